Source: an optimization exercise on an open RTL-to-GDS flow (aim: small area, a short achievable clock period and few clock cycles per item). Production flows keep margins and buffers that such runs may drop.
Only simulation tests tie the RTL to the original design; equivalence was not proved.
Runs are listed by start time; runs that overlapped did not see each other's results, and the first one shown may already differ from the original design.
Not every run is shown, and edits may drop behaviour that the tests do not exercise.
No activity file was given, so power comes from the tool's default toggle rates.

==> flow/design.v <==
module mdsb_div (
    input  wire        clk,
    input  wire        rst,
    input  wire        start,
    input  wire [47:0] num,
    input  wire [47:0] den,
    output reg         busy,
    output reg         done,
    output wire [47:0] quo
);
    reg [47:0] q;
    reg [47:0] r;
    reg [47:0] d;
    reg [5:0]  count;
    wire [48:0] shifted = {r, q[47]};
    wire [48:0] trial   = shifted - {1'b0, d};
    wire        fits    = ~trial[48];
    assign quo = q;
    always @(posedge clk) begin
        if (rst) begin
            busy  <= 1'b0;
            done  <= 1'b0;
            count <= 6'd0;
            q     <= 48'd0;
            r     <= 48'd0;
            d     <= 48'd0;
        end else begin
            done <= 1'b0;
            if (!busy) begin
                if (start) begin
                    busy  <= 1'b1;
                    count <= 6'd48;
                    q     <= num;
                    r     <= 48'd0;
                    d     <= den;
                end
            end else begin
                if (fits) begin
                    r <= trial[47:0];
                    q <= {q[46:0], 1'b1};
                end else begin
                    r <= shifted[47:0];
                    q <= {q[46:0], 1'b0};
                end
                count <= count - 6'd1;
                if (count == 6'd1) begin
                    busy <= 1'b0;
                    done <= 1'b1;
                end
            end
        end
    end
endmodule
module mdsb (
    input  wire        clk,
    input  wire        rst,
    input  wire        cmd_valid,
    output wire        cmd_ready,
    input  wire [63:0] cmd,
    output reg         rsp_valid,
    output reg  [63:0] rsp
);
    localparam [31:0] ONE       = 32'h8000_0000;
    localparam [63:0] RSP_OK    = 64'h0000_0000_0000_0000;
    localparam [63:0] RSP_VALID = 64'h0800_0000_0000_0000;
    localparam [63:0] ERR_ILL   = 64'h9000_0000_0000_0000;
    localparam [63:0] ERR_BAD   = 64'hA000_0000_0000_0000;
    localparam [63:0] ERR_UNSET = 64'hB000_0000_0000_0000;
    localparam [47:0] RATE_NUM  = 48'd2147483647999;
    localparam [1:0] ENV_IDLE = 2'd0, ENV_ATTACK = 2'd1, ENV_RELEASE = 2'd2;
    localparam [1:0] MP_STATUS = 2'd0, MP_DATA1 = 2'd1, MP_DATA2 = 2'd2;
    localparam [1:0] PEND_ARATE = 2'd0, PEND_RRATE = 2'd1, PEND_DELTA = 2'd2;
    localparam RB_AW  = 4;
    localparam RB_CAP = 16;
    localparam MQ_AW  = 3;
    localparam MQ_CAP = 8;
    reg [1:0]  env_phase;
    reg [31:0] env_out;
    reg [31:0] env_arate;
    reg        arate_set;
    reg [31:0] env_rrate;
    reg        rrate_set;
    reg [31:0] osc_phase;
    reg [23:0] osc_sr;
    reg        sr_set;
    reg [31:0] osc_freq;
    reg        freq_set;
    reg [31:0] osc_delta;
    wire       delta_set = sr_set & freq_set;
    reg [31:0]      rb_mem [0:RB_CAP-1];
    reg [RB_AW-1:0] rb_head;
    reg [RB_AW-1:0] rb_tail;
    reg [RB_AW:0]   rb_size;
    reg [1:0]  mp_state;
    reg [7:0]  mp_status;
    reg [6:0]  mp_data1;
    reg [15:0]      mq_mem [0:MQ_CAP-1];
    reg [MQ_AW-1:0] mq_head;
    reg [MQ_AW-1:0] mq_tail;
    reg [MQ_AW:0]   mq_size;
    reg [16:0] lut [0:255];
    initial $readmemh("mdsb_sine.hex", lut);
    reg        pend;
    reg [1:0]  pend_kind;
    reg        pend_sat;
    wire [7:0]  op   = cmd[63:56];
    wire [7:0]  rsv  = cmd[55:48];
    wire [47:0] opnd = cmd[47:0];
    wire [23:0] op_t = opnd[47:24];
    wire [23:0] op_s = opnd[23:0];
    wire [31:0] op_w = opnd[31:0];
    wire [15:0] op_i = opnd[15:0];
    wire [7:0]  op_b = opnd[7:0];
    reg legal;
    always @(*) begin
        case (op)
            8'h00, 8'h01, 8'h10, 8'h11, 8'h14, 8'h15, 8'h16,
            8'h20, 8'h23, 8'h24, 8'h31, 8'h33, 8'h34,
            8'h41, 8'h42, 8'h43:       legal = (opnd == 48'd0);
            8'h12, 8'h13:              legal = 1'b1;
            8'h21:                     legal = (opnd[47:24] == 24'd0);
            8'h22, 8'h30:              legal = (opnd[47:32] == 16'd0);
            8'h32:                     legal = (opnd[47:16] == 32'd0);
            8'h40:                     legal = (opnd[47:8] == 40'd0);
            default:                   legal = 1'b0;
        endcase
        if (rsv != 8'd0)
            legal = 1'b0;
    end
    assign cmd_ready = ~pend;
    wire accept = cmd_valid & cmd_ready;
    wire [47:0] rate_d = op_t * op_s;
    reg         div_start;
    reg  [47:0] div_num;
    reg  [47:0] div_den;
    wire        div_busy;
    wire        div_done;
    wire [47:0] div_quo;
    mdsb_div u_div (
        .clk   (clk),
        .rst   (rst),
        .start (div_start),
        .num   (div_num),
        .den   (div_den),
        .busy  (div_busy),
        .done  (div_done),
        .quo   (div_quo)
    );
    wire [32:0] env_sum    = {1'b0, env_out} + {1'b0, env_arate};
    wire        env_up_hit = (env_sum >= {1'b0, ONE});
    wire        env_dn_hit = (env_out <= env_rrate);
    reg [1:0]  env_phase_nx;
    reg [31:0] env_out_nx;
    always @(*) begin
        env_phase_nx = env_phase;
        env_out_nx   = env_out;
        case (env_phase)
            ENV_ATTACK: begin
                if (env_up_hit) begin
                    env_out_nx   = ONE;
                    env_phase_nx = ENV_RELEASE;
                end else begin
                    env_out_nx = env_sum[31:0];
                end
            end
            ENV_RELEASE: begin
                if (env_dn_hit) begin
                    env_out_nx   = 32'd0;
                    env_phase_nx = ENV_IDLE;
                end else begin
                    env_out_nx = env_out - env_rrate;
                end
            end
            default: ;
        endcase
    end
    wire env_step_unset = (env_phase == ENV_ATTACK  && !arate_set) ||
                          (env_phase == ENV_RELEASE && !rrate_set);
    wire [7:0]  lut_idx  = osc_phase[31:24];
    wire [7:0]  lut_nxt  = lut_idx + 8'd1;
    wire [23:0] lut_frac = osc_phase[23:0];
    wire signed [16:0] lut_a = lut[lut_idx];
    wire signed [16:0] lut_b = lut[lut_nxt];
    wire signed [17:0] lut_diff = lut_b - lut_a;
    wire signed [42:0] lut_prod = lut_diff * $signed({1'b0, lut_frac});
    wire signed [18:0] lut_step = lut_prod >>> 24;
    wire signed [18:0] osc_y    = lut_a + lut_step;
    wire [3:0] b_hi      = op_b[7:4];
    wire       b_recog   = (b_hi == 4'h8) || (b_hi == 4'h9) || (b_hi == 4'hA) ||
                           (b_hi == 4'hB) || (b_hi == 4'hE);
    wire [1:0] note_kind = (mp_status[7:4] == 4'h9) ? 2'd0 :
                           (mp_status[7:4] == 4'h8) ? 2'd1 : 2'd2;
    wire [15:0] note     = {note_kind, mp_data1, op_b[6:0]};
    wire [RB_AW-1:0] rb_at_slot = rb_head + op_i[RB_AW-1:0];
    always @(posedge clk) begin
        if (rst) begin
            env_phase <= ENV_IDLE;
            env_out   <= 32'd0;
            env_arate <= 32'd0;
            arate_set <= 1'b0;
            env_rrate <= 32'd0;
            rrate_set <= 1'b0;
            osc_phase <= 32'd0;
            osc_sr    <= 24'd0;
            sr_set    <= 1'b0;
            osc_freq  <= 32'd0;
            freq_set  <= 1'b0;
            osc_delta <= 32'd0;
            rb_head   <= {RB_AW{1'b0}};
            rb_tail   <= {RB_AW{1'b0}};
            rb_size   <= {(RB_AW+1){1'b0}};
            mp_state  <= MP_STATUS;
            mp_status <= 8'h00;
            mp_data1  <= 7'd0;
            mq_head   <= {MQ_AW{1'b0}};
            mq_tail   <= {MQ_AW{1'b0}};
            mq_size   <= {(MQ_AW+1){1'b0}};
            pend      <= 1'b0;
            pend_kind <= PEND_ARATE;
            pend_sat  <= 1'b0;
            rsp_valid <= 1'b0;
            rsp       <= RSP_OK;
        end else begin
            rsp_valid <= 1'b0;
            if (pend && div_done) begin
                pend      <= 1'b0;
                rsp_valid <= 1'b1;
                rsp       <= RSP_OK;
                case (pend_kind)
                    PEND_ARATE: begin
                        env_arate <= pend_sat ? ONE : div_quo[31:0] + 32'd1;
                        arate_set <= 1'b1;
                    end
                    PEND_RRATE: begin
                        env_rrate <= pend_sat ? ONE : div_quo[31:0] + 32'd1;
                        rrate_set <= 1'b1;
                    end
                    default: begin
                        osc_delta <= div_quo[31:0];
                    end
                endcase
            end
            if (accept) begin
                rsp_valid <= 1'b1;
                rsp       <= RSP_OK;
                if (!legal) begin
                    rsp <= ERR_ILL;
                end else begin
                    case (op)
                        8'h01: begin
                            env_phase <= ENV_IDLE;
                            env_out   <= 32'd0;
                            arate_set <= 1'b0;
                            rrate_set <= 1'b0;
                            osc_phase <= 32'd0;
                            sr_set    <= 1'b0;
                            freq_set  <= 1'b0;
                            rb_head   <= {RB_AW{1'b0}};
                            rb_tail   <= {RB_AW{1'b0}};
                            rb_size   <= {(RB_AW+1){1'b0}};
                            mp_state  <= MP_STATUS;
                            mp_status <= 8'h00;
                            mp_data1  <= 7'd0;
                            mq_head   <= {MQ_AW{1'b0}};
                            mq_tail   <= {MQ_AW{1'b0}};
                            mq_size   <= {(MQ_AW+1){1'b0}};
                        end
                        8'h10: begin
                            if (env_step_unset) begin
                                rsp <= ERR_UNSET;
                            end else begin
                                env_phase <= env_phase_nx;
                                env_out   <= env_out_nx;
                                rsp <= RSP_VALID | {30'd0, env_phase_nx, env_out_nx};
                            end
                        end
                        8'h11: env_phase <= ENV_ATTACK;
                        8'h12, 8'h13: begin
                            if (op_s == 24'd0) begin
                                rsp <= ERR_BAD;
                            end else begin
                                rsp_valid <= 1'b0;
                                pend      <= 1'b1;
                                pend_kind <= (op == 8'h12) ? PEND_ARATE : PEND_RRATE;
                                pend_sat  <= (rate_d <= 48'd1000);
                            end
                        end
                        8'h14: rsp <= RSP_VALID | {30'd0, env_phase, env_out};
                        8'h15: rsp <= arate_set ? (RSP_VALID | {32'd0, env_arate}) : ERR_UNSET;
                        8'h16: rsp <= rrate_set ? (RSP_VALID | {32'd0, env_rrate}) : ERR_UNSET;
                        8'h20: begin
                            if (!delta_set) begin
                                rsp <= ERR_UNSET;
                            end else begin
                                osc_phase <= osc_phase + osc_delta;
                                rsp <= RSP_VALID | {32'd0, {13{osc_y[18]}}, osc_y};
                            end
                        end
                        8'h21: begin
                            if (op_s == 24'd0) begin
                                rsp <= ERR_BAD;
                            end else begin
                                osc_sr <= op_s;
                                sr_set <= 1'b1;
                                if (freq_set) begin
                                    rsp_valid <= 1'b0;
                                    pend      <= 1'b1;
                                    pend_kind <= PEND_DELTA;
                                end
                            end
                        end
                        8'h22: begin
                            osc_freq <= op_w;
                            freq_set <= 1'b1;
                            if (sr_set) begin
                                rsp_valid <= 1'b0;
                                pend      <= 1'b1;
                                pend_kind <= PEND_DELTA;
                            end
                        end
                        8'h23: rsp <= RSP_VALID | {32'd0, osc_phase};
                        8'h24: rsp <= delta_set ? (RSP_VALID | {32'd0, osc_delta}) : ERR_UNSET;
                        8'h30: begin
                            rb_mem[rb_tail] <= op_w;
                            rb_tail <= rb_tail + 1'b1;
                            if (rb_size == RB_CAP[RB_AW:0])
                                rb_head <= rb_head + 1'b1;
                            else
                                rb_size <= rb_size + 1'b1;
                        end
                        8'h31: begin
                            if (rb_size != 0) begin
                                rsp     <= RSP_VALID | {32'd0, rb_mem[rb_head]};
                                rb_head <= rb_head + 1'b1;
                                rb_size <= rb_size - 1'b1;
                            end
                        end
                        8'h32: rsp <= RSP_VALID | {32'd0, rb_mem[rb_at_slot]};
                        8'h33: begin
                            rb_head <= {RB_AW{1'b0}};
                            rb_tail <= {RB_AW{1'b0}};
                            rb_size <= {(RB_AW+1){1'b0}};
                        end
                        8'h34: rsp <= RSP_VALID | {{(64-RB_AW-1){1'b0}}, rb_size};
                        8'h40: begin
                            if (op_b[7]) begin
                                mp_data1 <= 7'd0;
                                if (b_recog) begin
                                    mp_status <= op_b;
                                    mp_state  <= MP_DATA1;
                                end else begin
                                    mp_status <= 8'h00;
                                    mp_state  <= MP_STATUS;
                                end
                            end else begin
                                case (mp_state)
                                    MP_DATA1: begin
                                        mp_data1 <= op_b[6:0];
                                        mp_state <= MP_DATA2;
                                    end
                                    MP_DATA2: begin
                                        if (mq_size != MQ_CAP[MQ_AW:0]) begin
                                            mq_mem[mq_tail] <= note;
                                            mq_tail <= mq_tail + 1'b1;
                                            mq_size <= mq_size + 1'b1;
                                        end
                                        mp_data1 <= 7'd0;
                                        mp_state <= MP_DATA1;
                                    end
                                    default: ;
                                endcase
                            end
                        end
                        8'h41: rsp <= RSP_VALID | {63'd0, (mq_size != 0)};
                        8'h42: begin
                            if (mq_size != 0) begin
                                rsp     <= RSP_VALID | {48'd0, mq_mem[mq_head]};
                                mq_head <= mq_head + 1'b1;
                                mq_size <= mq_size - 1'b1;
                            end
                        end
                        8'h43: rsp <= RSP_VALID | {24'd0, {(16-MQ_AW-1){1'b0}}, mq_size,
                                                   1'b0, mp_data1, mp_status, 6'd0, mp_state};
                        default: ;
                    endcase
                end
            end
        end
    end
    always @(*) begin
        div_start = 1'b0;
        div_num   = RATE_NUM;
        div_den   = rate_d;
        if (accept && legal) begin
            case (op)
                8'h12, 8'h13: div_start = (op_s != 24'd0);
                8'h21: begin
                    div_start = (op_s != 24'd0) && freq_set;
                    div_num   = {osc_freq, 16'd0};
                    div_den   = {24'd0, op_s};
                end
                8'h22: begin
                    div_start = sr_set;
                    div_num   = {op_w, 16'd0};
                    div_den   = {24'd0, osc_sr};
                end
                default: ;
            endcase
        end
    end
endmodule
==> flow/mdsb_sine.hex <==
00000
00324
00648
0096b
00c8c
00fab
012c8
015e2
018f9
01c0c
01f1a
02224
02528
02827
02b1f
02e11
030fc
033df
036ba
0398d
03c57
03f17
041ce
0447b
0471d
049b4
04c40
04ec0
05134
0539b
055f6
05843
05a82
05cb4
05ed7
060ec
062f2
064e9
066d0
068a7
06a6e
06c24
06dca
06f5f
070e3
07255
073b6
07505
07642
0776c
07885
0798a
07a7d
07b5d
07c2a
07ce4
07d8a
07e1e
07e9d
07f0a
07f62
07fa7
07fd9
07ff6
08000
07ff6
07fd9
07fa7
07f62
07f0a
07e9d
07e1e
07d8a
07ce4
07c2a
07b5d
07a7d
0798a
07885
0776c
07642
07505
073b6
07255
070e3
06f5f
06dca
06c24
06a6e
068a7
066d0
064e9
062f2
060ec
05ed7
05cb4
05a82
05843
055f6
0539b
05134
04ec0
04c40
049b4
0471d
0447b
041ce
03f17
03c57
0398d
036ba
033df
030fc
02e11
02b1f
02827
02528
02224
01f1a
01c0c
018f9
015e2
012c8
00fab
00c8c
0096b
00648
00324
00000
1fcdc
1f9b8
1f695
1f374
1f055
1ed38
1ea1e
1e707
1e3f4
1e0e6
1dddc
1dad8
1d7d9
1d4e1
1d1ef
1cf04
1cc21
1c946
1c673
1c3a9
1c0e9
1be32
1bb85
1b8e3
1b64c
1b3c0
1b140
1aecc
1ac65
1aa0a
1a7bd
1a57e
1a34c
1a129
19f14
19d0e
19b17
19930
19759
19592
193dc
19236
190a1
18f1d
18dab
18c4a
18afb
189be
18894
1877b
18676
18583
184a3
183d6
1831c
18276
181e2
18163
180f6
1809e
18059
18027
1800a
18000
1800a
18027
18059
1809e
180f6
18163
181e2
18276
1831c
183d6
184a3
18583
18676
1877b
18894
189be
18afb
18c4a
18dab
18f1d
190a1
19236
193dc
19592
19759
19930
19b17
19d0e
19f14
1a129
1a34c
1a57e
1a7bd
1aa0a
1ac65
1aecc
1b140
1b3c0
1b64c
1b8e3
1bb85
1be32
1c0e9
1c3a9
1c673
1c946
1cc21
1cf04
1d1ef
1d4e1
1d7d9
1dad8
1dddc
1e0e6
1e3f4
1e707
1ea1e
1ed38
1f055
1f374
1f695
1f9b8
1fcdc
==> flow/run.sh <==
#!/bin/bash
# synth_recipe.tcl (not shown) runs the flow's synth.tcl, then flattens the netlist and writes it again
# the make line also repeats each setting of config.mk as NAME=value (left out here)
make -C /OpenROAD-flow-scripts/flow DESIGN_CONFIG=/design/flow/config.mk WORK_HOME=/design/flow/orfs CLKGATE_MAP_FILE= SYNTH_SCRIPT=/design/flow/synth_recipe.tcl finish
==> flow/config.mk <==
export PLATFORM = sky130hd
export DESIGN_NAME = mdsb
export DESIGN_NICKNAME = mdsb
export VERILOG_FILES = /design/flow/design.v
export SDC_FILE = /design/flow/constraint.sdc
export NUM_CORES = 4
export LEC_CHECK = 0
export CAP_MARGIN = 20
export CORE_MARGIN = 2
export CORE_UTILIZATION = 40
export SLEW_MARGIN = 20
export SYNTH_MEMORY_MAX_BITS = 16384
==> flow/constraint.sdc <==
create_clock -name core_clock -period 15.0 [get_ports {clk}]
set_input_delay 3.0000 -clock core_clock [delete_from_list [all_inputs] [get_ports {clk}]]
set_output_delay 3.0000 -clock core_clock [all_outputs]
set_load 0.01 [all_outputs]
==> metrics.csv, run 1 <==
metric,value,unit
detailed_place.area,0.108,mm2
grtUsageMet3,5.29,%
setup.worst_path.end_class,flop,
worst-path-max-fanout,18,
grt_busiest_layer,met2,
clk-insertion-delay-late,0.83,ns
clkSinkCount,1121,
finalHoldViolCount,0,
grt.overflow.total,0,
cts-buffers-inserted,130,
min_delay_path_depth,2,
register_area,0.0289,mm2
ios,133,
grt_setup_unrepaired,no,
synth.avg_cell_area,9.30,um2
total_leakage_power,44.3,nW
drc,0,
postSynthCellCount,11000,
post_drt_antenna_nets,0,
max_slew.worst_pin.slew,1.21,ns
setup.worst_path.class,reg2reg,
report.final.setup_viol,0,
final_instance_area,0.113,mm2
post_cts_hold_buffer_count,0,
max-vdd-ir-drop,0.000693,V
place_ws,0.388,ns
wire_per_inst,28.4,um
status,"complete, no violations",
whs,0.412,ns
synth.most_common_cell,sky130_fd_sc_hd__nand2_1,
final_layout_size_suffix_gt1_share,10.8,%
root_buffer,sky130_fd_sc_hd__clkbuf_16,
cts_max_level,4,
startpoint_type,flop,
grt_antenna_before_repair,27,
groute.layer.met2.usage,50.5,%
yosysUniqueCellTypes,114,
via_per_inst,6.13,
worst_r2r_endpoint,rsp[30],
area_growth_syn_to_layout,10.3,%
cell_area_after_synthesis,0.102,mm2
die_height,510,um
synth_edf_count,640,
die_width,510,um
final_critical_path_share_of_the_clock_period,94.2,%
global_route.usage.met1,39.1,%
synth.ff_latch_count,1121,
min_path_type,reg2reg,
post-route-worst-setup-slack,0.866,ns
synth-warning-count,2,
cts.path.max_buffers,3,
crit-reg2reg-launch,osc_phase[24],
max_cap_violations,0,
reg2reg_slack,0.87,ns
synth.cells.most_frequent,"sky130_fd_sc_hd__nand2_1, sky130_fd_sc_hd__inv_1, sky130_fd_sc_hd__fa_1",
power_density,159,mW/mm2
io_buffers,106,
die_area,0.260,mm2
post-route-min-period,14.13,ns
grt_pass1_wl,599,mm
synth_largest_area_cell,sky130_fd_sc_hd__edfxtp_1,
global_route.usage.total,31.0,%
design.core.area,0.254,mm2
synthFlopType,sky130_fd_sc_hd__edfxtp_1,
multiInputGateArea,0.0667,mm2
fillCellCount,24500,
first_global_vias,88600,
first_iter_violations,9489,
skew,0.0943,ns
maximum_number_of_pins_on_one_net_before_global_route_repair,108,
timing.final.max_slew_violations,0,
slew_headroom,19.1,%
cts_tree,done,
drtPass1Iterations,9,
post_synth_main_area_contributors,"sky130_fd_sc_hd__edfxtp_1, sky130_fd_sc_hd__fa_1, sky130_fd_sc_hd__dfxtp_1",
cpPeakStageDelay,0.51,ns
worstPathRequired,15.65,ns
most_common_cell_on_crit_path,sky130_fd_sc_hd__fa_1,
synth.top_cell.area_share,18.8,%
setup-tns-final,0,ns
critPathSlowestCell,sky130_fd_sc_hd__fa_1,
worst_ep_arrival_time,14.79,ns
dpl.hpwl,296,mm
start_util,40.3,%
yosysSeqAreaShare,28.2,%
detail_route.wirelength,408,mm
layout.nets,12300,
detailroute.via_count,88100,
share_of_synthesized_flip_flops_with_an_asynchronous_set_or_reset,0,%
hold_end,osc_delta[4],
timing.fmax,0.0708,GHz
holdCritStartpoint,u_div.q[4],
clock_transition_time_at_the_flip_flop_clock_pins_of_the_worst_setup_and_hold_paths,0.06,ns
timing.reg2reg.worst_path_depth,66,
placementRows,185,
routabilityCongestion,0.994,
critical path: cells and delay by family, from the launching register on:
family | cells | cell delay (ns)
xor+xnor | 2 | 0.33
flops | 1 | 0.38
buf+inv | 15 | 2.05
fa+ha+maj | 12 | 4.84
mux | 1 | 0.17
simple gates | 9 | 1.15
compound gates | 27 | 5.07
how the worst max path moves through the flow:
stage | from | end | slack [ns]
2_1_floorplan | osc_phase[26] | rsp[20] | 1.42
3_3_place_gp | osc_phase[24] | rsp[31] | 0.28
3_5_place_dp | osc_phase[24] | rsp[31] | 0.39
4_1_cts | osc_phase[24] | rsp[31] | 0.34
5_1_grt | osc_phase[24] | rsp[30] | 0.02
6_report | osc_phase[24] | rsp[30] | 0.87
layer usage:
metal / share of wire, % / up-vias
met3: 7.9 / 1048
met1: 39 / 44500
met5: 0.021 / -
met4: 6.3 / 12
li1: - / 38100
met2: 47 / 4401
repair_timing:
action                                 in CTS  in global routing
setup buffers                               0                  4
endpoints found under the hold margin       0                  0
gates resized for setup                     0                 35
setup endpoints to repair                   0                 18
registers in the layout, indices dropped and copies added, names as in the netlist, 38 cells and up, named ones only:
register and cells:
rsp 38, u_div.d 48, rb_mem 512, u_div.r 48, u_div.q 48, mq_mem 128
metrics by stage:
stage | cells | utilization, % | power (mW)
6_report | 14400 | 44.4 | 17.9
3_5_place_dp | 14100 | 42.5 | 14.5
2_1_floorplan | 11000 | - | 11.2
3_3_place_gp | 14100 | 42.5 | 14.4
5_1_grt | 14400 | 44.4 | 19.3
4_1_cts | 14300 | 44.3 | 17.9
logic make-up after synthesis:
logic type                 share of synthesized area (%)
muxes                                               8.23
AOI/OAI and AO/OA                                   15.5
xor gates and xnor gates                            2.18
and+or+nand+nor                                     15.4
adders and majority gates                           23.2
other                                            0.00366
buffers and inverters                               7.35
DFF                                                 28.2
power by group:
part | leakage (nW) | total, mW | switching, mW | internal (mW)
clock | 2.16 | 3.37 | 1.42 | 1.95
sequential | 9.47 | 3.24 | 0.000733 | 3.24
combinational | 32.7 | 11.3 | 7.09 | 4.22
cell usage in the layout, fill, tap and decap left out, drive strengths merged, types with 83 or more instances in the layout:
cell,netlist,layout
a31oi,83,83
inv,1121,1123
a211oi,197,197
xor2,104,105
ha,547,547
a21oi,761,761
nor3,158,158
a22oi,142,142
and2,331,331
mux4,322,322
nor2b,103,103
edfxtp,640,640
a21o,110,110
o211ai,116,116
mux2i,102,102
fa,842,842
nand3,183,183
xnor2,151,151
buf,193,469
o21ai,406,406
nor2,665,665
dfxtp,481,481
clkbuf,624,161
nand2b,91,91
nand2,1602,1602
area by class of cell:
class / instances / share of cell area (%)
antenna: 11 / 0.0244
clock buffer: 161 / 3.06
clock inverter: 72 / 0.964
inverter: 1125 / 3.74
multi-input combinational: 7964 / 59.1
sequential: 1121 / 25.6
tap: 3366 / 3.73
timing repair buffer: 543 / 3.84
Testbench counts, summed over its fixed seeds: cycles 35,121, items 25,460.
==> run 2, diff against run 1 <==
==> flow/design.v (replaced) <==
module mdsb_qrom (input wire [6:0] a, output reg [15:0] qa, output reg [9:0] d);
    always @(*) begin
        case (a)
            7'd0: begin qa = 16'd0; d = 10'd804; end
            7'd1: begin qa = 16'd804; d = 10'd804; end
            7'd2: begin qa = 16'd1608; d = 10'd803; end
            7'd3: begin qa = 16'd2411; d = 10'd801; end
            7'd4: begin qa = 16'd3212; d = 10'd799; end
            7'd5: begin qa = 16'd4011; d = 10'd797; end
            7'd6: begin qa = 16'd4808; d = 10'd794; end
            7'd7: begin qa = 16'd5602; d = 10'd791; end
            7'd8: begin qa = 16'd6393; d = 10'd787; end
            7'd9: begin qa = 16'd7180; d = 10'd782; end
            7'd10: begin qa = 16'd7962; d = 10'd778; end
            7'd11: begin qa = 16'd8740; d = 10'd772; end
            7'd12: begin qa = 16'd9512; d = 10'd767; end
            7'd13: begin qa = 16'd10279; d = 10'd760; end
            7'd14: begin qa = 16'd11039; d = 10'd754; end
            7'd15: begin qa = 16'd11793; d = 10'd747; end
            7'd16: begin qa = 16'd12540; d = 10'd739; end
            7'd17: begin qa = 16'd13279; d = 10'd731; end
            7'd18: begin qa = 16'd14010; d = 10'd723; end
            7'd19: begin qa = 16'd14733; d = 10'd714; end
            7'd20: begin qa = 16'd15447; d = 10'd704; end
            7'd21: begin qa = 16'd16151; d = 10'd695; end
            7'd22: begin qa = 16'd16846; d = 10'd685; end
            7'd23: begin qa = 16'd17531; d = 10'd674; end
            7'd24: begin qa = 16'd18205; d = 10'd663; end
            7'd25: begin qa = 16'd18868; d = 10'd652; end
            7'd26: begin qa = 16'd19520; d = 10'd640; end
            7'd27: begin qa = 16'd20160; d = 10'd628; end
            7'd28: begin qa = 16'd20788; d = 10'd615; end
            7'd29: begin qa = 16'd21403; d = 10'd603; end
            7'd30: begin qa = 16'd22006; d = 10'd589; end
            7'd31: begin qa = 16'd22595; d = 10'd575; end
            7'd32: begin qa = 16'd23170; d = 10'd562; end
            7'd33: begin qa = 16'd23732; d = 10'd547; end
            7'd34: begin qa = 16'd24279; d = 10'd533; end
            7'd35: begin qa = 16'd24812; d = 10'd518; end
            7'd36: begin qa = 16'd25330; d = 10'd503; end
            7'd37: begin qa = 16'd25833; d = 10'd487; end
            7'd38: begin qa = 16'd26320; d = 10'd471; end
            7'd39: begin qa = 16'd26791; d = 10'd455; end
            7'd40: begin qa = 16'd27246; d = 10'd438; end
            7'd41: begin qa = 16'd27684; d = 10'd422; end
            7'd42: begin qa = 16'd28106; d = 10'd405; end
            7'd43: begin qa = 16'd28511; d = 10'd388; end
            7'd44: begin qa = 16'd28899; d = 10'd370; end
            7'd45: begin qa = 16'd29269; d = 10'd353; end
            7'd46: begin qa = 16'd29622; d = 10'd335; end
            7'd47: begin qa = 16'd29957; d = 10'd317; end
            7'd48: begin qa = 16'd30274; d = 10'd298; end
            7'd49: begin qa = 16'd30572; d = 10'd281; end
            7'd50: begin qa = 16'd30853; d = 10'd261; end
            7'd51: begin qa = 16'd31114; d = 10'd243; end
            7'd52: begin qa = 16'd31357; d = 10'd224; end
            7'd53: begin qa = 16'd31581; d = 10'd205; end
            7'd54: begin qa = 16'd31786; d = 10'd186; end
            7'd55: begin qa = 16'd31972; d = 10'd166; end
            7'd56: begin qa = 16'd32138; d = 10'd148; end
            7'd57: begin qa = 16'd32286; d = 10'd127; end
            7'd58: begin qa = 16'd32413; d = 10'd109; end
            7'd59: begin qa = 16'd32522; d = 10'd88; end
            7'd60: begin qa = 16'd32610; d = 10'd69; end
            7'd61: begin qa = 16'd32679; d = 10'd50; end
            7'd62: begin qa = 16'd32729; d = 10'd29; end
            7'd63: begin qa = 16'd32758; d = 10'd10; end
            7'd64: begin qa = 16'd32768; d = 10'd10; end
            7'd65: begin qa = 16'd32758; d = 10'd29; end
            7'd66: begin qa = 16'd32729; d = 10'd50; end
            7'd67: begin qa = 16'd32679; d = 10'd69; end
            7'd68: begin qa = 16'd32610; d = 10'd88; end
            7'd69: begin qa = 16'd32522; d = 10'd109; end
            7'd70: begin qa = 16'd32413; d = 10'd127; end
            7'd71: begin qa = 16'd32286; d = 10'd148; end
            7'd72: begin qa = 16'd32138; d = 10'd166; end
            7'd73: begin qa = 16'd31972; d = 10'd186; end
            7'd74: begin qa = 16'd31786; d = 10'd205; end
            7'd75: begin qa = 16'd31581; d = 10'd224; end
            7'd76: begin qa = 16'd31357; d = 10'd243; end
            7'd77: begin qa = 16'd31114; d = 10'd261; end
            7'd78: begin qa = 16'd30853; d = 10'd281; end
            7'd79: begin qa = 16'd30572; d = 10'd298; end
            7'd80: begin qa = 16'd30274; d = 10'd317; end
            7'd81: begin qa = 16'd29957; d = 10'd335; end
            7'd82: begin qa = 16'd29622; d = 10'd353; end
            7'd83: begin qa = 16'd29269; d = 10'd370; end
            7'd84: begin qa = 16'd28899; d = 10'd388; end
            7'd85: begin qa = 16'd28511; d = 10'd405; end
            7'd86: begin qa = 16'd28106; d = 10'd422; end
            7'd87: begin qa = 16'd27684; d = 10'd438; end
            7'd88: begin qa = 16'd27246; d = 10'd455; end
            7'd89: begin qa = 16'd26791; d = 10'd471; end
            7'd90: begin qa = 16'd26320; d = 10'd487; end
            7'd91: begin qa = 16'd25833; d = 10'd503; end
            7'd92: begin qa = 16'd25330; d = 10'd518; end
            7'd93: begin qa = 16'd24812; d = 10'd533; end
            7'd94: begin qa = 16'd24279; d = 10'd547; end
            7'd95: begin qa = 16'd23732; d = 10'd562; end
            7'd96: begin qa = 16'd23170; d = 10'd575; end
            7'd97: begin qa = 16'd22595; d = 10'd589; end
            7'd98: begin qa = 16'd22006; d = 10'd603; end
            7'd99: begin qa = 16'd21403; d = 10'd615; end
            7'd100: begin qa = 16'd20788; d = 10'd628; end
            7'd101: begin qa = 16'd20160; d = 10'd640; end
            7'd102: begin qa = 16'd19520; d = 10'd652; end
            7'd103: begin qa = 16'd18868; d = 10'd663; end
            7'd104: begin qa = 16'd18205; d = 10'd674; end
            7'd105: begin qa = 16'd17531; d = 10'd685; end
            7'd106: begin qa = 16'd16846; d = 10'd695; end
            7'd107: begin qa = 16'd16151; d = 10'd704; end
            7'd108: begin qa = 16'd15447; d = 10'd714; end
            7'd109: begin qa = 16'd14733; d = 10'd723; end
            7'd110: begin qa = 16'd14010; d = 10'd731; end
            7'd111: begin qa = 16'd13279; d = 10'd739; end
            7'd112: begin qa = 16'd12540; d = 10'd747; end
            7'd113: begin qa = 16'd11793; d = 10'd754; end
            7'd114: begin qa = 16'd11039; d = 10'd760; end
            7'd115: begin qa = 16'd10279; d = 10'd767; end
            7'd116: begin qa = 16'd9512; d = 10'd772; end
            7'd117: begin qa = 16'd8740; d = 10'd778; end
            7'd118: begin qa = 16'd7962; d = 10'd782; end
            7'd119: begin qa = 16'd7180; d = 10'd787; end
            7'd120: begin qa = 16'd6393; d = 10'd791; end
            7'd121: begin qa = 16'd5602; d = 10'd794; end
            7'd122: begin qa = 16'd4808; d = 10'd797; end
            7'd123: begin qa = 16'd4011; d = 10'd799; end
            7'd124: begin qa = 16'd3212; d = 10'd801; end
            7'd125: begin qa = 16'd2411; d = 10'd803; end
            7'd126: begin qa = 16'd1608; d = 10'd804; end
            7'd127: begin qa = 16'd804; d = 10'd804; end
            default: begin qa = 16'd0; d = 10'd0; end
        endcase
    end
endmodule
module mdsb (
    input  wire        clk,
    input  wire        rst,
    input  wire        cmd_valid,
    output wire        cmd_ready,
    input  wire [63:0] cmd,
    output reg         rsp_valid,
    output wire [63:0] rsp
);
    localparam [31:0] ONE = 32'h8000_0000;
    localparam [1:0] ENV_IDLE = 2'd0, ENV_ATTACK = 2'd1, ENV_RELEASE = 2'd2;
    localparam [1:0] MP_STATUS = 2'd0, MP_DATA1 = 2'd1, MP_DATA2 = 2'd2;
    localparam [2:0] DS_IDLE = 3'd0, DS_MUL = 3'd1, DS_XF = 3'd2, DS_DL = 3'd3,
                     DS_PRE  = 3'd4, DS_DIV = 3'd5, DS_FIN = 3'd6;
    reg [1:0]  env_phase;
    reg [31:0] env_out;
    reg [31:0] env_arate;
    reg        arate_set;
    reg [31:0] env_rrate;
    reg        rrate_set;
    reg [31:0] osc_phase;
    reg [23:0] osc_sr;
    reg        sr_set;
    reg [31:0] osc_freq;
    reg        freq_set;
    reg [31:0] osc_delta;
    wire       delta_set = sr_set & freq_set;
    reg [31:0] rb_mem [0:15];
    reg [3:0]  rb_head;
    reg [3:0]  rb_tail;
    reg [4:0]  rb_size;
    reg [1:0]  mp_state;
    reg [7:0]  mp_status;
    reg [6:0]  mp_data1;
    reg [15:0] mq_mem [0:7];
    reg [2:0]  mq_head;
    reg [2:0]  mq_tail;
    reg [3:0]  mq_size;
    reg [63:0] c;
    reg        cv;
    reg        rdy;
    reg        c_div, c_envd, c_oscd, c_step;
    assign cmd_ready = rdy;
    wire [7:0] iop    = cmd[63:56];
    wire       i_div  = (iop == 8'h12) | (iop == 8'h13) | (iop == 8'h21) | (iop == 8'h22);
    wire       i_envd = (iop == 8'h10) | (iop == 8'h15) | (iop == 8'h16);
    wire       i_oscd = (iop == 8'h20) | (iop == 8'h24);
    wire       i_step = (iop == 8'h20);
    reg  [2:0] ds;
    reg        dk_osc;       
    reg        dk_rr;        
    wire       busy     = (ds != DS_IDLE);
    wire       pend_env = busy & ~dk_osc;
    wire       pend_osc = busy & dk_osc;
    reg        ych1, ych2;
    wire       y_ok = ~ych1 & ~ych2;
    wire stall = (c_div & busy) | (c_envd & pend_env) | (c_oscd & pend_osc) | (c_step & ~y_ok);
    wire exec  = cv & ~stall;
    wire [7:0]  op   = c[63:56];
    wire [7:0]  rsv  = c[55:48];
    wire [47:0] opnd = c[47:0];
    wire [23:0] op_s = opnd[23:0];
    wire [31:0] op_w = opnd[31:0];
    wire [7:0]  op_b = opnd[7:0];
    reg legal;
    always @(*) begin
        case (op)
            8'h00, 8'h01, 8'h10, 8'h11, 8'h14, 8'h15, 8'h16,
            8'h20, 8'h23, 8'h24, 8'h31, 8'h33, 8'h34,
            8'h41, 8'h42, 8'h43:       legal = (opnd == 48'd0);
            8'h12, 8'h13:              legal = 1'b1;
            8'h21:                     legal = (opnd[47:24] == 24'd0);
            8'h22, 8'h30:              legal = (opnd[47:32] == 16'd0);
            8'h32:                     legal = (opnd[47:16] == 32'd0);
            8'h40:                     legal = (opnd[47:8] == 40'd0);
            default:                   legal = 1'b0;
        endcase
        if (rsv != 8'd0)
            legal = 1'b0;
    end
    wire ex   = exec & legal;
    wire s_nz = (op_s != 24'd0);
    wire x_sysrst  = ex & (op == 8'h01);
    wire x_oscstep = ex & (op == 8'h20) & delta_set;
    wire x_rate    = ex & ((op == 8'h12) | (op == 8'h13)) & s_nz;
    wire x_delta   = ex & (((op == 8'h21) & s_nz & freq_set) | ((op == 8'h22) & sr_set));
    wire        env_att = (env_phase == ENV_ATTACK);
    wire [32:0] env_sum = {1'b0, env_out} + {1'b0, env_att ? env_arate : ~env_rrate} + {32'd0, ~env_att};
    wire        env_up_hit = env_sum[32] | env_sum[31];
    wire        env_dn_hit = (env_out <= env_rrate);
    reg [1:0]  env_phase_nx;
    reg [31:0] env_out_nx;
    always @(*) begin
        env_phase_nx = env_phase;
        env_out_nx   = env_out;
        case (env_phase)
            ENV_ATTACK: begin
                if (env_up_hit) begin
                    env_out_nx   = ONE;
                    env_phase_nx = ENV_RELEASE;
                end else begin
                    env_out_nx = env_sum[31:0];
                end
            end
            ENV_RELEASE: begin
                if (env_dn_hit) begin
                    env_out_nx   = 32'd0;
                    env_phase_nx = ENV_IDLE;
                end else begin
                    env_out_nx = env_sum[31:0];
                end
            end
            default: ;
        endcase
    end
    wire env_step_unset = (env_phase == ENV_ATTACK  && !arate_set) ||
                          (env_phase == ENV_RELEASE && !rrate_set);
    wire [31:0] osc_phase_sum = osc_phase + osc_delta;
    wire [31:0] osc_phase_d   = x_oscstep ? osc_phase_sum :
                                x_sysrst  ? 32'd0 : osc_phase;
    wire [15:0] rom_qa;
    wire [9:0]  rom_d;
    mdsb_qrom u_rom (.a(osc_phase_d[30:24]), .qa(rom_qa), .d(rom_d));
    reg [15:0] ya_qa;
    reg [9:0]  ya_d;
    reg        ya_n1, ya_n2;
    reg [9:0]  yb_f;
    reg        yb_st;
    reg [16:0] y_r;
    wire [33:0] yb_x = ya_d * osc_phase[23:0];
    wire [10:0] yc_h = {1'b0, yb_f} - {10'd0, ya_n2 & ~yb_st};
    wire [10:0] yc_g = yc_h ^ {11{ya_n2}};
    wire [16:0] yc_y = ({1'b0, ya_qa} ^ {17{ya_n1}}) + {{6{yc_g[10]}}, yc_g} + {16'd0, ya_n1};
    always @(posedge clk) begin
        ya_qa <= rom_qa;
        ya_d  <= rom_d;
        ya_n1 <= osc_phase_d[31];
        ya_n2 <= osc_phase_d[31] ^ osc_phase_d[30];
        yb_f  <= yb_x[33:24];
        yb_st <= (yb_x[23:0] != 24'd0);
        y_r   <= yc_y;
    end
    wire ych1_d = rst | x_oscstep | x_sysrst;
    always @(posedge clk) begin
        ych1 <= ych1_d;
        ych2 <= rst | ych1;
    end
    reg [40:0] R;
    reg [40:0] Dv;
    reg [31:0] Q;
    reg [4:0]  cnt;
    reg        ovf, sat, lead;
    wire dmul = (ds == DS_MUL);
    wire [42:0] st1_b   = dmul ? (Q[31] ? {2'b00, Dv} : 43'd0) : ~{2'b00, Dv};
    wire [42:0] st1_sum = {1'b0, R, dmul ? 1'b0 : Q[31]} + st1_b + {42'd0, ~dmul};
    wire        st1_q   = ~st1_sum[42] & ~ovf;
    wire [40:0] st1_r   = (dmul | st1_q) ? st1_sum[40:0] : {R[39:0], Q[31]};
    wire        st1_ov  = ovf | (dmul & (st1_sum[42] | st1_sum[41]));
    wire [42:0] st2_b   = dmul ? (Q[30] ? {2'b00, Dv} : 43'd0) : ~{2'b00, Dv};
    wire [42:0] st2_sum = {1'b0, st1_r, dmul ? 1'b0 : Q[30]} + st2_b + {42'd0, ~dmul};
    wire        st2_q   = ~st2_sum[42] & ~st1_ov;
    wire [40:0] st2_r   = (dmul | st2_q) ? st2_sum[40:0] : {st1_r[39:0], Q[30]};
    wire        st2_ov  = st1_ov | (dmul & (st2_sum[42] | st2_sum[41]));
    wire        fhi_lt_s = ({8'd0, osc_freq[31:16]} < osc_sr);
    wire        skip8    = lead & (Q[31:24] == 8'd0) & (cnt[4:3] != 2'd0);
    wire [31:0] rate_q1  = Q + {31'd0, (R != 41'd0)};
    always @(posedge clk) begin
        if (rst) begin
            ds <= DS_IDLE;
        end else begin
            case (ds)
                DS_IDLE: begin
                    if (x_rate) begin
                        ds     <= DS_MUL;
                        dk_osc <= 1'b0;
                        dk_rr  <= op[0];
                        R      <= 41'd0;
                        Dv     <= {17'd0, op_s};
                        Q      <= {opnd[47:24], 8'd0};
                        cnt    <= 5'd24;
                        ovf    <= 1'b0;
                        lead   <= 1'b1;
                    end else if (x_delta) begin
                        ds     <= DS_DL;
                        dk_osc <= 1'b1;
                    end
                end
                DS_MUL: begin
                    if (skip8) begin
                        Q   <= {Q[23:0], 8'd0};
                        cnt <= cnt - 5'd8;
                        if (cnt == 5'd8) ds <= DS_XF;
                    end else begin
                        R    <= st2_r;
                        ovf  <= st2_ov;
                        Q    <= {Q[29:0], 2'b00};
                        lead <= lead & ~Q[31] & ~Q[30];
                        cnt  <= cnt - 5'd2;
                        if (cnt == 5'd2) ds <= DS_XF;
                    end
                end
                DS_XF: begin
                    Dv  <= R;
                    R   <= 41'd500;
                    Q   <= 32'd0;
                    sat <= ~ovf & (R <= 41'd1000);
                    cnt <= 5'd16;
                    ds  <= DS_DIV;
                end
                DS_DL: begin
                    Dv  <= {17'd0, osc_sr};
                    ovf <= 1'b0;
                    if (fhi_lt_s) begin
                        R   <= {25'd0, osc_freq[31:16]};
                        Q   <= {osc_freq[15:0], 16'd0};
                        cnt <= 5'd16;
                        ds  <= DS_DIV;
                    end else begin
                        R   <= 41'd0;
                        Q   <= {osc_freq[31:16], 16'd0};
                        cnt <= 5'd8;
                        ds  <= DS_PRE;
                    end
                end
                DS_PRE: begin
                    R   <= st2_r;
                    cnt <= cnt - 5'd1;
                    if (cnt == 5'd1) begin
                        Q   <= {osc_freq[15:0], 16'd0};
                        cnt <= 5'd16;
                        ds  <= DS_DIV;
                    end else begin
                        Q   <= {Q[29:0], st1_q, st2_q};
                    end
                end
                DS_DIV: begin
                    R   <= st2_r;
                    Q   <= {Q[29:0], st1_q, st2_q};
                    cnt <= cnt - 5'd1;
                    if (cnt == 5'd1) ds <= DS_FIN;
                end
                default: begin  
                    ds <= DS_IDLE;
                end
            endcase
            if (x_sysrst)
                ds <= DS_IDLE;
        end
    end
    wire fin = (ds == DS_FIN);
    wire [31:0] rate_val = sat ? ONE : rate_q1;
    wire busy_n     = x_rate | x_delta | (busy & ~fin & ~x_sysrst);
    wire dk_osc_n   = (x_rate | x_delta) ? x_delta : dk_osc;
    wire y_ok_n     = ~ych1_d & ~ych1;
    wire cv_n       = rdy ? cmd_valid : cv;
    wire cdiv_n     = rdy ? i_div  : c_div;
    wire cenvd_n    = rdy ? i_envd : c_envd;
    wire coscd_n    = rdy ? i_oscd : c_oscd;
    wire cstep_n    = rdy ? i_step : c_step;
    wire stall_n    = (cdiv_n & busy_n) | (cenvd_n & busy_n & ~dk_osc_n) |
                      (coscd_n & busy_n & dk_osc_n) | (cstep_n & ~y_ok_n);
    always @(posedge clk) begin
        if (rst) begin
            cv  <= 1'b0;
            rdy <= 1'b1;
        end else begin
            cv  <= cv_n;
            rdy <= ~(cv_n & stall_n);
        end
        if (rdy) begin
            c      <= cmd;
            c_div  <= i_div;
            c_envd <= i_envd;
            c_oscd <= i_oscd;
            c_step <= i_step;
        end
    end
    wire [3:0] b_hi      = op_b[7:4];
    wire       b_recog   = (b_hi == 4'h8) || (b_hi == 4'h9) || (b_hi == 4'hA) ||
                           (b_hi == 4'hB) || (b_hi == 4'hE);
    wire [1:0] note_kind = (mp_status[7:4] == 4'h9) ? 2'd0 :
                           (mp_status[7:4] == 4'h8) ? 2'd1 : 2'd2;
    wire [15:0] note     = {note_kind, mp_data1, op_b[6:0]};
    wire [3:0]  rb_rd_slot = rb_head + opnd[3:0];
    wire [31:0] rb_rd      = rb_mem[rb_rd_slot];
    wire [15:0] mq_rd      = mq_mem[mq_head];
    reg        r_err;
    reg [1:0]  r_code;
    reg        r_vld;
    reg [33:0] r_data;
    assign rsp = {r_err, 1'b0, r_code, r_vld, 25'd0, r_data};
    reg        n_err;
    reg [1:0]  n_code;
    reg        n_vld;
    reg [33:0] n_data;
    always @(*) begin
        n_err  = 1'b0;
        n_code = 2'd0;
        n_vld  = 1'b0;
        n_data = 34'd0;
        if (!legal) begin
            n_err  = 1'b1;
            n_code = 2'd1;
        end else begin
            case (op)
                8'h10: begin
                    if (env_step_unset) begin
                        n_err = 1'b1; n_code = 2'd3;
                    end else begin
                        n_vld = 1'b1; n_data = {env_phase_nx, env_out_nx};
                    end
                end
                8'h12, 8'h13, 8'h21: begin
                    if (!s_nz) begin
                        n_err = 1'b1; n_code = 2'd2;
                    end
                end
                8'h14: begin n_vld = 1'b1; n_data = {env_phase, env_out}; end
                8'h15: begin
                    if (arate_set) begin n_vld = 1'b1; n_data = {2'b00, env_arate}; end
                    else begin n_err = 1'b1; n_code = 2'd3; end
                end
                8'h16: begin
                    if (rrate_set) begin n_vld = 1'b1; n_data = {2'b00, env_rrate}; end
                    else begin n_err = 1'b1; n_code = 2'd3; end
                end
                8'h20: begin
                    if (delta_set) begin n_vld = 1'b1; n_data = {2'b00, {15{y_r[16]}}, y_r}; end
                    else begin n_err = 1'b1; n_code = 2'd3; end
                end
                8'h23: begin n_vld = 1'b1; n_data = {2'b00, osc_phase}; end
                8'h24: begin
                    if (delta_set) begin n_vld = 1'b1; n_data = {2'b00, osc_delta}; end
                    else begin n_err = 1'b1; n_code = 2'd3; end
                end
                8'h31: begin
                    if (rb_size != 5'd0) begin n_vld = 1'b1; n_data = {2'b00, rb_rd}; end
                end
                8'h32: begin n_vld = 1'b1; n_data = {2'b00, rb_rd}; end
                8'h34: begin n_vld = 1'b1; n_data = {29'd0, rb_size}; end
                8'h41: begin n_vld = 1'b1; n_data = {33'd0, (mq_size != 4'd0)}; end
                8'h42: begin
                    if (mq_size != 4'd0) begin n_vld = 1'b1; n_data = {18'd0, mq_rd}; end
                end
                8'h43: begin
                    n_vld  = 1'b1;
                    n_data = {6'd0, mq_size, 1'b0, mp_data1, mp_status, 6'd0, mp_state};
                end
                default: ;
            endcase
        end
    end
    always @(posedge clk) begin
        if (rst)
            rsp_valid <= 1'b0;
        else
            rsp_valid <= exec;
        r_err  <= n_err;
        r_code <= n_code;
        r_vld  <= n_vld;
        r_data <= n_data;
    end
    always @(posedge clk) begin
        if (rst) begin
            env_phase <= ENV_IDLE;
            env_out   <= 32'd0;
            arate_set <= 1'b0;
            rrate_set <= 1'b0;
            osc_phase <= 32'd0;
            sr_set    <= 1'b0;
            freq_set  <= 1'b0;
            rb_head   <= 4'd0;
            rb_tail   <= 4'd0;
            rb_size   <= 5'd0;
            mp_state  <= MP_STATUS;
            mp_status <= 8'h00;
            mp_data1  <= 7'd0;
            mq_head   <= 3'd0;
            mq_tail   <= 3'd0;
            mq_size   <= 4'd0;
        end else begin
            osc_phase <= osc_phase_d;
            if (fin) begin
                if (dk_osc) begin
                    osc_delta <= Q;
                end else if (dk_rr) begin
                    env_rrate <= rate_val;
                    rrate_set <= 1'b1;
                end else begin
                    env_arate <= rate_val;
                    arate_set <= 1'b1;
                end
            end
            if (ex) begin
                case (op)
                    8'h01: begin
                        env_phase <= ENV_IDLE;
                        env_out   <= 32'd0;
                        arate_set <= 1'b0;
                        rrate_set <= 1'b0;
                        sr_set    <= 1'b0;
                        freq_set  <= 1'b0;
                        rb_head   <= 4'd0;
                        rb_tail   <= 4'd0;
                        rb_size   <= 5'd0;
                        mp_state  <= MP_STATUS;
                        mp_status <= 8'h00;
                        mp_data1  <= 7'd0;
                        mq_head   <= 3'd0;
                        mq_tail   <= 3'd0;
                        mq_size   <= 4'd0;
                    end
                    8'h10: begin
                        if (!env_step_unset) begin
                            env_phase <= env_phase_nx;
                            env_out   <= env_out_nx;
                        end
                    end
                    8'h11: env_phase <= ENV_ATTACK;
                    8'h21: begin
                        if (s_nz) begin
                            osc_sr <= op_s;
                            sr_set <= 1'b1;
                        end
                    end
                    8'h22: begin
                        osc_freq <= op_w;
                        freq_set <= 1'b1;
                    end
                    8'h30: begin
                        rb_mem[rb_tail] <= op_w;
                        rb_tail <= rb_tail + 4'd1;
                        if (rb_size == 5'd16)
                            rb_head <= rb_head + 4'd1;
                        else
                            rb_size <= rb_size + 5'd1;
                    end
                    8'h31: begin
                        if (rb_size != 5'd0) begin
                            rb_head <= rb_head + 4'd1;
                            rb_size <= rb_size - 5'd1;
                        end
                    end
                    8'h33: begin
                        rb_head <= 4'd0;
                        rb_tail <= 4'd0;
                        rb_size <= 5'd0;
                    end
                    8'h40: begin
                        if (op_b[7]) begin
                            mp_data1 <= 7'd0;
                            if (b_recog) begin
                                mp_status <= op_b;
                                mp_state  <= MP_DATA1;
                            end else begin
                                mp_status <= 8'h00;
                                mp_state  <= MP_STATUS;
                            end
                        end else begin
                            case (mp_state)
                                MP_DATA1: begin
                                    mp_data1 <= op_b[6:0];
                                    mp_state <= MP_DATA2;
                                end
                                MP_DATA2: begin
                                    if (mq_size != 4'd8) begin
                                        mq_mem[mq_tail] <= note;
                                        mq_tail <= mq_tail + 3'd1;
                                        mq_size <= mq_size + 4'd1;
                                    end
                                    mp_data1 <= 7'd0;
                                    mp_state <= MP_DATA1;
                                end
                                default: ;
                            endcase
                        end
                    end
                    8'h42: begin
                        if (mq_size != 4'd0) begin
                            mq_head <= mq_head + 3'd1;
                            mq_size <= mq_size - 4'd1;
                        end
                    end
                    default: ;
                endcase
            end
        end
    end
endmodule
removed: flow/mdsb_sine.hex
==> run 2 against run 1 <==
Effect of this change:
- still clean on timing, DRC and antenna
- first-iteration DRC count fell by 41%
- global-route usage is 6.7 points lower
- power fell by 38%
- cell count down 40%
- critical path depth down 32
- via count decreased by 42%
- final area is 31% lower
- utilization increased by 0.68 points
- largest power group is now registers
- highest routed layer unchanged
==> metrics.csv, run 2 <==
metric,value,unit
status,"complete, no violations",
first_global_vias,49300,
min_path_type,reg2reg,
wire_per_inst,25.5,um
cts-buffers-inserted,135,
clkSinkCount,1199,
reg_top3,"rb_mem x512, mq_mem x128, c x64",
synth_largest_area_cell,sky130_fd_sc_hd__edfxtp_1,
timing.final.max_slew_violations,0,
grt_setup_unrepaired,no,
synth.ff_latch_count,1199,
drtPass1Iterations,16,
cts_tree,done,
synthFlopType,sky130_fd_sc_hd__edfxtp_1,
die_area,0.177,mm2
setup.worst_path.end_class,flop,
max_slew.worst_pin.slew,1.13,ns
report.final.setup_viol,0,
first_iter_violations,5632,
layout.core_utilization,45.1,%
dpl.hpwl,150,mm
postSynthCellCount,6112,
post_drt_antenna_nets,0,
io_buffers,106,
cpPeakStageDelay,0.86,ns
post-cts-setup-buffers,0,
grt_antenna_before_repair,8,
total_leakage_power,28.6,nW
largest_reg_flops,512,
clock_transition_time_at_the_flip_flop_clock_pins_of_the_worst_setup_and_hold_paths,0.06,ns
final_instance_area,0.0776,mm2
die_height,421,um
commonest_non_fill_non_tap_cell_in_the_layout,sky130_fd_sc_hd__edfxtp_1,
area_growth_syn_to_layout,11.7,%
startpoint_type,flop,
synth.most_common_cell,sky130_fd_sc_hd__edfxtp_1,
clk-insertion-delay-late,0.81,ns
global_route.usage.total,24.3,%
slew_headroom,23.6,%
finalHoldViolCount,0,
critPathSlowestCell,sky130_fd_sc_hd__and2_2,
max-vdd-ir-drop,0.000141,V
synth.top_cell.area_share,42.3,%
cts_max_level,4,
cell_area_after_synthesis,0.0695,mm2
reg2reg_slack,3.64,ns
share_of_synthesized_flip_flops_with_an_asynchronous_set_or_reset,0,%
post-route-min-period,11.36,ns
drc,0,
final_cell_mix,"sky130_fd_sc_hd__edfxtp_1, sky130_fd_sc_hd__nand2_1, sky130_fd_sc_hd__nor2_1",
synth.cells.most_frequent,"sky130_fd_sc_hd__edfxtp_1, sky130_fd_sc_hd__nand2_1, sky130_fd_sc_hd__nor2_1",
detailed_place.area,0.0731,mm2
final_critical_path_share_of_the_clock_period,75.7,%
power_density,143,mW/mm2
final_layout_size_suffix_gt1_share,10.1,%
detail_route.wirelength,218,mm
start_util,40.4,%
setup.worst_path.class,reg2reg,
placementRows,152,
cts_resized,0,
design.core.area,0.172,mm2
skew,0.0460,ns
reg_with_most_ffs,rb_mem,
worst_ep_arrival_time,12.02,ns
synth-warning-count,2,
maximum_number_of_pins_on_one_net_before_global_route_repair,73,
post_cts_hold_buffer_count,0,
routabilityCongestion,0.983,
max_cap_violations,0,
cts.path.max_buffers,3,
root_buffer,sky130_fd_sc_hd__clkbuf_16,
synth.avg_cell_area,11.4,um2
yosysUniqueCellTypes,107,
worst-path-max-fanout,51,
grt_pass1_wl,322,mm
via_per_inst,5.93,
die_width,421,um
yosysSeqAreaShare,48.7,%
ios,133,
post_synth_main_area_contributors,"sky130_fd_sc_hd__edfxtp_1, sky130_fd_sc_hd__dfxtp_1, sky130_fd_sc_hd__ha_1",
layout.nets,6718,
setup-tns-final,0,ns
synth_edf_count,980,
timing.fmax,0.0881,GHz
grt.overflow.total,0,
worstPathRequired,15.66,ns
detailroute.via_count,50800,
most_common_cell_on_crit_path,sky130_fd_sc_hd__buf_4,
-- run 2: cell count changes in the layout (fill, tap and decap cells not counted), sizes merged, moves of 140 or more --
cell / change
inv: -819
nor2: -258
and2: -140
nand2: -1028
a21oi: -380
ha: -222
edfxtp: +340
mux4: -162
fa: -657
buf: -347
dfxtp: -262
-- run 2: through the flow --
stage | worst slack, ns | hold slack [ns] | power [mW] | cells
after floorplan | 6.93 | 0.424 | 6.86 | 6137
after global placement | 3.50 | 0.443 | 7.79 | 8314
final | 3.64 | 0.477 | 11.1 | 8564
after CTS | 3.36 | 0.476 | 11.1 | 8560
after global routing | 2.81 | 0.509 | 11.7 | 8560
after detailed placement | 3.37 | 0.470 | 7.82 | 8314
-- run 2: cells by family (layout without fill, tap and decap cells) --
group	Yosys count	count (layout)	synth area share [%]
compound gates	1510	1510	14.2
simple gates	1682	1682	11.5
buf+inv	661	774	3.96
fa+ha+maj	510	510	11.2
other cells	1	30	0.00540
mux	300	300	7.29
xor+xnor	249	249	3.15
flops	1199	1199	48.7
-- run 2: routing by layer --
| metal | track usage [%] | wire length (um) | vias up |
|---|---|---|---|
| met5 | 0 | 24 | - |
| li1 | - | - | 22800 |
| met2 | 39.9 | 104000 | 2138 |
| met3 | 4.23 | 16300 | 417 |
| met4 | 9.22 | 8540 | 4 |
| met1 | 32.1 | 89500 | 25400 |
-- run 2: worst max-delay path, delay by kind of cell (launching register included) --
| family | cells | cell delay, ns |
|---|---|---|
| adder cells (fa/ha/maj) | 3 | 1.00 |
| multiplexers | 1 | 0.42 |
| flip-flops | 1 | 0.31 |
| buffers and inverters | 5 | 1.88 |
| AND/OR/NAND/NOR | 10 | 3.39 |
| AO/OA/AOI/OAI | 15 | 4.13 |
-- run 2: worst paths after layout --
path | start | to | cells past startpoint
setup / recovery | ds[0] | R[33] | 34
hold reg to reg | ych1 | ych2 | 1
hold / removal | ych1 | ych2 | 1
setup reg to reg | ds[0] | R[33] | 34
-- run 2: final cells by class --
type / instances / area, um2
Fill cell: 15900 / 94500
Sequential cell: 1199 / 33800
Multi-Input combinational cell: 4277 / 33300
Clock buffer: 181 / 3680
Tap cell: 2310 / 2890
Timing Repair Buffer: 227 / 1970
Inverter: 301 / 1130
Clock inverter: 65 / 783
Antenna cell: 4 / 10.0
-- run 2: where the power goes --
group          internal [mW]  leakage (nW)  switching [mW]
clock network           1.89          2.14            1.43
registers               3.84          10.7           0.257
logic                   1.51          15.8            2.20
Testbench counts for the RTL of run 2, summed over its fixed seeds: cycles 35,121, items 25,460.
==> run 3, diff against run 2 <==
--- a/flow/design.v
+++ b/flow/design.v
@@ -171,7 +171,10 @@
     reg [2:0]  mq_head;
     reg [2:0]  mq_tail;
     reg [3:0]  mq_size;
-    reg [63:0] c;
+    reg [7:0]  c_op;         
+    reg        c_legal;      
+    reg        c_snz;        
+    reg [47:0] c_opnd;       
     reg        cv;
     reg        rdy;
     reg        c_div, c_envd, c_oscd, c_step;
@@ -181,6 +184,29 @@
     wire       i_envd = (iop == 8'h10) | (iop == 8'h15) | (iop == 8'h16);
     wire       i_oscd = (iop == 8'h20) | (iop == 8'h24);
     wire       i_step = (iop == 8'h20);
+    wire [47:0] iopnd = cmd[47:0];
+    wire        iz0 = (iopnd[7:0]   == 8'd0);
+    wire        iz1 = (iopnd[15:8]  == 8'd0);
+    wire        iz2 = (iopnd[23:16] == 8'd0);
+    wire        iz3 = (iopnd[31:24] == 8'd0);
+    wire        iz4 = (iopnd[47:32] == 16'd0);
+    reg         i_legal;
+    always @(*) begin
+        case (iop)
+            8'h00, 8'h01, 8'h10, 8'h11, 8'h14, 8'h15, 8'h16,
+            8'h20, 8'h23, 8'h24, 8'h31, 8'h33, 8'h34,
+            8'h41, 8'h42, 8'h43:       i_legal = iz0 & iz1 & iz2 & iz3 & iz4;
+            8'h12, 8'h13:              i_legal = 1'b1;
+            8'h21:                     i_legal = iz3 & iz4;
+            8'h22, 8'h30:              i_legal = iz4;
+            8'h32:                     i_legal = iz2 & iz3 & iz4;
+            8'h40:                     i_legal = iz1 & iz2 & iz3 & iz4;
+            default:                   i_legal = 1'b0;
+        endcase
+        if (cmd[55:48] != 8'd0)
+            i_legal = 1'b0;
+    end
+    wire        i_snz = ~(iz0 & iz1 & iz2);
     reg  [2:0] ds;
     reg        dk_osc;       
     reg        dk_rr;        
@@ -191,30 +217,14 @@
     wire       y_ok = ~ych1 & ~ych2;
     wire stall = (c_div & busy) | (c_envd & pend_env) | (c_oscd & pend_osc) | (c_step & ~y_ok);
     wire exec  = cv & ~stall;
-    wire [7:0]  op   = c[63:56];
-    wire [7:0]  rsv  = c[55:48];
-    wire [47:0] opnd = c[47:0];
-    wire [23:0] op_s = opnd[23:0];
-    wire [31:0] op_w = opnd[31:0];
-    wire [7:0]  op_b = opnd[7:0];
-    reg legal;
-    always @(*) begin
-        case (op)
-            8'h00, 8'h01, 8'h10, 8'h11, 8'h14, 8'h15, 8'h16,
-            8'h20, 8'h23, 8'h24, 8'h31, 8'h33, 8'h34,
-            8'h41, 8'h42, 8'h43:       legal = (opnd == 48'd0);
-            8'h12, 8'h13:              legal = 1'b1;
-            8'h21:                     legal = (opnd[47:24] == 24'd0);
-            8'h22, 8'h30:              legal = (opnd[47:32] == 16'd0);
-            8'h32:                     legal = (opnd[47:16] == 32'd0);
-            8'h40:                     legal = (opnd[47:8] == 40'd0);
-            default:                   legal = 1'b0;
-        endcase
-        if (rsv != 8'd0)
-            legal = 1'b0;
-    end
+    wire [7:0]  op    = c_op;
+    wire        legal = c_legal;
+    wire [47:0] opnd  = c_opnd;
+    wire [23:0] op_s  = opnd[23:0];
+    wire [31:0] op_w  = opnd[31:0];
+    wire [7:0]  op_b  = opnd[7:0];
     wire ex   = exec & legal;
-    wire s_nz = (op_s != 24'd0);
+    wire s_nz = c_snz;
     wire x_sysrst  = ex & (op == 8'h01);
     wire x_oscstep = ex & (op == 8'h20) & delta_set;
     wire x_rate    = ex & ((op == 8'h12) | (op == 8'h13)) & s_nz;
@@ -259,21 +269,27 @@
     reg [15:0] ya_qa;
     reg [9:0]  ya_d;
     reg        ya_n1, ya_n2;
-    reg [9:0]  yb_f;
-    reg        yb_st;
+    reg [21:0] yb_hi;        
+    reg [9:0]  yb_lo;        
+    reg        yb_lnz;       
     reg [16:0] y_r;
-    wire [33:0] yb_x = ya_d * osc_phase[23:0];
-    wire [10:0] yc_h = {1'b0, yb_f} - {10'd0, ya_n2 & ~yb_st};
-    wire [10:0] yc_g = yc_h ^ {11{ya_n2}};
-    wire [16:0] yc_y = ({1'b0, ya_qa} ^ {17{ya_n1}}) + {{6{yc_g[10]}}, yc_g} + {16'd0, ya_n1};
+    wire [21:0] yb_phi = ya_d * osc_phase[23:12];
+    wire [21:0] yb_plo = ya_d * osc_phase[11:0];
+    wire [21:0] yc_s   = yb_hi + {12'd0, yb_lo};
+    wire [9:0]  yc_f   = yc_s[21:12];                          
+    wire        yc_st  = yb_lnz | (yc_s[11:0] != 12'd0);       
+    wire [10:0] yc_h   = {1'b0, yc_f} - {10'd0, ya_n2 & ~yc_st};
+    wire [10:0] yc_g   = yc_h ^ {11{ya_n2}};
+    wire [16:0] yc_y   = ({1'b0, ya_qa} ^ {17{ya_n1}}) + {{6{yc_g[10]}}, yc_g} + {16'd0, ya_n1};
     always @(posedge clk) begin
-        ya_qa <= rom_qa;
-        ya_d  <= rom_d;
-        ya_n1 <= osc_phase_d[31];
-        ya_n2 <= osc_phase_d[31] ^ osc_phase_d[30];
-        yb_f  <= yb_x[33:24];
-        yb_st <= (yb_x[23:0] != 24'd0);
-        y_r   <= yc_y;
+        ya_qa  <= rom_qa;
+        ya_d   <= rom_d;
+        ya_n1  <= osc_phase_d[31];
+        ya_n2  <= osc_phase_d[31] ^ osc_phase_d[30];
+        yb_hi  <= yb_phi;
+        yb_lo  <= yb_plo[21:12];
+        yb_lnz <= (yb_plo[11:0] != 12'd0);
+        y_r    <= yc_y;
     end
     wire ych1_d = rst | x_oscstep | x_sysrst;
     always @(posedge clk) begin
@@ -291,11 +307,6 @@
     wire        st1_q   = ~st1_sum[42] & ~ovf;
     wire [40:0] st1_r   = (dmul | st1_q) ? st1_sum[40:0] : {R[39:0], Q[31]};
     wire        st1_ov  = ovf | (dmul & (st1_sum[42] | st1_sum[41]));
-    wire [42:0] st2_b   = dmul ? (Q[30] ? {2'b00, Dv} : 43'd0) : ~{2'b00, Dv};
-    wire [42:0] st2_sum = {1'b0, st1_r, dmul ? 1'b0 : Q[30]} + st2_b + {42'd0, ~dmul};
-    wire        st2_q   = ~st2_sum[42] & ~st1_ov;
-    wire [40:0] st2_r   = (dmul | st2_q) ? st2_sum[40:0] : {st1_r[39:0], Q[30]};
-    wire        st2_ov  = st1_ov | (dmul & (st2_sum[42] | st2_sum[41]));
     wire        fhi_lt_s = ({8'd0, osc_freq[31:16]} < osc_sr);
     wire        skip8    = lead & (Q[31:24] == 8'd0) & (cnt[4:3] != 2'd0);
     wire [31:0] rate_q1  = Q + {31'd0, (R != 41'd0)};
@@ -326,12 +337,12 @@
                         cnt <= cnt - 5'd8;
                         if (cnt == 5'd8) ds <= DS_XF;
                     end else begin
-                        R    <= st2_r;
-                        ovf  <= st2_ov;
-                        Q    <= {Q[29:0], 2'b00};
-                        lead <= lead & ~Q[31] & ~Q[30];
-                        cnt  <= cnt - 5'd2;
-                        if (cnt == 5'd2) ds <= DS_XF;
+                        R    <= st1_r;
+                        ovf  <= st1_ov;
+                        Q    <= {Q[30:0], 1'b0};
+                        lead <= lead & ~Q[31];
+                        cnt  <= cnt - 5'd1;
+                        if (cnt == 5'd1) ds <= DS_XF;
                     end
                 end
                 DS_XF: begin
@@ -339,7 +350,7 @@
                     R   <= 41'd500;
                     Q   <= 32'd0;
                     sat <= ~ovf & (R <= 41'd1000);
-                    cnt <= 5'd16;
+                    cnt <= 5'd0;
                     ds  <= DS_DIV;
                 end
                 DS_DL: begin
@@ -348,29 +359,29 @@
                     if (fhi_lt_s) begin
                         R   <= {25'd0, osc_freq[31:16]};
                         Q   <= {osc_freq[15:0], 16'd0};
-                        cnt <= 5'd16;
+                        cnt <= 5'd0;
                         ds  <= DS_DIV;
                     end else begin
                         R   <= 41'd0;
                         Q   <= {osc_freq[31:16], 16'd0};
-                        cnt <= 5'd8;
+                        cnt <= 5'd16;
                         ds  <= DS_PRE;
                     end
                 end
                 DS_PRE: begin
-                    R   <= st2_r;
+                    R   <= st1_r;
                     cnt <= cnt - 5'd1;
                     if (cnt == 5'd1) begin
                         Q   <= {osc_freq[15:0], 16'd0};
-                        cnt <= 5'd16;
+                        cnt <= 5'd0;
                         ds  <= DS_DIV;
                     end else begin
-                        Q   <= {Q[29:0], st1_q, st2_q};
+                        Q   <= {Q[30:0], st1_q};
                     end
                 end
                 DS_DIV: begin
-                    R   <= st2_r;
-                    Q   <= {Q[29:0], st1_q, st2_q};
+                    R   <= st1_r;
+                    Q   <= {Q[30:0], st1_q};
                     cnt <= cnt - 5'd1;
                     if (cnt == 5'd1) ds <= DS_FIN;
                 end
@@ -403,7 +414,10 @@
             rdy <= ~(cv_n & stall_n);
         end
         if (rdy) begin
-            c      <= cmd;
+            c_op    <= iop;
+            c_legal <= i_legal;
+            c_snz   <= i_snz;
+            c_opnd  <= iopnd;
             c_div  <= i_div;
             c_envd <= i_envd;
             c_oscd <= i_oscd;
==> flow/flow/run.sh (new file) <==
#!/bin/bash
set -euo pipefail
bash standard.sh SETUP_SLACK_MARGIN=10 finish > flow_make.log 2>&1
==> flow/standard.sh (new file) <==
#!/bin/bash
# synth_recipe.tcl (not shown) runs the flow's synth.tcl, then flattens the netlist and writes it again
# the make line also repeats each setting of config.mk as NAME=value (left out here)
make -C /OpenROAD-flow-scripts/flow DESIGN_CONFIG=/design/flow/config.mk WORK_HOME=/design/flow/orfs CLKGATE_MAP_FILE= SYNTH_SCRIPT=/design/flow/synth_recipe.tcl "${@:-finish}"
removed: flow/run.sh
==> run 3 against run 2 <==
Effect of this change:
- still clean
- register-to-register slack gained 5.8 ns
- critical path depth shrank 4
- via count down 2.5%
- critical path type unchanged
==> metrics.csv, run 3 <==
metric,value,unit
detailed_place.area,0.0719,mm2
start_util,40.3,%
cts-buffers-inserted,136,
first_iter_violations,5352,
cell_area_after_synthesis,0.0682,mm2
cts.path.max_buffers,3,
timing.final.max_slew_violations,0,
register_area,0.0341,mm2
total_leakage_power,29.0,nW
synth.ff_latch_count,1215,
reg_with_most_ffs,rb_mem,
via_per_inst,5.96,
first_global_vias,48400,
cpPeakStageDelay,0.39,ns
share_of_synthesized_flip_flops_with_an_asynchronous_set_or_reset,0,%
worst-path-max-fanout,3,
status,"complete, no violations",
area_growth_syn_to_layout,15.1,%
global_route.usage.total,24.2,%
max_slew.worst_pin.slew,1.18,ns
final_cell_mix,"sky130_fd_sc_hd__edfxtp_1, sky130_fd_sc_hd__nand2_1, sky130_fd_sc_hd__a21oi_1",
ios,133,
synth_edf_count,974,
drtPass1Iterations,6,
min_path_type,reg2reg,
yosysUniqueCellTypes,96,
wire_per_inst,25.9,um
timing.reg2reg.worst_path_depth,30,
synth.top_cell.area_share,42.9,%
place_ws,8.05,ns
final_critical_path_share_of_the_clock_period,36.9,%
setup.worst_path.class,reg2reg,
max_cap_violations,0,
max-vdd-ir-drop,0.000130,V
die_width,417,um
skew,0.0644,ns
clkSinkCount,1215,
post-route-min-period,5.53,ns
synth.avg_cell_area,11.6,um2
grt.overflow.total,0,
synth_largest_area_cell,sky130_fd_sc_hd__edfxtp_1,
finalHoldViolCount,0,
postSynthCellCount,5869,
finalNonFillerCells,8307,
post_drt_antenna_nets,0,
routabilityCongestion,0.956,
synth.most_common_cell,sky130_fd_sc_hd__edfxtp_1,
yosysSeqAreaShare,50.0,%
worst_ep_arrival_time,6.24,ns
post-route-worst-setup-slack,9.47,ns
post_cts_hold_buffer_count,0,
layout.nets,6549,
cts_max_level,4,
die_area,0.174,mm2
maximum_number_of_pins_on_one_net_before_global_route_repair,83,
cts_tree,done,
final_instance_area,0.0785,mm2
fillCellCount,15300,
startpoint_type,flop,
drc,0,
synth-warning-count,2,
whs,0.469,ns
largest_reg_flops,512,
detailroute.via_count,49500,
layout.core_utilization,46.4,%
worst_r2r_endpoint,y_r[14],
design.core.area,0.169,mm2
holdCritStartpoint,ych1,
die_height,417,um
commonest_non_fill_non_tap_cell_in_the_layout,sky130_fd_sc_hd__edfxtp_1,
slew_headroom,20.6,%
grt_pass1_wl,315,mm
report.final.setup_viol,0,
final_layout_size_suffix_gt1_share,14.0,%
setup-tns-final,0,ns
fin_total_pwr,8.82,mW
clock_transition_time_at_the_flip_flop_clock_pins_of_the_worst_setup_and_hold_paths,0.06,ns
worstPathRequired,15.71,ns
multiInputGateArea,0.0328,mm2
reg2reg_slack,9.47,ns
placementRows,151,
critPathSlowestCell,sky130_fd_sc_hd__fa_2,
dpl.hpwl,144,mm
timing.critical_path.from,yb_hi[0],
power_density,112,mW/mm2
reg_top3,"rb_mem x512, mq_mem x128, c_opnd x48",
numPlacedInstances,7980,
setup.worst_path.end_class,flop,
synthFlopType,sky130_fd_sc_hd__edfxtp_1,
synth.cells.most_frequent,"sky130_fd_sc_hd__edfxtp_1, sky130_fd_sc_hd__nand2_1, sky130_fd_sc_hd__a21oi_1",
detail_route.wirelength,215,mm
antenna_cells_inserted,0,
io_buffers,106,
crit-reg2reg-launch,yb_hi[0],
root_buffer,sky130_fd_sc_hd__clkbuf_16,
grt_setup_unrepaired,yes,
clk-insertion-delay-late,0.83,ns
crit_end,y_r[14],
timing.fmax,0.181,GHz
grt_antenna_before_repair,7,
post_synth_main_area_contributors,"sky130_fd_sc_hd__edfxtp_1, sky130_fd_sc_hd__dfxtp_1, sky130_fd_sc_hd__ha_1",
-- run 3: where the power goes --
part / internal, mW / switching [mW]
sequential: 3.80 / 0.175
clock: 1.95 / 1.46
combinational: 0.563 / 0.871
total: 6.31 / 2.51
-- run 3: worst min-delay path by stage --
stage,to,slack [ns],depth (start not counted)
final,ych2,0.47,1
after floorplan,dk_rr,0.42,0
after global placement,ych2,0.46,1
after detailed placement,ych2,0.45,1
after CTS,ych2,0.46,1
after global routing,ych2,0.48,1
-- run 3: area by class of cell --
type	instances	share of cell area, %
timing repair buffer	310	3.76
multi-input combinational	4017	41.8
clock inverter	72	1.28
tap	2218	3.54
inverter	301	1.50
sequential	1215	43.5
clock buffer	174	4.61
-- run 3: repair_timing --
item	4_1_cts	5_1_grt
endpoints found under the setup margin	191	151
setup buffers	47	28
gates cloned	4	1
pin swaps	58	49
gates resized for setup	192	105
-- run 3: cell families after synthesis --
kind of cell    after synthesis  share of synthesized area, %
simple gates               1547                          10.8
compound gates             1439                          14.3
flops                      1215                          50.0
buf+inv                     663                          3.94
fa+ha+maj                   501                          11.0
mux                         268                          6.92
xor+xnor                    235                          3.02
other cells                   1                       0.00550
-- run 3: worst max-delay path: cells and delay by family (launching register included) --
kind | cells | cell delay (ns)
buf+inv | 2 | 0.18
simple gates | 6 | 0.73
compound gates | 15 | 2.46
mux | 1 | 0.31
flops | 1 | 0.35
xor+xnor | 2 | 0.24
fa+ha+maj | 4 | 1.17
-- run 3: routing by layer --
layer / global-route usage [%] / wire length, um / vias up
li1: - / - / 22200
met1: 31.9 / 88600 / 24900
met3: 4.14 / 15500 / 399
met2: 39.5 / 102000 / 2014
met4: 9.72 / 9100 / 6
met5: 0 / 41 / -
Testbench counts for the RTL of run 3, summed over its fixed seeds: cycles 35,121, items 25,460.
==> run 4, diff against run 3 <==
--- a/flow/design.v
+++ b/flow/design.v
@@ -1,135 +1,394 @@
-module mdsb_qrom (input wire [6:0] a, output reg [15:0] qa, output reg [9:0] d);
+module mdsb_qrom (input wire [7:0] a, output reg [15:0] qa, output reg [10:0] ds);
     always @(*) begin
+        case (a[6:0])
+            7'd0: qa = 16'd0;
+            7'd1: qa = 16'd804;
+            7'd2: qa = 16'd1608;
+            7'd3: qa = 16'd2411;
+            7'd4: qa = 16'd3212;
+            7'd5: qa = 16'd4011;
+            7'd6: qa = 16'd4808;
+            7'd7: qa = 16'd5602;
+            7'd8: qa = 16'd6393;
+            7'd9: qa = 16'd7180;
+            7'd10: qa = 16'd7962;
+            7'd11: qa = 16'd8740;
+            7'd12: qa = 16'd9512;
+            7'd13: qa = 16'd10279;
+            7'd14: qa = 16'd11039;
+            7'd15: qa = 16'd11793;
+            7'd16: qa = 16'd12540;
+            7'd17: qa = 16'd13279;
+            7'd18: qa = 16'd14010;
+            7'd19: qa = 16'd14733;
+            7'd20: qa = 16'd15447;
+            7'd21: qa = 16'd16151;
+            7'd22: qa = 16'd16846;
+            7'd23: qa = 16'd17531;
+            7'd24: qa = 16'd18205;
+            7'd25: qa = 16'd18868;
+            7'd26: qa = 16'd19520;
+            7'd27: qa = 16'd20160;
+            7'd28: qa = 16'd20788;
+            7'd29: qa = 16'd21403;
+            7'd30: qa = 16'd22006;
+            7'd31: qa = 16'd22595;
+            7'd32: qa = 16'd23170;
+            7'd33: qa = 16'd23732;
+            7'd34: qa = 16'd24279;
+            7'd35: qa = 16'd24812;
+            7'd36: qa = 16'd25330;
+            7'd37: qa = 16'd25833;
+            7'd38: qa = 16'd26320;
+            7'd39: qa = 16'd26791;
+            7'd40: qa = 16'd27246;
+            7'd41: qa = 16'd27684;
+            7'd42: qa = 16'd28106;
+            7'd43: qa = 16'd28511;
+            7'd44: qa = 16'd28899;
+            7'd45: qa = 16'd29269;
+            7'd46: qa = 16'd29622;
+            7'd47: qa = 16'd29957;
+            7'd48: qa = 16'd30274;
+            7'd49: qa = 16'd30572;
+            7'd50: qa = 16'd30853;
+            7'd51: qa = 16'd31114;
+            7'd52: qa = 16'd31357;
+            7'd53: qa = 16'd31581;
+            7'd54: qa = 16'd31786;
+            7'd55: qa = 16'd31972;
+            7'd56: qa = 16'd32138;
+            7'd57: qa = 16'd32286;
+            7'd58: qa = 16'd32413;
+            7'd59: qa = 16'd32522;
+            7'd60: qa = 16'd32610;
+            7'd61: qa = 16'd32679;
+            7'd62: qa = 16'd32729;
+            7'd63: qa = 16'd32758;
+            7'd64: qa = 16'd32768;
+            7'd65: qa = 16'd32758;
+            7'd66: qa = 16'd32729;
+            7'd67: qa = 16'd32679;
+            7'd68: qa = 16'd32610;
+            7'd69: qa = 16'd32522;
+            7'd70: qa = 16'd32413;
+            7'd71: qa = 16'd32286;
+            7'd72: qa = 16'd32138;
+            7'd73: qa = 16'd31972;
+            7'd74: qa = 16'd31786;
+            7'd75: qa = 16'd31581;
+            7'd76: qa = 16'd31357;
+            7'd77: qa = 16'd31114;
+            7'd78: qa = 16'd30853;
+            7'd79: qa = 16'd30572;
+            7'd80: qa = 16'd30274;
+            7'd81: qa = 16'd29957;
+            7'd82: qa = 16'd29622;
+            7'd83: qa = 16'd29269;
+            7'd84: qa = 16'd28899;
+            7'd85: qa = 16'd28511;
+            7'd86: qa = 16'd28106;
+            7'd87: qa = 16'd27684;
+            7'd88: qa = 16'd27246;
+            7'd89: qa = 16'd26791;
+            7'd90: qa = 16'd26320;
+            7'd91: qa = 16'd25833;
+            7'd92: qa = 16'd25330;
+            7'd93: qa = 16'd24812;
+            7'd94: qa = 16'd24279;
+            7'd95: qa = 16'd23732;
+            7'd96: qa = 16'd23170;
+            7'd97: qa = 16'd22595;
+            7'd98: qa = 16'd22006;
+            7'd99: qa = 16'd21403;
+            7'd100: qa = 16'd20788;
+            7'd101: qa = 16'd20160;
+            7'd102: qa = 16'd19520;
+            7'd103: qa = 16'd18868;
+            7'd104: qa = 16'd18205;
+            7'd105: qa = 16'd17531;
+            7'd106: qa = 16'd16846;
+            7'd107: qa = 16'd16151;
+            7'd108: qa = 16'd15447;
+            7'd109: qa = 16'd14733;
+            7'd110: qa = 16'd14010;
+            7'd111: qa = 16'd13279;
+            7'd112: qa = 16'd12540;
+            7'd113: qa = 16'd11793;
+            7'd114: qa = 16'd11039;
+            7'd115: qa = 16'd10279;
+            7'd116: qa = 16'd9512;
+            7'd117: qa = 16'd8740;
+            7'd118: qa = 16'd7962;
+            7'd119: qa = 16'd7180;
+            7'd120: qa = 16'd6393;
+            7'd121: qa = 16'd5602;
+            7'd122: qa = 16'd4808;
+            7'd123: qa = 16'd4011;
+            7'd124: qa = 16'd3212;
+            7'd125: qa = 16'd2411;
+            7'd126: qa = 16'd1608;
+            7'd127: qa = 16'd804;
+            default: qa = 16'd0;
+        endcase
         case (a)
-            7'd0: begin qa = 16'd0; d = 10'd804; end
-            7'd1: begin qa = 16'd804; d = 10'd804; end
-            7'd2: begin qa = 16'd1608; d = 10'd803; end
-            7'd3: begin qa = 16'd2411; d = 10'd801; end
-            7'd4: begin qa = 16'd3212; d = 10'd799; end
-            7'd5: begin qa = 16'd4011; d = 10'd797; end
-            7'd6: begin qa = 16'd4808; d = 10'd794; end
-            7'd7: begin qa = 16'd5602; d = 10'd791; end
-            7'd8: begin qa = 16'd6393; d = 10'd787; end
-            7'd9: begin qa = 16'd7180; d = 10'd782; end
-            7'd10: begin qa = 16'd7962; d = 10'd778; end
-            7'd11: begin qa = 16'd8740; d = 10'd772; end
-            7'd12: begin qa = 16'd9512; d = 10'd767; end
-            7'd13: begin qa = 16'd10279; d = 10'd760; end
-            7'd14: begin qa = 16'd11039; d = 10'd754; end
-            7'd15: begin qa = 16'd11793; d = 10'd747; end
-            7'd16: begin qa = 16'd12540; d = 10'd739; end
-            7'd17: begin qa = 16'd13279; d = 10'd731; end
-            7'd18: begin qa = 16'd14010; d = 10'd723; end
-            7'd19: begin qa = 16'd14733; d = 10'd714; end
-            7'd20: begin qa = 16'd15447; d = 10'd704; end
-            7'd21: begin qa = 16'd16151; d = 10'd695; end
-            7'd22: begin qa = 16'd16846; d = 10'd685; end
-            7'd23: begin qa = 16'd17531; d = 10'd674; end
-            7'd24: begin qa = 16'd18205; d = 10'd663; end
-            7'd25: begin qa = 16'd18868; d = 10'd652; end
-            7'd26: begin qa = 16'd19520; d = 10'd640; end
-            7'd27: begin qa = 16'd20160; d = 10'd628; end
-            7'd28: begin qa = 16'd20788; d = 10'd615; end
-            7'd29: begin qa = 16'd21403; d = 10'd603; end
-            7'd30: begin qa = 16'd22006; d = 10'd589; end
-            7'd31: begin qa = 16'd22595; d = 10'd575; end
-            7'd32: begin qa = 16'd23170; d = 10'd562; end
-            7'd33: begin qa = 16'd23732; d = 10'd547; end
-            7'd34: begin qa = 16'd24279; d = 10'd533; end
-            7'd35: begin qa = 16'd24812; d = 10'd518; end
-            7'd36: begin qa = 16'd25330; d = 10'd503; end
-            7'd37: begin qa = 16'd25833; d = 10'd487; end
-            7'd38: begin qa = 16'd26320; d = 10'd471; end
-            7'd39: begin qa = 16'd26791; d = 10'd455; end
-            7'd40: begin qa = 16'd27246; d = 10'd438; end
-            7'd41: begin qa = 16'd27684; d = 10'd422; end
-            7'd42: begin qa = 16'd28106; d = 10'd405; end
-            7'd43: begin qa = 16'd28511; d = 10'd388; end
-            7'd44: begin qa = 16'd28899; d = 10'd370; end
-            7'd45: begin qa = 16'd29269; d = 10'd353; end
-            7'd46: begin qa = 16'd29622; d = 10'd335; end
-            7'd47: begin qa = 16'd29957; d = 10'd317; end
-            7'd48: begin qa = 16'd30274; d = 10'd298; end
-            7'd49: begin qa = 16'd30572; d = 10'd281; end
-            7'd50: begin qa = 16'd30853; d = 10'd261; end
-            7'd51: begin qa = 16'd31114; d = 10'd243; end
-            7'd52: begin qa = 16'd31357; d = 10'd224; end
-            7'd53: begin qa = 16'd31581; d = 10'd205; end
-            7'd54: begin qa = 16'd31786; d = 10'd186; end
-            7'd55: begin qa = 16'd31972; d = 10'd166; end
-            7'd56: begin qa = 16'd32138; d = 10'd148; end
-            7'd57: begin qa = 16'd32286; d = 10'd127; end
-            7'd58: begin qa = 16'd32413; d = 10'd109; end
-            7'd59: begin qa = 16'd32522; d = 10'd88; end
-            7'd60: begin qa = 16'd32610; d = 10'd69; end
-            7'd61: begin qa = 16'd32679; d = 10'd50; end
-            7'd62: begin qa = 16'd32729; d = 10'd29; end
-            7'd63: begin qa = 16'd32758; d = 10'd10; end
-            7'd64: begin qa = 16'd32768; d = 10'd10; end
-            7'd65: begin qa = 16'd32758; d = 10'd29; end
-            7'd66: begin qa = 16'd32729; d = 10'd50; end
-            7'd67: begin qa = 16'd32679; d = 10'd69; end
-            7'd68: begin qa = 16'd32610; d = 10'd88; end
-            7'd69: begin qa = 16'd32522; d = 10'd109; end
-            7'd70: begin qa = 16'd32413; d = 10'd127; end
-            7'd71: begin qa = 16'd32286; d = 10'd148; end
-            7'd72: begin qa = 16'd32138; d = 10'd166; end
-            7'd73: begin qa = 16'd31972; d = 10'd186; end
-            7'd74: begin qa = 16'd31786; d = 10'd205; end
-            7'd75: begin qa = 16'd31581; d = 10'd224; end
-            7'd76: begin qa = 16'd31357; d = 10'd243; end
-            7'd77: begin qa = 16'd31114; d = 10'd261; end
-            7'd78: begin qa = 16'd30853; d = 10'd281; end
-            7'd79: begin qa = 16'd30572; d = 10'd298; end
-            7'd80: begin qa = 16'd30274; d = 10'd317; end
-            7'd81: begin qa = 16'd29957; d = 10'd335; end
-            7'd82: begin qa = 16'd29622; d = 10'd353; end
-            7'd83: begin qa = 16'd29269; d = 10'd370; end
-            7'd84: begin qa = 16'd28899; d = 10'd388; end
-            7'd85: begin qa = 16'd28511; d = 10'd405; end
-            7'd86: begin qa = 16'd28106; d = 10'd422; end
-            7'd87: begin qa = 16'd27684; d = 10'd438; end
-            7'd88: begin qa = 16'd27246; d = 10'd455; end
-            7'd89: begin qa = 16'd26791; d = 10'd471; end
-            7'd90: begin qa = 16'd26320; d = 10'd487; end
-            7'd91: begin qa = 16'd25833; d = 10'd503; end
-            7'd92: begin qa = 16'd25330; d = 10'd518; end
-            7'd93: begin qa = 16'd24812; d = 10'd533; end
-            7'd94: begin qa = 16'd24279; d = 10'd547; end
-            7'd95: begin qa = 16'd23732; d = 10'd562; end
-            7'd96: begin qa = 16'd23170; d = 10'd575; end
-            7'd97: begin qa = 16'd22595; d = 10'd589; end
-            7'd98: begin qa = 16'd22006; d = 10'd603; end
-            7'd99: begin qa = 16'd21403; d = 10'd615; end
-            7'd100: begin qa = 16'd20788; d = 10'd628; end
-            7'd101: begin qa = 16'd20160; d = 10'd640; end
-            7'd102: begin qa = 16'd19520; d = 10'd652; end
-            7'd103: begin qa = 16'd18868; d = 10'd663; end
-            7'd104: begin qa = 16'd18205; d = 10'd674; end
-            7'd105: begin qa = 16'd17531; d = 10'd685; end
-            7'd106: begin qa = 16'd16846; d = 10'd695; end
-            7'd107: begin qa = 16'd16151; d = 10'd704; end
-            7'd108: begin qa = 16'd15447; d = 10'd714; end
-            7'd109: begin qa = 16'd14733; d = 10'd723; end
-            7'd110: begin qa = 16'd14010; d = 10'd731; end
-            7'd111: begin qa = 16'd13279; d = 10'd739; end
-            7'd112: begin qa = 16'd12540; d = 10'd747; end
-            7'd113: begin qa = 16'd11793; d = 10'd754; end
-            7'd114: begin qa = 16'd11039; d = 10'd760; end
-            7'd115: begin qa = 16'd10279; d = 10'd767; end
-            7'd116: begin qa = 16'd9512; d = 10'd772; end
-            7'd117: begin qa = 16'd8740; d = 10'd778; end
-            7'd118: begin qa = 16'd7962; d = 10'd782; end
-            7'd119: begin qa = 16'd7180; d = 10'd787; end
-            7'd120: begin qa = 16'd6393; d = 10'd791; end
-            7'd121: begin qa = 16'd5602; d = 10'd794; end
-            7'd122: begin qa = 16'd4808; d = 10'd797; end
-            7'd123: begin qa = 16'd4011; d = 10'd799; end
-            7'd124: begin qa = 16'd3212; d = 10'd801; end
-            7'd125: begin qa = 16'd2411; d = 10'd803; end
-            7'd126: begin qa = 16'd1608; d = 10'd804; end
-            7'd127: begin qa = 16'd804; d = 10'd804; end
-            default: begin qa = 16'd0; d = 10'd0; end
+            8'd0: ds = 11'sd804;
+            8'd1: ds = 11'sd804;
+            8'd2: ds = 11'sd803;
+            8'd3: ds = 11'sd801;
+            8'd4: ds = 11'sd799;
+            8'd5: ds = 11'sd797;
+            8'd6: ds = 11'sd794;
+            8'd7: ds = 11'sd791;
+            8'd8: ds = 11'sd787;
+            8'd9: ds = 11'sd782;
+            8'd10: ds = 11'sd778;
+            8'd11: ds = 11'sd772;
+            8'd12: ds = 11'sd767;
+            8'd13: ds = 11'sd760;
+            8'd14: ds = 11'sd754;
+            8'd15: ds = 11'sd747;
+            8'd16: ds = 11'sd739;
+            8'd17: ds = 11'sd731;
+            8'd18: ds = 11'sd723;
+            8'd19: ds = 11'sd714;
+            8'd20: ds = 11'sd704;
+            8'd21: ds = 11'sd695;
+            8'd22: ds = 11'sd685;
+            8'd23: ds = 11'sd674;
+            8'd24: ds = 11'sd663;
+            8'd25: ds = 11'sd652;
+            8'd26: ds = 11'sd640;
+            8'd27: ds = 11'sd628;
+            8'd28: ds = 11'sd615;
+            8'd29: ds = 11'sd603;
+            8'd30: ds = 11'sd589;
+            8'd31: ds = 11'sd575;
+            8'd32: ds = 11'sd562;
+            8'd33: ds = 11'sd547;
+            8'd34: ds = 11'sd533;
+            8'd35: ds = 11'sd518;
+            8'd36: ds = 11'sd503;
+            8'd37: ds = 11'sd487;
+            8'd38: ds = 11'sd471;
+            8'd39: ds = 11'sd455;
+            8'd40: ds = 11'sd438;
+            8'd41: ds = 11'sd422;
+            8'd42: ds = 11'sd405;
+            8'd43: ds = 11'sd388;
+            8'd44: ds = 11'sd370;
+            8'd45: ds = 11'sd353;
+            8'd46: ds = 11'sd335;
+            8'd47: ds = 11'sd317;
+            8'd48: ds = 11'sd298;
+            8'd49: ds = 11'sd281;
+            8'd50: ds = 11'sd261;
+            8'd51: ds = 11'sd243;
+            8'd52: ds = 11'sd224;
+            8'd53: ds = 11'sd205;
+            8'd54: ds = 11'sd186;
+            8'd55: ds = 11'sd166;
+            8'd56: ds = 11'sd148;
+            8'd57: ds = 11'sd127;
+            8'd58: ds = 11'sd109;
+            8'd59: ds = 11'sd88;
+            8'd60: ds = 11'sd69;
+            8'd61: ds = 11'sd50;
+            8'd62: ds = 11'sd29;
+            8'd63: ds = 11'sd10;
+            8'd64: ds = -11'sd10;
+            8'd65: ds = -11'sd29;
+            8'd66: ds = -11'sd50;
+            8'd67: ds = -11'sd69;
+            8'd68: ds = -11'sd88;
+            8'd69: ds = -11'sd109;
+            8'd70: ds = -11'sd127;
+            8'd71: ds = -11'sd148;
+            8'd72: ds = -11'sd166;
+            8'd73: ds = -11'sd186;
+            8'd74: ds = -11'sd205;
+            8'd75: ds = -11'sd224;
+            8'd76: ds = -11'sd243;
+            8'd77: ds = -11'sd261;
+            8'd78: ds = -11'sd281;
+            8'd79: ds = -11'sd298;
+            8'd80: ds = -11'sd317;
+            8'd81: ds = -11'sd335;
+            8'd82: ds = -11'sd353;
+            8'd83: ds = -11'sd370;
+            8'd84: ds = -11'sd388;
+            8'd85: ds = -11'sd405;
+            8'd86: ds = -11'sd422;
+            8'd87: ds = -11'sd438;
+            8'd88: ds = -11'sd455;
+            8'd89: ds = -11'sd471;
+            8'd90: ds = -11'sd487;
+            8'd91: ds = -11'sd503;
+            8'd92: ds = -11'sd518;
+            8'd93: ds = -11'sd533;
+            8'd94: ds = -11'sd547;
+            8'd95: ds = -11'sd562;
+            8'd96: ds = -11'sd575;
+            8'd97: ds = -11'sd589;
+            8'd98: ds = -11'sd603;
+            8'd99: ds = -11'sd615;
+            8'd100: ds = -11'sd628;
+            8'd101: ds = -11'sd640;
+            8'd102: ds = -11'sd652;
+            8'd103: ds = -11'sd663;
+            8'd104: ds = -11'sd674;
+            8'd105: ds = -11'sd685;
+            8'd106: ds = -11'sd695;
+            8'd107: ds = -11'sd704;
+            8'd108: ds = -11'sd714;
+            8'd109: ds = -11'sd723;
+            8'd110: ds = -11'sd731;
+            8'd111: ds = -11'sd739;
+            8'd112: ds = -11'sd747;
+            8'd113: ds = -11'sd754;
+            8'd114: ds = -11'sd760;
+            8'd115: ds = -11'sd767;
+            8'd116: ds = -11'sd772;
+            8'd117: ds = -11'sd778;
+            8'd118: ds = -11'sd782;
+            8'd119: ds = -11'sd787;
+            8'd120: ds = -11'sd791;
+            8'd121: ds = -11'sd794;
+            8'd122: ds = -11'sd797;
+            8'd123: ds = -11'sd799;
+            8'd124: ds = -11'sd801;
+            8'd125: ds = -11'sd803;
+            8'd126: ds = -11'sd804;
+            8'd127: ds = -11'sd804;
+            8'd128: ds = -11'sd804;
+            8'd129: ds = -11'sd804;
+            8'd130: ds = -11'sd803;
+            8'd131: ds = -11'sd801;
+            8'd132: ds = -11'sd799;
+            8'd133: ds = -11'sd797;
+            8'd134: ds = -11'sd794;
+            8'd135: ds = -11'sd791;
+            8'd136: ds = -11'sd787;
+            8'd137: ds = -11'sd782;
+            8'd138: ds = -11'sd778;
+            8'd139: ds = -11'sd772;
+            8'd140: ds = -11'sd767;
+            8'd141: ds = -11'sd760;
+            8'd142: ds = -11'sd754;
+            8'd143: ds = -11'sd747;
+            8'd144: ds = -11'sd739;
+            8'd145: ds = -11'sd731;
+            8'd146: ds = -11'sd723;
+            8'd147: ds = -11'sd714;
+            8'd148: ds = -11'sd704;
+            8'd149: ds = -11'sd695;
+            8'd150: ds = -11'sd685;
+            8'd151: ds = -11'sd674;
+            8'd152: ds = -11'sd663;
+            8'd153: ds = -11'sd652;
+            8'd154: ds = -11'sd640;
+            8'd155: ds = -11'sd628;
+            8'd156: ds = -11'sd615;
+            8'd157: ds = -11'sd603;
+            8'd158: ds = -11'sd589;
+            8'd159: ds = -11'sd575;
+            8'd160: ds = -11'sd562;
+            8'd161: ds = -11'sd547;
+            8'd162: ds = -11'sd533;
+            8'd163: ds = -11'sd518;
+            8'd164: ds = -11'sd503;
+            8'd165: ds = -11'sd487;
+            8'd166: ds = -11'sd471;
+            8'd167: ds = -11'sd455;
+            8'd168: ds = -11'sd438;
+            8'd169: ds = -11'sd422;
+            8'd170: ds = -11'sd405;
+            8'd171: ds = -11'sd388;
+            8'd172: ds = -11'sd370;
+            8'd173: ds = -11'sd353;
+            8'd174: ds = -11'sd335;
+            8'd175: ds = -11'sd317;
+            8'd176: ds = -11'sd298;
+            8'd177: ds = -11'sd281;
+            8'd178: ds = -11'sd261;
+            8'd179: ds = -11'sd243;
+            8'd180: ds = -11'sd224;
+            8'd181: ds = -11'sd205;
+            8'd182: ds = -11'sd186;
+            8'd183: ds = -11'sd166;
+            8'd184: ds = -11'sd148;
+            8'd185: ds = -11'sd127;
+            8'd186: ds = -11'sd109;
+            8'd187: ds = -11'sd88;
+            8'd188: ds = -11'sd69;
+            8'd189: ds = -11'sd50;
+            8'd190: ds = -11'sd29;
+            8'd191: ds = -11'sd10;
+            8'd192: ds = 11'sd10;
+            8'd193: ds = 11'sd29;
+            8'd194: ds = 11'sd50;
+            8'd195: ds = 11'sd69;
+            8'd196: ds = 11'sd88;
+            8'd197: ds = 11'sd109;
+            8'd198: ds = 11'sd127;
+            8'd199: ds = 11'sd148;
+            8'd200: ds = 11'sd166;
+            8'd201: ds = 11'sd186;
+            8'd202: ds = 11'sd205;
+            8'd203: ds = 11'sd224;
+            8'd204: ds = 11'sd243;
+            8'd205: ds = 11'sd261;
+            8'd206: ds = 11'sd281;
+            8'd207: ds = 11'sd298;
+            8'd208: ds = 11'sd317;
+            8'd209: ds = 11'sd335;
+            8'd210: ds = 11'sd353;
+            8'd211: ds = 11'sd370;
+            8'd212: ds = 11'sd388;
+            8'd213: ds = 11'sd405;
+            8'd214: ds = 11'sd422;
+            8'd215: ds = 11'sd438;
+            8'd216: ds = 11'sd455;
+            8'd217: ds = 11'sd471;
+            8'd218: ds = 11'sd487;
+            8'd219: ds = 11'sd503;
+            8'd220: ds = 11'sd518;
+            8'd221: ds = 11'sd533;
+            8'd222: ds = 11'sd547;
+            8'd223: ds = 11'sd562;
+            8'd224: ds = 11'sd575;
+            8'd225: ds = 11'sd589;
+            8'd226: ds = 11'sd603;
+            8'd227: ds = 11'sd615;
+            8'd228: ds = 11'sd628;
+            8'd229: ds = 11'sd640;
+            8'd230: ds = 11'sd652;
+            8'd231: ds = 11'sd663;
+            8'd232: ds = 11'sd674;
+            8'd233: ds = 11'sd685;
+            8'd234: ds = 11'sd695;
+            8'd235: ds = 11'sd704;
+            8'd236: ds = 11'sd714;
+            8'd237: ds = 11'sd723;
+            8'd238: ds = 11'sd731;
+            8'd239: ds = 11'sd739;
+            8'd240: ds = 11'sd747;
+            8'd241: ds = 11'sd754;
+            8'd242: ds = 11'sd760;
+            8'd243: ds = 11'sd767;
+            8'd244: ds = 11'sd772;
+            8'd245: ds = 11'sd778;
+            8'd246: ds = 11'sd782;
+            8'd247: ds = 11'sd787;
+            8'd248: ds = 11'sd791;
+            8'd249: ds = 11'sd794;
+            8'd250: ds = 11'sd797;
+            8'd251: ds = 11'sd799;
+            8'd252: ds = 11'sd801;
+            8'd253: ds = 11'sd803;
+            8'd254: ds = 11'sd804;
+            8'd255: ds = 11'sd804;
+            default: ds = 11'sd0;
         endcase
     end
 endmodule
@@ -232,7 +491,7 @@
     wire        env_att = (env_phase == ENV_ATTACK);
     wire [32:0] env_sum = {1'b0, env_out} + {1'b0, env_att ? env_arate : ~env_rrate} + {32'd0, ~env_att};
     wire        env_up_hit = env_sum[32] | env_sum[31];
-    wire        env_dn_hit = (env_out <= env_rrate);
+    wire        env_dn_hit = ~env_sum[32] | (env_sum[31:0] == 32'd0);    
     reg [1:0]  env_phase_nx;
     reg [31:0] env_out_nx;
     always @(*) begin
@@ -263,33 +522,21 @@
     wire [31:0] osc_phase_sum = osc_phase + osc_delta;
     wire [31:0] osc_phase_d   = x_oscstep ? osc_phase_sum :
                                 x_sysrst  ? 32'd0 : osc_phase;
-    wire [15:0] rom_qa;
-    wire [9:0]  rom_d;
-    mdsb_qrom u_rom (.a(osc_phase_d[30:24]), .qa(rom_qa), .d(rom_d));
-    reg [15:0] ya_qa;
-    reg [9:0]  ya_d;
-    reg        ya_n1, ya_n2;
-    reg [21:0] yb_hi;        
-    reg [9:0]  yb_lo;        
-    reg        yb_lnz;       
+    wire [15:0]        rom_qa;
+    wire signed [10:0] rom_ds;
+    mdsb_qrom u_rom (.a(osc_phase[31:24]), .qa(rom_qa), .ds(rom_ds));
+    wire        y_n1 = osc_phase[31];
+    reg signed [22:0] yb_hi;    
+    reg signed [10:0] yb_lo;    
     reg [16:0] y_r;
-    wire [21:0] yb_phi = ya_d * osc_phase[23:12];
-    wire [21:0] yb_plo = ya_d * osc_phase[11:0];
-    wire [21:0] yc_s   = yb_hi + {12'd0, yb_lo};
-    wire [9:0]  yc_f   = yc_s[21:12];                          
-    wire        yc_st  = yb_lnz | (yc_s[11:0] != 12'd0);       
-    wire [10:0] yc_h   = {1'b0, yc_f} - {10'd0, ya_n2 & ~yc_st};
-    wire [10:0] yc_g   = yc_h ^ {11{ya_n2}};
-    wire [16:0] yc_y   = ({1'b0, ya_qa} ^ {17{ya_n1}}) + {{6{yc_g[10]}}, yc_g} + {16'd0, ya_n1};
+    wire signed [23:0] yb_phi = rom_ds * $signed({1'b0, osc_phase[23:12]});
+    wire signed [23:0] yb_plo = rom_ds * $signed({1'b0, osc_phase[11:0]});
+    wire [28:0] yc_t = {({1'b0, rom_qa} ^ {17{y_n1}}), 12'd0} + {16'd0, y_n1, 12'd0} +
+                       {{6{yb_hi[22]}}, yb_hi} + {{18{yb_lo[10]}}, yb_lo};
     always @(posedge clk) begin
-        ya_qa  <= rom_qa;
-        ya_d   <= rom_d;
-        ya_n1  <= osc_phase_d[31];
-        ya_n2  <= osc_phase_d[31] ^ osc_phase_d[30];
-        yb_hi  <= yb_phi;
-        yb_lo  <= yb_plo[21:12];
-        yb_lnz <= (yb_plo[11:0] != 12'd0);
-        y_r    <= yc_y;
+        yb_hi <= yb_phi[22:0];
+        yb_lo <= yb_plo[22:12];
+        y_r   <= yc_t[28:12];
     end
     wire ych1_d = rst | x_oscstep | x_sysrst;
     always @(posedge clk) begin
==> run 4 against run 3 <==
Effect of this change:
- sequential power barely moved
- worst setup slack improved by 0.15 ns
- worst hold slack got worse by 0.0062 ns
- clock power fell by 2%
- critical endpoint is now env_out[26]
- sequential share of layout area fell by 2.6 points
- synthesized cell count rose by 5.6%
- highest routed layer unchanged
- non-clock buffer count rose by 143
- die area rose by 2.7%
- first-iteration DRC count rose by 11%
- critical path type unchanged
==> metrics.csv, run 4 <==
metric,value,unit
status,"complete, no violations",
clock_transition_time_at_the_flip_flop_clock_pins_of_the_worst_setup_and_hold_paths,0.06,ns
post_drt_antenna_nets,0,
comb_power_share,18.4,%
dpl.hpwl,161,mm
postSynthCellCount,6196,
synth.most_common_cell,sky130_fd_sc_hd__edfxtp_1,
synth.ff_latch_count,1215,
final_cell_mix,"sky130_fd_sc_hd__edfxtp_1, sky130_fd_sc_hd__nand2_1, sky130_fd_sc_hd__a21oi_1",
share_of_power_burned_in_registers,44.6,%
clk-insertion-delay-late,0.81,ns
synth.top_cell.area_share,41.8,%
detailroute.via_count,54000,
timing.fmax,0.186,GHz
die_area,0.178,mm2
share_of_synthesized_flip_flops_with_an_asynchronous_set_or_reset,0,%
layout.core_utilization,48.0,%
die_width,422,um
finalHoldViolCount,0,
io_buffers,106,
skew,0.0520,ns
p_sw,2.65,mW
grt_antenna_before_repair,18,
start_util,40.3,%
detail_route.wirelength,249,mm
commonest_non_fill_non_tap_cell_in_the_layout,sky130_fd_sc_hd__edfxtp_1,
via_per_inst,6.09,
yosysSeqAreaShare,48.7,%
cell_area_after_synthesis,0.0700,mm2
worst-path-max-fanout,8,
share_clk_of_total_power,37.1,%
grt_setup_unrepaired,yes,
cts-buffers-inserted,137,
placementRows,153,
synth.avg_cell_area,11.3,um2
max_cap_violations,0,
largest_reg_flops,512,
timing.final.max_slew_violations,0,
design.core.area,0.174,mm2
total_leakage_power,31.1,nW
reg_with_most_ffs,rb_mem,
final_critical_path_share_of_the_clock_period,35.9,%
yosysUniqueCellTypes,103,
setup.worst_path.class,reg2reg,
post_cts_hold_buffer_count,0,
die_height,422,um
post-route-min-period,5.38,ns
first_iter_violations,5946,
area_growth_syn_to_layout,19.1,%
first_global_vias,52200,
synth-warning-count,2,
setup-tns-final,0,ns
max-vdd-ir-drop,0.000128,V
power_density,108,mW/mm2
fin_total_pwr,8.99,mW
layout.nets,7062,
drc,0,
synth_edf_count,974,
drtPass1Iterations,9,
max_slew.worst_pin.slew,1.08,ns
cpPeakStageDelay,0.57,ns
ios,133,
grt_pass1_wl,357,mm
report.final.setup_viol,0,
maximum_number_of_pins_on_one_net_before_global_route_repair,95,
crit_family,simple AND/OR/NAND/NOR gates,
final_instance_area,0.0834,mm2
grt.overflow.total,0,
slew_headroom,28.0,%
synth_largest_area_cell,sky130_fd_sc_hd__edfxtp_1,
routabilityCongestion,0.948,
worst_ep_arrival_time,6.03,ns
cts_tree,done,
worstPathRequired,15.65,ns
worstPathCellList,inv_2 -> ha_4 -> buf_12 -> nand2_4 -> o21ai_4 -> fa_2 -> fa_2 -> a211oi_4 -> o21ai_2 -> a31oi_4 -> buf_6 -> o31ai_4 -> xnor2_2 -> nand2_1 -> or4_4 -> or4_4 -> nor4b_4 -> a41oi_4 -> buf_6 -> o211ai_4 -> buf_4 -> clkbuf_16 -> o21ai_1,
cts_max_level,4,
setup.worst_path.end_class,flop,
global_route.usage.total,27.0,%
startpoint_type,flop,
cts.path.max_buffers,3,
wire_per_inst,28.1,um
netSwitchingFraction,29.5,%
detailed_place.area,0.0743,mm2
post_synth_main_area_contributors,"sky130_fd_sc_hd__edfxtp_1, sky130_fd_sc_hd__dfxtp_1, sky130_fd_sc_hd__ha_1",
critPathSlowestCell,sky130_fd_sc_hd__or4_4,
final_layout_size_suffix_gt1_share,17.6,%
root_buffer,sky130_fd_sc_hd__clkbuf_16,
p_int,6.33,mW
min_path_type,reg2reg,
synth.cells.most_frequent,"sky130_fd_sc_hd__edfxtp_1, sky130_fd_sc_hd__nand2_1, sky130_fd_sc_hd__a21oi_1",
whs,0.463,ns
reg_top3,"rb_mem x512, mq_mem x128, c_opnd x48",
wp_buf_inv,6,
synthFlopType,sky130_fd_sc_hd__edfxtp_1,
clkSinkCount,1215,
## run 4: cell count changes after synthesis, moves of 24 or more
cell,change
sky130_fd_sc_hd__a21o_1,-25
sky130_fd_sc_hd__a21oi_1,+54
sky130_fd_sc_hd__a22o_1,-46
sky130_fd_sc_hd__clkbuf_1,+32
sky130_fd_sc_hd__fa_1,+36
sky130_fd_sc_hd__ha_1,+25
sky130_fd_sc_hd__inv_1,+93
sky130_fd_sc_hd__nand2_1,+71
sky130_fd_sc_hd__nand2b_1,+25
sky130_fd_sc_hd__nor2b_1,-39
sky130_fd_sc_hd__o21ai_0,+90
sky130_fd_sc_hd__o22ai_1,+28
sky130_fd_sc_hd__o2bb2ai_1,-24
sky130_fd_sc_hd__xor2_1,-32
## run 4: routing by layer
| metal | part of all wire [%] | wire (um) | GRT usage [%] | vias up |
|---|---|---|---|---|
| met2 | 46 | 114000 | 43.0 | 2725 |
| met1 | 39 | 97700 | 35.2 | 27100 |
| li1 | - | - | - | 23500 |
| met4 | 6.0 | 15000 | 14.0 | 8 |
| met5 | 0.023 | 57 | 0 | - |
| met3 | 8.9 | 22200 | 5.10 | 664 |
## run 4: path summary, 6_finish.rpt
check | start | end | slack (ns) | cells after the start
setup / recovery | env_phase[1] | env_out[26] | 9.62 | 23
hold / removal | ych1 | ych2 | 0.46 | 1
setup reg to reg | env_phase[1] | env_out[26] | 9.62 | 23
hold reg to reg | ych1 | ych2 | 0.46 | 1
## run 4: logic make-up (layout without fill, tap and decap cells)
group	after synthesis	count (layout)	synth area share [%]
and+or+nand+nor	1667	1670	11.4
adders and majority gates	562	562	12.2
muxes	249	249	6.43
xor gates and xnor gates	192	192	2.40
other	1	29	0.00536
AOI/OAI and AO/OA	1530	1532	14.4
DFF	1215	1215	48.7
buffers and inverters	780	1100	4.47
## run 4: final cells by class
cell class	instances	area [um2]
timing repair buffer	453	5010
clock buffer	170	3590
tap	2325	2910
sequential	1215	34100
multi-input combinational	4231	35400
fill	15700	90400
clock inverter	82	818
inverter	395	1570
antenna	3	7.51
## run 4: per-stage QoR
stage / worst slack, ns / std cells
5_1_grt: 9.51 / 8872
2_1_floorplan: 9.60 / 6221
4_1_cts: 9.59 / 8775
6_report: 9.62 / 8874
3_5_place_dp: 7.44 / 8409
3_3_place_gp: 7.42 / 8409
## run 4: repair_timing
item,4_1_cts,5_1_grt
setup endpoints to repair,160,152
pin swaps,77,139
resized for setup,288,251
setup buffers,95,81
hold endpoints to repair,0,0
gates cloned,19,12
## run 4: power by group through the flow
| stage | combinational [mW] | clock [mW] | sequential [mW] |
|---|---|---|---|
| 6_report | 1.65 | 3.33 | 4.01 |
| 5_1_grt | 1.79 | 3.49 | 4.02 |
| 3_3_place_gp | 1.43 | 0 | 4.08 |
| 4_1_cts | 1.55 | 3.37 | 4.00 |
| 2_1_floorplan | 1.09 | 0 | 3.98 |
| 3_5_place_dp | 1.45 | 0 | 4.08 |
Testbench counts for the RTL of run 4, summed over its fixed seeds: cycles 35,121, items 25,460.
==> run 5, diff against run 4 <==
--- a/flow/design.v
+++ b/flow/design.v
@@ -1,394 +1,135 @@
-module mdsb_qrom (input wire [7:0] a, output reg [15:0] qa, output reg [10:0] ds);
+module mdsb_qrom (input wire [6:0] a, output reg [15:0] qa, output reg [9:0] d);
     always @(*) begin
-        case (a[6:0])
-            7'd0: qa = 16'd0;
-            7'd1: qa = 16'd804;
-            7'd2: qa = 16'd1608;
-            7'd3: qa = 16'd2411;
-            7'd4: qa = 16'd3212;
-            7'd5: qa = 16'd4011;
-            7'd6: qa = 16'd4808;
-            7'd7: qa = 16'd5602;
-            7'd8: qa = 16'd6393;
-            7'd9: qa = 16'd7180;
-            7'd10: qa = 16'd7962;
-            7'd11: qa = 16'd8740;
-            7'd12: qa = 16'd9512;
-            7'd13: qa = 16'd10279;
-            7'd14: qa = 16'd11039;
-            7'd15: qa = 16'd11793;
-            7'd16: qa = 16'd12540;
-            7'd17: qa = 16'd13279;
-            7'd18: qa = 16'd14010;
-            7'd19: qa = 16'd14733;
-            7'd20: qa = 16'd15447;
-            7'd21: qa = 16'd16151;
-            7'd22: qa = 16'd16846;
-            7'd23: qa = 16'd17531;
-            7'd24: qa = 16'd18205;
-            7'd25: qa = 16'd18868;
-            7'd26: qa = 16'd19520;
-            7'd27: qa = 16'd20160;
-            7'd28: qa = 16'd20788;
-            7'd29: qa = 16'd21403;
-            7'd30: qa = 16'd22006;
-            7'd31: qa = 16'd22595;
-            7'd32: qa = 16'd23170;
-            7'd33: qa = 16'd23732;
-            7'd34: qa = 16'd24279;
-            7'd35: qa = 16'd24812;
-            7'd36: qa = 16'd25330;
-            7'd37: qa = 16'd25833;
-            7'd38: qa = 16'd26320;
-            7'd39: qa = 16'd26791;
-            7'd40: qa = 16'd27246;
-            7'd41: qa = 16'd27684;
-            7'd42: qa = 16'd28106;
-            7'd43: qa = 16'd28511;
-            7'd44: qa = 16'd28899;
-            7'd45: qa = 16'd29269;
-            7'd46: qa = 16'd29622;
-            7'd47: qa = 16'd29957;
-            7'd48: qa = 16'd30274;
-            7'd49: qa = 16'd30572;
-            7'd50: qa = 16'd30853;
-            7'd51: qa = 16'd31114;
-            7'd52: qa = 16'd31357;
-            7'd53: qa = 16'd31581;
-            7'd54: qa = 16'd31786;
-            7'd55: qa = 16'd31972;
-            7'd56: qa = 16'd32138;
-            7'd57: qa = 16'd32286;
-            7'd58: qa = 16'd32413;
-            7'd59: qa = 16'd32522;
-            7'd60: qa = 16'd32610;
-            7'd61: qa = 16'd32679;
-            7'd62: qa = 16'd32729;
-            7'd63: qa = 16'd32758;
-            7'd64: qa = 16'd32768;
-            7'd65: qa = 16'd32758;
-            7'd66: qa = 16'd32729;
-            7'd67: qa = 16'd32679;
-            7'd68: qa = 16'd32610;
-            7'd69: qa = 16'd32522;
-            7'd70: qa = 16'd32413;
-            7'd71: qa = 16'd32286;
-            7'd72: qa = 16'd32138;
-            7'd73: qa = 16'd31972;
-            7'd74: qa = 16'd31786;
-            7'd75: qa = 16'd31581;
-            7'd76: qa = 16'd31357;
-            7'd77: qa = 16'd31114;
-            7'd78: qa = 16'd30853;
-            7'd79: qa = 16'd30572;
-            7'd80: qa = 16'd30274;
-            7'd81: qa = 16'd29957;
-            7'd82: qa = 16'd29622;
-            7'd83: qa = 16'd29269;
-            7'd84: qa = 16'd28899;
-            7'd85: qa = 16'd28511;
-            7'd86: qa = 16'd28106;
-            7'd87: qa = 16'd27684;
-            7'd88: qa = 16'd27246;
-            7'd89: qa = 16'd26791;
-            7'd90: qa = 16'd26320;
-            7'd91: qa = 16'd25833;
-            7'd92: qa = 16'd25330;
-            7'd93: qa = 16'd24812;
-            7'd94: qa = 16'd24279;
-            7'd95: qa = 16'd23732;
-            7'd96: qa = 16'd23170;
-            7'd97: qa = 16'd22595;
-            7'd98: qa = 16'd22006;
-            7'd99: qa = 16'd21403;
-            7'd100: qa = 16'd20788;
-            7'd101: qa = 16'd20160;
-            7'd102: qa = 16'd19520;
-            7'd103: qa = 16'd18868;
-            7'd104: qa = 16'd18205;
-            7'd105: qa = 16'd17531;
-            7'd106: qa = 16'd16846;
-            7'd107: qa = 16'd16151;
-            7'd108: qa = 16'd15447;
-            7'd109: qa = 16'd14733;
-            7'd110: qa = 16'd14010;
-            7'd111: qa = 16'd13279;
-            7'd112: qa = 16'd12540;
-            7'd113: qa = 16'd11793;
-            7'd114: qa = 16'd11039;
-            7'd115: qa = 16'd10279;
-            7'd116: qa = 16'd9512;
-            7'd117: qa = 16'd8740;
-            7'd118: qa = 16'd7962;
-            7'd119: qa = 16'd7180;
-            7'd120: qa = 16'd6393;
-            7'd121: qa = 16'd5602;
-            7'd122: qa = 16'd4808;
-            7'd123: qa = 16'd4011;
-            7'd124: qa = 16'd3212;
-            7'd125: qa = 16'd2411;
-            7'd126: qa = 16'd1608;
-            7'd127: qa = 16'd804;
-            default: qa = 16'd0;
-        endcase
         case (a)
-            8'd0: ds = 11'sd804;
-            8'd1: ds = 11'sd804;
-            8'd2: ds = 11'sd803;
-            8'd3: ds = 11'sd801;
-            8'd4: ds = 11'sd799;
-            8'd5: ds = 11'sd797;
-            8'd6: ds = 11'sd794;
-            8'd7: ds = 11'sd791;
-            8'd8: ds = 11'sd787;
-            8'd9: ds = 11'sd782;
-            8'd10: ds = 11'sd778;
-            8'd11: ds = 11'sd772;
-            8'd12: ds = 11'sd767;
-            8'd13: ds = 11'sd760;
-            8'd14: ds = 11'sd754;
-            8'd15: ds = 11'sd747;
-            8'd16: ds = 11'sd739;
-            8'd17: ds = 11'sd731;
-            8'd18: ds = 11'sd723;
-            8'd19: ds = 11'sd714;
-            8'd20: ds = 11'sd704;
-            8'd21: ds = 11'sd695;
-            8'd22: ds = 11'sd685;
-            8'd23: ds = 11'sd674;
-            8'd24: ds = 11'sd663;
-            8'd25: ds = 11'sd652;
-            8'd26: ds = 11'sd640;
-            8'd27: ds = 11'sd628;
-            8'd28: ds = 11'sd615;
-            8'd29: ds = 11'sd603;
-            8'd30: ds = 11'sd589;
-            8'd31: ds = 11'sd575;
-            8'd32: ds = 11'sd562;
-            8'd33: ds = 11'sd547;
-            8'd34: ds = 11'sd533;
-            8'd35: ds = 11'sd518;
-            8'd36: ds = 11'sd503;
-            8'd37: ds = 11'sd487;
-            8'd38: ds = 11'sd471;
-            8'd39: ds = 11'sd455;
-            8'd40: ds = 11'sd438;
-            8'd41: ds = 11'sd422;
-            8'd42: ds = 11'sd405;
-            8'd43: ds = 11'sd388;
-            8'd44: ds = 11'sd370;
-            8'd45: ds = 11'sd353;
-            8'd46: ds = 11'sd335;
-            8'd47: ds = 11'sd317;
-            8'd48: ds = 11'sd298;
-            8'd49: ds = 11'sd281;
-            8'd50: ds = 11'sd261;
-            8'd51: ds = 11'sd243;
-            8'd52: ds = 11'sd224;
-            8'd53: ds = 11'sd205;
-            8'd54: ds = 11'sd186;
-            8'd55: ds = 11'sd166;
-            8'd56: ds = 11'sd148;
-            8'd57: ds = 11'sd127;
-            8'd58: ds = 11'sd109;
-            8'd59: ds = 11'sd88;
-            8'd60: ds = 11'sd69;
-            8'd61: ds = 11'sd50;
-            8'd62: ds = 11'sd29;
-            8'd63: ds = 11'sd10;
-            8'd64: ds = -11'sd10;
-            8'd65: ds = -11'sd29;
-            8'd66: ds = -11'sd50;
-            8'd67: ds = -11'sd69;
-            8'd68: ds = -11'sd88;
-            8'd69: ds = -11'sd109;
-            8'd70: ds = -11'sd127;
-            8'd71: ds = -11'sd148;
-            8'd72: ds = -11'sd166;
-            8'd73: ds = -11'sd186;
-            8'd74: ds = -11'sd205;
-            8'd75: ds = -11'sd224;
-            8'd76: ds = -11'sd243;
-            8'd77: ds = -11'sd261;
-            8'd78: ds = -11'sd281;
-            8'd79: ds = -11'sd298;
-            8'd80: ds = -11'sd317;
-            8'd81: ds = -11'sd335;
-            8'd82: ds = -11'sd353;
-            8'd83: ds = -11'sd370;
-            8'd84: ds = -11'sd388;
-            8'd85: ds = -11'sd405;
-            8'd86: ds = -11'sd422;
-            8'd87: ds = -11'sd438;
-            8'd88: ds = -11'sd455;
-            8'd89: ds = -11'sd471;
-            8'd90: ds = -11'sd487;
-            8'd91: ds = -11'sd503;
-            8'd92: ds = -11'sd518;
-            8'd93: ds = -11'sd533;
-            8'd94: ds = -11'sd547;
-            8'd95: ds = -11'sd562;
-            8'd96: ds = -11'sd575;
-            8'd97: ds = -11'sd589;
-            8'd98: ds = -11'sd603;
-            8'd99: ds = -11'sd615;
-            8'd100: ds = -11'sd628;
-            8'd101: ds = -11'sd640;
-            8'd102: ds = -11'sd652;
-            8'd103: ds = -11'sd663;
-            8'd104: ds = -11'sd674;
-            8'd105: ds = -11'sd685;
-            8'd106: ds = -11'sd695;
-            8'd107: ds = -11'sd704;
-            8'd108: ds = -11'sd714;
-            8'd109: ds = -11'sd723;
-            8'd110: ds = -11'sd731;
-            8'd111: ds = -11'sd739;
-            8'd112: ds = -11'sd747;
-            8'd113: ds = -11'sd754;
-            8'd114: ds = -11'sd760;
-            8'd115: ds = -11'sd767;
-            8'd116: ds = -11'sd772;
-            8'd117: ds = -11'sd778;
-            8'd118: ds = -11'sd782;
-            8'd119: ds = -11'sd787;
-            8'd120: ds = -11'sd791;
-            8'd121: ds = -11'sd794;
-            8'd122: ds = -11'sd797;
-            8'd123: ds = -11'sd799;
-            8'd124: ds = -11'sd801;
-            8'd125: ds = -11'sd803;
-            8'd126: ds = -11'sd804;
-            8'd127: ds = -11'sd804;
-            8'd128: ds = -11'sd804;
-            8'd129: ds = -11'sd804;
-            8'd130: ds = -11'sd803;
-            8'd131: ds = -11'sd801;
-            8'd132: ds = -11'sd799;
-            8'd133: ds = -11'sd797;
-            8'd134: ds = -11'sd794;
-            8'd135: ds = -11'sd791;
-            8'd136: ds = -11'sd787;
-            8'd137: ds = -11'sd782;
-            8'd138: ds = -11'sd778;
-            8'd139: ds = -11'sd772;
-            8'd140: ds = -11'sd767;
-            8'd141: ds = -11'sd760;
-            8'd142: ds = -11'sd754;
-            8'd143: ds = -11'sd747;
-            8'd144: ds = -11'sd739;
-            8'd145: ds = -11'sd731;
-            8'd146: ds = -11'sd723;
-            8'd147: ds = -11'sd714;
-            8'd148: ds = -11'sd704;
-            8'd149: ds = -11'sd695;
-            8'd150: ds = -11'sd685;
-            8'd151: ds = -11'sd674;
-            8'd152: ds = -11'sd663;
-            8'd153: ds = -11'sd652;
-            8'd154: ds = -11'sd640;
-            8'd155: ds = -11'sd628;
-            8'd156: ds = -11'sd615;
-            8'd157: ds = -11'sd603;
-            8'd158: ds = -11'sd589;
-            8'd159: ds = -11'sd575;
-            8'd160: ds = -11'sd562;
-            8'd161: ds = -11'sd547;
-            8'd162: ds = -11'sd533;
-            8'd163: ds = -11'sd518;
-            8'd164: ds = -11'sd503;
-            8'd165: ds = -11'sd487;
-            8'd166: ds = -11'sd471;
-            8'd167: ds = -11'sd455;
-            8'd168: ds = -11'sd438;
-            8'd169: ds = -11'sd422;
-            8'd170: ds = -11'sd405;
-            8'd171: ds = -11'sd388;
-            8'd172: ds = -11'sd370;
-            8'd173: ds = -11'sd353;
-            8'd174: ds = -11'sd335;
-            8'd175: ds = -11'sd317;
-            8'd176: ds = -11'sd298;
-            8'd177: ds = -11'sd281;
-            8'd178: ds = -11'sd261;
-            8'd179: ds = -11'sd243;
-            8'd180: ds = -11'sd224;
-            8'd181: ds = -11'sd205;
-            8'd182: ds = -11'sd186;
-            8'd183: ds = -11'sd166;
-            8'd184: ds = -11'sd148;
-            8'd185: ds = -11'sd127;
-            8'd186: ds = -11'sd109;
-            8'd187: ds = -11'sd88;
-            8'd188: ds = -11'sd69;
-            8'd189: ds = -11'sd50;
-            8'd190: ds = -11'sd29;
-            8'd191: ds = -11'sd10;
-            8'd192: ds = 11'sd10;
-            8'd193: ds = 11'sd29;
-            8'd194: ds = 11'sd50;
-            8'd195: ds = 11'sd69;
-            8'd196: ds = 11'sd88;
-            8'd197: ds = 11'sd109;
-            8'd198: ds = 11'sd127;
-            8'd199: ds = 11'sd148;
-            8'd200: ds = 11'sd166;
-            8'd201: ds = 11'sd186;
-            8'd202: ds = 11'sd205;
-            8'd203: ds = 11'sd224;
-            8'd204: ds = 11'sd243;
-            8'd205: ds = 11'sd261;
-            8'd206: ds = 11'sd281;
-            8'd207: ds = 11'sd298;
-            8'd208: ds = 11'sd317;
-            8'd209: ds = 11'sd335;
-            8'd210: ds = 11'sd353;
-            8'd211: ds = 11'sd370;
-            8'd212: ds = 11'sd388;
-            8'd213: ds = 11'sd405;
-            8'd214: ds = 11'sd422;
-            8'd215: ds = 11'sd438;
-            8'd216: ds = 11'sd455;
-            8'd217: ds = 11'sd471;
-            8'd218: ds = 11'sd487;
-            8'd219: ds = 11'sd503;
-            8'd220: ds = 11'sd518;
-            8'd221: ds = 11'sd533;
-            8'd222: ds = 11'sd547;
-            8'd223: ds = 11'sd562;
-            8'd224: ds = 11'sd575;
-            8'd225: ds = 11'sd589;
-            8'd226: ds = 11'sd603;
-            8'd227: ds = 11'sd615;
-            8'd228: ds = 11'sd628;
-            8'd229: ds = 11'sd640;
-            8'd230: ds = 11'sd652;
-            8'd231: ds = 11'sd663;
-            8'd232: ds = 11'sd674;
-            8'd233: ds = 11'sd685;
-            8'd234: ds = 11'sd695;
-            8'd235: ds = 11'sd704;
-            8'd236: ds = 11'sd714;
-            8'd237: ds = 11'sd723;
-            8'd238: ds = 11'sd731;
-            8'd239: ds = 11'sd739;
-            8'd240: ds = 11'sd747;
-            8'd241: ds = 11'sd754;
-            8'd242: ds = 11'sd760;
-            8'd243: ds = 11'sd767;
-            8'd244: ds = 11'sd772;
-            8'd245: ds = 11'sd778;
-            8'd246: ds = 11'sd782;
-            8'd247: ds = 11'sd787;
-            8'd248: ds = 11'sd791;
-            8'd249: ds = 11'sd794;
-            8'd250: ds = 11'sd797;
-            8'd251: ds = 11'sd799;
-            8'd252: ds = 11'sd801;
-            8'd253: ds = 11'sd803;
-            8'd254: ds = 11'sd804;
-            8'd255: ds = 11'sd804;
-            default: ds = 11'sd0;
+            7'd0: begin qa = 16'd0; d = 10'd804; end
+            7'd1: begin qa = 16'd804; d = 10'd804; end
+            7'd2: begin qa = 16'd1608; d = 10'd803; end
+            7'd3: begin qa = 16'd2411; d = 10'd801; end
+            7'd4: begin qa = 16'd3212; d = 10'd799; end
+            7'd5: begin qa = 16'd4011; d = 10'd797; end
+            7'd6: begin qa = 16'd4808; d = 10'd794; end
+            7'd7: begin qa = 16'd5602; d = 10'd791; end
+            7'd8: begin qa = 16'd6393; d = 10'd787; end
+            7'd9: begin qa = 16'd7180; d = 10'd782; end
+            7'd10: begin qa = 16'd7962; d = 10'd778; end
+            7'd11: begin qa = 16'd8740; d = 10'd772; end
+            7'd12: begin qa = 16'd9512; d = 10'd767; end
+            7'd13: begin qa = 16'd10279; d = 10'd760; end
+            7'd14: begin qa = 16'd11039; d = 10'd754; end
+            7'd15: begin qa = 16'd11793; d = 10'd747; end
+            7'd16: begin qa = 16'd12540; d = 10'd739; end
+            7'd17: begin qa = 16'd13279; d = 10'd731; end
+            7'd18: begin qa = 16'd14010; d = 10'd723; end
+            7'd19: begin qa = 16'd14733; d = 10'd714; end
+            7'd20: begin qa = 16'd15447; d = 10'd704; end
+            7'd21: begin qa = 16'd16151; d = 10'd695; end
+            7'd22: begin qa = 16'd16846; d = 10'd685; end
+            7'd23: begin qa = 16'd17531; d = 10'd674; end
+            7'd24: begin qa = 16'd18205; d = 10'd663; end
+            7'd25: begin qa = 16'd18868; d = 10'd652; end
+            7'd26: begin qa = 16'd19520; d = 10'd640; end
+            7'd27: begin qa = 16'd20160; d = 10'd628; end
+            7'd28: begin qa = 16'd20788; d = 10'd615; end
+            7'd29: begin qa = 16'd21403; d = 10'd603; end
+            7'd30: begin qa = 16'd22006; d = 10'd589; end
+            7'd31: begin qa = 16'd22595; d = 10'd575; end
+            7'd32: begin qa = 16'd23170; d = 10'd562; end
+            7'd33: begin qa = 16'd23732; d = 10'd547; end
+            7'd34: begin qa = 16'd24279; d = 10'd533; end
+            7'd35: begin qa = 16'd24812; d = 10'd518; end
+            7'd36: begin qa = 16'd25330; d = 10'd503; end
+            7'd37: begin qa = 16'd25833; d = 10'd487; end
+            7'd38: begin qa = 16'd26320; d = 10'd471; end
+            7'd39: begin qa = 16'd26791; d = 10'd455; end
+            7'd40: begin qa = 16'd27246; d = 10'd438; end
+            7'd41: begin qa = 16'd27684; d = 10'd422; end
+            7'd42: begin qa = 16'd28106; d = 10'd405; end
+            7'd43: begin qa = 16'd28511; d = 10'd388; end
+            7'd44: begin qa = 16'd28899; d = 10'd370; end
+            7'd45: begin qa = 16'd29269; d = 10'd353; end
+            7'd46: begin qa = 16'd29622; d = 10'd335; end
+            7'd47: begin qa = 16'd29957; d = 10'd317; end
+            7'd48: begin qa = 16'd30274; d = 10'd298; end
+            7'd49: begin qa = 16'd30572; d = 10'd281; end
+            7'd50: begin qa = 16'd30853; d = 10'd261; end
+            7'd51: begin qa = 16'd31114; d = 10'd243; end
+            7'd52: begin qa = 16'd31357; d = 10'd224; end
+            7'd53: begin qa = 16'd31581; d = 10'd205; end
+            7'd54: begin qa = 16'd31786; d = 10'd186; end
+            7'd55: begin qa = 16'd31972; d = 10'd166; end
+            7'd56: begin qa = 16'd32138; d = 10'd148; end
+            7'd57: begin qa = 16'd32286; d = 10'd127; end
+            7'd58: begin qa = 16'd32413; d = 10'd109; end
+            7'd59: begin qa = 16'd32522; d = 10'd88; end
+            7'd60: begin qa = 16'd32610; d = 10'd69; end
+            7'd61: begin qa = 16'd32679; d = 10'd50; end
+            7'd62: begin qa = 16'd32729; d = 10'd29; end
+            7'd63: begin qa = 16'd32758; d = 10'd10; end
+            7'd64: begin qa = 16'd32768; d = 10'd10; end
+            7'd65: begin qa = 16'd32758; d = 10'd29; end
+            7'd66: begin qa = 16'd32729; d = 10'd50; end
+            7'd67: begin qa = 16'd32679; d = 10'd69; end
+            7'd68: begin qa = 16'd32610; d = 10'd88; end
+            7'd69: begin qa = 16'd32522; d = 10'd109; end
+            7'd70: begin qa = 16'd32413; d = 10'd127; end
+            7'd71: begin qa = 16'd32286; d = 10'd148; end
+            7'd72: begin qa = 16'd32138; d = 10'd166; end
+            7'd73: begin qa = 16'd31972; d = 10'd186; end
+            7'd74: begin qa = 16'd31786; d = 10'd205; end
+            7'd75: begin qa = 16'd31581; d = 10'd224; end
+            7'd76: begin qa = 16'd31357; d = 10'd243; end
+            7'd77: begin qa = 16'd31114; d = 10'd261; end
+            7'd78: begin qa = 16'd30853; d = 10'd281; end
+            7'd79: begin qa = 16'd30572; d = 10'd298; end
+            7'd80: begin qa = 16'd30274; d = 10'd317; end
+            7'd81: begin qa = 16'd29957; d = 10'd335; end
+            7'd82: begin qa = 16'd29622; d = 10'd353; end
+            7'd83: begin qa = 16'd29269; d = 10'd370; end
+            7'd84: begin qa = 16'd28899; d = 10'd388; end
+            7'd85: begin qa = 16'd28511; d = 10'd405; end
+            7'd86: begin qa = 16'd28106; d = 10'd422; end
+            7'd87: begin qa = 16'd27684; d = 10'd438; end
+            7'd88: begin qa = 16'd27246; d = 10'd455; end
+            7'd89: begin qa = 16'd26791; d = 10'd471; end
+            7'd90: begin qa = 16'd26320; d = 10'd487; end
+            7'd91: begin qa = 16'd25833; d = 10'd503; end
+            7'd92: begin qa = 16'd25330; d = 10'd518; end
+            7'd93: begin qa = 16'd24812; d = 10'd533; end
+            7'd94: begin qa = 16'd24279; d = 10'd547; end
+            7'd95: begin qa = 16'd23732; d = 10'd562; end
+            7'd96: begin qa = 16'd23170; d = 10'd575; end
+            7'd97: begin qa = 16'd22595; d = 10'd589; end
+            7'd98: begin qa = 16'd22006; d = 10'd603; end
+            7'd99: begin qa = 16'd21403; d = 10'd615; end
+            7'd100: begin qa = 16'd20788; d = 10'd628; end
+            7'd101: begin qa = 16'd20160; d = 10'd640; end
+            7'd102: begin qa = 16'd19520; d = 10'd652; end
+            7'd103: begin qa = 16'd18868; d = 10'd663; end
+            7'd104: begin qa = 16'd18205; d = 10'd674; end
+            7'd105: begin qa = 16'd17531; d = 10'd685; end
+            7'd106: begin qa = 16'd16846; d = 10'd695; end
+            7'd107: begin qa = 16'd16151; d = 10'd704; end
+            7'd108: begin qa = 16'd15447; d = 10'd714; end
+            7'd109: begin qa = 16'd14733; d = 10'd723; end
+            7'd110: begin qa = 16'd14010; d = 10'd731; end
+            7'd111: begin qa = 16'd13279; d = 10'd739; end
+            7'd112: begin qa = 16'd12540; d = 10'd747; end
+            7'd113: begin qa = 16'd11793; d = 10'd754; end
+            7'd114: begin qa = 16'd11039; d = 10'd760; end
+            7'd115: begin qa = 16'd10279; d = 10'd767; end
+            7'd116: begin qa = 16'd9512; d = 10'd772; end
+            7'd117: begin qa = 16'd8740; d = 10'd778; end
+            7'd118: begin qa = 16'd7962; d = 10'd782; end
+            7'd119: begin qa = 16'd7180; d = 10'd787; end
+            7'd120: begin qa = 16'd6393; d = 10'd791; end
+            7'd121: begin qa = 16'd5602; d = 10'd794; end
+            7'd122: begin qa = 16'd4808; d = 10'd797; end
+            7'd123: begin qa = 16'd4011; d = 10'd799; end
+            7'd124: begin qa = 16'd3212; d = 10'd801; end
+            7'd125: begin qa = 16'd2411; d = 10'd803; end
+            7'd126: begin qa = 16'd1608; d = 10'd804; end
+            7'd127: begin qa = 16'd804; d = 10'd804; end
+            default: begin qa = 16'd0; d = 10'd0; end
         endcase
     end
 endmodule
@@ -491,7 +232,7 @@
     wire        env_att = (env_phase == ENV_ATTACK);
     wire [32:0] env_sum = {1'b0, env_out} + {1'b0, env_att ? env_arate : ~env_rrate} + {32'd0, ~env_att};
     wire        env_up_hit = env_sum[32] | env_sum[31];
-    wire        env_dn_hit = ~env_sum[32] | (env_sum[31:0] == 32'd0);    
+    wire        env_dn_hit = (env_out <= env_rrate);
     reg [1:0]  env_phase_nx;
     reg [31:0] env_out_nx;
     always @(*) begin
@@ -522,21 +263,33 @@
     wire [31:0] osc_phase_sum = osc_phase + osc_delta;
     wire [31:0] osc_phase_d   = x_oscstep ? osc_phase_sum :
                                 x_sysrst  ? 32'd0 : osc_phase;
-    wire [15:0]        rom_qa;
-    wire signed [10:0] rom_ds;
-    mdsb_qrom u_rom (.a(osc_phase[31:24]), .qa(rom_qa), .ds(rom_ds));
-    wire        y_n1 = osc_phase[31];
-    reg signed [22:0] yb_hi;    
-    reg signed [10:0] yb_lo;    
+    wire [15:0] rom_qa;
+    wire [9:0]  rom_d;
+    mdsb_qrom u_rom (.a(osc_phase_d[30:24]), .qa(rom_qa), .d(rom_d));
+    reg [15:0] ya_qa;
+    reg [9:0]  ya_d;
+    reg        ya_n1, ya_n2;
+    reg [21:0] yb_hi;        
+    reg [9:0]  yb_lo;        
+    reg        yb_lnz;       
     reg [16:0] y_r;
-    wire signed [23:0] yb_phi = rom_ds * $signed({1'b0, osc_phase[23:12]});
-    wire signed [23:0] yb_plo = rom_ds * $signed({1'b0, osc_phase[11:0]});
-    wire [28:0] yc_t = {({1'b0, rom_qa} ^ {17{y_n1}}), 12'd0} + {16'd0, y_n1, 12'd0} +
-                       {{6{yb_hi[22]}}, yb_hi} + {{18{yb_lo[10]}}, yb_lo};
+    wire [21:0] yb_phi = ya_d * osc_phase[23:12];
+    wire [21:0] yb_plo = ya_d * osc_phase[11:0];
+    wire [21:0] yc_s   = yb_hi + {12'd0, yb_lo};
+    wire [9:0]  yc_f   = yc_s[21:12];                          
+    wire        yc_st  = yb_lnz | (yc_s[11:0] != 12'd0);       
+    wire [10:0] yc_h   = {1'b0, yc_f} - {10'd0, ya_n2 & ~yc_st};
+    wire [10:0] yc_g   = yc_h ^ {11{ya_n2}};
+    wire [16:0] yc_y   = ({1'b0, ya_qa} ^ {17{ya_n1}}) + {{6{yc_g[10]}}, yc_g} + {16'd0, ya_n1};
     always @(posedge clk) begin
-        yb_hi <= yb_phi[22:0];
-        yb_lo <= yb_plo[22:12];
-        y_r   <= yc_t[28:12];
+        ya_qa  <= rom_qa;
+        ya_d   <= rom_d;
+        ya_n1  <= osc_phase_d[31];
+        ya_n2  <= osc_phase_d[31] ^ osc_phase_d[30];
+        yb_hi  <= yb_phi;
+        yb_lo  <= yb_plo[21:12];
+        yb_lnz <= (yb_plo[11:0] != 12'd0);
+        y_r    <= yc_y;
     end
     wire ych1_d = rst | x_oscstep | x_sysrst;
     always @(posedge clk) begin
@@ -558,6 +311,9 @@
     wire        skip8    = lead & (Q[31:24] == 8'd0) & (cnt[4:3] != 2'd0);
     wire [31:0] rate_q1  = Q + {31'd0, (R != 41'd0)};
     always @(posedge clk) begin
+        R   <= st1_r;
+        Q   <= {Q[30:0], st1_q};
+        cnt <= cnt - 5'd1;
         if (rst) begin
             ds <= DS_IDLE;
         end else begin
--- a/flow/config.mk
+++ b/flow/config.mk
@@ -7,6 +7,6 @@
 export LEC_CHECK = 0
 export CAP_MARGIN = 20
 export CORE_MARGIN = 2
-export CORE_UTILIZATION = 40
+export CORE_UTILIZATION = 55
 export SLEW_MARGIN = 20
 export SYNTH_MEMORY_MAX_BITS = 16384
==> run 5 against run 4 <==
Effect of this change:
- global-route usage grew 6.3 points
- non-clock buffer count shrank 127
- sequential share of layout area grew 2.4 points
- final area shrank 7.6%
- area after synthesis shrank 3.4%
- cell count shrank 13%
- clock-buffer cell count grew 13
- first-iteration DRC count grew 5.2%
- critical path depth grew 4
- clock skew grew 0.013 ns
- maximum frequency shrank 2.6%
==> metrics.csv, run 5 <==
metric,value,unit
status,"complete, no violations",
post-route-min-period,5.53,ns
grt.overflow.total,0,
cts_max_level,4,
min_path_type,reg2reg,
report.final.setup_viol,0,
design.core.area,0.122,mm2
skew,0.0649,ns
yosysSeqAreaShare,49.3,%
grt_antenna_before_repair,6,
synth.ff_latch_count,1215,
drtPass1Iterations,10,
post_cts_hold_buffer_count,0,
whs,0.455,ns
final_layout_size_suffix_gt1_share,14.7,%
worst_ep_arrival_time,6.16,ns
place_ws,7.97,ns
setup-tns-final,0,ns
cell_area_after_synthesis,0.0676,mm2
max_cap_violations,0,
post_drt_antenna_nets,0,
grt_pass1_wl,313,mm
placementRows,128,
yosysUniqueCellTypes,103,
first_global_vias,48300,
synth_largest_area_cell,sky130_fd_sc_hd__edfxtp_1,
start_util,55.5,%
global_route.usage.total,33.3,%
share_of_synthesized_flip_flops_with_an_asynchronous_set_or_reset,0,%
area_growth_syn_to_layout,14.0,%
total_leakage_power,28.9,nW
synth_edf_count,899,
final_critical_path_share_of_the_clock_period,36.9,%
commonest_non_fill_non_tap_cell_in_the_layout,sky130_fd_sc_hd__edfxtp_1,
cts.path.max_buffers,3,
reg_with_most_ffs,rb_mem,
detail_route.wirelength,212,mm
timing.fmax,0.181,GHz
final_cell_mix,"sky130_fd_sc_hd__edfxtp_1, sky130_fd_sc_hd__nand2_1, sky130_fd_sc_hd__ha_1",
setup.worst_path.end_class,flop,
cts_tree,done,
clkSinkCount,1215,
synth.most_common_cell,sky130_fd_sc_hd__edfxtp_1,
first_iter_violations,6253,
antenna_cells_inserted,0,
io_buffers,106,
final_instance_area,0.0771,mm2
max_slew.worst_pin.slew,1.21,ns
die_width,355,um
maximum_number_of_pins_on_one_net_before_global_route_repair,91,
synth.avg_cell_area,11.5,um2
via_per_inst,6.47,
slew_headroom,19.1,%
synth-warning-count,2,
cts-buffers-inserted,133,
worst-path-max-fanout,3,
max-vdd-ir-drop,0.000134,V
layout.nets,6569,
clk-insertion-delay-late,0.80,ns
grt_setup_unrepaired,yes,
routabilityCongestion,0.960,
finalHoldViolCount,0,
synthFlopType,sky130_fd_sc_hd__edfxtp_1,
die_height,355,um
wire_per_inst,27.4,um
post_synth_main_area_contributors,"sky130_fd_sc_hd__edfxtp_1, sky130_fd_sc_hd__dfxtp_1, sky130_fd_sc_hd__ha_1",
synth.cells.most_frequent,"sky130_fd_sc_hd__edfxtp_1, sky130_fd_sc_hd__nand2_1, sky130_fd_sc_hd__a21oi_1, sky130_fd_sc_hd__ha_1, sky130_fd_sc_hd__nor2_1",
dpl.hpwl,141,mm
synth.top_cell.area_share,39.9,%
clock_transition_time_at_the_flip_flop_clock_pins_of_the_worst_setup_and_hold_paths,0.06,ns
reg_top3,"rb_mem x512, mq_mem x128, c_opnd x48",
worstPathRequired,15.63,ns
startpoint_type,flop,
largest_reg_flops,512,
root_buffer,sky130_fd_sc_hd__clkbuf_16,
power_density,116,mW/mm2
ios,133,
drc,0,
detailed_place.area,0.0705,mm2
timing.final.max_slew_violations,0,
setup.worst_path.class,reg2reg,
detailroute.via_count,50100,
postSynthCellCount,5866,
post-route-worst-setup-slack,9.47,ns
die_area,0.126,mm2
run 5: changes by cell type after synthesis, moves of 36 or more:
cell                       previous run  this run
sky130_fd_sc_hd__fa_1               202       166
sky130_fd_sc_hd__nor2_1             386       329
sky130_fd_sc_hd__clkbuf_1           274       222
sky130_fd_sc_hd__inv_1              389       290
sky130_fd_sc_hd__a21oi_1            463       335
sky130_fd_sc_hd__dfxtp_1            241       316
sky130_fd_sc_hd__edfxtp_1           974       899
sky130_fd_sc_hd__mux2_2               9        57
run 5: final timing paths:
check | startpoint | endpoint | slack, ns | cells after the start
setup / recovery | yb_hi[0] | y_r[16] | 9.47 | 27
hold / removal | ych1 | ych2 | 0.45 | 2
setup reg to reg | yb_hi[0] | y_r[16] | 9.47 | 27
hold reg to reg | ych1 | ych2 | 0.45 | 2
run 5: final cells by class:
class	count	area, um2
fill	9499	44800
multi-input combinational	4031	33100
clock inverter	60	652
timing repair buffer	326	3180
inverter	294	1110
tap	1625	2030
sequential	1215	33400
clock buffer	183	3640
run 5: layer usage:
metal | track usage, % | part of all wire, % | vias to the layer above | wire (um)
met2 | 50.8 | 45 | 2387 | 95000
li1 | - | - | 22200 | -
met5 | 0 | 0.0061 | - | 13
met3 | 6.15 | 8.6 | 459 | 18300
met4 | 14.0 | 4.5 | 2 | 9450
met1 | 47.2 | 42 | 25000 | 89500
run 5: what timing repair did:
| action | 4_1_cts | 5_1_grt |
|---|---|---|
| gates cloned | 7 | 1 |
| gates resized for setup | 194 | 111 |
| pin swaps | 65 | 84 |
| setup buffers | 59 | 37 |
| setup endpoints to repair | 169 | 152 |
run 5: cell families after synthesis:
family	Yosys count	synth area share (%)
flops	1215	49.3
other cells	1	0.00555
xor+xnor	238	3.08
mux	288	7.33
simple gates	1569	11.0
fa+ha+maj	501	11.1
buf+inv	649	3.97
compound gates	1405	14.2
run 5: critical path, cell delays in order (launching register included):
cell and delay, ns:
sky130_fd_sc_hd__dfxtp_2 0.34, sky130_fd_sc_hd__ha_4 0.13, sky130_fd_sc_hd__inv_2 0.03, sky130_fd_sc_hd__fa_2 0.33
sky130_fd_sc_hd__nor2b_1 0.15, sky130_fd_sc_hd__o21ai_2 0.08, sky130_fd_sc_hd__a21boi_2 0.16, sky130_fd_sc_hd__o21ai_2 0.10
sky130_fd_sc_hd__nor2b_4 0.14, sky130_fd_sc_hd__xnor2_1 0.12, sky130_fd_sc_hd__a21o_1 0.15, sky130_fd_sc_hd__or4_4 0.49
sky130_fd_sc_hd__nor3_4 0.29, sky130_fd_sc_hd__ha_4 0.27, sky130_fd_sc_hd__xnor2_2 0.13, sky130_fd_sc_hd__mux2_4 0.31
sky130_fd_sc_hd__fa_2 0.35, sky130_fd_sc_hd__a21o_1 0.20, sky130_fd_sc_hd__a21oi_2 0.15, sky130_fd_sc_hd__o21bai_1 0.10
sky130_fd_sc_hd__a21oi_2 0.18, sky130_fd_sc_hd__o21ba_4 0.18, sky130_fd_sc_hd__o21ai_4 0.07, sky130_fd_sc_hd__o41ai_4 0.34
sky130_fd_sc_hd__o2111ai_1 0.15, sky130_fd_sc_hd__a21oi_1 0.17, sky130_fd_sc_hd__xor2_1 0.20, sky130_fd_sc_hd__xnor2_1 0.11
run 5: report_power, final:
part	internal (mW)	switching [mW]	total (mW)
clock	1.81	1.41	3.22
sequential	3.78	0.267	4.05
combinational	0.703	0.939	1.64
total	6.30	2.61	8.91
run 5: metrics by stage:
step,power (mW),instances,util (%)
CTS,8.90,7695,62.6
floorplan,5.14,5891,-
finish,8.91,7734,63.2
global route,9.25,7734,63.2
detailed placement,5.63,7386,57.8
global placement,5.61,7386,57.8
Testbench counts for the RTL of run 5, summed over its fixed seeds: cycles 35,121, items 25,460.
==> run 6, diff against run 5 <==
--- a/flow/design.v
+++ b/flow/design.v
@@ -1,135 +1,394 @@
-module mdsb_qrom (input wire [6:0] a, output reg [15:0] qa, output reg [9:0] d);
+module mdsb_qrom (input wire [7:0] a, output reg [15:0] qa, output reg [10:0] ds);
     always @(*) begin
+        case (a[6:0])
+            7'd0: qa = 16'd0;
+            7'd1: qa = 16'd804;
+            7'd2: qa = 16'd1608;
+            7'd3: qa = 16'd2411;
+            7'd4: qa = 16'd3212;
+            7'd5: qa = 16'd4011;
+            7'd6: qa = 16'd4808;
+            7'd7: qa = 16'd5602;
+            7'd8: qa = 16'd6393;
+            7'd9: qa = 16'd7180;
+            7'd10: qa = 16'd7962;
+            7'd11: qa = 16'd8740;
+            7'd12: qa = 16'd9512;
+            7'd13: qa = 16'd10279;
+            7'd14: qa = 16'd11039;
+            7'd15: qa = 16'd11793;
+            7'd16: qa = 16'd12540;
+            7'd17: qa = 16'd13279;
+            7'd18: qa = 16'd14010;
+            7'd19: qa = 16'd14733;
+            7'd20: qa = 16'd15447;
+            7'd21: qa = 16'd16151;
+            7'd22: qa = 16'd16846;
+            7'd23: qa = 16'd17531;
+            7'd24: qa = 16'd18205;
+            7'd25: qa = 16'd18868;
+            7'd26: qa = 16'd19520;
+            7'd27: qa = 16'd20160;
+            7'd28: qa = 16'd20788;
+            7'd29: qa = 16'd21403;
+            7'd30: qa = 16'd22006;
+            7'd31: qa = 16'd22595;
+            7'd32: qa = 16'd23170;
+            7'd33: qa = 16'd23732;
+            7'd34: qa = 16'd24279;
+            7'd35: qa = 16'd24812;
+            7'd36: qa = 16'd25330;
+            7'd37: qa = 16'd25833;
+            7'd38: qa = 16'd26320;
+            7'd39: qa = 16'd26791;
+            7'd40: qa = 16'd27246;
+            7'd41: qa = 16'd27684;
+            7'd42: qa = 16'd28106;
+            7'd43: qa = 16'd28511;
+            7'd44: qa = 16'd28899;
+            7'd45: qa = 16'd29269;
+            7'd46: qa = 16'd29622;
+            7'd47: qa = 16'd29957;
+            7'd48: qa = 16'd30274;
+            7'd49: qa = 16'd30572;
+            7'd50: qa = 16'd30853;
+            7'd51: qa = 16'd31114;
+            7'd52: qa = 16'd31357;
+            7'd53: qa = 16'd31581;
+            7'd54: qa = 16'd31786;
+            7'd55: qa = 16'd31972;
+            7'd56: qa = 16'd32138;
+            7'd57: qa = 16'd32286;
+            7'd58: qa = 16'd32413;
+            7'd59: qa = 16'd32522;
+            7'd60: qa = 16'd32610;
+            7'd61: qa = 16'd32679;
+            7'd62: qa = 16'd32729;
+            7'd63: qa = 16'd32758;
+            7'd64: qa = 16'd32768;
+            7'd65: qa = 16'd32758;
+            7'd66: qa = 16'd32729;
+            7'd67: qa = 16'd32679;
+            7'd68: qa = 16'd32610;
+            7'd69: qa = 16'd32522;
+            7'd70: qa = 16'd32413;
+            7'd71: qa = 16'd32286;
+            7'd72: qa = 16'd32138;
+            7'd73: qa = 16'd31972;
+            7'd74: qa = 16'd31786;
+            7'd75: qa = 16'd31581;
+            7'd76: qa = 16'd31357;
+            7'd77: qa = 16'd31114;
+            7'd78: qa = 16'd30853;
+            7'd79: qa = 16'd30572;
+            7'd80: qa = 16'd30274;
+            7'd81: qa = 16'd29957;
+            7'd82: qa = 16'd29622;
+            7'd83: qa = 16'd29269;
+            7'd84: qa = 16'd28899;
+            7'd85: qa = 16'd28511;
+            7'd86: qa = 16'd28106;
+            7'd87: qa = 16'd27684;
+            7'd88: qa = 16'd27246;
+            7'd89: qa = 16'd26791;
+            7'd90: qa = 16'd26320;
+            7'd91: qa = 16'd25833;
+            7'd92: qa = 16'd25330;
+            7'd93: qa = 16'd24812;
+            7'd94: qa = 16'd24279;
+            7'd95: qa = 16'd23732;
+            7'd96: qa = 16'd23170;
+            7'd97: qa = 16'd22595;
+            7'd98: qa = 16'd22006;
+            7'd99: qa = 16'd21403;
+            7'd100: qa = 16'd20788;
+            7'd101: qa = 16'd20160;
+            7'd102: qa = 16'd19520;
+            7'd103: qa = 16'd18868;
+            7'd104: qa = 16'd18205;
+            7'd105: qa = 16'd17531;
+            7'd106: qa = 16'd16846;
+            7'd107: qa = 16'd16151;
+            7'd108: qa = 16'd15447;
+            7'd109: qa = 16'd14733;
+            7'd110: qa = 16'd14010;
+            7'd111: qa = 16'd13279;
+            7'd112: qa = 16'd12540;
+            7'd113: qa = 16'd11793;
+            7'd114: qa = 16'd11039;
+            7'd115: qa = 16'd10279;
+            7'd116: qa = 16'd9512;
+            7'd117: qa = 16'd8740;
+            7'd118: qa = 16'd7962;
+            7'd119: qa = 16'd7180;
+            7'd120: qa = 16'd6393;
+            7'd121: qa = 16'd5602;
+            7'd122: qa = 16'd4808;
+            7'd123: qa = 16'd4011;
+            7'd124: qa = 16'd3212;
+            7'd125: qa = 16'd2411;
+            7'd126: qa = 16'd1608;
+            7'd127: qa = 16'd804;
+            default: qa = 16'd0;
+        endcase
         case (a)
-            7'd0: begin qa = 16'd0; d = 10'd804; end
-            7'd1: begin qa = 16'd804; d = 10'd804; end
-            7'd2: begin qa = 16'd1608; d = 10'd803; end
-            7'd3: begin qa = 16'd2411; d = 10'd801; end
-            7'd4: begin qa = 16'd3212; d = 10'd799; end
-            7'd5: begin qa = 16'd4011; d = 10'd797; end
-            7'd6: begin qa = 16'd4808; d = 10'd794; end
-            7'd7: begin qa = 16'd5602; d = 10'd791; end
-            7'd8: begin qa = 16'd6393; d = 10'd787; end
-            7'd9: begin qa = 16'd7180; d = 10'd782; end
-            7'd10: begin qa = 16'd7962; d = 10'd778; end
-            7'd11: begin qa = 16'd8740; d = 10'd772; end
-            7'd12: begin qa = 16'd9512; d = 10'd767; end
-            7'd13: begin qa = 16'd10279; d = 10'd760; end
-            7'd14: begin qa = 16'd11039; d = 10'd754; end
-            7'd15: begin qa = 16'd11793; d = 10'd747; end
-            7'd16: begin qa = 16'd12540; d = 10'd739; end
-            7'd17: begin qa = 16'd13279; d = 10'd731; end
-            7'd18: begin qa = 16'd14010; d = 10'd723; end
-            7'd19: begin qa = 16'd14733; d = 10'd714; end
-            7'd20: begin qa = 16'd15447; d = 10'd704; end
-            7'd21: begin qa = 16'd16151; d = 10'd695; end
-            7'd22: begin qa = 16'd16846; d = 10'd685; end
-            7'd23: begin qa = 16'd17531; d = 10'd674; end
-            7'd24: begin qa = 16'd18205; d = 10'd663; end
-            7'd25: begin qa = 16'd18868; d = 10'd652; end
-            7'd26: begin qa = 16'd19520; d = 10'd640; end
-            7'd27: begin qa = 16'd20160; d = 10'd628; end
-            7'd28: begin qa = 16'd20788; d = 10'd615; end
-            7'd29: begin qa = 16'd21403; d = 10'd603; end
-            7'd30: begin qa = 16'd22006; d = 10'd589; end
-            7'd31: begin qa = 16'd22595; d = 10'd575; end
-            7'd32: begin qa = 16'd23170; d = 10'd562; end
-            7'd33: begin qa = 16'd23732; d = 10'd547; end
-            7'd34: begin qa = 16'd24279; d = 10'd533; end
-            7'd35: begin qa = 16'd24812; d = 10'd518; end
-            7'd36: begin qa = 16'd25330; d = 10'd503; end
-            7'd37: begin qa = 16'd25833; d = 10'd487; end
-            7'd38: begin qa = 16'd26320; d = 10'd471; end
-            7'd39: begin qa = 16'd26791; d = 10'd455; end
-            7'd40: begin qa = 16'd27246; d = 10'd438; end
-            7'd41: begin qa = 16'd27684; d = 10'd422; end
-            7'd42: begin qa = 16'd28106; d = 10'd405; end
-            7'd43: begin qa = 16'd28511; d = 10'd388; end
-            7'd44: begin qa = 16'd28899; d = 10'd370; end
-            7'd45: begin qa = 16'd29269; d = 10'd353; end
-            7'd46: begin qa = 16'd29622; d = 10'd335; end
-            7'd47: begin qa = 16'd29957; d = 10'd317; end
-            7'd48: begin qa = 16'd30274; d = 10'd298; end
-            7'd49: begin qa = 16'd30572; d = 10'd281; end
-            7'd50: begin qa = 16'd30853; d = 10'd261; end
-            7'd51: begin qa = 16'd31114; d = 10'd243; end
-            7'd52: begin qa = 16'd31357; d = 10'd224; end
-            7'd53: begin qa = 16'd31581; d = 10'd205; end
-            7'd54: begin qa = 16'd31786; d = 10'd186; end
-            7'd55: begin qa = 16'd31972; d = 10'd166; end
-            7'd56: begin qa = 16'd32138; d = 10'd148; end
-            7'd57: begin qa = 16'd32286; d = 10'd127; end
-            7'd58: begin qa = 16'd32413; d = 10'd109; end
-            7'd59: begin qa = 16'd32522; d = 10'd88; end
-            7'd60: begin qa = 16'd32610; d = 10'd69; end
-            7'd61: begin qa = 16'd32679; d = 10'd50; end
-            7'd62: begin qa = 16'd32729; d = 10'd29; end
-            7'd63: begin qa = 16'd32758; d = 10'd10; end
-            7'd64: begin qa = 16'd32768; d = 10'd10; end
-            7'd65: begin qa = 16'd32758; d = 10'd29; end
-            7'd66: begin qa = 16'd32729; d = 10'd50; end
-            7'd67: begin qa = 16'd32679; d = 10'd69; end
-            7'd68: begin qa = 16'd32610; d = 10'd88; end
-            7'd69: begin qa = 16'd32522; d = 10'd109; end
-            7'd70: begin qa = 16'd32413; d = 10'd127; end
-            7'd71: begin qa = 16'd32286; d = 10'd148; end
-            7'd72: begin qa = 16'd32138; d = 10'd166; end
-            7'd73: begin qa = 16'd31972; d = 10'd186; end
-            7'd74: begin qa = 16'd31786; d = 10'd205; end
-            7'd75: begin qa = 16'd31581; d = 10'd224; end
-            7'd76: begin qa = 16'd31357; d = 10'd243; end
-            7'd77: begin qa = 16'd31114; d = 10'd261; end
-            7'd78: begin qa = 16'd30853; d = 10'd281; end
-            7'd79: begin qa = 16'd30572; d = 10'd298; end
-            7'd80: begin qa = 16'd30274; d = 10'd317; end
-            7'd81: begin qa = 16'd29957; d = 10'd335; end
-            7'd82: begin qa = 16'd29622; d = 10'd353; end
-            7'd83: begin qa = 16'd29269; d = 10'd370; end
-            7'd84: begin qa = 16'd28899; d = 10'd388; end
-            7'd85: begin qa = 16'd28511; d = 10'd405; end
-            7'd86: begin qa = 16'd28106; d = 10'd422; end
-            7'd87: begin qa = 16'd27684; d = 10'd438; end
-            7'd88: begin qa = 16'd27246; d = 10'd455; end
-            7'd89: begin qa = 16'd26791; d = 10'd471; end
-            7'd90: begin qa = 16'd26320; d = 10'd487; end
-            7'd91: begin qa = 16'd25833; d = 10'd503; end
-            7'd92: begin qa = 16'd25330; d = 10'd518; end
-            7'd93: begin qa = 16'd24812; d = 10'd533; end
-            7'd94: begin qa = 16'd24279; d = 10'd547; end
-            7'd95: begin qa = 16'd23732; d = 10'd562; end
-            7'd96: begin qa = 16'd23170; d = 10'd575; end
-            7'd97: begin qa = 16'd22595; d = 10'd589; end
-            7'd98: begin qa = 16'd22006; d = 10'd603; end
-            7'd99: begin qa = 16'd21403; d = 10'd615; end
-            7'd100: begin qa = 16'd20788; d = 10'd628; end
-            7'd101: begin qa = 16'd20160; d = 10'd640; end
-            7'd102: begin qa = 16'd19520; d = 10'd652; end
-            7'd103: begin qa = 16'd18868; d = 10'd663; end
-            7'd104: begin qa = 16'd18205; d = 10'd674; end
-            7'd105: begin qa = 16'd17531; d = 10'd685; end
-            7'd106: begin qa = 16'd16846; d = 10'd695; end
-            7'd107: begin qa = 16'd16151; d = 10'd704; end
-            7'd108: begin qa = 16'd15447; d = 10'd714; end
-            7'd109: begin qa = 16'd14733; d = 10'd723; end
-            7'd110: begin qa = 16'd14010; d = 10'd731; end
-            7'd111: begin qa = 16'd13279; d = 10'd739; end
-            7'd112: begin qa = 16'd12540; d = 10'd747; end
-            7'd113: begin qa = 16'd11793; d = 10'd754; end
-            7'd114: begin qa = 16'd11039; d = 10'd760; end
-            7'd115: begin qa = 16'd10279; d = 10'd767; end
-            7'd116: begin qa = 16'd9512; d = 10'd772; end
-            7'd117: begin qa = 16'd8740; d = 10'd778; end
-            7'd118: begin qa = 16'd7962; d = 10'd782; end
-            7'd119: begin qa = 16'd7180; d = 10'd787; end
-            7'd120: begin qa = 16'd6393; d = 10'd791; end
-            7'd121: begin qa = 16'd5602; d = 10'd794; end
-            7'd122: begin qa = 16'd4808; d = 10'd797; end
-            7'd123: begin qa = 16'd4011; d = 10'd799; end
-            7'd124: begin qa = 16'd3212; d = 10'd801; end
-            7'd125: begin qa = 16'd2411; d = 10'd803; end
-            7'd126: begin qa = 16'd1608; d = 10'd804; end
-            7'd127: begin qa = 16'd804; d = 10'd804; end
-            default: begin qa = 16'd0; d = 10'd0; end
+            8'd0: ds = 11'sd804;
+            8'd1: ds = 11'sd804;
+            8'd2: ds = 11'sd803;
+            8'd3: ds = 11'sd801;
+            8'd4: ds = 11'sd799;
+            8'd5: ds = 11'sd797;
+            8'd6: ds = 11'sd794;
+            8'd7: ds = 11'sd791;
+            8'd8: ds = 11'sd787;
+            8'd9: ds = 11'sd782;
+            8'd10: ds = 11'sd778;
+            8'd11: ds = 11'sd772;
+            8'd12: ds = 11'sd767;
+            8'd13: ds = 11'sd760;
+            8'd14: ds = 11'sd754;
+            8'd15: ds = 11'sd747;
+            8'd16: ds = 11'sd739;
+            8'd17: ds = 11'sd731;
+            8'd18: ds = 11'sd723;
+            8'd19: ds = 11'sd714;
+            8'd20: ds = 11'sd704;
+            8'd21: ds = 11'sd695;
+            8'd22: ds = 11'sd685;
+            8'd23: ds = 11'sd674;
+            8'd24: ds = 11'sd663;
+            8'd25: ds = 11'sd652;
+            8'd26: ds = 11'sd640;
+            8'd27: ds = 11'sd628;
+            8'd28: ds = 11'sd615;
+            8'd29: ds = 11'sd603;
+            8'd30: ds = 11'sd589;
+            8'd31: ds = 11'sd575;
+            8'd32: ds = 11'sd562;
+            8'd33: ds = 11'sd547;
+            8'd34: ds = 11'sd533;
+            8'd35: ds = 11'sd518;
+            8'd36: ds = 11'sd503;
+            8'd37: ds = 11'sd487;
+            8'd38: ds = 11'sd471;
+            8'd39: ds = 11'sd455;
+            8'd40: ds = 11'sd438;
+            8'd41: ds = 11'sd422;
+            8'd42: ds = 11'sd405;
+            8'd43: ds = 11'sd388;
+            8'd44: ds = 11'sd370;
+            8'd45: ds = 11'sd353;
+            8'd46: ds = 11'sd335;
+            8'd47: ds = 11'sd317;
+            8'd48: ds = 11'sd298;
+            8'd49: ds = 11'sd281;
+            8'd50: ds = 11'sd261;
+            8'd51: ds = 11'sd243;
+            8'd52: ds = 11'sd224;
+            8'd53: ds = 11'sd205;
+            8'd54: ds = 11'sd186;
+            8'd55: ds = 11'sd166;
+            8'd56: ds = 11'sd148;
+            8'd57: ds = 11'sd127;
+            8'd58: ds = 11'sd109;
+            8'd59: ds = 11'sd88;
+            8'd60: ds = 11'sd69;
+            8'd61: ds = 11'sd50;
+            8'd62: ds = 11'sd29;
+            8'd63: ds = 11'sd10;
+            8'd64: ds = -11'sd10;
+            8'd65: ds = -11'sd29;
+            8'd66: ds = -11'sd50;
+            8'd67: ds = -11'sd69;
+            8'd68: ds = -11'sd88;
+            8'd69: ds = -11'sd109;
+            8'd70: ds = -11'sd127;
+            8'd71: ds = -11'sd148;
+            8'd72: ds = -11'sd166;
+            8'd73: ds = -11'sd186;
+            8'd74: ds = -11'sd205;
+            8'd75: ds = -11'sd224;
+            8'd76: ds = -11'sd243;
+            8'd77: ds = -11'sd261;
+            8'd78: ds = -11'sd281;
+            8'd79: ds = -11'sd298;
+            8'd80: ds = -11'sd317;
+            8'd81: ds = -11'sd335;
+            8'd82: ds = -11'sd353;
+            8'd83: ds = -11'sd370;
+            8'd84: ds = -11'sd388;
+            8'd85: ds = -11'sd405;
+            8'd86: ds = -11'sd422;
+            8'd87: ds = -11'sd438;
+            8'd88: ds = -11'sd455;
+            8'd89: ds = -11'sd471;
+            8'd90: ds = -11'sd487;
+            8'd91: ds = -11'sd503;
+            8'd92: ds = -11'sd518;
+            8'd93: ds = -11'sd533;
+            8'd94: ds = -11'sd547;
+            8'd95: ds = -11'sd562;
+            8'd96: ds = -11'sd575;
+            8'd97: ds = -11'sd589;
+            8'd98: ds = -11'sd603;
+            8'd99: ds = -11'sd615;
+            8'd100: ds = -11'sd628;
+            8'd101: ds = -11'sd640;
+            8'd102: ds = -11'sd652;
+            8'd103: ds = -11'sd663;
+            8'd104: ds = -11'sd674;
+            8'd105: ds = -11'sd685;
+            8'd106: ds = -11'sd695;
+            8'd107: ds = -11'sd704;
+            8'd108: ds = -11'sd714;
+            8'd109: ds = -11'sd723;
+            8'd110: ds = -11'sd731;
+            8'd111: ds = -11'sd739;
+            8'd112: ds = -11'sd747;
+            8'd113: ds = -11'sd754;
+            8'd114: ds = -11'sd760;
+            8'd115: ds = -11'sd767;
+            8'd116: ds = -11'sd772;
+            8'd117: ds = -11'sd778;
+            8'd118: ds = -11'sd782;
+            8'd119: ds = -11'sd787;
+            8'd120: ds = -11'sd791;
+            8'd121: ds = -11'sd794;
+            8'd122: ds = -11'sd797;
+            8'd123: ds = -11'sd799;
+            8'd124: ds = -11'sd801;
+            8'd125: ds = -11'sd803;
+            8'd126: ds = -11'sd804;
+            8'd127: ds = -11'sd804;
+            8'd128: ds = -11'sd804;
+            8'd129: ds = -11'sd804;
+            8'd130: ds = -11'sd803;
+            8'd131: ds = -11'sd801;
+            8'd132: ds = -11'sd799;
+            8'd133: ds = -11'sd797;
+            8'd134: ds = -11'sd794;
+            8'd135: ds = -11'sd791;
+            8'd136: ds = -11'sd787;
+            8'd137: ds = -11'sd782;
+            8'd138: ds = -11'sd778;
+            8'd139: ds = -11'sd772;
+            8'd140: ds = -11'sd767;
+            8'd141: ds = -11'sd760;
+            8'd142: ds = -11'sd754;
+            8'd143: ds = -11'sd747;
+            8'd144: ds = -11'sd739;
+            8'd145: ds = -11'sd731;
+            8'd146: ds = -11'sd723;
+            8'd147: ds = -11'sd714;
+            8'd148: ds = -11'sd704;
+            8'd149: ds = -11'sd695;
+            8'd150: ds = -11'sd685;
+            8'd151: ds = -11'sd674;
+            8'd152: ds = -11'sd663;
+            8'd153: ds = -11'sd652;
+            8'd154: ds = -11'sd640;
+            8'd155: ds = -11'sd628;
+            8'd156: ds = -11'sd615;
+            8'd157: ds = -11'sd603;
+            8'd158: ds = -11'sd589;
+            8'd159: ds = -11'sd575;
+            8'd160: ds = -11'sd562;
+            8'd161: ds = -11'sd547;
+            8'd162: ds = -11'sd533;
+            8'd163: ds = -11'sd518;
+            8'd164: ds = -11'sd503;
+            8'd165: ds = -11'sd487;
+            8'd166: ds = -11'sd471;
+            8'd167: ds = -11'sd455;
+            8'd168: ds = -11'sd438;
+            8'd169: ds = -11'sd422;
+            8'd170: ds = -11'sd405;
+            8'd171: ds = -11'sd388;
+            8'd172: ds = -11'sd370;
+            8'd173: ds = -11'sd353;
+            8'd174: ds = -11'sd335;
+            8'd175: ds = -11'sd317;
+            8'd176: ds = -11'sd298;
+            8'd177: ds = -11'sd281;
+            8'd178: ds = -11'sd261;
+            8'd179: ds = -11'sd243;
+            8'd180: ds = -11'sd224;
+            8'd181: ds = -11'sd205;
+            8'd182: ds = -11'sd186;
+            8'd183: ds = -11'sd166;
+            8'd184: ds = -11'sd148;
+            8'd185: ds = -11'sd127;
+            8'd186: ds = -11'sd109;
+            8'd187: ds = -11'sd88;
+            8'd188: ds = -11'sd69;
+            8'd189: ds = -11'sd50;
+            8'd190: ds = -11'sd29;
+            8'd191: ds = -11'sd10;
+            8'd192: ds = 11'sd10;
+            8'd193: ds = 11'sd29;
+            8'd194: ds = 11'sd50;
+            8'd195: ds = 11'sd69;
+            8'd196: ds = 11'sd88;
+            8'd197: ds = 11'sd109;
+            8'd198: ds = 11'sd127;
+            8'd199: ds = 11'sd148;
+            8'd200: ds = 11'sd166;
+            8'd201: ds = 11'sd186;
+            8'd202: ds = 11'sd205;
+            8'd203: ds = 11'sd224;
+            8'd204: ds = 11'sd243;
+            8'd205: ds = 11'sd261;
+            8'd206: ds = 11'sd281;
+            8'd207: ds = 11'sd298;
+            8'd208: ds = 11'sd317;
+            8'd209: ds = 11'sd335;
+            8'd210: ds = 11'sd353;
+            8'd211: ds = 11'sd370;
+            8'd212: ds = 11'sd388;
+            8'd213: ds = 11'sd405;
+            8'd214: ds = 11'sd422;
+            8'd215: ds = 11'sd438;
+            8'd216: ds = 11'sd455;
+            8'd217: ds = 11'sd471;
+            8'd218: ds = 11'sd487;
+            8'd219: ds = 11'sd503;
+            8'd220: ds = 11'sd518;
+            8'd221: ds = 11'sd533;
+            8'd222: ds = 11'sd547;
+            8'd223: ds = 11'sd562;
+            8'd224: ds = 11'sd575;
+            8'd225: ds = 11'sd589;
+            8'd226: ds = 11'sd603;
+            8'd227: ds = 11'sd615;
+            8'd228: ds = 11'sd628;
+            8'd229: ds = 11'sd640;
+            8'd230: ds = 11'sd652;
+            8'd231: ds = 11'sd663;
+            8'd232: ds = 11'sd674;
+            8'd233: ds = 11'sd685;
+            8'd234: ds = 11'sd695;
+            8'd235: ds = 11'sd704;
+            8'd236: ds = 11'sd714;
+            8'd237: ds = 11'sd723;
+            8'd238: ds = 11'sd731;
+            8'd239: ds = 11'sd739;
+            8'd240: ds = 11'sd747;
+            8'd241: ds = 11'sd754;
+            8'd242: ds = 11'sd760;
+            8'd243: ds = 11'sd767;
+            8'd244: ds = 11'sd772;
+            8'd245: ds = 11'sd778;
+            8'd246: ds = 11'sd782;
+            8'd247: ds = 11'sd787;
+            8'd248: ds = 11'sd791;
+            8'd249: ds = 11'sd794;
+            8'd250: ds = 11'sd797;
+            8'd251: ds = 11'sd799;
+            8'd252: ds = 11'sd801;
+            8'd253: ds = 11'sd803;
+            8'd254: ds = 11'sd804;
+            8'd255: ds = 11'sd804;
+            default: ds = 11'sd0;
         endcase
     end
 endmodule
@@ -232,7 +491,7 @@
     wire        env_att = (env_phase == ENV_ATTACK);
     wire [32:0] env_sum = {1'b0, env_out} + {1'b0, env_att ? env_arate : ~env_rrate} + {32'd0, ~env_att};
     wire        env_up_hit = env_sum[32] | env_sum[31];
-    wire        env_dn_hit = (env_out <= env_rrate);
+    wire        env_dn_hit = ~env_sum[32] | (env_sum[31:0] == 32'd0);    
     reg [1:0]  env_phase_nx;
     reg [31:0] env_out_nx;
     always @(*) begin
@@ -263,33 +522,21 @@
     wire [31:0] osc_phase_sum = osc_phase + osc_delta;
     wire [31:0] osc_phase_d   = x_oscstep ? osc_phase_sum :
                                 x_sysrst  ? 32'd0 : osc_phase;
-    wire [15:0] rom_qa;
-    wire [9:0]  rom_d;
-    mdsb_qrom u_rom (.a(osc_phase_d[30:24]), .qa(rom_qa), .d(rom_d));
-    reg [15:0] ya_qa;
-    reg [9:0]  ya_d;
-    reg        ya_n1, ya_n2;
-    reg [21:0] yb_hi;        
-    reg [9:0]  yb_lo;        
-    reg        yb_lnz;       
+    wire [15:0]        rom_qa;
+    wire signed [10:0] rom_ds;
+    mdsb_qrom u_rom (.a(osc_phase[31:24]), .qa(rom_qa), .ds(rom_ds));
+    wire        y_n1 = osc_phase[31];
+    reg signed [22:0] yb_hi;    
+    reg signed [10:0] yb_lo;    
     reg [16:0] y_r;
-    wire [21:0] yb_phi = ya_d * osc_phase[23:12];
-    wire [21:0] yb_plo = ya_d * osc_phase[11:0];
-    wire [21:0] yc_s   = yb_hi + {12'd0, yb_lo};
-    wire [9:0]  yc_f   = yc_s[21:12];                          
-    wire        yc_st  = yb_lnz | (yc_s[11:0] != 12'd0);       
-    wire [10:0] yc_h   = {1'b0, yc_f} - {10'd0, ya_n2 & ~yc_st};
-    wire [10:0] yc_g   = yc_h ^ {11{ya_n2}};
-    wire [16:0] yc_y   = ({1'b0, ya_qa} ^ {17{ya_n1}}) + {{6{yc_g[10]}}, yc_g} + {16'd0, ya_n1};
+    wire signed [23:0] yb_phi = rom_ds * $signed({1'b0, osc_phase[23:12]});
+    wire signed [23:0] yb_plo = rom_ds * $signed({1'b0, osc_phase[11:0]});
+    wire [28:0] yc_t = {({1'b0, rom_qa} ^ {17{y_n1}}), 12'd0} + {16'd0, y_n1, 12'd0} +
+                       {{6{yb_hi[22]}}, yb_hi} + {{18{yb_lo[10]}}, yb_lo};
     always @(posedge clk) begin
-        ya_qa  <= rom_qa;
-        ya_d   <= rom_d;
-        ya_n1  <= osc_phase_d[31];
-        ya_n2  <= osc_phase_d[31] ^ osc_phase_d[30];
-        yb_hi  <= yb_phi;
-        yb_lo  <= yb_plo[21:12];
-        yb_lnz <= (yb_plo[11:0] != 12'd0);
-        y_r    <= yc_y;
+        yb_hi <= yb_phi[22:0];
+        yb_lo <= yb_plo[22:12];
+        y_r   <= yc_t[28:12];
     end
     wire ych1_d = rst | x_oscstep | x_sysrst;
     always @(posedge clk) begin
==> run 6 against run 5 <==
Effect of this change:
- synthesized cell count is 5.2% higher
- worst setup slack better by 0.028 ns
- utilization is 3.8 points higher
- sequential share of layout area is 3.1 points lower
- global-route usage is 3.6 points higher
- clock skew is 0.017 ns lower
- sequential power hardly changed
- cell count is 6.9% higher
- critical endpoint is now rom_qa[9]
==> metrics.csv, run 6 <==
metric,value,unit
clock_transition_time_at_the_flip_flop_clock_pins_of_the_worst_setup_and_hold_paths,0.06,ns
die_width,358,um
reg2reg_slack,9.59,ns
maximum_number_of_pins_on_one_net_before_global_route_repair,65,
final_critical_path_share_of_the_clock_period,36.7,%
post_synth_main_area_contributors,"sky130_fd_sc_hd__edfxtp_1, sky130_fd_sc_hd__dfxtp_1, sky130_fd_sc_hd__ha_1",
first_global_vias,51800,
power_density,112,mW/mm2
final_layout_size_suffix_gt1_share,19.9,%
die_area,0.128,mm2
synth.ff_latch_count,1215,
final_cell_mix,"sky130_fd_sc_hd__edfxtp_1, sky130_fd_sc_hd__nand2_1, sky130_fd_sc_hd__inv_1",
cts.path.max_buffers,3,
largest_reg_flops,512,
cts_max_level,4,
dpl.hpwl,153,mm
worst_ep_arrival_time,6.21,ns
max_cap_violations,0,
timing.final.max_slew_violations,0,
yosysSeqAreaShare,48.4,%
finalHoldViolCount,0,
worst_r2r_endpoint,yb_hi[21],
synthFlopType,sky130_fd_sc_hd__edfxtp_1,
crit_family,buffers and inverters,
detailroute.via_count,54400,
timing.reg2reg.worst_path_depth,22,
worstPathCellList,buf_12 -> clkinv_8 -> nand4_1 -> buf_6 -> a211o_1 -> nand3_4 -> buf_6 -> buf_6 -> clkinvlp_4 -> buf_6 -> buf_8 -> ha_4 -> buf_4 -> buf_6 -> inv_4 -> nand3_4 -> buf_4 -> o211ai_1 -> a21oi_2 -> o21a_1 -> a221oi_2,
yosysUniqueCellTypes,103,
layout.core_utilization,67.0,%
crit_end,rom_qa[9],
via_per_inst,6.58,
total_leakage_power,31.8,nW
clkSinkCount,1215,
cts-buffers-inserted,135,
synth_largest_area_cell,sky130_fd_sc_hd__edfxtp_1,
setup.worst_path.end_class,flop,
status,"complete, no violations",
cts_tree,done,
startpoint_type,input pin,
area_growth_syn_to_layout,20.7,%
placementRows,129,
synth_edf_count,899,
max-vdd-ir-drop,0.000119,V
timing.critical_path.from,rst,
crit_cells,21,
report.final.setup_viol,0,
reg_top3,"rb_mem x512, mq_mem x128, c_opnd x48",
max_slew.worst_pin.slew,1.16,ns
start_util,55.5,%
reg_with_most_ffs,rb_mem,
synth-warning-count,2,
detail_route.wirelength,241,mm
wire_per_inst,29.2,um
place_ws,6.98,ns
setup-tns-final,0,ns
wp_buf_inv,12,
routabilityCongestion,1.01,
min_path_type,reg2reg,
critPathSlowestCell,sky130_fd_sc_hd__o211ai_1,
postSynthCellCount,6171,
grt_pass1_wl,345,mm
register_area,0.0334,mm2
multiInputGateArea,0.0354,mm2
design.core.area,0.124,mm2
clk-insertion-delay-late,0.81,ns
setup.worst_path.class,in2reg,
first_iter_violations,7061,
skew,0.0474,ns
root_buffer,sky130_fd_sc_hd__clkbuf_16,
grt_setup_unrepaired,yes,
share_of_synthesized_flip_flops_with_an_asynchronous_set_or_reset,0,%
cpPeakStageDelay,0.29,ns
post_drt_antenna_nets,0,
commonest_non_fill_non_tap_cell_in_the_layout,sky130_fd_sc_hd__edfxtp_1,
grt_antenna_before_repair,17,
slew_headroom,22.1,%
drc,0,
layout.nets,7142,
synth.avg_cell_area,11.2,um2
post-route-worst-setup-slack,9.50,ns
crit-reg2reg-launch,rom_ds[4],
post_cts_hold_buffer_count,0,
grt.overflow.total,0,
post-route-min-period,5.50,ns
synth.top_cell.area_share,39.2,%
cell_area_after_synthesis,0.0688,mm2
synth.cells.most_frequent,"sky130_fd_sc_hd__edfxtp_1, sky130_fd_sc_hd__nand2_1, sky130_fd_sc_hd__o21ai_0",
global_route.usage.total,36.9,%
timing.fmax,0.182,GHz
fillCellCount,9263,
io_buffers,106,
drtPass1Iterations,12,
synth.most_common_cell,sky130_fd_sc_hd__edfxtp_1,
die_height,358,um
worst-path-max-fanout,7,
worstPathRequired,15.71,ns
most_common_cell_on_crit_path,sky130_fd_sc_hd__buf_6,
ios,133,
[run 6: cell count changes after synthesis, moves of 21 or more]
cell | previous run | this run
sky130_fd_sc_hd__xnor2_1 | 147 | 115
sky130_fd_sc_hd__clkbuf_1 | 222 | 252
sky130_fd_sc_hd__fa_1 | 166 | 202
sky130_fd_sc_hd__inv_1 | 290 | 366
sky130_fd_sc_hd__a221o_1 | 36 | 13
sky130_fd_sc_hd__mux2_2 | 57 | 4
sky130_fd_sc_hd__nand2b_1 | 30 | 56
sky130_fd_sc_hd__o21ai_0 | 253 | 369
sky130_fd_sc_hd__nand2_1 | 547 | 648
sky130_fd_sc_hd__a32o_1 | 33 | 4
sky130_fd_sc_hd__xor2_1 | 91 | 70
sky130_fd_sc_hd__ha_1 | 335 | 361
sky130_fd_sc_hd__a221oi_1 | 40 | 72
[run 6: metal layers]
layer  track usage [%]  up-vias  share of wire [%]
met3              8.96      831                 11
met2              57.3     3353                 45
met1              48.7    26700                 38
met5                 0        -              0.057
li1                  -    23500                  -
met4              18.3       20                6.3
[run 6: metrics by stage]
step	power, mW	instances	hold slack (ns)	instance area, um2
5_1_grt	9.68	8263	0.495	83100
6_report	9.34	8265	0.468	83100
2_1_floorplan	5.17	6196	0.406	69400
4_1_cts	9.28	8124	0.469	80400
3_3_place_gp	5.61	7688	0.452	71800
3_5_place_dp	5.63	7688	0.452	71800
[run 6: how the worst min path moves through the flow]
stage,to,depth (start not counted),startpoint
after floorplan,osc_delta[2],0,Q[2]
after global placement,ych2,1,ych1
after detailed placement,ych2,1,ych1
after CTS,ych2,1,ych1
after global routing,ych2,1,ych1
final,ych2,1,ych1
[run 6: area by class of cell]
type | instances | share of cell area, %
repair buffers | 546 | 6.99
diodes | 2 | 0.00602
clock inverters | 77 | 1.43
repair inverters | 3 | 0.0316
inverters | 375 | 1.78
clock buffers | 174 | 4.44
flip-flops and latches | 1215 | 40.2
well taps | 1637 | 2.47
multi-input cells | 4236 | 42.6
[run 6: logic make-up (layout without fill, tap and decap cells)]
family | count (synthesis) | count (layout) | share of synthesized area (%)
muxes | 247 | 247 | 6.51
AOI/OAI and AO/OA | 1476 | 1478 | 14.0
other | 1 | 28 | 0.00545
adders and majority gates | 563 | 563 | 12.4
DFF | 1215 | 1215 | 48.4
buffers and inverters | 750 | 1175 | 4.37
xor gates and xnor gates | 185 | 185 | 2.35
and+or+nand+nor | 1734 | 1737 | 11.9
[run 6: repair_timing]
action,in CTS,in global routing
resized for setup,434,326
pin swaps,119,153
gates cloned,27,11
setup buffers,158,127
setup endpoints to repair,737,149
[run 6: report_power, final]
group	internal, mW	switching, mW
logic	0.723	1.00
clock network	2.12	1.47
registers	3.78	0.241
total	6.63	2.71
Testbench counts for the RTL of run 6, summed over its fixed seeds: cycles 35,121, items 25,460.
==> run 7, diff against run 6 <==
==> flow/design.v: back to that of run 5 <==
--- a/flow/config.mk
+++ b/flow/config.mk
@@ -8,5 +8,7 @@
 export CAP_MARGIN = 20
 export CORE_MARGIN = 2
 export CORE_UTILIZATION = 55
+export CTS_CLUSTER_DIAMETER = 70
+export CTS_CLUSTER_SIZE = 25
 export SLEW_MARGIN = 20
 export SYNTH_MEMORY_MAX_BITS = 16384
==> run 7 against run 6 <==
Effect of this change:
- combinational power decreased by 4%
- cell count fell by 7.6%
- sequential share of layout area rose by 3.9 points
- clock skew up 0.022 ns
- area after synthesis decreased by 1.8%
- power down 13%
- largest power group unchanged
- critical path depth grew 6
- final area shrank 8.8%
==> metrics.csv, run 7 <==
metric,value,unit
final_cell_mix,"sky130_fd_sc_hd__edfxtp_1, sky130_fd_sc_hd__nand2_1, sky130_fd_sc_hd__ha_1",
commonest_non_fill_non_tap_cell_in_the_layout,sky130_fd_sc_hd__edfxtp_1,
final_layout_size_suffix_gt1_share,14.1,%
wp_buf_inv,1,
max-vdd-ir-drop,0.000142,V
synth-warning-count,2,
reg_with_most_ffs,rb_mem,
p_sw,2.52,mW
final_critical_path_share_of_the_clock_period,36.6,%
reg_top3,"rb_mem x512, mq_mem x128, c_opnd x48",
maximum_number_of_pins_on_one_net_before_global_route_repair,91,
detailroute.via_count,49600,
die_height,355,um
clock_transition_time_at_the_flip_flop_clock_pins_of_the_worst_setup_and_hold_paths,0.09,ns
cts.path.max_buffers,3,
crit-reg2reg-launch,yb_hi[0],
die_area,0.126,mm2
post_cts_hold_buffer_count,0,
postSynthCellCount,5866,
synth.cells.most_frequent,"sky130_fd_sc_hd__edfxtp_1, sky130_fd_sc_hd__nand2_1, sky130_fd_sc_hd__a21oi_1, sky130_fd_sc_hd__ha_1, sky130_fd_sc_hd__nor2_1",
design.core.area,0.122,mm2
min_delay_path_depth,2,
finalHoldViolCount,0,
ios,133,
synth.avg_cell_area,11.5,um2
synth_edf_count,899,
dpl.hpwl,141,mm
synth.top_cell.area_share,39.9,%
worst_r2r_endpoint,y_r[16],
timing.critical_path.from,yb_hi[0],
holdCritStartpoint,ych1,
synth_largest_area_cell,sky130_fd_sc_hd__edfxtp_1,
yosysUniqueCellTypes,103,
io_buffers,106,
cts_tree,done,
synth.most_common_cell,sky130_fd_sc_hd__edfxtp_1,
area_growth_syn_to_layout,12.0,%
worst_ep_arrival_time,6.00,ns
total_leakage_power,28.2,nW
post_synth_main_area_contributors,"sky130_fd_sc_hd__edfxtp_1, sky130_fd_sc_hd__dfxtp_1, sky130_fd_sc_hd__ha_1",
share_of_synthesized_flip_flops_with_an_asynchronous_set_or_reset,0,%
root_buffer,sky130_fd_sc_hd__clkbuf_16,
start_util,55.5,%
layout.nets,6514,
setup.worst_path.end_class,flop,
via_per_inst,6.49,
cpPeakStageDelay,0.49,ns
place_ws,7.97,ns
fillCellCount,9628,
first_global_vias,47600,
drc,0,
drtPass1Iterations,9,
setup-tns-final,0,ns
worst-path-max-fanout,3,
report.final.setup_viol,0,
slew_headroom,19.6,%
synthFlopType,sky130_fd_sc_hd__edfxtp_1,
largest_reg_flops,512,
post-route-min-period,5.48,ns
grt.overflow.total,0,
clk-insertion-delay-late,0.72,ns
status,"complete, no violations",
setup.worst_path.class,reg2reg,
netSwitchingFraction,31.0,%
yosysSeqAreaShare,49.3,%
p_int,5.61,mW
grt_setup_unrepaired,yes,
die_width,355,um
post_drt_antenna_nets,0,
cts-buffers-inserted,81,
timing.fmax,0.182,GHz
grt_antenna_before_repair,5,
clkSinkCount,1215,
grt_pass1_wl,311,mm
critPathSlowestCell,sky130_fd_sc_hd__or4_4,
timing.reg2reg.worst_path_depth,27,
startpoint_type,flop,
max_slew.worst_pin.slew,1.21,ns
reg2reg_slack,9.52,ns
crit_family,compound AO/OA/AOI/OAI gates,
synth.ff_latch_count,1215,
share_of_power_burned_in_registers,49.7,%
wire_per_inst,27.6,um
global_route.usage.total,33.0,%
skew,0.0696,ns
comb_power_share,20.3,%
worstPathRequired,15.52,ns
power_density,107,mW/mm2
routabilityCongestion,0.960,
placementRows,128,
timing.final.max_slew_violations,0,
cell_area_after_synthesis,0.0676,mm2
share_clk_of_total_power,30.0,%
min_path_type,reg2reg,
hold_end,ych2,
post-route-worst-setup-slack,9.52,ns
first_iter_violations,6148,
detail_route.wirelength,211,mm
cts_max_level,3,
max_cap_violations,0,
[run 7: timing repair]
item | CTS | global route
setup endpoints to repair | 171 | 149
gates cloned | 9 | 2
setup buffers | 60 | 30
resized for setup | 213 | 113
pin swaps | 44 | 56
[run 7: stage by stage]
| stage | instances | hold WS, ns | instance area, um2 | util (%) | power [mW] |
|---|---|---|---|---|---|
| global placement | 7386 | 0.426 | 70500 | 57.8 | 5.61 |
| floorplan | 5891 | 0.406 | 67900 | - | 5.14 |
| detailed placement | 7386 | 0.443 | 70500 | 57.8 | 5.63 |
| CTS | 7605 | 0.425 | 75000 | 61.5 | 8.10 |
| global route | 7638 | 0.457 | 75700 | 62.1 | 8.46 |
| finish | 7640 | 0.413 | 75700 | 62.2 | 8.13 |
[run 7: worst max path at each step]
stage / endpoint / cells past startpoint
3_3_place_gp: R[0] / 22
6_report: y_r[16] / 27
2_1_floorplan: env_arate[0] / 4
3_5_place_dp: R[13] / 21
4_1_cts: y_r[16] / 27
5_1_grt: y_r[16] / 27
[run 7: cell type report]
| type | count | area [um2] | share of cell area, % |
|---|---|---|---|
| inverter | 294 | 1110 | 1.47 |
| multi-input combinational | 4031 | 33100 | 43.7 |
| antenna | 2 | 5.00 | 0.00661 |
| timing repair buffer | 323 | 3220 | 4.25 |
| clock buffer | 94 | 2120 | 2.79 |
| tap | 1625 | 2030 | 2.68 |
| sequential | 1215 | 33400 | 44.1 |
| clock inverter | 56 | 724 | 0.956 |
[run 7: tightest hold or removal path, cell delays in order, from the launching register on]
cell,delay [ns]
sky130_fd_sc_hd__dfxtp_1,0.33
sky130_fd_sc_hd__nor2_1,0.06
sky130_fd_sc_hd__inv_1,0.04
[run 7: cells by family after synthesis]
logic type,after synthesis,share of synthesized area [%]
compound gates,1405,14.2
xor+xnor,238,3.08
fa+ha+maj,501,11.1
buf+inv,649,3.97
flops,1215,49.3
mux,288,7.33
other cells,1,0.00555
simple gates,1569,11.0
[run 7: per-layer routing]
metal | wire length [um] | part of all wire [%] | global-route usage (%) | vias up
met5 | 13 | 0.0062 | 0 | -
met4 | 8840 | 4.2 | 12.7 | 2
met3 | 17400 | 8.3 | 5.02 | 420
met2 | 94900 | 45 | 50.8 | 2319
met1 | 89500 | 42 | 47.3 | 24700
li1 | - | - | - | 22100
[run 7: power by group through the flow]
stage                     registers [mW]  logic (mW)  clock network (mW)
after CTS                           4.03        1.60                2.48
after global placement              4.12        1.49                   0
after global routing                4.05        1.81                2.59
after floorplan                     3.96        1.17                   0
final                               4.04        1.65                2.44
after detailed placement            4.12        1.51                   0
Testbench counts for the RTL of run 7, summed over its fixed seeds: cycles 35,121, items 25,460.
==> run 8, diff against run 7 <==
--- a/flow/design.v
+++ b/flow/design.v
@@ -275,12 +275,10 @@
     reg [16:0] y_r;
     wire [21:0] yb_phi = ya_d * osc_phase[23:12];
     wire [21:0] yb_plo = ya_d * osc_phase[11:0];
-    wire [21:0] yc_s   = yb_hi + {12'd0, yb_lo};
-    wire [9:0]  yc_f   = yc_s[21:12];                          
-    wire        yc_st  = yb_lnz | (yc_s[11:0] != 12'd0);       
-    wire [10:0] yc_h   = {1'b0, yc_f} - {10'd0, ya_n2 & ~yc_st};
-    wire [10:0] yc_g   = yc_h ^ {11{ya_n2}};
-    wire [16:0] yc_y   = ({1'b0, ya_qa} ^ {17{ya_n1}}) + {{6{yc_g[10]}}, yc_g} + {16'd0, ya_n1};
+    wire [28:0] yc_t = {({1'b0, ya_qa} ^ {17{ya_n1}}), 12'd0} + {16'd0, ya_n1, 12'd0} +
+                       {{7{ya_n2}}, yb_hi ^ {22{ya_n2}}} + {{19{ya_n2}}, yb_lo ^ {10{ya_n2}}} +
+                       {27'd0, ya_n2 & ~yb_lnz, ya_n2 & yb_lnz};
+    wire [16:0] yc_y = yc_t[28:12];
     always @(posedge clk) begin
         ya_qa  <= rom_qa;
         ya_d   <= rom_d;
==> run 8 against run 7 <==
Effect of this change:
- clock skew fell by 0.0036 ns
- global-route usage rose by 1.6 points
- largest cell class is now multi-input combinational cells
- worst setup slack improved by 0.25 ns
- power rose by 4.7%
- combinational power grew 3%
- die area grew 0.92%
- routed wire length rose by 6.2%
- sequential share of layout area is 0.71 points lower
- largest power group unchanged
- via count up 2.5%
- critical path depth is the same
==> metrics.csv, run 8 <==
metric,value,unit
detailroute.via_count,50800,
yosysSeqAreaShare,48.8,%
most_common_cell_on_crit_path,sky130_fd_sc_hd__buf_6,
cell_area_after_synthesis,0.0682,mm2
status,"complete, no violations",
post_drt_antenna_nets,0,
cts-buffers-inserted,93,
design.core.area,0.123,mm2
first_global_vias,48600,
min_path_type,reg2reg,
p_int,5.79,mW
slew_headroom,24.8,%
yosysUniqueCellTypes,107,
detail_route.wirelength,224,mm
placementRows,129,
area_growth_syn_to_layout,12.8,%
cts.path.max_buffers,3,
netSwitchingFraction,32.0,%
setup.worst_path.end_class,flop,
power_density,111,mW/mm2
clock_transition_time_at_the_flip_flop_clock_pins_of_the_worst_setup_and_hold_paths,0.09,ns
critPathSlowestCell,sky130_fd_sc_hd__fa_1,
cpPeakStageDelay,0.55,ns
grt_setup_unrepaired,yes,
start_util,55.3,%
worstPathRequired,15.66,ns
root_buffer,sky130_fd_sc_hd__clkbuf_16,
final_critical_path_share_of_the_clock_period,34.9,%
commonest_non_fill_non_tap_cell_in_the_layout,sky130_fd_sc_hd__edfxtp_1,
cts_max_level,3,
total_leakage_power,29.6,nW
timing.final.max_slew_violations,0,
comb_power_share,19.9,%
maximum_number_of_pins_on_one_net_before_global_route_repair,105,
layout.nets,6630,
finalHoldViolCount,0,
synth.ff_latch_count,1215,
clk-insertion-delay-late,0.77,ns
share_clk_of_total_power,32.7,%
synth_largest_area_cell,sky130_fd_sc_hd__edfxtp_1,
share_of_synthesized_flip_flops_with_an_asynchronous_set_or_reset,0,%
routabilityCongestion,1.00,
final_cell_mix,"sky130_fd_sc_hd__edfxtp_1, sky130_fd_sc_hd__nand2_1, sky130_fd_sc_hd__nor2_1",
via_per_inst,6.55,
max-vdd-ir-drop,0.000133,V
synth.avg_cell_area,11.5,um2
setup.worst_path.class,reg2reg,
timing.fmax,0.191,GHz
share_of_power_burned_in_registers,47.4,%
synthFlopType,sky130_fd_sc_hd__edfxtp_1,
synth.top_cell.area_share,39.6,%
largest_reg_flops,512,
min_delay_path_depth,1,
setup-tns-final,0,ns
post-route-min-period,5.23,ns
max_slew.worst_pin.slew,1.12,ns
io_buffers,106,
skew,0.0660,ns
startpoint_type,flop,
worst-path-max-fanout,5,
ios,133,
cts_tree,done,
reg_top3,"rb_mem x512, mq_mem x128, c_opnd x48",
dpl.hpwl,151,mm
global_route.usage.total,34.5,%
clkSinkCount,1215,
worst_ep_arrival_time,5.89,ns
reg_with_most_ffs,rb_mem,
die_height,356,um
wire_per_inst,28.9,um
die_width,356,um
drc,0,
postSynthCellCount,5954,
report.final.setup_viol,0,
max_cap_violations,0,
grt_pass1_wl,324,mm
synth.most_common_cell,sky130_fd_sc_hd__edfxtp_1,
final_layout_size_suffix_gt1_share,14.7,%
grt_antenna_before_repair,7,
first_iter_violations,6119,
grt.overflow.total,0,
synth.cells.most_frequent,"sky130_fd_sc_hd__edfxtp_1, sky130_fd_sc_hd__nand2_1, sky130_fd_sc_hd__nor2_1",
post_cts_hold_buffer_count,0,
timing.reg2reg.worst_path_depth,27,
drtPass1Iterations,8,
p_sw,2.73,mW
post_synth_main_area_contributors,"sky130_fd_sc_hd__edfxtp_1, sky130_fd_sc_hd__dfxtp_1, sky130_fd_sc_hd__ha_1",
synth_edf_count,899,
die_area,0.127,mm2
layout.core_utilization,62.3,%
synth-warning-count,2,
[run 8: cell count changes after synthesis, moves of 20 or more]
cell / delta
sky130_fd_sc_hd__nor2b_1: -22
sky130_fd_sc_hd__o21ai_0: -36
sky130_fd_sc_hd__ha_1: +36
sky130_fd_sc_hd__a32oi_1: +36
sky130_fd_sc_hd__clkbuf_1: +46
sky130_fd_sc_hd__nor2_1: +100
sky130_fd_sc_hd__nand2_1: -33
sky130_fd_sc_hd__buf_2: -20
sky130_fd_sc_hd__o22ai_1: -23
sky130_fd_sc_hd__a32o_1: -30
sky130_fd_sc_hd__a221oi_1: +29
sky130_fd_sc_hd__a22oi_1: -33
[run 8: cell type report]
type,instances,area (um2)
Antenna cell,8,20.0
Timing Repair Buffer,320,3250
Sequential cell,1215,33400
Tap cell,1637,2050
Fill cell,9787,46500
Clock buffer,98,2350
Inverter,289,1140
Clock inverter,76,1060
Multi-Input combinational cell,4105,33700
Timing Repair inverter,2,13.8
[run 8: worst paths after layout]
kind                start      to  slack, ns
setup reg to reg  ya_d[3]  yb_lnz       9.77
hold / removal       ych1    ych2       0.46
setup / recovery  ya_d[3]  yb_lnz       9.77
hold reg to reg      ych1    ych2       0.46
[run 8: worst max-delay path, delay by kind of cell (launching register included)]
kind            cells  cell delay, ns
buf+inv            14            1.21
fa+ha+maj           6            2.54
simple gates        2            0.09
flops               1            0.39
compound gates      5            0.96
[run 8: kinds of logic after synthesis]
kind of cell               Yosys count  synth area share, %
other                                1              0.00550
and+or+nand+nor                   1654                 11.5
muxes                              298                 7.41
adders and majority gates          537                 11.7
xor gates and xnor gates           225                 2.91
DFF                               1215                 48.8
AOI/OAI and AO/OA                 1362                 13.7
buffers and inverters              662                 3.96
[run 8: power groups by stage]
stage	registers (mW)	logic (mW)	clock network, mW
6_report	4.04	1.70	2.78
5_1_grt	4.05	1.87	2.93
4_1_cts	4.03	1.66	2.82
3_5_place_dp	4.12	1.58	0
3_3_place_gp	4.12	1.56	0
2_1_floorplan	3.96	1.25	0
[run 8: routing by layer]
| metal | up-vias | global-route usage, % | share of wire (%) |
|---|---|---|---|
| met1 | 25400 | 46.0 | 39 |
| met2 | 2445 | 55.2 | 46 |
| met5 | - | 0 | 0.019 |
| li1 | 22400 | - | - |
| met3 | 531 | 6.81 | 8.8 |
| met4 | 6 | 15.1 | 5.3 |
[run 8: through the flow]
step / worst slack, ns / total power [mW] / hold slack (ns) / instance area (um2) / std cells
floorplan: 9.48 / 5.21 / 0.406 / 68500 / 5979
global placement: 7.97 / 5.68 / 0.438 / 71100 / 7464
detailed placement: 7.86 / 5.70 / 0.439 / 71100 / 7464
CTS: 9.73 / 8.50 / 0.460 / 76000 / 7703
global route: 9.63 / 8.86 / 0.471 / 76900 / 7742
finish: 9.77 / 8.51 / 0.458 / 77000 / 7750
[run 8: timing repair]
action / in CTS / in global routing
gates cloned: 9 / 5
endpoints found under the setup margin: 158 / 136
gates resized for setup: 203 / 122
endpoints found under the hold margin: 0 / 0
setup buffers: 56 / 34
pin swaps: 76 / 61
Testbench counts for the RTL of run 8, summed over its fixed seeds: cycles 35,121, items 25,460.
==> run 9, diff against run 8 <==
--- a/flow/config.mk
+++ b/flow/config.mk
@@ -7,7 +7,7 @@
 export LEC_CHECK = 0
 export CAP_MARGIN = 20
 export CORE_MARGIN = 2
-export CORE_UTILIZATION = 55
+export CORE_UTILIZATION = 65
 export CTS_CLUSTER_DIAMETER = 70
 export CTS_CLUSTER_SIZE = 25
 export SLEW_MARGIN = 20
==> run 9 against run 8 <==
Effect of this change:
- global-route usage increased by 5.4 points
- non-clock buffer count increased by 15
- sequential share of layout area increased by 0.43 points
- combinational power increased by 4%
- sequential cell count unchanged
- via count increased by 2.2%
- clock-buffer cell count increased by 1
- power decreased by 3.2%
- maximum frequency increased by 0.80%
==> metrics.csv, run 9 <==
metric,value,unit
max_cap_violations,0,
post_drt_antenna_nets,0,
crit_cells,20,
detailed_place.area,0.0708,mm2
status,"complete, no violations",
worst_ep_arrival_time,5.78,ns
grt_pass1_wl,320,mm
max-vdd-ir-drop,0.000143,V
timing.fmax,0.193,GHz
commonest_non_fill_non_tap_cell_in_the_layout,sky130_fd_sc_hd__edfxtp_1,
synth.avg_cell_area,11.5,um2
drc,0,
report.final.setup_viol,0,
design.core.area,0.104,mm2
min_path_type,reg2reg,
finalHoldViolCount,0,
final_critical_path_share_of_the_clock_period,34.6,%
die_height,328,um
synth-warning-count,2,
die_width,328,um
final_layout_size_suffix_gt1_share,14.1,%
reg_with_most_ffs,rb_mem,
grt_busiest_layer,met2,
maximum_number_of_pins_on_one_net_before_global_route_repair,72,
global_route.usage.total,39.9,%
p_sw,2.59,mW
wp_buf_inv,5,
crit-reg2reg-launch,ya_d[1],
clk-insertion-delay-late,0.73,ns
root_buffer,sky130_fd_sc_hd__clkbuf_16,
cts-buffers-inserted,77,
dpl.hpwl,145,mm
timing.reg2reg.worst_path_depth,20,
post-route-min-period,5.19,ns
first_global_vias,50300,
slew_headroom,23.7,%
die_area,0.108,mm2
area_growth_syn_to_layout,11.6,%
netSwitchingFraction,31.4,%
detail_route.wirelength,219,mm
power_density,108,mW/mm2
fillCellCount,6969,
clock_transition_time_at_the_flip_flop_clock_pins_of_the_worst_setup_and_hold_paths,0.09,ns
grt_antenna_before_repair,6,
comb_power_share,21.4,%
reg_top3,"rb_mem x512, mq_mem x128, c_opnd x48",
setup.worst_path.class,reg2reg,
worst_r2r_endpoint,yb_hi[20],
final_cell_mix,"sky130_fd_sc_hd__edfxtp_1, sky130_fd_sc_hd__nand2_1, sky130_fd_sc_hd__nor2_1",
critPathSlowestCell,sky130_fd_sc_hd__fa_1,
timing.final.max_slew_violations,0,
cts_max_level,3,
routabilityCongestion,1.04,
setup.worst_path.end_class,flop,
cpPeakStageDelay,0.54,ns
largest_reg_flops,512,
skew,0.0412,ns
global_route.usage.met1,50.2,%
holdCritStartpoint,ych1,
grtUsageMet3,8.94,%
setup-tns-final,0,ns
grt.overflow.total,0,
p_int,5.65,mW
worst-path-max-fanout,5,
wire_per_inst,29.3,um
synth.most_common_cell,sky130_fd_sc_hd__edfxtp_1,
reg2reg_slack,9.81,ns
share_clk_of_total_power,29.8,%
worstPathCellList,buf_12 -> buf_6 -> nand2_2 -> fa_1 -> inv_1 -> fa_1 -> fa_1 -> fa_1 -> inv_1 -> fa_1 -> inv_1 -> ha_4 -> a21oi_4 -> o21ai_2 -> a211oi_2 -> nor2_2 -> o41a_1 -> a211oi_2 -> a21oi_1 -> xor2_1,
layout.core_utilization,73.4,%
grt_setup_unrepaired,yes,
synth.top_cell.area_share,39.6,%
synth_edf_count,899,
min_delay_path_depth,1,
post_cts_hold_buffer_count,0,
first_iter_violations,7231,
most_common_cell_on_crit_path,sky130_fd_sc_hd__fa_1,
io_buffers,106,
layout.nets,6626,
drtPass1Iterations,8,
crit_family,adder cells,
startpoint_type,flop,
share_of_power_burned_in_registers,48.9,%
synth.ff_latch_count,1215,
synth_largest_area_cell,sky130_fd_sc_hd__edfxtp_1,
hold_end,ych2,
total_leakage_power,29.4,nW
postSynthCellCount,5954,
yosysUniqueCellTypes,107,
placementRows,118,
via_per_inst,6.95,
start_util,65.7,%
synthFlopType,sky130_fd_sc_hd__edfxtp_1,
groute.layer.met2.usage,64.0,%
synth.cells.most_frequent,"sky130_fd_sc_hd__edfxtp_1, sky130_fd_sc_hd__nand2_1, sky130_fd_sc_hd__nor2_1",
max_slew.worst_pin.slew,1.14,ns
share_of_synthesized_flip_flops_with_an_asynchronous_set_or_reset,0,%
post_synth_main_area_contributors,"sky130_fd_sc_hd__edfxtp_1, sky130_fd_sc_hd__dfxtp_1, sky130_fd_sc_hd__ha_1",
timing.critical_path.from,ya_d[1],
cts_tree,done,
final_instance_area,0.0762,mm2
worstPathRequired,15.59,ns
ios,133,
cell_area_after_synthesis,0.0682,mm2
clkSinkCount,1215,
detailroute.via_count,51900,
cts.path.max_buffers,3,
yosysSeqAreaShare,48.8,%
==> run 9: timing repair <==
| item | 4_1_cts | 5_1_grt |
|---|---|---|
| resized for setup | 196 | 132 |
| cloned | 7 | 4 |
| setup buffers | 56 | 39 |
| pin swaps | 67 | 68 |
| endpoints found under the setup margin | 218 | 263 |
==> run 9: layout make-up <==
type	instances	area [um2]	share of cell area (%)
inverter	289	1110	1.46
antenna	2	5.00	0.00657
multi-input combinational	4103	33700	44.2
clock buffer	99	2070	2.72
clock inverter	45	733	0.963
timing repair buffer	335	3420	4.49
tap	1380	1730	2.27
timing repair inverter	1	5.00	0.00657
sequential	1215	33400	43.8
==> run 9: cell families (layout without fill, tap and decap cells) <==
group / count (synthesis) / after routing / synth area share [%]
and+or+nand+nor: 1654 / 1655 / 11.5
muxes: 298 / 298 / 7.41
DFF: 1215 / 1215 / 48.8
AOI/OAI and AO/OA: 1362 / 1362 / 13.7
other: 1 / 28 / 0.00550
buffers and inverters: 662 / 769 / 3.96
xor gates and xnor gates: 225 / 225 / 2.91
adders and majority gates: 537 / 537 / 11.7
==> run 9: power groups by stage <==
stage	clock network, mW	registers, mW	logic, mW
finish	2.45	4.03	1.76
global route	2.55	4.04	1.93
CTS	2.46	4.01	1.68
detailed placement	0	4.10	1.57
global placement	0	4.10	1.54
floorplan	0	3.96	1.25
==> run 9: worst max-delay path by stage <==
stage                    end  slack, ns
5_1_grt             yb_lo[8]       9.68
6_report           yb_hi[20]       9.81
2_1_floorplan  rb_mem[13][0]       9.48
4_1_cts            yb_hi[21]       9.80
3_3_place_gp        ya_qa[0]       7.93
3_5_place_dp           R[10]       8.15
==> run 9: metal layers <==
metal  up-vias  part of all wire (%)
li1      22300                     -
met5         -                 0.027
met4         8                   6.8
met3       805                    11
met1     25300                    35
met2      3418                    47
==> run 9: stage by stage <==
step	hold slack, ns	power, mW	std cells	setup slack, ns
floorplan	0.406	5.21	5979	9.48
global placement	0.431	5.64	7217	7.93
detailed placement	0.448	5.67	7217	8.15
CTS	0.471	8.15	7424	9.80
global route	0.489	8.52	7467	9.68
finish	0.475	8.24	7469	9.81
==> run 10, diff against run 9 <==
--- a/flow/config.mk
+++ b/flow/config.mk
@@ -12,3 +12,4 @@
 export CTS_CLUSTER_SIZE = 25
 export SLEW_MARGIN = 20
 export SYNTH_MEMORY_MAX_BITS = 16384
+export TNS_END_PERCENT = 10
==> run 10 against run 9 <==
Effect of this change:
- still clean
- non-clock buffer count is 49 lower
- critical path type unchanged
- worst hold slack lost 0.0060 ns
- via count rose by 1.2%
- combinational power barely moved
- cell count shrank 0.66%
- first-iteration DRC count rose by 4.8%
- clock skew rose by 0.029 ns
- sequential power about the same
- worst setup slack worse by 0.051 ns
- largest power group unchanged
- final area down 1.4%
==> metrics.csv, run 10 <==
metric,value,unit
synth.ff_latch_count,1215,
whs,0.470,ns
crit_cells,20,
drc,0,
timing.fmax,0.191,GHz
netSwitchingFraction,31.9,%
fillCellCount,6852,
holdCritStartpoint,ych1,
power_density,109,mW/mm2
wire_per_inst,30.4,um
synth.top_cell.area_share,39.6,%
synth_largest_area_cell,sky130_fd_sc_hd__edfxtp_1,
cpPeakStageDelay,0.50,ns
setup-tns-final,0,ns
max-vdd-ir-drop,0.000193,V
yosysUniqueCellTypes,107,
via_per_inst,7.08,
report.final.setup_viol,0,
setup.worst_path.class,reg2reg,
clkSinkCount,1215,
largest_reg_flops,512,
worst_ep_arrival_time,5.82,ns
critPathSlowestCell,sky130_fd_sc_hd__fa_1,
synth.cells.most_frequent,"sky130_fd_sc_hd__edfxtp_1, sky130_fd_sc_hd__nand2_1, sky130_fd_sc_hd__nor2_1",
die_width,328,um
root_buffer,sky130_fd_sc_hd__clkbuf_16,
detailed_place.area,0.0707,mm2
startpoint_type,flop,
crit-reg2reg-launch,ya_d[3],
ios,133,
global_route.usage.total,41.1,%
placementRows,118,
dpl.hpwl,150,mm
max_cap_violations,0,
p_int,5.56,mW
share_of_power_burned_in_registers,49.5,%
worst-path-max-fanout,6,
design.core.area,0.104,mm2
synth_edf_count,899,
synth.most_common_cell,sky130_fd_sc_hd__edfxtp_1,
setup.worst_path.end_class,flop,
layout.nets,6578,
final_layout_size_suffix_gt1_share,12.5,%
multiInputGateArea,0.0334,mm2
clk-insertion-delay-late,0.76,ns
slew_headroom,20.3,%
routabilityCongestion,1.04,
worstPathCellList,buf_12 -> buf_4 -> nand2_1 -> fa_1 -> inv_1 -> fa_1 -> fa_1 -> fa_1 -> inv_1 -> fa_1 -> inv_1 -> ha_4 -> a21oi_2 -> o21ai_2 -> a211oi_2 -> nor2_2 -> o41a_1 -> a211oi_2 -> a21oi_2 -> xor2_1,
area_growth_syn_to_layout,10.0,%
cts_max_level,3,
first_global_vias,50600,
timing.final.max_slew_violations,0,
status,"complete, no violations",
wp_buf_inv,5,
cts-buffers-inserted,77,
reg_with_most_ffs,rb_mem,
synth.avg_cell_area,11.5,um2
min_path_type,reg2reg,
post_drt_antenna_nets,0,
cts_tree,done,
most_common_cell_on_crit_path,sky130_fd_sc_hd__fa_1,
grt_antenna_before_repair,6,
p_sw,2.61,mW
first_iter_violations,7575,
start_util,65.7,%
grt.overflow.total,0,
synth-warning-count,2,
post_synth_main_area_contributors,"sky130_fd_sc_hd__edfxtp_1, sky130_fd_sc_hd__dfxtp_1, sky130_fd_sc_hd__ha_1",
detail_route.wirelength,225,mm
worstPathRequired,15.58,ns
final_critical_path_share_of_the_clock_period,34.9,%
postSynthCellCount,5954,
final_cell_mix,"sky130_fd_sc_hd__edfxtp_1, sky130_fd_sc_hd__nand2_1, sky130_fd_sc_hd__nor2_1",
timing.reg2reg.worst_path_depth,20,
crit_family,adder cells,
synthFlopType,sky130_fd_sc_hd__edfxtp_1,
io_buffers,106,
max_slew.worst_pin.slew,1.19,ns
cts.path.max_buffers,3,
timing.critical_path.from,ya_d[3],
post-route-min-period,5.24,ns
layout.core_utilization,72.4,%
detailroute.via_count,52500,
clock_transition_time_at_the_flip_flop_clock_pins_of_the_worst_setup_and_hold_paths,0.08,ns
maximum_number_of_pins_on_one_net_before_global_route_repair,72,
final_instance_area,0.0751,mm2
fin_total_pwr,8.17,mW
min_delay_path_depth,1,
register_area,0.0334,mm2
skew,0.0700,ns
commonest_non_fill_non_tap_cell_in_the_layout,sky130_fd_sc_hd__edfxtp_1,
yosysSeqAreaShare,48.8,%
total_leakage_power,28.8,nW
cell_area_after_synthesis,0.0682,mm2
comb_power_share,21.8,%
share_clk_of_total_power,28.7,%
die_height,328,um
reg_top3,"rb_mem x512, mq_mem x128, c_opnd x48",
grt_setup_unrepaired,yes,
grt_pass1_wl,327,mm
finalHoldViolCount,0,
drtPass1Iterations,8,
die_area,0.108,mm2
share_of_synthesized_flip_flops_with_an_asynchronous_set_or_reset,0,%
==> run 10: cell counts after synthesis <==
Identical to the previous run, type by type.
==> run 10: layout make-up <==
type | instances | share of cell area, %
diodes | 1 | 0.00333
clock buffers | 104 | 2.74
repair buffers | 286 | 3.81
flip-flops and latches | 1215 | 44.5
multi-input cells | 4104 | 44.4
repair inverters | 1 | 0.00666
clock inverters | 40 | 0.765
inverters | 289 | 1.48
well taps | 1380 | 2.30
==> run 10: repair_timing <==
item	4_1_cts	5_1_grt
gates cloned	10	3
setup buffers	31	24
resized for setup	180	54
hold buffers	0	0
pin swaps	34	44
endpoints found under the setup margin	159	152
==> run 10: logic make-up after synthesis <==
kind of cell	synth area share, %
muxes	7.41
buffers and inverters	3.96
other	0.00550
DFF	48.8
and+or+nand+nor	11.5
AOI/OAI and AO/OA	13.7
xor gates and xnor gates	2.91
adders and majority gates	11.7
==> run 10: through the flow <==
| step | setup WS, ns | std cells |
|---|---|---|
| floorplan | 9.48 | 5979 |
| global placement | 8.22 | 7206 |
| detailed placement | 8.07 | 7206 |
| CTS | 9.80 | 7391 |
| global route | 9.64 | 7419 |
| finish | 9.76 | 7420 |
==> run 10: final timing paths <==
| check | end | slack, ns |
|---|---|---|
| hold / removal | ych2 | 0.47 |
| hold reg to reg | ych2 | 0.47 |
| setup / recovery | yb_hi[20] | 9.76 |
| setup reg to reg | yb_hi[20] | 9.76 |
==> run 10: power groups by stage <==
stage	clock (mW)	sequential, mW	combinational (mW)
4_1_cts	2.34	4.02	1.68
3_3_place_gp	0	4.11	1.52
2_1_floorplan	0	3.96	1.25
5_1_grt	2.44	4.05	1.93
6_report	2.35	4.04	1.78
3_5_place_dp	0	4.11	1.57
==> run 10: layer usage <==
| metal | vias up | wire length (um) | GRT usage [%] |
|---|---|---|---|
| li1 | 22300 | - | - |
| met1 | 25600 | 80400 | 52.7 |
| met2 | 3802 | 101000 | 63.7 |
| met3 | 896 | 26100 | 9.99 |
| met4 | 8 | 17200 | 24.9 |
| met5 | - | 52 | 0 |

## static timing again, ports no longer ideal
How much do the figures lean on ideal ports? The routed layouts below were timed once more, with nothing changed but the port constraints. Step 1 (the two cells are an assumption about what drives the block):
set clk [get_ports {clk}]
set_driving_cell -lib_cell sky130_fd_sc_hd__clkbuf_16 $clk
set_driving_cell -lib_cell sky130_fd_sc_hd__buf_2 [delete_from_list [all_inputs] $clk]
Step 2 also shifts input and output timing later by t, the mid clock arrival at the registers, as if the neighbouring blocks saw the same clock. Slacks: ideal / step 1 / step 2; pairs: ideal / step 1.
| run | t, ns | setup WS [ns] | worst setup path at the end | latest minus earliest clock arrival (ns) | pins driven straight from the clock port |
|---|---|---|---|---|---|
| run 1 | 0.881 | 0.866 / 0.866 / 0.866 | register to register | 0.101 / 0.101 | 1 |
| run 2 | 0.873 | 3.644 / 3.644 / 3.644 | register to register | 0.051 / 0.051 | 1 |
| run 3 | 0.878 | 9.468 / 9.468 / 9.388 | input to register | 0.067 / 0.068 | 1 |
| run 4 | 0.866 | 9.616 / 9.616 / 8.876 | input to register | 0.052 / 0.052 | 1 |
| run 5 | 0.845 | 9.472 / 9.472 / 9.446 | input to register | 0.064 / 0.065 | 1 |
| run 6 | 0.864 | 9.500 / 9.531 / 8.667 | input to register | 0.048 / 0.048 | 1 |
| run 7 | 0.774 | 9.515 / 9.515 / 9.467 | input to register | 0.073 / 0.072 | 1 |
| run 8 | 0.822 | 9.768 / 9.768 / 9.362 | input to register | 0.071 / 0.071 | 1 |
| run 9 | 0.791 | 9.809 / 9.809 / 9.298 | input to register | 0.053 / 0.053 | 1 |
| run 10 | 0.808 | 9.758 / 9.758 / 9.365 | input to register | 0.085 / 0.085 | 1 |
After both steps setup and hold are still met in every run listed. The setup slack of run 6, which loses most, moves by +0.031 ns with the drivers and by -0.833 ns with both steps.
